This design comes from an exercise in tuning for small area on the open sky130 flow, not from production work.
RTL that was checked went through simulation tests only; none was proved equivalent to the original.
Runs are listed by start time; runs that overlapped did not see each other's results, and the first one shown may already differ from the original design.
The series may have gaps, and a smaller design here may also do less where the tests do not look.
Only the layout flow was run in run 8; the RTL was not checked for function there.
Power and IR drop assume default switching activity.

`design/flow/config.mk`:
```
export PLATFORM = sky130hd
export DESIGN_NAME = qsub_extractor
export DESIGN_NICKNAME = qsub_extractor
export VERILOG_FILES = /design/flow/design.v
export SDC_FILE = /design/flow/constraint.sdc
export NUM_CORES = 4
export LEC_CHECK = 0
export CAP_MARGIN = 20
export CORE_MARGIN = 2
export CORE_UTILIZATION = 30
export PLACE_DENSITY = 0.5
export SLEW_MARGIN = 20
```
`design/flow/constraint.sdc`:
```
create_clock -name core_clock -period 15.0 [get_ports {clk}]
set_input_delay 3.0000 -clock core_clock [delete_from_list [all_inputs] [get_ports {clk}]]
set_output_delay 3.0000 -clock core_clock [all_outputs]
set_load 0.01 [all_outputs]
```
`design/flow/design.v`:
```
module qsub_extractor (
    input  wire         clk,
    input  wire         rst,
    input  wire         cmd_valid,
    input  wire [31:0]  cmd,
    output wire [31:0]  status,
    output wire [31:0]  res,
    output wire [103:0] rstr,
    output wire [31:0]  finfo,
    output wire [31:0]  fcmd
);
    localparam [3:0] C_ILLEGAL = 4'd1, C_LENGTH = 4'd2, C_NOFRAME = 4'd3,
                     C_VIEW    = 4'd4, C_WIDTH  = 4'd5, C_OFFSET  = 4'd6,
                     C_END     = 4'd7, C_BCD    = 4'd8, C_CHARSET = 4'd9;
    localparam [1:0] K_NONE = 2'd0, K_INT = 2'd1, K_BOOL = 2'd2, K_STR = 2'd3;
    localparam [7:0] OP_SYM_BIT    = 8'h10, OP_SYM_TEST   = 8'h11, OP_SYM_PLANES = 8'h12,
                     OP_DEC_BCD2   = 8'h20, OP_DEC_DIGIT  = 8'h21, OP_DEC_SIX    = 8'h22,
                     OP_LD_BEGIN   = 8'h30, OP_LD_SYM     = 8'h31, OP_LD_COMMIT  = 8'h32,
                     OP_FR_EXTRACT = 8'h40, OP_FR_PEXTRACT= 8'h41, OP_FR_CONTROL = 8'h42,
                     OP_FR_ADDRESS = 8'h43, OP_FR_CRC     = 8'h44,
                     OP_VIEW_M1    = 8'h51, OP_VIEW_M2    = 8'h52, OP_VIEW_M3    = 8'h53,
                     OP_M1_TNO     = 8'h60, OP_M1_POINT   = 8'h61, OP_M1_MIN     = 8'h62,
                     OP_M1_SEC     = 8'h63, OP_M1_FRAME   = 8'h64, OP_M1_AMIN    = 8'h65,
                     OP_M1_ASEC    = 8'h66, OP_M1_AFRAME  = 8'h67,
                     OP_M2_CATALOG = 8'h70,
                     OP_M3_COUNTRY = 8'h80, OP_M3_OWNER   = 8'h81, OP_M3_YEAR    = 8'h82,
                     OP_M3_SERIAL  = 8'h83, OP_M3_ISRC    = 8'h84;
    reg  [95:0]  qf;         
    reg          fv;
    reg  [95:0]  stq;        
    reg  [6:0]   symcnt;
    reg  [1:0]   view;
    reg  [1:0]   rkind;
    reg  [31:0]  res_q;
    reg  [3:0]   rlen;
    reg  [103:0] rstr_q;
    reg          fault;
    reg  [3:0]   fcause;
    reg  [31:0]  finfo_q;
    reg  [31:0]  fcmd_q;
    assign status = {9'b0, symcnt, fcause, rlen, 2'b0, rkind, view, fv, fault};
    assign res    = res_q;
    assign rstr   = rstr_q;
    assign finfo  = finfo_q;
    assign fcmd   = fcmd_q;
    wire [7:0] op     = cmd[31:24];
    wire [7:0] byte_v = cmd[7:0];
    wire [2:0] plane  = cmd[10:8];
    wire [5:0] imm6   = cmd[5:0];
    wire [3:0] imm4   = cmd[3:0];
    wire [5:0] width  = cmd[13:8];
    wire [6:0] offset = cmd[6:0];
    wire [71:0] pv = qf[87:16];
    reg        known;
    reg [31:0] rmask;
    always @* begin
        known = 1'b1;
        case (op)
            OP_SYM_BIT, OP_SYM_TEST:                  rmask = 32'h00FFF800;
            OP_SYM_PLANES, OP_DEC_BCD2, OP_LD_SYM:    rmask = 32'h00FFFF00;
            OP_DEC_SIX:                               rmask = 32'h00FFFFC0;
            OP_DEC_DIGIT:                             rmask = 32'h00FFFFF0;
            OP_FR_EXTRACT, OP_FR_PEXTRACT:            rmask = 32'h00FFC080;
            OP_LD_BEGIN, OP_LD_COMMIT, OP_FR_CONTROL, OP_FR_ADDRESS, OP_FR_CRC,
            OP_VIEW_M1, OP_VIEW_M2, OP_VIEW_M3,
            OP_M1_TNO, OP_M1_POINT, OP_M1_MIN, OP_M1_SEC, OP_M1_FRAME,
            OP_M1_AMIN, OP_M1_ASEC, OP_M1_AFRAME, OP_M2_CATALOG,
            OP_M3_COUNTRY, OP_M3_OWNER, OP_M3_YEAR, OP_M3_SERIAL, OP_M3_ISRC:
                                                      rmask = 32'h00FFFFFF;
            default: begin
                known = 1'b0;
                rmask = 32'h0;
            end
        endcase
    end
    wire illegal = !known || ((cmd & rmask) != 32'h0);
    wire        is_pext  = (op == OP_FR_PEXTRACT);
    wire [7:0]  lim      = is_pext ? 8'd71 : 8'd95;
    wire [7:0]  last_bit = {1'b0, offset} + {2'b0, width} - 8'd1;
    wire        w_bad    = (width > 6'd32);
    wire        o_bad    = ({1'b0, offset} > lim);
    wire        e_bad    = ((offset == 7'd0) && (width == 6'd0)) || (last_bit > lim);
    wire [7:0]  frm_off  = is_pext ? ({1'b0, offset} + 8'd8) : {1'b0, offset};
    wire [7:0]  shamt    = 8'd96 - frm_off - {2'b0, width};
    wire [95:0] shifted  = qf >> shamt;
    wire [32:0] wmask    = (33'd1 << width) - 33'd1;
    wire [31:0] ext_val  = shifted[31:0] & wmask[31:0];
    reg  [6:0] m1_off;
    always @* begin
        case (op)
            OP_M1_TNO:    m1_off = 7'd0;
            OP_M1_POINT:  m1_off = 7'd8;
            OP_M1_MIN:    m1_off = 7'd16;
            OP_M1_SEC:    m1_off = 7'd24;
            OP_M1_FRAME:  m1_off = 7'd32;
            OP_M1_AMIN:   m1_off = 7'd48;
            OP_M1_ASEC:   m1_off = 7'd56;
            default:      m1_off = 7'd64;
        endcase
    end
    wire [7:0] m1_byte = pv[7'd71 - m1_off -: 8];
    wire       is_dec_bcd = (op == OP_DEC_BCD2);
    wire [7:0] bcd_in     = is_dec_bcd ? byte_v : m1_byte;
    wire       bcd_bad    = (bcd_in[7:4] > 4'd9) || (bcd_in[3:0] > 4'd9);
    wire [6:0] bcd_val    = {3'b0, bcd_in[7:4]} * 7'd10 + {3'b0, bcd_in[3:0]};
    wire [7:0] bcd_site   = is_dec_bcd ? 8'hFF : {1'b0, m1_off};
    reg  [103:0] m2_str;
    reg          m2_bad;
    reg  [31:0]  m2_info;
    integer k;
    reg [7:0] site2;
    always @* begin
        m2_str  = 104'h0;
        m2_bad  = 1'b0;
        m2_info = 32'h0;
        site2   = 8'h0;
        for (k = 0; k < 13; k = k + 1) begin
            m2_str[8*k +: 8] = {4'h3, pv[71 - 4*k -: 4]};
            if (!m2_bad && (pv[71 - 4*k -: 4] > 4'd9)) begin
                m2_bad  = 1'b1;
                site2   = 4*k;
                m2_info = {16'h0, site2, 4'h0, pv[71 - 4*k -: 4]};
            end
        end
    end
    reg [7:0]  m3_char [0:11];
    reg [11:0] m3_fbad;
    reg [31:0] m3_finfo [0:11];
    reg [5:0]  sv;
    reg [3:0]  dv;
    reg [7:0]  site3;
    integer j;
    always @* begin
        site3 = 8'h0;
        for (j = 0; j < 5; j = j + 1) begin
            sv = pv[71 - 6*j -: 6];
            m3_char[j]  = {2'b00, sv} + 8'h30;
            m3_fbad[j]  = !((sv <= 6'd9) || ((sv >= 6'd17) && (sv <= 6'd42)));
            site3       = 6*j;
            m3_finfo[j] = {16'h0, site3, 2'b00, sv};
        end
        for (j = 5; j < 12; j = j + 1) begin
            dv = pv[71 - (32 + 4*(j-5)) -: 4];
            m3_char[j]  = {4'h3, dv};
            m3_fbad[j]  = (dv > 4'd9);
            site3       = 32 + 4*(j-5);
            m3_finfo[j] = {16'h0, site3, 4'h0, dv};
        end
    end
    reg [3:0] m3_first, m3_last;
    always @* begin
        case (op)
            OP_M3_COUNTRY: begin m3_first = 4'd0; m3_last = 4'd1;  end
            OP_M3_OWNER:   begin m3_first = 4'd2; m3_last = 4'd4;  end
            OP_M3_YEAR:    begin m3_first = 4'd5; m3_last = 4'd6;  end
            OP_M3_SERIAL:  begin m3_first = 4'd7; m3_last = 4'd11; end
            default:       begin m3_first = 4'd0; m3_last = 4'd11; end
        endcase
    end
    reg  [103:0] m3_str;
    reg  [3:0]   m3_len;
    reg          m3_bad;
    reg  [31:0]  m3_info;
    reg  [3:0]   pos;
    integer      f;
    always @* begin
        m3_str  = 104'h0;
        m3_len  = 4'd0;
        m3_bad  = 1'b0;
        m3_info = 32'h0;
        pos     = 4'd0;
        for (f = 0; f < 12; f = f + 1) begin
            if ((f[3:0] >= m3_first) && (f[3:0] <= m3_last)) begin
                m3_str[8*pos +: 8] = m3_char[f];
                pos = pos + 4'd1;
                if (!m3_bad && m3_fbad[f]) begin
                    m3_bad  = 1'b1;
                    m3_info = m3_finfo[f];
                end
            end
        end
        m3_len = pos;
    end
    reg [63:0] pl_str;
    reg [3:0]  pl_len;
    integer c;
    always @* begin
        pl_str = 64'h0;
        pl_len = 4'd0;
        for (c = 0; c < 8; c = c + 1) begin
            if (byte_v[7 - c]) begin
                pl_str[8*pl_len +: 8] = 8'h50 + c[7:0];
                pl_len = pl_len + 4'd1;
            end
        end
    end
    wire six_bad = !((imm6 <= 6'd9) || ((imm6 >= 6'd17) && (imm6 <= 6'd42)));
    reg          x_fault;
    reg  [3:0]   x_cause;
    reg  [31:0]  x_info;
    reg  [1:0]   x_kind;
    reg  [31:0]  x_res;
    reg  [3:0]   x_len;
    reg  [103:0] x_str;
    reg          x_begin, x_sym, x_commit, x_setview;
    reg  [1:0]   x_view;
    wire        addr_known = (qf[91:90] == 2'b00);       
    wire [2:0]  addr_enum  = addr_known ? {1'b0, qf[89:88]} : 3'd4;
    always @* begin
        x_fault   = 1'b0;
        x_cause   = 4'd0;
        x_info    = 32'h0;
        x_kind    = K_NONE;
        x_res     = 32'h0;
        x_len     = 4'd0;
        x_str     = 104'h0;
        x_begin   = 1'b0;
        x_sym     = 1'b0;
        x_commit  = 1'b0;
        x_setview = 1'b0;
        x_view    = 2'd0;
        if (illegal) begin
            x_fault = 1'b1;
            x_cause = C_ILLEGAL;
        end else begin
            case (op)
                OP_SYM_BIT: begin
                    x_kind = K_INT;
                    x_res  = {31'h0, byte_v[3'd7 - plane]};
                end
                OP_SYM_TEST: begin
                    x_kind = K_BOOL;
                    x_res  = {31'h0, byte_v[3'd7 - plane]};
                end
                OP_SYM_PLANES: begin
                    x_kind = K_STR;
                    x_len  = pl_len;
                    x_str  = {40'h0, pl_str};
                end
                OP_DEC_BCD2: begin
                    if (bcd_bad) begin
                        x_fault = 1'b1;
                        x_cause = C_BCD;
                        x_info  = {16'h0, bcd_site, bcd_in};
                    end else begin
                        x_kind = K_INT;
                        x_res  = {25'h0, bcd_val};
                    end
                end
                OP_DEC_DIGIT: begin
                    if (imm4 > 4'd9) begin
                        x_fault = 1'b1;
                        x_cause = C_BCD;
                        x_info  = {16'h0, 8'hFF, 4'h0, imm4};
                    end else begin
                        x_kind = K_STR;
                        x_len  = 4'd1;
                        x_str  = {96'h0, 4'h3, imm4};
                    end
                end
                OP_DEC_SIX: begin
                    if (six_bad) begin
                        x_fault = 1'b1;
                        x_cause = C_CHARSET;
                        x_info  = {16'h0, 8'hFF, 2'b00, imm6};
                    end else begin
                        x_kind = K_STR;
                        x_len  = 4'd1;
                        x_str  = {96'h0, {2'b00, imm6} + 8'h30};
                    end
                end
                OP_LD_BEGIN: begin
                    x_begin = 1'b1;
                end
                OP_LD_SYM: begin
                    x_sym = 1'b1;
                end
                OP_LD_COMMIT: begin
                    if (symcnt != 7'd96) begin
                        x_fault = 1'b1;
                        x_cause = C_LENGTH;
                        x_info  = {25'h0, symcnt};
                    end else begin
                        x_commit = 1'b1;
                    end
                end
                OP_FR_EXTRACT, OP_FR_PEXTRACT: begin
                    if (!fv) begin
                        x_fault = 1'b1;
                        x_cause = C_NOFRAME;
                    end else if (w_bad || o_bad || e_bad) begin
                        x_fault = 1'b1;
                        x_cause = w_bad ? C_WIDTH : (o_bad ? C_OFFSET : C_END);
                        x_info  = {18'h0, width, 1'b0, offset};
                    end else begin
                        x_kind = K_INT;
                        x_res  = ext_val;
                    end
                end
                OP_FR_CONTROL, OP_FR_ADDRESS, OP_FR_CRC: begin
                    if (!fv) begin
                        x_fault = 1'b1;
                        x_cause = C_NOFRAME;
                    end else begin
                        x_kind = K_INT;
                        case (op)
                            OP_FR_CONTROL: x_res = {28'h0, qf[95:92]};
                            OP_FR_ADDRESS: x_res = {29'h0, addr_enum};
                            default:       x_res = {16'h0, qf[15:0]};
                        endcase
                    end
                end
                OP_VIEW_M1, OP_VIEW_M2, OP_VIEW_M3: begin
                    if (!fv) begin
                        x_fault = 1'b1;
                        x_cause = C_NOFRAME;
                    end else begin
                        x_kind = K_BOOL;
                        if (addr_enum == {1'b0, op[1:0]}) begin
                            x_res     = 32'h1;
                            x_setview = 1'b1;
                            x_view    = op[1:0];
                        end
                    end
                end
                OP_M1_TNO, OP_M1_POINT, OP_M1_MIN, OP_M1_SEC,
                OP_M1_FRAME, OP_M1_AMIN, OP_M1_ASEC, OP_M1_AFRAME: begin
                    if (!fv) begin
                        x_fault = 1'b1;
                        x_cause = C_NOFRAME;
                    end else if (view != 2'd1) begin
                        x_fault = 1'b1;
                        x_cause = C_VIEW;
                        x_info  = {16'h0, 8'd1, 6'h0, view};
                    end else if (bcd_bad) begin
                        x_fault = 1'b1;
                        x_cause = C_BCD;
                        x_info  = {16'h0, bcd_site, bcd_in};
                    end else begin
                        x_kind = K_INT;
                        x_res  = {25'h0, bcd_val};
                    end
                end
                OP_M2_CATALOG: begin
                    if (!fv) begin
                        x_fault = 1'b1;
                        x_cause = C_NOFRAME;
                    end else if (view != 2'd2) begin
                        x_fault = 1'b1;
                        x_cause = C_VIEW;
                        x_info  = {16'h0, 8'd2, 6'h0, view};
                    end else if (m2_bad) begin
                        x_fault = 1'b1;
                        x_cause = C_BCD;
                        x_info  = m2_info;
                    end else begin
                        x_kind = K_STR;
                        x_len  = 4'd13;
                        x_str  = m2_str;
                    end
                end
                default: begin  
                    if (!fv) begin
                        x_fault = 1'b1;
                        x_cause = C_NOFRAME;
                    end else if (view != 2'd3) begin
                        x_fault = 1'b1;
                        x_cause = C_VIEW;
                        x_info  = {16'h0, 8'd3, 6'h0, view};
                    end else if (m3_bad) begin
                        x_fault = 1'b1;
                        x_cause = (m3_info[15:8] < 8'd32) ? C_CHARSET : C_BCD;
                        x_info  = m3_info;
                    end else begin
                        x_kind = K_STR;
                        x_len  = m3_len;
                        x_str  = m3_str;
                    end
                end
            endcase
        end
    end
    always @(posedge clk) begin
        if (rst) begin
            qf      <= 96'h0;
            fv      <= 1'b0;
            stq     <= 96'h0;
            symcnt  <= 7'd0;
            view    <= 2'd0;
            rkind   <= K_NONE;
            res_q   <= 32'h0;
            rlen    <= 4'd0;
            rstr_q  <= 104'h0;
            fault   <= 1'b0;
            fcause  <= 4'd0;
            finfo_q <= 32'h0;
            fcmd_q  <= 32'h0;
        end else if (cmd_valid && !fault) begin
            if (x_fault) begin
                fault   <= 1'b1;
                fcause  <= x_cause;
                finfo_q <= x_info;
                fcmd_q  <= cmd;
            end else begin
                rkind  <= x_kind;
                res_q  <= x_res;
                rlen   <= x_len;
                rstr_q <= x_str;
                if (x_begin) begin
                    symcnt <= 7'd0;
                    stq    <= 96'h0;
                end
                if (x_sym) begin
                    if (symcnt < 7'd96)
                        stq[7'd95 - symcnt] <= byte_v[6];
                    if (symcnt != 7'd127)
                        symcnt <= symcnt + 7'd1;
                end
                if (x_commit) begin
                    qf     <= stq;
                    fv     <= 1'b1;
                    view   <= 2'd0;
                    symcnt <= 7'd0;
                end
                if (x_setview)
                    view <= x_view;
            end
        end
    end
endmodule
```
`design/flow/run.sh`:
```
#!/bin/bash
# synth_recipe.tcl (not shown) runs the flow's synth.tcl, then flattens the netlist and writes it again
# the make line also repeats each setting of config.mk as NAME=value (left out here)
make -C /OpenROAD-flow-scripts/flow DESIGN_CONFIG=/design/flow/config.mk WORK_HOME=/design/flow/orfs CLKGATE_MAP_FILE= SYNTH_SCRIPT=/design/flow/synth_recipe.tcl finish
```
==> results of run 1 <==
[worst paths after layout]
kind         startpoint         end  slack [ns]  cells past startpoint
max reg2reg      qf[68]     stq[25]        7.47                     15
max             cmd[30]  rstr_q[29]        1.10                     39
min reg2reg    res_q[6]    res_q[6]        0.45                      2
min            res_q[6]    res_q[6]        0.45                      2
[power by group]
| group | total [uW] | internal [uW] | switching [uW] |
|---|---|---|---|
| clock network | 1320 | 737 | 584 |
| logic | 1470 | 436 | 1030 |
| registers | 1030 | 1030 | 3.78 |
[through the flow]
| step | hold WS, ns | total power (uW) | utilization (%) | worst slack, ns |
|---|---|---|---|---|
| global route | 0.467 | 3930 | 34.7 | 0.820 |
| global placement | 0.438 | 2440 | 33.4 | 1.10 |
| floorplan | 0.433 | 1960 | - | 1.58 |
| detailed placement | 0.443 | 2440 | 33.4 | 0.991 |
| finish | 0.448 | 3820 | 34.8 | 1.10 |
| CTS | 0.442 | 3750 | 34.7 | 1.68 |
[critical path: cells and delay by family]
kind	cells	cell delay [ns]
xor gates and xnor gates	1	0.17
buffers and inverters	4	1.06
and+or+nand+nor	13	3.66
adders and majority gates	9	3.28
muxes	1	0.15
AOI/OAI and AO/OA	11	3.11
[layer usage]
metal	vias to the layer above	part of all wire (%)	GRT usage [%]
met3	699	13	11.5
met4	12	5.9	18.1
li1	21395	-	-
met2	3567	40	53.0
met1	24490	42	51.8
met5	-	0.028	0
[state kept, by name, indices dropped and copies added (netlist names)]
| register | cells |
|---|---|
| stq | 96 |
| view | 2 |
| fcause | 4 |
| res_q | 32 |
| qf | 96 |
| fcmd_q | 32 |
| fault | 1 |
| symcnt | 7 |
| rlen | 4 |
| rstr_q | 91 |
| fv | 1 |
| finfo_q | 16 |
| rkind | 2 |
[layout by cell type, fill, tap and decap left out, drive strengths merged, types with 25 or more instances in the layout]
cell           Yosys  final
and2              36     36
a221oi            37     37
conb               2     41
nand4             70     70
buf              133    224
a22o              26     26
clkdlybuf4s50      0    224
nor3             151    151
or3               54     54
clkbuf           420     73
a31oi             98     98
o31ai             46     46
mux2i            182    182
o22ai             72     72
nand2            848    848
nand3            183    183
nand2b            45     45
inv              151    154
or4               25     25
a22oi             70     70
o21ai            421    421
xnor2             53     53
nor2b             40     40
nor2             438    438
dfxtp            384    384
o2111ai           25     25
a21o              35     35
a21oi            602    602
mux2              77     77
a32oi             28     28
nor4              66     66
mux4              85     85
o211ai           113    113
and3              54     54
ha               114    114
a211oi            89     89
a21boi            28     28
[final cells by class]
type | count | area [um^2] | share of cell area, %
Antenna cell | 5 | 12.5 | 0.0269
Timing Repair Buffer | 451 | 3960 | 8.53
Inverter | 155 | 582 | 1.25
Tap cell | 1768 | 2210 | 4.76
Sequential cell | 384 | 7690 | 16.6
Clock buffer | 70 | 1450 | 3.12
Clock inverter | 26 | 313 | 0.673
Multi-Input combinational cell | 4697 | 30200 | 65.1
[kinds of logic after synthesis]
family | count (synthesis) | share of synthesized area (%)
flops | 384 | 19.0
compound gates | 1988 | 31.8
other cells | 2 | 0.0186
xor+xnor | 83 | 2.19
fa+ha+maj | 120 | 3.80
buf+inv | 708 | 7.19
mux | 344 | 11.4
simple gates | 2121 | 24.6
==> results.json, run 1 <==
{
  "fin_setup_tns_ns": 0,
  "die-height_um": 371,
  "powerDensity_nw_per_um2": 82.2,
  "drv_slew": 0,
  "start_util_pct": 30.2,
  "io_pins": 267,
  "dominantRegCellSynth": "dfxtp_1",
  "synth.top_cells.by_count": "nand2_1 (848), a21oi_1 (602), nor2_1 (435), clkbuf_1 (418), o21ai_0 (405)",
  "fin_crit_sh_pct": 92.7,
  "crit_path_max_fanout": 14,
  "relSlewSlack_pct": 14.0,
  "nets": 5894,
  "stdcell_count": 7556,
  "cts_buffers": 51,
  "cp-start-kind": "input port",
  "ctsLongestPathBuffers": 3,
  "post_cts_buffers": 0,
  "rsz0062_at_grt": "no",
  "setup_viol": 0,
  "max-cap-violations": 0,
  "crit_top_cell": "ha_1",
  "cts_resized": 0,
  "cts.sinks": 384,
  "synthArstFlopShare_pct": 0,
  "synth_edf_count": 0,
  "status": "complete, no violations",
  "antenna_found_initial": 18,
  "ys_seq_elements": 384,
  "leakage_uw": 0.0162,
  "slowest_delay_ns": 1.08,
  "ctsHoldBuffers": 0,
  "peakVddDrop_uv": 88.9,
  "worstSetupPathType": "in2reg",
  "drt_iter0_markers": 8110,
  "ys_warn_count": 3,
  "hpwl_um": 204000,
  "ys_seq_area_share_pct": 19.0,
  "final_layout_size_suffix_gt1_share_pct": 10.2,
  "grt_max_degree": 131,
  "synth_cells": 5750,
  "hp-class": "reg2reg",
  "setup.worst_path.end_class": "register",
  "synth_cell_type_count": 110,
  "synth_top_area_share_pct": 19.0,
  "drt-vias-per-instance": 6.64,
  "final_hold_viol_count": 0,
  "drt-total-wl_um": 269000,
  "htreeDepth": 2,
  "grt_overflow": 0,
  "layout-area-overhead-vs-synth_pct": 15.0,
  "path_clk_slew_ns": 0.06,
  "min_period_ns": 13.90,
  "dp.cells": 7452,
  "synth_area_per_cell_um2": 7.03,
  "ant_nets": 0,
  "yosysTopAreaCell": "dfxtp_1",
  "drt-pass1-iter-count": 6,
  "core-area_um2": 134000,
  "tightest_slew_ns": 1.29,
  "port_buffers": 226,
  "dieArea_um2": 138000,
  "gp_congestion": 1.09,
  "root_buffer": "clkbuf_16",
  "routedWlPerCell_um": 35.7,
  "cts_tree": "built",
  "arrival_ns": 14.44,
  "placed_area_um2": 44600,
  "grt_usage_pct": 37.7,
  "postLayoutCellArea_um2": 46400,
  "post-synth-top-count-cell": "nand2_1",
  "nFillCells": 14434,
  "die_x_um": 371,
  "worst_skew_pair.late_latency_ns": 0.71,
  "grt_pass1_vias": 45473,
  "yosys-top-cells-area": "dfxtp_1 (19%), nand2_1 (7.9%), a21oi_1 (7.5%), o21ai_0 (5.0%), mux4_2 (4.7%)",
  "synth_area_um2": 40400,
  "cp_data_required_time_ns": 15.54,
  "clock_skew_ns": 0.0319,
  "row_count": 134,
  "drc": 0,
  "crit_path_top_delay_cell": "nor4b_1",
  "grt_pass1_wl_um": 371000,
  "vias": 50163,
  "clock.fmax_mhz": 71.9
}
==> run 2, diff against run 1 <==
==> design/flow/design.v (replaced) <==
module qsub_extractor (
    input  wire         clk,
    input  wire         rst,
    input  wire         cmd_valid,
    input  wire [31:0]  cmd,
    output wire [31:0]  status,
    output wire [31:0]  res,
    output wire [103:0] rstr,
    output wire [31:0]  finfo,
    output wire [31:0]  fcmd
);
    localparam [3:0] C_ILLEGAL = 4'd1, C_LENGTH = 4'd2, C_NOFRAME = 4'd3,
                     C_VIEW    = 4'd4, C_WIDTH  = 4'd5, C_OFFSET  = 4'd6,
                     C_END     = 4'd7, C_BCD    = 4'd8, C_CHARSET = 4'd9;
    localparam [2:0] R_NONE = 3'd0, R_INT = 3'd1, R_BOOL = 3'd2, R_EXT = 3'd3,
                     R_PL   = 3'd4, R_CH  = 3'd5, R_M2   = 3'd6, R_M3  = 3'd7;
    reg  [95:0]  qf;         
    reg          fv;
    reg  [95:0]  stq;        
    reg  [6:0]   symcnt;
    reg  [1:0]   view;
    reg          fault;
    reg  [31:0]  fcmd_q;     
    reg  [2:0]   rk;         
    reg  [12:0]  rd;         
    wire [71:0] pv = qf[87:16];                  
    wire [3:0] nib [0:17];
    wire [17:0] nb;                               
    genvar gi;
    generate
        for (gi = 0; gi < 18; gi = gi + 1) begin : g_nib
            assign nib[gi] = pv[71 - 4*gi -: 4];
            assign nb[gi]  = nib[gi][3] & (nib[gi][2] | nib[gi][1]);
        end
    endgenerate
    wire [5:0] six [0:4];
    wire [4:0] sb;
    function six_bad;
        input [5:0] v;
        six_bad = !((v <= 6'd9) || ((v >= 6'd17) && (v <= 6'd42)));
    endfunction
    generate
        for (gi = 0; gi < 5; gi = gi + 1) begin : g_six
            assign six[gi] = pv[71 - 6*gi -: 6];
            assign sb[gi]  = six_bad(six[gi]);
        end
    endgenerate
    wire        addr_known = (qf[91:90] == 2'b00);
    wire [2:0]  addr_enum  = addr_known ? {1'b0, qf[89:88]} : 3'd4;
    wire [31:0] e      = fault ? fcmd_q : cmd;
    wire [7:0]  op     = e[31:24];
    wire [7:0]  byte_v = e[7:0];
    wire [2:0]  plane  = e[10:8];
    wire [5:0]  width  = e[13:8];
    wire [6:0]  offset = e[6:0];
    reg        known;
    reg [23:0] rmask;
    always @* begin
        known = 1'b1;
        case (op)
            8'h10, 8'h11:                    rmask = 24'hFFF800;
            8'h12, 8'h20, 8'h31:             rmask = 24'hFFFF00;
            8'h22:                           rmask = 24'hFFFFC0;
            8'h21:                           rmask = 24'hFFFFF0;
            8'h40, 8'h41:                    rmask = 24'hFFC080;
            8'h30, 8'h32, 8'h42, 8'h43, 8'h44, 8'h51, 8'h52, 8'h53,
            8'h60, 8'h61, 8'h62, 8'h63, 8'h64, 8'h65, 8'h66, 8'h67,
            8'h70, 8'h80, 8'h81, 8'h82, 8'h83, 8'h84:
                                             rmask = 24'hFFFFFF;
            default: begin known = 1'b0;     rmask = 24'h0; end
        endcase
    end
    wire illegal = !known || ((e[23:0] & rmask) != 24'h0);
    wire is_sym   = (op[7:4] == 4'h1);
    wire is_dec   = (op[7:4] == 4'h2);
    wire is_ld    = (op[7:4] == 4'h3);
    wire is_fr    = (op[7:4] == 4'h4);
    wire is_view  = (op[7:4] == 4'h5);
    wire is_m1    = (op[7:4] == 4'h6);
    wire is_m2    = (op[7:4] == 4'h7);
    wire is_m3    = (op[7:4] == 4'h8);
    wire is_ext   = is_fr & (op[2:1] == 2'b00);      
    wire is_pext  = is_fr & op[0] & ~op[1];
    wire needs_fv = is_fr | is_view | is_m1 | is_m2 | is_m3;
    wire is_mode  = is_m1 | is_m2 | is_m3;
    wire [1:0] mode_n = is_m1 ? 2'd1 : (is_m2 ? 2'd2 : 2'd3);
    wire [7:0]  lim      = is_pext ? 8'd71 : 8'd95;
    wire [7:0]  last_bit = {1'b0, offset} + {2'b0, width} - 8'd1;
    wire        w_bad    = (width > 6'd32);
    wire        o_bad    = ({1'b0, offset} > lim);
    wire        e_bad    = ((offset == 7'd0) && (width == 6'd0)) || (last_bit > lim);
    wire [2:0] m1i   = op[2:0];
    wire [3:0] m1n   = {1'b0, m1i} + {3'b0, (m1i > 3'd4)};    
    reg  [7:0] m1_byte;
    reg        m1_bad;
    always @* begin
        case (m1i)
            3'd0: begin m1_byte = {nib[0],  nib[1]};  m1_bad = nb[0]  | nb[1];  end
            3'd1: begin m1_byte = {nib[2],  nib[3]};  m1_bad = nb[2]  | nb[3];  end
            3'd2: begin m1_byte = {nib[4],  nib[5]};  m1_bad = nb[4]  | nb[5];  end
            3'd3: begin m1_byte = {nib[6],  nib[7]};  m1_bad = nb[6]  | nb[7];  end
            3'd4: begin m1_byte = {nib[8],  nib[9]};  m1_bad = nb[8]  | nb[9];  end
            3'd5: begin m1_byte = {nib[12], nib[13]}; m1_bad = nb[12] | nb[13]; end
            3'd6: begin m1_byte = {nib[14], nib[15]}; m1_bad = nb[14] | nb[15]; end
            default: begin m1_byte = {nib[16], nib[17]}; m1_bad = nb[16] | nb[17]; end
        endcase
    end
    wire [7:0] bcd_in  = is_dec ? byte_v : m1_byte;
    wire       dbcd_bad = (byte_v[7:4] > 4'd9) || (byte_v[3:0] > 4'd9);
    wire [6:0] bcd_val = {3'b0, bcd_in[7:4]} * 7'd10 + {3'b0, bcd_in[3:0]};
    reg        m2_bad;
    reg [7:0]  m2_info;
    integer k;
    always @* begin
        m2_bad  = 1'b0;
        m2_info = 8'h0;
        for (k = 12; k >= 0; k = k - 1) begin
            if (nb[k]) begin
                m2_bad  = 1'b1;
                m2_info = 4*k;
            end
        end
    end
    reg [3:0] m2_val;
    always @* begin
        m2_val = 4'h0;
        for (k = 12; k >= 0; k = k - 1)
            if (nb[k]) m2_val = nib[k];
    end
    wire [11:0] fb = {nb[14:8], sb};
    reg  [11:0] rng;
    always @* begin
        case (op[2:0])
            3'd0:    rng = 12'b000000000011;
            3'd1:    rng = 12'b000000011100;
            3'd2:    rng = 12'b000001100000;
            3'd3:    rng = 12'b111110000000;
            default: rng = 12'b111111111111;
        endcase
    end
    wire [11:0] fbr    = fb & rng;
    wire        m3_bad = |fbr;
    reg  [7:0]  m3_site;
    reg  [5:0]  m3_val;
    always @* begin
        m3_site = 8'h0;
        m3_val  = 6'h0;
        for (k = 11; k >= 5; k = k - 1)
            if (fbr[k]) begin m3_site = 32 + 4*(k-5); m3_val = {2'b0, nib[k+3]}; end
        for (k = 4; k >= 0; k = k - 1)
            if (fbr[k]) begin m3_site = 6*k; m3_val = six[k]; end
    end
    wire m3_six = |fbr[4:0];
    wire sym_bit = byte_v[3'd7 - plane];
    reg        x_fault;
    reg [3:0]  x_cause;
    reg [15:0] x_info;
    always @* begin
        x_fault = 1'b1;
        x_cause = 4'd0;
        x_info  = 16'h0;
        if (illegal) begin
            x_cause = C_ILLEGAL;
        end else if (needs_fv && !fv) begin
            x_cause = C_NOFRAME;
        end else if (is_mode && (view != mode_n)) begin
            x_cause = C_VIEW;
            x_info  = {6'h0, mode_n, 6'h0, view};
        end else if (is_ext && (w_bad || o_bad || e_bad)) begin
            x_cause = w_bad ? C_WIDTH : (o_bad ? C_OFFSET : C_END);
            x_info  = {2'b0, width, 1'b0, offset};
        end else if (is_ld && op[1] && (symcnt != 7'd96)) begin
            x_cause = C_LENGTH;
            x_info  = {9'h0, symcnt};
        end else if (is_dec && (op[1] ? six_bad(e[5:0]) :
                               op[0] ? (e[3:0] > 4'd9) : dbcd_bad)) begin
            x_cause = op[1] ? C_CHARSET : C_BCD;
            x_info  = {8'hFF, byte_v};
        end else if (is_m1 && m1_bad) begin
            x_cause = C_BCD;
            x_info  = {1'b0, m1n, 3'b0, m1_byte};
        end else if (is_m2 && m2_bad) begin
            x_cause = C_BCD;
            x_info  = {m2_info, 4'h0, m2_val};
        end else if (is_m3 && m3_bad) begin
            x_cause = m3_six ? C_CHARSET : C_BCD;
            x_info  = {m3_site, 2'b0, m3_val};
        end else begin
            x_fault = 1'b0;
        end
    end
    reg [2:0]  n_rk;
    reg [12:0] n_rd;
    always @* begin
        n_rk = R_NONE;
        n_rd = 13'h0;
        case (op[7:4])
            4'h1: begin
                if (op[1]) begin n_rk = R_PL; n_rd = {5'h0, byte_v}; end
                else begin
                    n_rk = op[0] ? R_BOOL : R_INT;
                    n_rd = {12'h0, sym_bit};
                end
            end
            4'h2: begin
                if (op[1] | op[0]) begin n_rk = R_CH; n_rd = {7'h0, e[5:0]}; end
                else begin n_rk = R_INT; n_rd = {6'h0, bcd_val}; end
            end
            4'h4: begin
                case (op[2:0])
                    3'd0, 3'd1: begin
                        n_rk = R_EXT;
                        n_rd = {width, 7'd96 - offset - {1'b0, width} - (op[0] ? 7'd8 : 7'd0)};
                    end
                    3'd2: begin n_rk = R_EXT; n_rd = {6'd4, 7'd92}; end
                    3'd3: begin n_rk = R_INT; n_rd = {10'h0, addr_enum}; end
                    default: begin n_rk = R_EXT; n_rd = {6'd16, 7'd0}; end
                endcase
            end
            4'h5: begin n_rk = R_BOOL; n_rd = {12'h0, addr_enum == {1'b0, op[1:0]}}; end
            4'h6: begin n_rk = R_INT; n_rd = {6'h0, bcd_val}; end
            4'h7: begin n_rk = R_M2; end
            4'h8: begin n_rk = R_M3; n_rd = {10'h0, op[2:0]}; end
            default: ;
        endcase
    end
    wire exec = cmd_valid & ~fault;
    wire ok   = exec & ~x_fault;
    always @(posedge clk) begin
        if (!fault)
            fcmd_q <= cmd;
        if (ok && is_ld && op[1:0] == 2'd1)
            stq <= {stq[94:0], byte_v[6]};
        if (ok && is_ld && op[1])
            qf <= stq;
        if (ok)
            rd <= n_rd;
    end
    always @(posedge clk) begin
        if (rst) begin
            fv     <= 1'b0;
            symcnt <= 7'd0;
            view   <= 2'd0;
            fault  <= 1'b0;
            rk     <= R_NONE;
        end else if (exec) begin
            if (x_fault) begin
                fault <= 1'b1;
            end else begin
                rk <= n_rk;
                if (is_ld) begin
                    if (op[1:0] == 2'd1) begin
                        if (symcnt != 7'd127)
                            symcnt <= symcnt + 7'd1;
                    end else begin
                        symcnt <= 7'd0;
                        if (op[1]) begin
                            fv   <= 1'b1;
                            view <= 2'd0;
                        end
                    end
                end
                if (is_view && (addr_enum == {1'b0, op[1:0]}))
                    view <= op[1:0];
            end
        end
    end
    reg [1:0] rkind;
    always @* begin
        case (rk)
            R_NONE:         rkind = 2'd0;
            R_INT, R_EXT:   rkind = 2'd1;
            R_BOOL:         rkind = 2'd2;
            default:        rkind = 2'd3;
        endcase
    end
    wire [6:0]   shamt   = rd[6:0];
    wire [5:0]   ewidth  = rd[12:7];
    wire [94:0]  sh6 = {qf[94:32], shamt[6] ? qf[95:64] : qf[31:0]};
    wire [62:0]  sh5;
    wire [46:0]  sh4;
    wire [38:0]  sh3;
    wire [34:0]  sh2;
    wire [32:0]  sh1;
    wire [31:0]  sh0;
    assign sh5 = shamt[5] ? sh6[94:32] : sh6[62:0];
    assign sh4 = shamt[4] ? sh5[62:16] : sh5[46:0];
    assign sh3 = shamt[3] ? sh4[46:8]  : sh4[38:0];
    assign sh2 = shamt[2] ? sh3[38:4]  : sh3[34:0];
    assign sh1 = shamt[1] ? sh2[34:2]  : sh2[32:0];
    assign sh0 = shamt[0] ? sh1[32:1]  : sh1[31:0];
    wire [1:0]   tm1 = {1'b0, ewidth[0]};
    wire [3:0]   tm2 = {{2{ewidth[1]}} & tm1, {2{ewidth[1]}} | tm1};
    wire [7:0]   tm3 = {{4{ewidth[2]}} & tm2, {4{ewidth[2]}} | tm2};
    wire [15:0]  tm4 = {{8{ewidth[3]}} & tm3, {8{ewidth[3]}} | tm3};
    wire [31:0]  tm5 = {{16{ewidth[4]}} & tm4, {16{ewidth[4]}} | tm4};
    wire [31:0]  wmask = {32{ewidth[5]}} | tm5;
    wire [31:0]  ext_val = sh0 & wmask;
    assign res = (rk == R_EXT) ? ext_val :
                 ((rk == R_INT) || (rk == R_BOOL)) ? {25'h0, rd[6:0]} : 32'h0;
    wire [7:0] pb = rd[7:0];
    reg  [8:0] at [0:7];
    integer c, m;
    always @* begin
        at[0] = {7'b0, pb[7], 1'b1};
        for (c = 1; c < 8; c = c + 1) begin
            at[c][0] = 1'b1;
            for (m = 1; m < 9; m = m + 1)
                at[c][m] = at[c-1][m] | (pb[7-c] & at[c-1][m-1]);
        end
    end
    reg [2:0] pl_idx [0:7];
    reg [7:0] t;
    integer q;
    always @* begin
        for (q = 0; q < 8; q = q + 1) begin
            for (c = 0; c < 8; c = c + 1) t[c] = ~at[c][q+1];
            pl_idx[q][2] = t[3];
            pl_idx[q][1] = (t[1] & ~t[3]) | t[5];
            pl_idx[q][0] = (t[0] & ~t[1]) | (t[2] & ~t[3]) | (t[4] & ~t[5]) | t[6];
        end
    end
    wire [8:0] pa = at[7];
    wire [3:0] pl_len = {pa[8], pa[4] & ~pa[8], (pa[2] & ~pa[4]) | (pa[6] & ~pa[8]),
                         (pa[1] & ~pa[2]) | (pa[3] & ~pa[4]) | (pa[5] & ~pa[6]) | (pa[7] & ~pa[8])};
    reg [3:0] rlen;
    always @* begin
        case (rk)
            R_PL: rlen = pl_len;
            R_CH: rlen = 4'd1;
            R_M2: rlen = 4'd13;
            R_M3: case (rd[2:0])
                      3'd0:    rlen = 4'd2;
                      3'd1:    rlen = 4'd3;
                      3'd2:    rlen = 4'd2;
                      3'd3:    rlen = 4'd5;
                      default: rlen = 4'd12;
                  endcase
            default: rlen = 4'd0;
        endcase
    end
    wire [5:0] f3 [0:11];
    generate
        for (gi = 0; gi < 5; gi = gi + 1) begin : g_f3s
            assign f3[gi] = six[gi];
        end
        for (gi = 5; gi < 12; gi = gi + 1) begin : g_f3d
            assign f3[gi] = {2'b0, nib[gi + 3]};
        end
    endgenerate
    reg [5:0]  cc [0:12];
    reg [12:0] on;
    integer p;
    always @* begin
        for (p = 0; p < 13; p = p + 1) begin
            cc[p] = 6'h0;
            on[p] = 1'b0;
            case (rk)
                R_PL: if (p < 8) begin cc[p] = {3'b100, pl_idx[p]}; on[p] = pa[p+1]; end
                R_CH: if (p == 0) begin cc[p] = rd[5:0]; on[p] = 1'b1; end
                R_M2: begin cc[p] = {2'b0, nib[p]}; on[p] = 1'b1; end
                R_M3: begin
                    case (rd[2:0])
                        3'd0: if (p < 2)  begin cc[p] = f3[p];     on[p] = 1'b1; end
                        3'd1: if (p < 3)  begin cc[p] = f3[p + 2]; on[p] = 1'b1; end
                        3'd2: if (p < 2)  begin cc[p] = f3[p + 5]; on[p] = 1'b1; end
                        3'd3: if (p < 5)  begin cc[p] = f3[p + 7]; on[p] = 1'b1; end
                        default: if (p < 12) begin cc[p] = f3[p]; on[p] = 1'b1; end
                    endcase
                end
                default: ;
            endcase
        end
    end
    generate
        for (gi = 0; gi < 13; gi = gi + 1) begin : g_rstr
            wire hi = cc[gi][5] | cc[gi][4];
            assign rstr[8*gi +: 8] = {1'b0, on[gi] & hi, on[gi] & ~hi, on[gi] & ~cc[gi][4],
                                      cc[gi][3:0] & {4{on[gi]}}};
        end
    endgenerate
    wire [3:0]  fcause = fault ? x_cause : 4'd0;
    assign finfo  = {16'h0, fault ? x_info : 16'h0};
    assign fcmd   = fault ? fcmd_q : 32'h0;
    assign status = {9'b0, symcnt, fcause, rlen, 2'b0, rkind, view, fv, fault};
endmodule
==> run 2 against run 1 <==
  * Still clean
  * First-iteration DRC count is 73% lower
  * Via count is 62% lower
  * Maximum frequency is 22% higher
  * Die area is 50% lower
  * Sequential share of layout area is 14 points higher
  * Synthesized area is 51% lower
  * Routed wire length is 67% lower
  * Combinational power is 76% lower
  * Synthesized cell count is 63% lower
  * Highest routed layer is now met4
==> results.json, run 2 <==
{
  "clock.fmax_mhz": 88.0,
  "start_util_pct": 30.2,
  "cts_buffers": 29,
  "post-synth-top-count-cell": "edfxtp_1",
  "drv_slew": 0,
  "synth_cells": 2130,
  "dominantRegCellSynth": "edfxtp_1",
  "row_count": 94,
  "p_sw_uw": 528,
  "cts.sinks": 251,
  "cp-start-kind": "input port",
  "placed_area_um2": 22500,
  "max-cap-violations": 0,
  "finalWorstSetupSlack_ns": 3.63,
  "peakVddDrop_uv": 82.1,
  "port_buffers": 221,
  "ctsLongestPathBuffers": 3,
  "ys_warn_count": 4,
  "synth_cell_type_count": 112,
  "synthArstFlopShare_pct": 0,
  "synth_xor_area_share_pct": 0.927,
  "drt-vias-per-instance": 6.05,
  "grt_pass1_wl_um": 128000,
  "grt_max_degree": 79,
  "core-area_um2": 65600,
  "synth_area_per_cell_um2": 9.32,
  "path_clk_slew_ns": 0.06,
  "largestRegisters": "qf (96), stq (96), fcmd_q (32)",
  "reg2reg_depth": 20,
  "min_period_ns": 11.37,
  "final_layout_size_suffix_gt1_share_pct": 10.9,
  "grt_pass1_vias": 17891,
  "dp_slack_ns": 3.65,
  "dieArea_um2": 68200,
  "sw_frac_of_total_pct": 28.7,
  "final_common_cell": "clkdlybuf4s50_1",
  "root_buffer": "clkbuf_16",
  "final_hold_viol_count": 0,
  "worst_skew_pair.late_latency_ns": 0.59,
  "drt-pass1-iter-count": 6,
  "seqPwrFrac_pct": 41.5,
  "relSlewSlack_pct": 28.1,
  "arrival_ns": 8.37,
  "cp_data_required_time_ns": 12.00,
  "yosysTopAreaCell": "edfxtp_1",
  "fin_crit_sh_pct": 75.8,
  "tightest_slew_ns": 1.08,
  "hpwl_um": 65600,
  "totalPowerFinal_uw": 1840,
  "grt_usage_pct": 25.5,
  "synth_comb_area_leader": "compound AO/OA/AOI/OAI gates",
  "setup_viol": 0,
  "p_int_uw": 1310,
  "synth_compound_area_share_pct": 22.1,
  "synth_top_area_share_pct": 31.0,
  "final_cell_mix": "clkdlybuf4s50_1 (221), edfxtp_1 (205), nand2_1 (163)",
  "cts_tree": "built",
  "synth_simple_gate_area_share_pct": 16.2,
  "setup.worst_path.end_class": "output pin",
  "die-height_um": 261,
  "postLayoutCellArea_um2": 23500,
  "routedWlPerCell_um": 28.8,
  "powerDensity_nw_per_um2": 78.4,
  "cts_resized": 0,
  "drt_iter0_markers": 2176,
  "synth_area_um2": 19900,
  "drc": 0,
  "synthAdderAreaFrac_pct": 3.30,
  "nets": 2311,
  "synth.top_cells.by_count": "edfxtp_1 (205), nor2_1 (166), nand2_1 (163), a21oi_1 (129), mux2i_1 (123)",
  "clock_skew_ns": 0.0532,
  "ys_seq_area_share_pct": 35.7,
  "htreeDepth": 1,
  "leakage_uw": 0.00787,
  "status": "complete, no violations",
  "post_cts_buffers": 0,
  "hp-class": "reg2reg",
  "ctsHoldBuffers": 0,
  "ant_nets": 0,
  "drt-total-wl_um": 89800,
  "whs_path_depth": 0,
  "gp_congestion": 0.917,
  "fin_setup_tns_ns": 0,
  "rsz0062_at_grt": "no",
  "ys_seq_elements": 251,
  "yosys-top-cells-area": "edfxtp_1 (31%), mux2i_1 (6.2%), mux4_2 (5.4%), dfxtp_1 (4.6%), a21oi_1 (3.3%)",
  "antenna_found_initial": 2,
  "die_x_um": 261,
  "io_pins": 267,
  "layout-area-overhead-vs-synth_pct": 18.2,
  "grt_overflow": 0,
  "worstSetupPathType": "in2out",
  "synth_edf_count": 205,
  "vias": 18861,
  "clkPwrFrac_pct": 39.4,
  "synthMuxAreaShare_pct": 14.4,
  "crit_path_max_fanout": 11,
  "p_comb_share_pct": 19.1
}
run 2: cell types whose count changed after synthesis, moves of 99 or more:
cell | previous run | this run
nand2_1 | 848 | 163
a21oi_1 | 602 | 129
dfxtp_1 | 384 | 46
clkbuf_1 | 418 | 120
o21ai_0 | 405 | 122
nor2_1 | 435 | 166
edfxtp_1 | 0 | 205
nand3_1 | 183 | 53
nor3_1 | 148 | 49
run 2: layout make-up:
type	instances	area, um^2
well taps	864	1080
repair buffers	266	2550
fillers	6705	42200
inverters	72	270
diodes	3	7.51
flip-flops and latches	251	7080
multi-input cells	1609	11500
clock buffers	31	733
clock inverters	20	224
run 2: cell families after synthesis:
group / Yosys count
XOR/XNOR: 21
other: 1
buffers and inverters: 314
flip-flops: 251
AO/OA/AOI/OAI: 632
multiplexers: 217
adder cells (fa/ha/maj): 50
AND/OR/NAND/NOR: 644
run 2: routing by layer:
layer / share of wire (%) / routed length, um / track usage (%)
met5: 0 / 0 / 0
met2: 45 / 40200 / 39.8
met4: 4.4 / 3920 / 10.6
met1: 42 / 37600 / 34.4
met3: 8.9 / 8030 / 5.08
run 2: worst paths after layout:
check        startpoint        to  slack [ns]
min             stq[95]    qf[95]        0.42
max reg2reg       fault    qf[94]        7.64
min reg2reg     stq[95]    qf[95]        0.42
max              cmd[9]  finfo[5]        3.63
run 2: stage by stage:
step,util [%],std cells,hold WS (ns)
floorplan,-,2174,0.400
global placement,34.3,3062,0.409
detailed placement,34.3,3062,0.412
CTS,35.7,3113,0.427
global route,35.7,3113,0.432
finish,35.7,3116,0.422
run 2: critical path, stage by stage:
cell	delay (ns)
clkdlybuf4s50_1	0.44
a21oi_1	0.59
ha_1	0.36
inv_1	0.07
ha_1	0.19
inv_1	0.06
fa_1	0.40
xnor2_1	0.17
ha_1	0.24
nand4b_1	0.08
o21ai_0	0.14
a32oi_1	0.18
o2111ai_1	0.26
a31oi_2	0.84
nor2_2	0.20
o221a_2	0.32
a211oi_1	0.21
clkdlybuf4s50_1	0.58
run 2: power by group through the flow:
stage / registers (uW) / clock network, uW / logic (uW)
5_1_grt: 763 / 764 / 383
2_1_floorplan: 772 / 0 / 245
3_5_place_dp: 777 / 0 / 344
3_3_place_gp: 777 / 0 / 347
6_report: 763 / 725 / 352
4_1_cts: 762 / 743 / 347
==> run 3, diff against run 2 <==
--- a/design/flow/design.v
+++ b/design/flow/design.v
@@ -37,7 +37,9 @@
     wire [4:0] sb;
     function six_bad;
         input [5:0] v;
-        six_bad = !((v <= 6'd9) || ((v >= 6'd17) && (v <= 6'd42)));
+        six_bad = !((~v[5] & ~v[4] & (~v[3] | ~(v[2] | v[1]))) |
+                    (~v[5] &  v[4] & (v[3:0] != 4'd0)) |
+                    ( v[5] & ~v[4] & (~v[3] | ~(v[2] | (v[1] & v[0])))));
     endfunction
     generate
         for (gi = 0; gi < 5; gi = gi + 1) begin : g_six
@@ -84,13 +86,21 @@
     wire needs_fv = is_fr | is_view | is_m1 | is_m2 | is_m3;
     wire is_mode  = is_m1 | is_m2 | is_m3;
     wire [1:0] mode_n = is_m1 ? 2'd1 : (is_m2 ? 2'd2 : 2'd3);
-    wire [7:0]  lim      = is_pext ? 8'd71 : 8'd95;
-    wire [7:0]  last_bit = {1'b0, offset} + {2'b0, width} - 8'd1;
-    wire        w_bad    = (width > 6'd32);
-    wire        o_bad    = ({1'b0, offset} > lim);
-    wire        e_bad    = ((offset == 7'd0) && (width == 6'd0)) || (last_bit > lim);
+    wire [7:0]  last_f   = {1'b0, offset} + {2'b0, width} + {{5{~is_pext}}, 3'b111};
+    wire        w_bad    = width[5] & (width[4:0] != 5'd0);
+    wire        o_bad    = offset[6] & (is_pext ? (offset[5] | offset[4] | offset[3]) : offset[5]);
+    wire        e_bad    = ((offset == 7'd0) && (width == 6'd0)) || last_f[7] ||
+                           (last_f[6] & (is_pext ? (last_f[5] | last_f[4]) : last_f[5]));
     wire [2:0] m1i   = op[2:0];
-    wire [3:0] m1n   = {1'b0, m1i} + {3'b0, (m1i > 3'd4)};    
+    reg  [3:0] m1n;                                       
+    always @* begin
+        case (m1i)
+            3'd5:    m1n = 4'd6;
+            3'd6:    m1n = 4'd7;
+            3'd7:    m1n = 4'd8;
+            default: m1n = {1'b0, m1i};
+        endcase
+    end
     reg  [7:0] m1_byte;
     reg        m1_bad;
     always @* begin
@@ -106,29 +116,9 @@
         endcase
     end
     wire [7:0] bcd_in  = is_dec ? byte_v : m1_byte;
-    wire       dbcd_bad = (byte_v[7:4] > 4'd9) || (byte_v[3:0] > 4'd9);
+    wire       dbcd_bad = (byte_v[7] & (byte_v[6] | byte_v[5])) | (byte_v[3] & (byte_v[2] | byte_v[1]));
     wire [6:0] bcd_val = {3'b0, bcd_in[7:4]} * 7'd10 + {3'b0, bcd_in[3:0]};
-    reg        m2_bad;
-    reg [7:0]  m2_info;
-    integer k;
-    always @* begin
-        m2_bad  = 1'b0;
-        m2_info = 8'h0;
-        for (k = 12; k >= 0; k = k - 1) begin
-            if (nb[k]) begin
-                m2_bad  = 1'b1;
-                m2_info = 4*k;
-            end
-        end
-    end
-    reg [3:0] m2_val;
-    always @* begin
-        m2_val = 4'h0;
-        for (k = 12; k >= 0; k = k - 1)
-            if (nb[k]) m2_val = nib[k];
-    end
-    wire [11:0] fb = {nb[14:8], sb};
-    reg  [11:0] rng;
+    reg  [11:0] rng;                  
     always @* begin
         case (op[2:0])
             3'd0:    rng = 12'b000000000011;
@@ -138,19 +128,31 @@
             default: rng = 12'b111111111111;
         endcase
     end
-    wire [11:0] fbr    = fb & rng;
-    wire        m3_bad = |fbr;
-    reg  [7:0]  m3_site;
-    reg  [5:0]  m3_val;
-    always @* begin
-        m3_site = 8'h0;
-        m3_val  = 6'h0;
-        for (k = 11; k >= 5; k = k - 1)
-            if (fbr[k]) begin m3_site = 32 + 4*(k-5); m3_val = {2'b0, nib[k+3]}; end
-        for (k = 4; k >= 0; k = k - 1)
-            if (fbr[k]) begin m3_site = 6*k; m3_val = six[k]; end
+    wire [19:0] cen  = is_m2 ? {7'b0, 13'h1FFF, 5'b0}
+                             : (is_m3 ? {rng[11:5], 8'b0, rng[4:0]} : 20'b0);
+    wire [19:0] cbad = cen & {nb[14:0], sb};
+    reg  [19:0] hot;
+    reg         seen;
+    integer k;
+    always @* begin
+        seen = 1'b0;
+        for (k = 0; k < 20; k = k + 1) begin
+            hot[k] = cbad[k] & ~seen;
+            seen   = seen | cbad[k];
+        end
+    end
+    wire        m23_bad = |cbad;
+    wire        m23_six = |cbad[4:0];
+    reg  [7:0]  m23_site;
+    reg  [5:0]  m23_val;
+    always @* begin
+        m23_site = 8'h0;
+        m23_val  = 6'h0;
+        for (k = 0; k < 5; k = k + 1)
+            if (hot[k]) begin m23_site = m23_site | (6*k); m23_val = m23_val | six[k]; end
+        for (k = 0; k < 15; k = k + 1)
+            if (hot[k+5]) begin m23_site = m23_site | (4*k); m23_val = m23_val | {2'b0, nib[k]}; end
     end
-    wire m3_six = |fbr[4:0];
     wire sym_bit = byte_v[3'd7 - plane];
     reg        x_fault;
     reg [3:0]  x_cause;
@@ -173,18 +175,15 @@
             x_cause = C_LENGTH;
             x_info  = {9'h0, symcnt};
         end else if (is_dec && (op[1] ? six_bad(e[5:0]) :
-                               op[0] ? (e[3:0] > 4'd9) : dbcd_bad)) begin
+                               op[0] ? (e[3] & (e[2] | e[1])) : dbcd_bad)) begin
             x_cause = op[1] ? C_CHARSET : C_BCD;
             x_info  = {8'hFF, byte_v};
         end else if (is_m1 && m1_bad) begin
             x_cause = C_BCD;
             x_info  = {1'b0, m1n, 3'b0, m1_byte};
-        end else if (is_m2 && m2_bad) begin
-            x_cause = C_BCD;
-            x_info  = {m2_info, 4'h0, m2_val};
-        end else if (is_m3 && m3_bad) begin
-            x_cause = m3_six ? C_CHARSET : C_BCD;
-            x_info  = {m3_site, 2'b0, m3_val};
+        end else if (m23_bad) begin
+            x_cause = m23_six ? C_CHARSET : C_BCD;
+            x_info  = {m23_site, 2'b0, m23_val};
         end else begin
             x_fault = 1'b0;
         end
@@ -210,11 +209,11 @@
                 case (op[2:0])
                     3'd0, 3'd1: begin
                         n_rk = R_EXT;
-                        n_rd = {width, 7'd96 - offset - {1'b0, width} - (op[0] ? 7'd8 : 7'd0)};
+                        n_rd = {width, last_f[6:0]};
                     end
-                    3'd2: begin n_rk = R_EXT; n_rd = {6'd4, 7'd92}; end
+                    3'd2: begin n_rk = R_EXT; n_rd = {6'd4, 7'd3}; end
                     3'd3: begin n_rk = R_INT; n_rd = {10'h0, addr_enum}; end
-                    default: begin n_rk = R_EXT; n_rd = {6'd16, 7'd0}; end
+                    default: begin n_rk = R_EXT; n_rd = {6'd16, 7'd95}; end
                 endcase
             end
             4'h5: begin n_rk = R_BOOL; n_rd = {12'h0, addr_enum == {1'b0, op[1:0]}}; end
@@ -274,55 +273,113 @@
             default:        rkind = 2'd3;
         endcase
     end
-    wire [6:0]   shamt   = rd[6:0];
-    wire [5:0]   ewidth  = rd[12:7];
-    wire [94:0]  sh6 = {qf[94:32], shamt[6] ? qf[95:64] : qf[31:0]};
-    wire [62:0]  sh5;
-    wire [46:0]  sh4;
-    wire [38:0]  sh3;
-    wire [34:0]  sh2;
-    wire [32:0]  sh1;
-    wire [31:0]  sh0;
-    assign sh5 = shamt[5] ? sh6[94:32] : sh6[62:0];
-    assign sh4 = shamt[4] ? sh5[62:16] : sh5[46:0];
-    assign sh3 = shamt[3] ? sh4[46:8]  : sh4[38:0];
-    assign sh2 = shamt[2] ? sh3[38:4]  : sh3[34:0];
-    assign sh1 = shamt[1] ? sh2[34:2]  : sh2[32:0];
-    assign sh0 = shamt[0] ? sh1[32:1]  : sh1[31:0];
+    wire [5:0]   ewidth  = rd[12:7] & {6{rk == R_EXT}};
+    wire [2:0]   s6;
+    wire [4:0]   za, zb;                   
+    qsx_sel sel (.u(rd[6:0]), .s6(s6), .za(za), .zb(zb));
+    wire [126:0] xv;
+    generate
+        for (gi = 0; gi < 127; gi = gi + 1) begin : g_xv
+            if (gi >= 31) assign xv[gi] = qf[126 - gi];
+            else          assign xv[gi] = 1'b0;
+        end
+    endgenerate
+    wire [62:0] y5;
+    generate
+        for (gi = 0; gi < 63; gi = gi + 1) begin : g5
+            if (gi < 31)
+                qsx_o22ai m (.a(xv[gi + 32]), .b(xv[gi + 64]), .na(~s6[1]), .nb(s6[1]), .y(y5[gi]));
+            else if (gi + 64 <= 126)
+                qsx_a222oi m (.a(xv[gi]), .b(xv[gi + 32]), .c(xv[gi + 64]),
+                              .sa(s6[0]), .sb(s6[1]), .sc(s6[2]), .y(y5[gi]));
+            else
+                qsx_o22ai m (.a(xv[gi]), .b(xv[gi + 32]), .na(~s6[0]), .nb(s6[0]), .y(y5[gi]));
+        end
+    endgenerate
+    wire [46:0] y4;
+    wire [38:0] y3;
+    wire [34:0] y2;
+    wire [32:0] y1;
+    wire [31:0] y0;
+    generate
+        for (gi = 0; gi < 47; gi = gi + 1) begin : g4
+            qsx_o22ai m (.a(y5[gi]), .b(y5[gi + 16]), .na(za[4]), .nb(zb[4]), .y(y4[gi]));
+        end
+        for (gi = 0; gi < 39; gi = gi + 1) begin : g3
+            qsx_o22ai m (.a(y4[gi]), .b(y4[gi + 8]), .na(za[3]), .nb(zb[3]), .y(y3[gi]));
+        end
+        for (gi = 0; gi < 35; gi = gi + 1) begin : g2
+            qsx_o22ai m (.a(y3[gi]), .b(y3[gi + 4]), .na(za[2]), .nb(zb[2]), .y(y2[gi]));
+        end
+        for (gi = 0; gi < 33; gi = gi + 1) begin : g1
+            qsx_o22ai m (.a(y2[gi]), .b(y2[gi + 2]), .na(za[1]), .nb(zb[1]), .y(y1[gi]));
+        end
+        for (gi = 0; gi < 32; gi = gi + 1) begin : g0
+            qsx_o22ai m (.a(y1[gi]), .b(y1[gi + 1]), .na(za[0]), .nb(zb[0]), .y(y0[gi]));
+        end
+    endgenerate
+    wire [31:0]  shr;
+    generate
+        for (gi = 0; gi < 32; gi = gi + 1) begin : g_shr
+            assign shr[gi] = y0[31 - gi];    
+        end
+    endgenerate
     wire [1:0]   tm1 = {1'b0, ewidth[0]};
     wire [3:0]   tm2 = {{2{ewidth[1]}} & tm1, {2{ewidth[1]}} | tm1};
     wire [7:0]   tm3 = {{4{ewidth[2]}} & tm2, {4{ewidth[2]}} | tm2};
     wire [15:0]  tm4 = {{8{ewidth[3]}} & tm3, {8{ewidth[3]}} | tm3};
     wire [31:0]  tm5 = {{16{ewidth[4]}} & tm4, {16{ewidth[4]}} | tm4};
     wire [31:0]  wmask = {32{ewidth[5]}} | tm5;
-    wire [31:0]  ext_val = sh0 & wmask;
-    assign res = (rk == R_EXT) ? ext_val :
-                 ((rk == R_INT) || (rk == R_BOOL)) ? {25'h0, rd[6:0]} : 32'h0;
+    wire [31:0]  ext_val = shr & wmask;
+    assign res = ext_val | {25'h0, ((rk == R_INT) || (rk == R_BOOL)) ? rd[6:0] : 7'h0};
     wire [7:0] pb = rd[7:0];
-    reg  [8:0] at [0:7];
-    integer c, m;
-    always @* begin
-        at[0] = {7'b0, pb[7], 1'b1};
-        for (c = 1; c < 8; c = c + 1) begin
-            at[c][0] = 1'b1;
-            for (m = 1; m < 9; m = m + 1)
-                at[c][m] = at[c-1][m] | (pb[7-c] & at[c-1][m-1]);
+    wire [7:0] lb = {pb[0], pb[1], pb[2], pb[3], pb[4], pb[5], pb[6], pb[7]};
+    wire [8:0] er [0:8];           
+    assign er[0] = 9'b1;
+    genvar gc, gk;
+    generate
+        for (gc = 0; gc < 8; gc = gc + 1) begin : g_er
+            for (gk = 0; gk <= gc + 1; gk = gk + 1) begin : g_k
+                if (gk == 0) begin : k0
+                    if (gc % 2 == 0) assign er[gc+1][0] = ~(~lb[gc] & er[gc][0]);
+                    else             assign er[gc+1][0] = ~lb[gc] & ~er[gc][0];
+                end else if (gk == gc + 1) begin : kt
+                    if (gc % 2 == 0) assign er[gc+1][gk] = ~(lb[gc] & er[gc][gk-1]);
+                    else             assign er[gc+1][gk] = lb[gc] & ~er[gc][gk-1];
+                end else begin : km
+                    qsx_o22ai m (.a(er[gc][gk]), .b(er[gc][gk-1]), .na(lb[gc]), .nb(~lb[gc]),
+                                 .y(er[gc+1][gk]));
+                end
+            end
+            for (gk = gc + 2; gk < 9; gk = gk + 1) begin : g_z
+                assign er[gc+1][gk] = (gc % 2 == 0) ? 1'b1 : 1'b0;
+            end
         end
-    end
-    reg [2:0] pl_idx [0:7];
-    reg [7:0] t;
-    integer q;
+    endgenerate
+    reg  [7:0] h [0:7];
+    reg  [2:0] pl_idx [0:7];
+    reg  [8:0] ec;
+    integer c, q;
     always @* begin
         for (q = 0; q < 8; q = q + 1) begin
-            for (c = 0; c < 8; c = c + 1) t[c] = ~at[c][q+1];
-            pl_idx[q][2] = t[3];
-            pl_idx[q][1] = (t[1] & ~t[3]) | t[5];
-            pl_idx[q][0] = (t[0] & ~t[1]) | (t[2] & ~t[3]) | (t[4] & ~t[5]) | t[6];
+            pl_idx[q] = 3'd0;
+            for (c = 0; c < 8; c = c + 1) begin
+                ec = (c % 2 == 0) ? er[c] : ~er[c];
+                h[q][c] = (c >= q) ? (lb[c] & ec[q]) : 1'b0;
+                if (h[q][c]) pl_idx[q] = pl_idx[q] | c[2:0];
+            end
         end
     end
-    wire [8:0] pa = at[7];
-    wire [3:0] pl_len = {pa[8], pa[4] & ~pa[8], (pa[2] & ~pa[4]) | (pa[6] & ~pa[8]),
-                         (pa[1] & ~pa[2]) | (pa[3] & ~pa[4]) | (pa[5] & ~pa[6]) | (pa[7] & ~pa[8])};
+    wire [8:0] pe = er[8];         
+    wire [7:0] pl_on;              
+    assign pl_on[7] = pe[8];
+    generate
+        for (gk = 6; gk >= 0; gk = gk - 1) begin : g_on
+            assign pl_on[gk] = pl_on[gk+1] | pe[gk+1];
+        end
+    endgenerate
+    wire [3:0] pl_len = {pe[8], |pe[7:4], pe[2] | pe[3] | pe[6] | pe[7],
+                         pe[1] | pe[3] | pe[5] | pe[7]};
     reg [3:0] rlen;
     always @* begin
         case (rk)
@@ -356,7 +413,7 @@
             cc[p] = 6'h0;
             on[p] = 1'b0;
             case (rk)
-                R_PL: if (p < 8) begin cc[p] = {3'b100, pl_idx[p]}; on[p] = pa[p+1]; end
+                R_PL: if (p < 8) begin cc[p] = {3'b100, pl_idx[p]}; on[p] = pl_on[p]; end
                 R_CH: if (p == 0) begin cc[p] = rd[5:0]; on[p] = 1'b1; end
                 R_M2: begin cc[p] = {2'b0, nib[p]}; on[p] = 1'b1; end
                 R_M3: begin
@@ -384,3 +441,33 @@
     assign fcmd   = fault ? fcmd_q : 32'h0;
     assign status = {9'b0, symcnt, fcause, rlen, 2'b0, rkind, view, fv, fault};
 endmodule
+module qsx_o22ai (
+    input  wire a,
+    input  wire b,
+    input  wire na,
+    input  wire nb,
+    output wire y
+);
+    assign y = ~((a | na) & (b | nb));
+endmodule
+module qsx_a222oi (
+    input  wire a,
+    input  wire b,
+    input  wire c,
+    input  wire sa,
+    input  wire sb,
+    input  wire sc,
+    output wire y
+);
+    assign y = ~((a & sa) | (b & sb) | (c & sc));
+endmodule
+module qsx_sel (
+    input  wire [6:0] u,
+    output wire [2:0] s6,
+    output wire [4:0] za,
+    output wire [4:0] zb
+);
+    assign s6 = {u[6], ~u[6] & u[5], ~u[6] & ~u[5]};
+    assign za = u[4:0];
+    assign zb = ~u[4:0];
+endmodule
==> design/flow/flow/run.sh (new file) <==
#!/bin/bash
# The standard layout (standard.sh: the ORFS flow with the standard
# synthesis) with every port buffered by the smallest buffer,
# sky130_fd_sc_hd__buf_1, instead of the cell buffer_ports picks by itself.
# Each tool's output goes to standard.log in this folder (ORFS also keeps its
# per-step logs under orfs/logs/).
set -o pipefail
export BUFFER_PORTS_ARGS="-buffer_cell sky130_fd_sc_hd__buf_1"
bash standard.sh > standard.log 2>&1
==> design/flow/standard.sh (new file) <==
#!/bin/bash
# synth_recipe.tcl (not shown) runs the flow's synth.tcl, then flattens the netlist and writes it again
# the make line also repeats each setting of config.mk as NAME=value (left out here)
make -C /OpenROAD-flow-scripts/flow DESIGN_CONFIG=/design/flow/config.mk WORK_HOME=/design/flow/orfs CLKGATE_MAP_FILE= SYNTH_SCRIPT=/design/flow/synth_recipe.tcl "${@:-finish}"
--- a/design/flow/config.mk
+++ b/design/flow/config.mk
@@ -7,6 +7,7 @@
 export LEC_CHECK = 0
 export CAP_MARGIN = 20
 export CORE_MARGIN = 2
-export CORE_UTILIZATION = 30
-export PLACE_DENSITY = 0.5
+export CORE_UTILIZATION = 55
+export PLACE_DENSITY = 0.65
 export SLEW_MARGIN = 20
+export SYNTH_HIERARCHICAL = 1
removed: design/flow/run.sh
==> run 3 against run 2 <==
  * Sequential cell count is the same
  * Clock power decreased by about 10%
  * Clock skew fell by 0.035 ns
  * Synthesized cell count shrank 8.3%
  * Sequential power is essentially flat
  * Count of clock-buffer cells in the layout down 3
  * Cell count down 19%
  * Via count decreased by 0.21%
  * Critical path depth fell by 1
  * First-iteration DRC count up 84%
  * Critical path type unchanged
  * Largest cell class unchanged
==> results.json, run 3 <==
{
  "p_int_uw": 1210,
  "seqPwrFrac_pct": 45.2,
  "seq_area_um2": 7080,
  "synth_cell_type_count": 102,
  "vias": 18822,
  "dp.cells": 2470,
  "postLayoutCellArea_um2": 19400,
  "routedWlPerCell_um": 29.5,
  "drt-pass1-iter-count": 17,
  "hpwl_um": 52700,
  "yosys-top-cells-area": "edfxtp_1 (35%), o22ai_1 (9.6%), dfxtp_1 (5.2%), nand2_1 (3.2%), o21ai_0 (3.2%)",
  "htreeDepth": 1,
  "worstSetupPathType": "in2out",
  "met3_usage_pct": 10.1,
  "die-height_um": 183,
  "multi_input_area_um2": 9570,
  "placed_area_um2": 18500,
  "arrival_ns": 8.26,
  "min_period_ns": 11.26,
  "gp_congestion": 1.08,
  "leakage_uw": 0.00634,
  "grt.busiest_layer": "met1",
  "dieArea_um2": 33600,
  "cts_tree": "built",
  "synth_edf_count": 205,
  "yosysTopAreaCell": "edfxtp_1",
  "port_buffers": 221,
  "r2r_slack_ns": 8.49,
  "ant_nets": 0,
  "sw_frac_of_total_pct": 28.5,
  "cp_data_required_time_ns": 12.00,
  "clock_skew_ns": 0.0184,
  "nFillCells": 2773,
  "start_util_pct": 55.9,
  "synth_area_um2": 17700,
  "status": "complete, no violations",
  "final_layout_size_suffix_gt1_share_pct": 7.14,
  "rsz0062_at_grt": "no",
  "drt_iter0_markers": 4010,
  "drv_slew": 0,
  "final_common_cell": "o22ai_1",
  "nets": 2157,
  "fin_crit_sh_pct": 75.1,
  "clkPwrFrac_pct": 38.5,
  "whs_ns": 0.435,
  "path_clk_slew_ns": 0.06,
  "setup.worst_path.end_class": "output pin",
  "row_count": 65,
  "grt_overflow": 0,
  "synth_comb_area_leader": "compound AO/OA/AOI/OAI gates",
  "cts.sinks": 251,
  "tightest_slew_ns": 1.06,
  "synth_area_per_cell_um2": 9.06,
  "final_hold_viol_count": 0,
  "synth.top_cells.by_count": "o22ai_1 (270), edfxtp_1 (205), nand2_1 (151), nor2_1 (116), o21ai_0 (113)",
  "synthMuxAreaShare_pct": 2.25,
  "peakVddDrop_uv": 121,
  "final_cell_mix": "o22ai_1 (270), buf_1 (221), edfxtp_1 (205)",
  "p_comb_share_pct": 16.3,
  "grt_usage_pct": 42.6,
  "cts_resized": 0,
  "grt_use_met1_pct": 60.4,
  "diodes": 0,
  "synthArstFlopShare_pct": 0,
  "stdcell_count": 2516,
  "root_buffer": "clkbuf_16",
  "ys_warn_count": 13,
  "ys_seq_area_share_pct": 40.0,
  "synth_compound_area_share_pct": 32.2,
  "drt-vias-per-instance": 7.48,
  "worst_skew_pair.late_latency_ns": 0.56,
  "drc": 0,
  "max-cap-violations": 0,
  "ctsHoldBuffers": 0,
  "setup_viol": 0,
  "grt_pass1_vias": 16593,
  "dominantRegCellSynth": "edfxtp_1",
  "cp-start-kind": "input port",
  "synth_top_area_share_pct": 34.8,
  "antenna_found_initial": 0,
  "synth_cells": 1953,
  "ys_seq_elements": 251,
  "hp-class": "reg2reg",
  "ctsLongestPathBuffers": 3,
  "drt-total-wl_um": 74200,
  "post_cts_buffers": 0,
  "layout-area-overhead-vs-synth_pct": 9.74,
  "p_sw_uw": 482,
  "core-area_um2": 31600,
  "die_x_um": 183,
  "grt_pass1_wl_um": 107000,
  "synthAdderAreaFrac_pct": 1.95,
  "post-synth-top-count-cell": "o22ai_1",
  "cts_buffers": 26,
  "fin_setup_tns_ns": 0,
  "synth_simple_gate_area_share_pct": 15.7,
  "crit_path_max_fanout": 17,
  "met2_usage_pct": 59.9,
  "grt_max_degree": 83,
  "clock.fmax_mhz": 88.8,
  "synth_xor_area_share_pct": 0.792,
  "io_pins": 267,
  "largestRegisters": "qf (96), stq (96), fcmd_q (32)",
  "powerDensity_nw_per_um2": 87.0,
  "relSlewSlack_pct": 29.1
}
## run 3: cell count changes in the layout (fill, tap and decap cells not counted), sizes merged, moves of 19 or more
cell | before | now
buf | 45 | 255
mux2i | 129 | 23
and2 | 65 | 40
a222oi | 10 | 42
mux2 | 40 | 10
ha | 42 | 18
nor3 | 50 | 28
o22ai | 25 | 273
clkdlybuf4s50 | 221 | 0
nor2 | 168 | 118
mux4 | 48 | 1
o21ai | 134 | 115
## run 3: final cells by class
class                   instances  share of cell area (%)
clock buffers                  28                    3.39
flip-flops and latches        251                    36.5
inverters                      78                    1.51
well taps                     402                    2.59
repair buffers                255                    5.80
clock inverters                16                   0.916
multi-input cells            1486                    49.3
## run 3: critical path, cell delays in order
cell and delay [ns]:
buf_1 0.35, nor3b_2 0.45, o22a_1 0.44, nand2_1 0.14, inv_1 0.16, fa_1 0.43, inv_1 0.07, ha_1 0.19
o21ai_0 0.13, or2_2 0.32, o311ai_0 0.41, a21bo_2 0.29, a41oi_2 0.67, or2_1 0.41, a211oi_1 0.09, a2111oi_0 0.50
buf_1 0.20
## run 3: Yosys stat by module (local to each module, per instance)
module          flip-flops and latches  area (um^2)  cells
qsub_extractor                     251        15800   1663
qsx_sel                              0         76.3     13
qsx_a222oi                           0         10.0      1
qsx_o22ai                            0         6.26      1
## run 3: worst paths after layout
check	startpoint	end	cells after the start
max	cmd[30]	finfo[6]	17
max reg2reg	fault	qf[92]	17
min reg2reg	stq[95]	qf[95]	0
min	stq[95]	qf[95]	0
## run 3: layer usage
metal	share of wire (%)	vias to the layer above
met2	40	1763
met1	38	8680
met4	7.3	0
li1	-	7967
met5	0	-
met3	15	412
## run 3: kinds of logic (layout without fill, tap and decap cells)
family	after synthesis	after routing
buf+inv	260	377
simple gates	543	543
compound gates	824	824
mux	34	34
xor+xnor	16	16
other cells	1	45
flops	251	251
fa+ha+maj	24	24
## run 3: per-stage QoR
step / power (uW) / setup slack (ns) / utilization [%]
floorplan: 975 / 2.72 / -
global placement: 1040 / 3.97 / 58.5
detailed placement: 1040 / 3.90 / 58.5
CTS: 1680 / 3.91 / 61.2
global route: 1740 / 3.44 / 61.3
finish: 1690 / 3.74 / 61.3
## run 3: power by group through the flow
| stage | sequential (uW) | clock (uW) | combinational [uW] |
|---|---|---|---|
| after CTS | 762 | 655 | 265 |
| after detailed placement | 777 | 0 | 264 |
| after global routing | 764 | 679 | 296 |
| after global placement | 777 | 0 | 259 |
| final | 763 | 651 | 275 |
| after floorplan | 772 | 0 | 203 |
==> run 4, diff against run 3 <==
==> design/flow/flow/run.sh (replaced) <==
#!/bin/bash
# The standard layout (standard.sh: the ORFS flow with the standard
# synthesis) with two options changed:
#  - every port is buffered with the smallest buffer, sky130_fd_sc_hd__buf_1,
#    instead of the cell buffer_ports picks by itself;
#  - clock tree synthesis builds the tree from clkbuf_4 cells and adds no
#    dummy load cells.
# Each tool's output goes to standard.log in this folder (ORFS also keeps its
# per-step logs under orfs/logs/).
set -o pipefail
export BUFFER_PORTS_ARGS="-buffer_cell sky130_fd_sc_hd__buf_1"
export CTS_ARGS="-sink_clustering_enable -repair_clock_nets -dont_use_dummy_load -buf_list sky130_fd_sc_hd__clkbuf_4"
bash standard.sh > standard.log 2>&1
==> run 4 against run 3 <==
  * Still clean
  * Sequential share of layout area is 0.76 points higher
  * Total power is 13% lower
  * Clock power is 35% lower
  * Largest cell class unchanged
==> results.json, run 4 <==
{
  "status": "complete, no violations",
  "drt-total-wl_um": 73800,
  "grt_pass1_vias": 16770,
  "drv_slew": 0,
  "synth_edf_count": 205,
  "max-cap-violations": 0,
  "clock.fmax_mhz": 88.7,
  "largestRegisters": "qf (96), stq (96), fcmd_q (32)",
  "worst_skew_pair.late_latency_ns": 0.81,
  "grt_usage_pct": 42.7,
  "whs_ns": 0.365,
  "hp-class": "reg2reg",
  "gp_congestion": 1.08,
  "drc": 0,
  "grt_pass1_wl_um": 107000,
  "clock_skew_ns": 0.102,
  "grt_max_degree": 83,
  "synth_area_per_cell_um2": 9.06,
  "fin_setup_tns_ns": 0,
  "peakVddDrop_uv": 104,
  "ys_warn_count": 13,
  "final_common_cell": "o22ai_1",
  "crit_path_max_fanout": 17,
  "yosys-top-cells-area": "edfxtp_1 (35%), o22ai_1 (9.6%), dfxtp_1 (5.2%), nand2_1 (3.2%), o21ai_0 (3.2%)",
  "antenna_found_initial": 3,
  "synth.top_cells.by_count": "o22ai_1 (270), edfxtp_1 (205), nand2_1 (151), nor2_1 (116), o21ai_0 (113)",
  "cts_buffers": 61,
  "arrival_ns": 8.28,
  "dominantRegCellSynth": "edfxtp_1",
  "synth_cells": 1953,
  "layout-area-overhead-vs-synth_pct": 7.49,
  "powerDensity_nw_per_um2": 76.9,
  "row_count": 65,
  "drt-vias-per-instance": 7.50,
  "nets": 2191,
  "totalPowerFinal_uw": 1460,
  "hpwl_um": 52700,
  "relSlewSlack_pct": 22.7,
  "grt_overflow": 0,
  "synth_top_area_share_pct": 34.8,
  "leakage_uw": 0.00621,
  "synth_cell_type_count": 102,
  "die_x_um": 183,
  "ctsHoldBuffers": 0,
  "final_layout_size_suffix_gt1_share_pct": 8.08,
  "dp.cells": 2470,
  "cp-start-kind": "input port",
  "vias": 19010,
  "worstSetupPathType": "in2out",
  "drt-pass1-iter-count": 17,
  "final_util_pct": 60.1,
  "final_hold_viol_count": 0,
  "port_buffers": 221,
  "io_pins": 267,
  "yosysTopAreaCell": "edfxtp_1",
  "root_buffer": "clkbuf_4",
  "die-height_um": 183,
  "cts.sinks": 251,
  "synthArstFlopShare_pct": 0,
  "ant_nets": 0,
  "drt_iter0_markers": 3684,
  "ys_seq_area_share_pct": 40.0,
  "htreeDepth": 2,
  "stdcell_count": 2535,
  "post_cts_buffers": 0,
  "post-synth-top-count-cell": "o22ai_1",
  "path_clk_slew_ns": 0.07,
  "reg2reg_depth": 17,
  "tightest_slew_ns": 1.16,
  "cts_tree": "built",
  "setup_viol": 0,
  "synth_area_um2": 17700,
  "final_cell_mix": "o22ai_1 (270), buf_1 (221), edfxtp_1 (205)",
  "setup.worst_path.end_class": "output pin",
  "cp_data_required_time_ns": 12.00,
  "routedWlPerCell_um": 29.1,
  "cts_resized": 0,
  "start_util_pct": 55.9,
  "ctsLongestPathBuffers": 3,
  "core-area_um2": 31600,
  "dieArea_um2": 33600,
  "fin_crit_sh_pct": 75.2,
  "rsz0062_at_grt": "no",
  "min_period_ns": 11.28,
  "whs_path_depth": 0,
  "ys_seq_elements": 251
}
==> run 4: cell counts after synthesis <==
No cell type changed its count.
==> run 4: final cells by class <==
class | instances | area [um^2]
Inverter | 78 | 293
Antenna cell | 3 | 7.51
Clock buffer | 61 | 458
Multi-Input combinational cell | 1486 | 9570
Tap cell | 402 | 503
Timing Repair Buffer | 254 | 1100
Sequential cell | 251 | 7080
Fill cell | 2840 | 12600
==> run 4: metal layers <==
| metal | vias up | wire, um | track usage [%] |
|---|---|---|---|
| met1 | 8892 | 28000 | 59.4 |
| met4 | 0 | 4680 | 23.4 |
| met5 | - | 0 | 0 |
| met3 | 359 | 10800 | 12.4 |
| met2 | 1719 | 30300 | 59.8 |
| li1 | 8040 | - | - |
==> run 4: where the power goes <==
group | internal, uW | switching (uW) | leakage, uW
clock network | 182 | 242 | 0.000281
logic | 96.1 | 179 | 0.00403
registers | 753 | 9.89 | 0.00190
total | 1030 | 430 | 0.00621
==> run 4: cells by family after synthesis <==
kind of cell	Yosys count	share of synthesized area, %
AO/OA/AOI/OAI	824	32.2
XOR/XNOR	16	0.792
adder cells (fa/ha/maj)	24	1.95
buffers and inverters	260	7.14
flip-flops	251	40.0
multiplexers	34	2.25
other	1	0.0212
AND/OR/NAND/NOR	543	15.7
==> run 4: per-module statistics from Yosys (local to each module, per instance) <==
| module | area (um^2) | copies in the design | flops+latches |
|---|---|---|---|
| qsx_a222oi | 10.0 | 32 | 0 |
| qsub_extractor | 15800 | 1 | 251 |
| qsx_sel | 76.3 | 1 | 0 |
| qsx_o22ai | 6.26 | 245 | 0 |
==> run 4: final timing paths <==
path | start | slack (ns) | end
max | cmd[30] | 3.72 | finfo[6]
min | stq[29] | 0.37 | stq[30]
max reg2reg | fault | 8.52 | qf[89]
min reg2reg | stq[29] | 0.37 | stq[30]
==> run 4: critical path, stage by stage <==
cell and delay (ns):
buf_1 0.34, nor3b_2 0.46, o22a_1 0.45, nand2_1 0.14
inv_1 0.16, fa_1 0.43, inv_1 0.07, ha_1 0.19
o21ai_0 0.13, or2_2 0.32, o311ai_0 0.41, a21bo_2 0.29
a41oi_2 0.69, or2_1 0.40, a211oi_1 0.09, a2111oi_0 0.50
buf_1 0.20
==> run 4: metrics by stage <==
stage                     instance area (um^2)  setup WS [ns]
final                                    19000           3.72
after global routing                     19000           3.43
after CTS                                19000           3.90
after detailed placement                 18500           3.90
after global placement                   18500           3.97
after floorplan                          17900           2.72
==> run 5, diff against run 4 <==
==> design/flow/flow/run.sh (replaced) <==
#!/bin/bash
# The standard layout (standard.sh: the ORFS flow with the standard
# synthesis) with two options changed:
#  - every port is buffered with the smallest buffer, sky130_fd_sc_hd__buf_1,
#    instead of the cell buffer_ports picks by itself;
#  - clock tree synthesis builds the tree from clkbuf_8 cells, in clusters of up to 16 sinks, and adds no
#    dummy load cells.
# Each tool's output goes to standard.log in this folder (ORFS also keeps its
# per-step logs under orfs/logs/).
set -o pipefail
export BUFFER_PORTS_ARGS="-buffer_cell sky130_fd_sc_hd__buf_1"
export CTS_ARGS="-sink_clustering_enable -repair_clock_nets -dont_use_dummy_load -buf_list sky130_fd_sc_hd__clkbuf_8 -sink_clustering_size 16 -sink_clustering_max_diameter 60"
bash standard.sh > standard.log 2>&1
==> run 5 against run 4 <==
  * Design area is 0.48% lower
  * Largest cell class unchanged
  * Cell count is 1.5% lower
  * Register-to-register slack worse by 0.07 ns
  * Count of clock-buffer cells in the layout is 36 lower
  * Via count is 1.1% lower
  * Maximum frequency is 0.34% lower
  * Largest power group unchanged
  * Routed wire length is 0.50% lower
  * Non-clock buffer count is 1 higher
  * Sequential share of layout area is 0.18 points higher
  * Combinational power hardly changed
  * Clock power is 14% lower
  * First-iteration DRC count is 1.4% lower
==> results.json, run 5 <==
{
  "die_x_um": 183,
  "synth_edf_count": 205,
  "post-synth-top-count-cell": "o22ai_1",
  "synth_area_um2": 17700,
  "tightest_slew_ns": 1.04,
  "row_count": 65,
  "drt-vias-per-instance": 7.52,
  "maxUsedRoutingLayer": "met4",
  "wl_met1_um": 27900,
  "reg2reg_depth": 17,
  "final_layout_size_suffix_gt1_share_pct": 6.54,
  "largestRegisters": "qf (96), stq (96), fcmd_q (32)",
  "grt_pass1_vias": 16466,
  "ys_seq_elements": 251,
  "whs_ns": 0.431,
  "cp_num_cells": 17,
  "cts_tree": "built",
  "crit_path_max_fanout": 17,
  "cts_resized": 0,
  "ctsLongestPathBuffers": 3,
  "p_comb_share_pct": 19.6,
  "synth_top_area_share_pct": 34.8,
  "setup_viol": 0,
  "whs_path_depth": 0,
  "start_util_pct": 55.9,
  "drv_slew": 0,
  "path_buf_inv": 4,
  "synth_cells": 1953,
  "path_delay_family": "compound AO/OA/AOI/OAI gates",
  "status": "complete, no violations",
  "drt-total-wl_um": 73400,
  "drt-pass1-iter-count": 16,
  "fin_setup_tns_ns": 0,
  "dp_slack_ns": 3.90,
  "seqPwrFrac_pct": 54.4,
  "final_common_cell": "o22ai_1",
  "port_buffers": 221,
  "post_cts_buffers": 0,
  "path_clk_slew_ns": 0.09,
  "wl_met3_um": 10800,
  "yosysTopAreaCell": "edfxtp_1",
  "gp_congestion": 1.08,
  "synth.top_cells.by_count": "o22ai_1 (270), edfxtp_1 (205), nand2_1 (151), nor2_1 (116), o21ai_0 (113)",
  "grt_overflow": 0,
  "relSlewSlack_pct": 30.5,
  "arrival_ns": 8.32,
  "routedWlPerCell_um": 29.4,
  "dominantRegCellSynth": "edfxtp_1",
  "slowest_delay_ns": 0.69,
  "ys_warn_count": 13,
  "fin_crit_sh_pct": 75.5,
  "nets": 2156,
  "root_buffer": "clkbuf_8",
  "worst_skew_pair.late_latency_ns": 0.61,
  "synth_area_per_cell_um2": 9.06,
  "min_period_ns": 11.32,
  "leakage_uw": 0.00612,
  "drc": 0,
  "synth_cell_type_count": 102,
  "antenna_found_initial": 0,
  "layout-area-overhead-vs-synth_pct": 6.97,
  "vias": 18797,
  "clock_skew_ns": 0.101,
  "peakVddDrop_uv": 87.2,
  "cts.sinks": 251,
  "finalWorstSetupSlack_ns": 3.68,
  "crit_path_top_delay_cell": "a41oi_2",
  "final_hold_viol_count": 0,
  "grt_max_degree": 83,
  "final_util_pct": 59.8,
  "sw_frac_of_total_pct": 28.9,
  "clock.fmax_mhz": 88.4,
  "hp-class": "reg2reg",
  "yosys-top-cells-area": "edfxtp_1 (35%), o22ai_1 (9.6%), dfxtp_1 (5.2%), nand2_1 (3.2%), o21ai_0 (3.2%)",
  "dieArea_um2": 33600,
  "cts_buffers": 25,
  "rsz0062_at_grt": "no",
  "setup.worst_path.end_class": "output pin",
  "powerDensity_nw_per_um2": 74.1,
  "final_cell_mix": "o22ai_1 (270), buf_1 (221), edfxtp_1 (205)",
  "htreeDepth": 1,
  "ys_seq_area_share_pct": 40.0,
  "synthArstFlopShare_pct": 0,
  "cp-start-kind": "input port",
  "die-height_um": 183,
  "max-cap-violations": 0,
  "clkPwrFrac_pct": 26.0,
  "totalPowerFinal_uw": 1400,
  "cp_data_required_time_ns": 12.00,
  "grt_pass1_wl_um": 106000,
  "worstSetupPathType": "in2out",
  "grt_usage_pct": 42.1,
  "dr_wl_met2_um": 29500,
  "nFillCells": 2829,
  "ant_nets": 0,
  "core-area_um2": 31600,
  "p_sw_uw": 405,
  "hpwl_um": 52700,
  "p_int_uw": 996,
  "drt_iter0_markers": 3634,
  "io_pins": 267,
  "ctsHoldBuffers": 0,
  "cp_cell_sequence": "buf_1, nor3b_2, o22a_1, nand2_1, inv_1, fa_1, inv_1, ha_1, o21ai_0, or2_2, o311ai_0, a21bo_2, a41oi_2, or2_1, a211oi_1, a2111oi_0, buf_1"
}
run 5: per-layer routing:
layer  global-route usage, %  vias up
met5                       0        -
met1                    59.3     8772
met4                    23.6        0
li1                        -     7957
met2                    58.9     1687
met3                    10.9      381
run 5: through the flow:
step,cells,cell area [um^2]
global route,2497,18900
floorplan,1997,17900
CTS,2495,18900
finish,2498,18900
detailed placement,2470,18500
global placement,2470,18500
run 5: layout make-up:
cell class              count  area, um^2  area share [%]
flip-flops and latches    251        7080            37.4
inverters                  78         293            1.55
diodes                      1        2.50          0.0132
clock buffers              25         344            1.82
well taps                 402         503            2.66
repair buffers            255        1120            5.95
multi-input cells        1486        9570            50.6
run 5: power groups by stage:
| stage | Sequential (uW) | Combinational, uW | Clock (uW) |
|---|---|---|---|
| CTS | 762 | 265 | 368 |
| global route | 763 | 295 | 390 |
| finish | 762 | 275 | 364 |
| floorplan | 772 | 203 | 0 |
| global placement | 777 | 259 | 0 |
| detailed placement | 777 | 264 | 0 |
run 5: cells by family after synthesis:
logic type | count (synthesis) | share of synthesized area [%]
AOI/OAI and AO/OA | 824 | 32.2
and+or+nand+nor | 543 | 15.7
buffers and inverters | 260 | 7.14
DFF | 251 | 40.0
muxes | 34 | 2.25
adders and majority gates | 24 | 1.95
xor gates and xnor gates | 16 | 0.792
other | 1 | 0.0212
run 5: worst reg2reg max path: stages (launching register included):
cell,delay [ns]
dfxtp_2,0.53
buf_4,0.39
nor3b_2,0.39
o22a_1,0.45
nand2_1,0.14
inv_1,0.16
fa_1,0.43
inv_1,0.06
ha_1,0.27
nor2b_1,0.16
a221oi_1,0.24
o311ai_0,0.21
a21bo_2,0.25
a41oi_2,0.44
or2_1,0.55
nor4_4,0.25
buf_4,0.35
buf_4,0.78
run 5: modules after synthesis, one instance, submodules excluded:
module	cells inside	flops+latches	copies in the design
qsx_sel	13	0	1
qsx_a222oi	1	0	32
qsx_o22ai	1	0	245
qsub_extractor	1663	251	1
run 5: worst paths after layout:
check	slack, ns	startpoint	to
worst min-delay path	0.43	stq[9]	qf[9]
worst min register to register	0.43	stq[9]	qf[9]
worst max register to register	8.45	fault	qf[40]
worst max-delay path	3.68	cmd[30]	finfo[6]
==> run 6, diff against run 5 <==
==> design/flow/flow/run.sh (replaced) <==
#!/bin/bash
# The standard layout (standard.sh: the ORFS flow with the standard
# synthesis) with two options changed:
#  - every port is buffered with the smallest buffer, sky130_fd_sc_hd__buf_1,
#    instead of the cell buffer_ports picks by itself;
#  - clock tree synthesis builds the tree from clkbuf_4 cells, in clusters of up to 10 sinks, and adds no
#    dummy load cells.
# Each tool's output goes to standard.log in this folder (ORFS also keeps its
# per-step logs under orfs/logs/).
set -o pipefail
export BUFFER_PORTS_ARGS="-buffer_cell sky130_fd_sc_hd__buf_1"
export CTS_ARGS="-sink_clustering_enable -repair_clock_nets -dont_use_dummy_load -buf_list sky130_fd_sc_hd__clkbuf_4 -sink_clustering_size 10 -sink_clustering_max_diameter 50"
bash standard.sh > standard.log 2>&1
==> run 6 against run 5 <==
  * Sequential power about the same
  * Clock skew fell by 0.032 ns
  * Routed wire length down 0.48%
  * Largest power group unchanged
  * Still clean on timing, DRC and antenna
  * Highest routed layer is now met5
  * Sequential cell count unchanged
==> results.json, run 6 <==
{
  "status": "complete, no violations",
  "core-area_um2": 31600,
  "postLayoutCellArea_um2": 18800,
  "grt_overflow": 0,
  "dp.cells": 2470,
  "drc": 0,
  "cp_data_required_time_ns": 12.00,
  "ys_seq_elements": 251,
  "setup.worst_path.end_class": "output pin",
  "drt-total-wl_um": 73100,
  "post-synth-top-count-cell": "o22ai_1",
  "nets": 2165,
  "routedWlPerCell_um": 29.1,
  "synth_cell_type_count": 102,
  "grt_pass1_wl_um": 106000,
  "rsz0062_at_grt": "no",
  "max-cap-violations": 0,
  "tightest_slew_ns": 1.18,
  "final_cell_mix": "o22ai_1 (270), buf_1 (221), edfxtp_1 (205)",
  "powerDensity_nw_per_um2": 72.3,
  "cts_tree": "built",
  "cp-start-kind": "input port",
  "ys_seq_area_share_pct": 40.0,
  "hp-class": "reg2reg",
  "final_hold_viol_count": 0,
  "synth_edf_count": 205,
  "htreeDepth": 2,
  "worst_skew_pair.late_latency_ns": 0.69,
  "drt-vias-per-instance": 7.50,
  "die_x_um": 183,
  "drt-pass1-iter-count": 15,
  "stdcell_count": 2508,
  "dieArea_um2": 33600,
  "yosysTopAreaCell": "edfxtp_1",
  "setup_viol": 0,
  "start_util_pct": 55.9,
  "synth_area_per_cell_um2": 9.06,
  "synth_cells": 1953,
  "layout-area-overhead-vs-synth_pct": 6.37,
  "clock_skew_ns": 0.0688,
  "yosys-top-cells-area": "edfxtp_1 (35%), o22ai_1 (9.6%), dfxtp_1 (5.2%), nand2_1 (3.2%), o21ai_0 (3.2%)",
  "final_layout_size_suffix_gt1_share_pct": 6.94,
  "peakVddDrop_uv": 80.3,
  "totalPowerFinal_uw": 1360,
  "gp_congestion": 1.08,
  "row_count": 65,
  "ctsHoldBuffers": 0,
  "die-height_um": 183,
  "relSlewSlack_pct": 21.0,
  "vias": 18802,
  "synth.top_cells.by_count": "o22ai_1 (270), edfxtp_1 (205), nand2_1 (151), nor2_1 (116), o21ai_0 (113)",
  "drt_iter0_markers": 3665,
  "ctsLongestPathBuffers": 3,
  "root_buffer": "clkbuf_4",
  "final_util_pct": 59.5,
  "grt_max_degree": 83,
  "largestRegisters": "qf (96), stq (96), fcmd_q (32)",
  "synthArstFlopShare_pct": 0,
  "ant_nets": 0,
  "hpwl_um": 52700,
  "leakage_uw": 0.00609,
  "min_period_ns": 11.27,
  "path_clk_slew_ns": 0.10,
  "dominantRegCellSynth": "edfxtp_1",
  "cts_resized": 0,
  "clock.fmax_mhz": 88.8,
  "cts_buffers": 35,
  "fin_crit_sh_pct": 75.1,
  "worstSetupPathType": "in2out",
  "grt_usage_pct": 42.2,
  "post_cts_buffers": 0,
  "antenna_found_initial": 2,
  "drv_slew": 0,
  "fin_setup_tns_ns": 0,
  "final_common_cell": "o22ai_1",
  "arrival_ns": 8.27,
  "io_pins": 267,
  "ys_warn_count": 13,
  "cts.sinks": 251,
  "grt_pass1_vias": 16522,
  "synth_area_um2": 17700,
  "port_buffers": 221,
  "placed_area_um2": 18500,
  "crit_path_max_fanout": 17,
  "synth_top_area_share_pct": 34.8
}
-- run 6: cell counts after synthesis --
No cell type changed its count.
-- run 6: worst paths after layout --
kind              startpoint  endpoint  slack, ns  cells past startpoint
hold / removal       stq[26]    qf[26]       0.43                      0
setup reg to reg       fault    qf[29]       8.48                     17
hold reg to reg      stq[26]    qf[26]       0.43                      0
setup / recovery     cmd[30]  finfo[6]       3.73                     17
-- run 6: Yosys stat by module, one instance, submodules excluded --
module | flops+latches | area, um^2 | copies in the design
qsub_extractor | 251 | 15800 | 1
qsx_a222oi | 0 | 10.0 | 32
qsx_o22ai | 0 | 6.26 | 245
qsx_sel | 0 | 76.3 | 1
-- run 6: power breakdown --
part | switching (uW) | internal (uW) | leakage (uW) | total (uW)
clock network | 215 | 108 | 0.000161 | 323
registers | 9.98 | 752 | 0.00190 | 762
logic | 179 | 96.1 | 0.00403 | 275
total | 404 | 956 | 0.00609 | 1360
-- run 6: cell type report --
cell class	instances	area, um^2
well taps	402	503
inverters	78	293
flip-flops and latches	251	7080
clock buffers	35	263
diodes	2	5.00
multi-input cells	1486	9570
repair buffers	254	1100
fillers	2853	12800
-- run 6: kinds of logic after synthesis --
family / share of synthesized area, %
AOI/OAI and AO/OA: 32.2
and+or+nand+nor: 15.7
buffers and inverters: 7.14
DFF: 40.0
muxes: 2.25
adders and majority gates: 1.95
xor gates and xnor gates: 0.792
other: 0.0212
-- run 6: critical path, stage by stage --
cell,delay (ns)
buf_1,0.34
nor3b_2,0.46
o22a_1,0.45
nand2_1,0.14
inv_1,0.16
fa_1,0.43
inv_1,0.07
ha_1,0.20
a211oi_1,0.09
or2_2,0.33
o311ai_0,0.41
a21bo_2,0.29
a41oi_2,0.67
or2_1,0.40
a211oi_1,0.09
a2111oi_0,0.51
buf_1,0.20
-- run 6: stage by stage --
stage | worst slack, ns | hold WS [ns]
2_1_floorplan | 2.72 | 0.400
3_3_place_gp | 3.97 | 0.420
3_5_place_dp | 3.90 | 0.423
4_1_cts | 3.90 | 0.436
5_1_grt | 3.43 | 0.436
6_report | 3.73 | 0.425
-- run 6: per-layer routing --
| metal | wire length [um] | GRT usage [%] | part of all wire [%] | vias up |
|---|---|---|---|---|
| li1 | - | - | - | 7978 |
| met1 | 27800 | 59.8 | 38 | 8772 |
| met2 | 29600 | 59.1 | 40 | 1687 |
| met3 | 10800 | 10.6 | 15 | 363 |
| met4 | 4950 | 23.3 | 6.8 | 2 |
| met5 | 12 | 0 | 0.016 | - |
==> run 7, diff against run 6 <==
--- a/design/flow/design.v
+++ b/design/flow/design.v
@@ -332,54 +332,16 @@
     wire [31:0]  wmask = {32{ewidth[5]}} | tm5;
     wire [31:0]  ext_val = shr & wmask;
     assign res = ext_val | {25'h0, ((rk == R_INT) || (rk == R_BOOL)) ? rd[6:0] : 7'h0};
-    wire [7:0] pb = rd[7:0];
-    wire [7:0] lb = {pb[0], pb[1], pb[2], pb[3], pb[4], pb[5], pb[6], pb[7]};
-    wire [8:0] er [0:8];           
-    assign er[0] = 9'b1;
-    genvar gc, gk;
+    wire [7:0]  pl_on;
+    wire [23:0] pl_idxv;
+    wire [3:0]  pl_len;
+    qs_pl pl (.pb(rd[7:0]), .on(pl_on), .idx(pl_idxv), .len(pl_len));
+    wire [2:0]  pl_idx [0:7];
     generate
-        for (gc = 0; gc < 8; gc = gc + 1) begin : g_er
-            for (gk = 0; gk <= gc + 1; gk = gk + 1) begin : g_k
-                if (gk == 0) begin : k0
-                    if (gc % 2 == 0) assign er[gc+1][0] = ~(~lb[gc] & er[gc][0]);
-                    else             assign er[gc+1][0] = ~lb[gc] & ~er[gc][0];
-                end else if (gk == gc + 1) begin : kt
-                    if (gc % 2 == 0) assign er[gc+1][gk] = ~(lb[gc] & er[gc][gk-1]);
-                    else             assign er[gc+1][gk] = lb[gc] & ~er[gc][gk-1];
-                end else begin : km
-                    qsx_o22ai m (.a(er[gc][gk]), .b(er[gc][gk-1]), .na(lb[gc]), .nb(~lb[gc]),
-                                 .y(er[gc+1][gk]));
-                end
-            end
-            for (gk = gc + 2; gk < 9; gk = gk + 1) begin : g_z
-                assign er[gc+1][gk] = (gc % 2 == 0) ? 1'b1 : 1'b0;
-            end
-        end
-    endgenerate
-    reg  [7:0] h [0:7];
-    reg  [2:0] pl_idx [0:7];
-    reg  [8:0] ec;
-    integer c, q;
-    always @* begin
-        for (q = 0; q < 8; q = q + 1) begin
-            pl_idx[q] = 3'd0;
-            for (c = 0; c < 8; c = c + 1) begin
-                ec = (c % 2 == 0) ? er[c] : ~er[c];
-                h[q][c] = (c >= q) ? (lb[c] & ec[q]) : 1'b0;
-                if (h[q][c]) pl_idx[q] = pl_idx[q] | c[2:0];
-            end
-        end
-    end
-    wire [8:0] pe = er[8];         
-    wire [7:0] pl_on;              
-    assign pl_on[7] = pe[8];
-    generate
-        for (gk = 6; gk >= 0; gk = gk - 1) begin : g_on
-            assign pl_on[gk] = pl_on[gk+1] | pe[gk+1];
+        for (gi = 0; gi < 8; gi = gi + 1) begin : g_pli
+            assign pl_idx[gi] = pl_idxv[3*gi +: 3];
         end
     endgenerate
-    wire [3:0] pl_len = {pe[8], |pe[7:4], pe[2] | pe[3] | pe[6] | pe[7],
-                         pe[1] | pe[3] | pe[5] | pe[7]};
     reg [3:0] rlen;
     always @* begin
         case (rk)
@@ -471,3 +433,50 @@
     assign za = u[4:0];
     assign zb = ~u[4:0];
 endmodule
+module qsx_ao21 (
+    input  wire a,
+    input  wire b,
+    input  wire c,
+    output wire y
+);
+    assign y = a | (b & c);
+endmodule
+module qs_pl (
+    input  wire [7:0]  pb,
+    output wire [7:0]  on,
+    output wire [23:0] idx,
+    output wire [3:0]  len
+);
+    wire [7:0] b = {pb[0], pb[1], pb[2], pb[3], pb[4], pb[5], pb[6], pb[7]};
+    wire [8:0] at [0:7];
+    genvar c, m, k;
+    generate
+        assign at[0] = {7'b0, b[0], 1'b1};
+        for (c = 1; c < 8; c = c + 1) begin : g_c
+            assign at[c][0] = 1'b1;
+            for (m = 1; m < 9; m = m + 1) begin : g_m
+                if (m == 1)
+                    assign at[c][m] = at[c-1][1] | b[c];
+                else if (m > c + 1)
+                    assign at[c][m] = 1'b0;
+                else if (m == c + 1)
+                    assign at[c][m] = b[c] & at[c-1][m-1];
+                else
+                    qsx_ao21 u (.a(at[c-1][m]), .b(b[c]), .c(at[c-1][m-1]), .y(at[c][m]));
+            end
+        end
+        for (k = 0; k < 8; k = k + 1) begin : g_k
+            wire [7:0] t;
+            for (c = 0; c < 8; c = c + 1) begin : g_t
+                assign t[c] = ~at[c][k+1];
+            end
+            assign idx[3*k + 2] = t[3];
+            assign idx[3*k + 1] = (t[1] & ~t[3]) | t[5];
+            assign idx[3*k]     = (t[0] & ~t[1]) | (t[2] & ~t[3]) | (t[4] & ~t[5]) | t[6];
+            assign on[k] = at[7][k+1];
+        end
+    endgenerate
+    wire [8:0] pa = at[7];
+    assign len = {pa[8], pa[4] & ~pa[8], (pa[2] & ~pa[4]) | (pa[6] & ~pa[8]),
+                  (pa[1] & ~pa[2]) | (pa[3] & ~pa[4]) | (pa[5] & ~pa[6]) | (pa[7] & ~pa[8])};
+endmodule
==> design/flow/flow/run.sh (replaced) <==
#!/bin/bash
# The standard layout (standard.sh: the ORFS flow with the standard
# synthesis) with two options changed:
#  - every port is buffered with the smallest buffer, sky130_fd_sc_hd__buf_1,
#    instead of the cell buffer_ports picks by itself;
#  - clock tree synthesis builds the tree from clkbuf_8 cells, in clusters of up to 16 sinks, and adds no
#    dummy load cells.
# Each tool's output goes to standard.log in this folder (ORFS also keeps its
# per-step logs under orfs/logs/).
set -o pipefail
export BUFFER_PORTS_ARGS="-buffer_cell sky130_fd_sc_hd__buf_1"
export CTS_ARGS="-sink_clustering_enable -repair_clock_nets -dont_use_dummy_load -buf_list sky130_fd_sc_hd__clkbuf_8 -sink_clustering_size 16 -sink_clustering_max_diameter 60"
bash standard.sh > standard.log 2>&1
==> run 7 against run 6 <==
  * Highest routed layer unchanged
  * Count of clock-buffer cells in the layout is 14 lower
  * Utilization decreased by 0.32 points
  * Combinational power decreased by 3%
==> results.json, run 7 <==
{
  "grt_usage_pct": 41.8,
  "final_hold_viol_count": 0,
  "crit_path_top_delay_cell": "nand2_1",
  "dieArea_um2": 33100,
  "setup_viol": 0,
  "sw_frac_of_total_pct": 28.8,
  "arrival_ns": 7.95,
  "cts.sinks": 251,
  "totalPowerFinal_uw": 1360,
  "drt-pass1-iter-count": 11,
  "cts_resized": 0,
  "die-height_um": 182,
  "grt_max_degree": 85,
  "worstSetupPathType": "in2out",
  "leakage_uw": 0.00626,
  "path_delay_family": "simple AND/OR/NAND/NOR gates",
  "cp_num_cells": 18,
  "synth_xor_area_share_pct": 0.453,
  "core-area_um2": 31300,
  "powerDensity_nw_per_um2": 73.6,
  "synthArstFlopShare_pct": 0,
  "min_period_ns": 10.95,
  "yosys-top-cells-area": "edfxtp_1 (35%), o22ai_1 (8.6%), dfxtp_1 (5.3%), nand2_1 (3.4%), a21oi_1 (3.3%)",
  "synth_compound_area_share_pct": 30.4,
  "ant_nets": 0,
  "htreeDepth": 1,
  "fin_crit_sh_pct": 73.0,
  "ys_warn_count": 9,
  "antenna_found_initial": 2,
  "synth_cell_type_count": 111,
  "start_util_pct": 55.5,
  "seqPwrFrac_pct": 56.0,
  "r2r-start": "fault",
  "synth_comb_area_leader": "compound AO/OA/AOI/OAI gates",
  "slowest_delay_ns": 0.54,
  "clock_skew_ns": 0.0770,
  "crit_top_cell": "nand2_1",
  "drt_iter0_markers": 3723,
  "max-cap-violations": 0,
  "drc": 0,
  "synth_area_um2": 17400,
  "synth_edf_count": 205,
  "fin_setup_tns_ns": 0,
  "cts_tree": "built",
  "status": "complete, no violations",
  "cp_data_required_time_ns": 12.00,
  "cp-start-kind": "input port",
  "drt-vias-per-instance": 7.38,
  "hold_path_startpoint": "stq[51]",
  "die_x_um": 182,
  "r2r-end": "qf[43]",
  "row_count": 65,
  "synth_top_area_share_pct": 35.4,
  "clkPwrFrac_pct": 24.5,
  "placed_area_um2": 18200,
  "clock.fmax_mhz": 91.3,
  "tightest_slew_ns": 1.16,
  "dominantRegCellSynth": "edfxtp_1",
  "ys_seq_elements": 251,
  "final_common_cell": "o22ai_1",
  "cp_cell_sequence": "buf_1, or3b_1, nand2_1, nand2_1, inv_1, fa_1, inv_1, ha_1, or2_2, nand3_1, mux2_2, o22ai_1, o211a_2, o21ba_2, nand2_1, a2111oi_0, nor4_1, buf_1",
  "nFillCells": 2774,
  "p_int_uw": 971,
  "grt_pass1_wl_um": 104000,
  "p_sw_uw": 392,
  "io_pins": 267,
  "yosysTopAreaCell": "edfxtp_1",
  "reg2reg_depth": 10,
  "final_layout_size_suffix_gt1_share_pct": 6.02,
  "seq_area_um2": 7080,
  "root_buffer": "clkbuf_8",
  "p_comb_share_pct": 19.6,
  "crit_path_max_fanout": 13,
  "synthMuxAreaShare_pct": 2.19,
  "port_buffers": 221,
  "hpwl_um": 52200,
  "nets": 2120,
  "final_cell_mix": "o22ai_1 (238), buf_1 (221), edfxtp_1 (205)",
  "postLayoutCellArea_um2": 18500,
  "synthAdderAreaFrac_pct": 1.99,
  "drv_slew": 0,
  "ys_seq_area_share_pct": 40.7,
  "peakVddDrop_uv": 119,
  "grt_overflow": 0,
  "r2r_slack_ns": 8.93,
  "vias": 18175,
  "post_cts_buffers": 0,
  "setup.worst_path.end_class": "output pin",
  "whs_path_depth": 0,
  "hp-class": "reg2reg",
  "gp_congestion": 1.07,
  "routedWlPerCell_um": 29.4,
  "ctsLongestPathBuffers": 3,
  "relSlewSlack_pct": 21.9,
  "synth.top_cells.by_count": "o22ai_1 (238), edfxtp_1 (205), nand2_1 (158), nor2_1 (127), a21oi_1 (113)",
  "synth_cells": 1905,
  "grt_pass1_vias": 16177,
  "cts_buffers": 21,
  "ctsHoldBuffers": 0,
  "synth_area_per_cell_um2": 9.13,
  "worst_skew_pair.late_latency_ns": 0.58,
  "drt-total-wl_um": 72300,
  "multi_input_area_um2": 9230,
  "synth_simple_gate_area_share_pct": 16.9,
  "whs_endpoint": "qf[51]",
  "layout-area-overhead-vs-synth_pct": 6.48,
  "path_clk_slew_ns": 0.11,
  "largestRegisters": "qf (96), stq (96), fcmd_q (32)",
  "post-synth-top-count-cell": "o22ai_1",
  "rsz0062_at_grt": "no",
  "path_buf_inv": 4
}
run 7: cell types whose count changed after synthesis, moves of 7 or more:
cell	before	now
nand2_1	151	158
buf_4	62	71
o22ai_1	270	238
o211ai_1	15	6
nor3_1	27	37
clkbuf_1	92	79
nand3_1	48	34
nor2_1	116	127
a21o_1	18	42
o21ai_0	113	87
nand2b_1	22	15
run 7: cell families (layout without fill, tap and decap cells):
logic type,after synthesis,in the layout
compound gates,762,762
xor+xnor,9,9
fa+ha+maj,24,24
buf+inv,255,359
flops,251,251
mux,34,34
other cells,2,53
simple gates,568,568
run 7: per-stage QoR:
step           util [%]  setup WS [ns]  instances  hold WS (ns)
2_1_floorplan         -           2.80       1955         0.400
3_3_place_gp       58.2           4.40       2440         0.401
3_5_place_dp       58.2           4.19       2440         0.416
4_1_cts            59.1           4.17       2461         0.425
5_1_grt            59.1           3.80       2461         0.434
6_report           59.1           4.05       2462         0.415
run 7: power groups by stage:
stage	logic, uW	registers, uW	clock network (uW)
6_report	267	763	334
5_1_grt	284	764	362
4_1_cts	257	763	338
3_5_place_dp	254	779	0
3_3_place_gp	248	778	0
2_1_floorplan	195	772	0
run 7: cell type report:
type,instances,area share (%)
antenna,1,0.0135
tap,402,2.72
clock buffer,21,1.56
timing repair buffer,259,6.02
multi-input combinational,1449,49.8
inverter,79,1.61
sequential,251,38.2
run 7: worst max-delay path by stage:
stage,from,endpoint
floorplan,cmd[25],stq[0]
global placement,cmd[24],finfo[5]
detailed placement,cmd[24],finfo[5]
CTS,cmd[24],finfo[5]
global route,cmd[24],finfo[5]
finish,cmd[24],finfo[5]
run 7: worst reg2reg max path, cell delays in order (launching register included):
cell and delay (ns):
dfxtp_2 0.46, buf_4 0.64, mux2_4 0.37, a211o_1 0.49
a211oi_1 0.17, a2111o_1 0.46, o31ai_2 0.28, nand4_2 0.25
or3_1 0.63, nor4_4 0.93, buf_4 0.92
run 7: Yosys stat by module, one instance, submodules excluded:
module,cells inside,flops+latches,times used
qs_pl,60,0,1
qsx_sel,13,0,1
qsx_a222oi,1,0,32
qsx_ao21,1,0,21
qsx_o22ai,1,0,217
qsub_extractor,1562,251,1
run 7: routing by layer:
metal,GRT usage (%),part of all wire [%]
met5,1.48,0.12
met1,56.5,38
met2,60.6,42
met4,23.1,6.5
met3,11.5,14
==> run 8, diff against run 7 <==
--- a/design/flow/design.v
+++ b/design/flow/design.v
@@ -332,72 +332,8 @@
     wire [31:0]  wmask = {32{ewidth[5]}} | tm5;
     wire [31:0]  ext_val = shr & wmask;
     assign res = ext_val | {25'h0, ((rk == R_INT) || (rk == R_BOOL)) ? rd[6:0] : 7'h0};
-    wire [7:0]  pl_on;
-    wire [23:0] pl_idxv;
-    wire [3:0]  pl_len;
-    qs_pl pl (.pb(rd[7:0]), .on(pl_on), .idx(pl_idxv), .len(pl_len));
-    wire [2:0]  pl_idx [0:7];
-    generate
-        for (gi = 0; gi < 8; gi = gi + 1) begin : g_pli
-            assign pl_idx[gi] = pl_idxv[3*gi +: 3];
-        end
-    endgenerate
-    reg [3:0] rlen;
-    always @* begin
-        case (rk)
-            R_PL: rlen = pl_len;
-            R_CH: rlen = 4'd1;
-            R_M2: rlen = 4'd13;
-            R_M3: case (rd[2:0])
-                      3'd0:    rlen = 4'd2;
-                      3'd1:    rlen = 4'd3;
-                      3'd2:    rlen = 4'd2;
-                      3'd3:    rlen = 4'd5;
-                      default: rlen = 4'd12;
-                  endcase
-            default: rlen = 4'd0;
-        endcase
-    end
-    wire [5:0] f3 [0:11];
-    generate
-        for (gi = 0; gi < 5; gi = gi + 1) begin : g_f3s
-            assign f3[gi] = six[gi];
-        end
-        for (gi = 5; gi < 12; gi = gi + 1) begin : g_f3d
-            assign f3[gi] = {2'b0, nib[gi + 3]};
-        end
-    endgenerate
-    reg [5:0]  cc [0:12];
-    reg [12:0] on;
-    integer p;
-    always @* begin
-        for (p = 0; p < 13; p = p + 1) begin
-            cc[p] = 6'h0;
-            on[p] = 1'b0;
-            case (rk)
-                R_PL: if (p < 8) begin cc[p] = {3'b100, pl_idx[p]}; on[p] = pl_on[p]; end
-                R_CH: if (p == 0) begin cc[p] = rd[5:0]; on[p] = 1'b1; end
-                R_M2: begin cc[p] = {2'b0, nib[p]}; on[p] = 1'b1; end
-                R_M3: begin
-                    case (rd[2:0])
-                        3'd0: if (p < 2)  begin cc[p] = f3[p];     on[p] = 1'b1; end
-                        3'd1: if (p < 3)  begin cc[p] = f3[p + 2]; on[p] = 1'b1; end
-                        3'd2: if (p < 2)  begin cc[p] = f3[p + 5]; on[p] = 1'b1; end
-                        3'd3: if (p < 5)  begin cc[p] = f3[p + 7]; on[p] = 1'b1; end
-                        default: if (p < 12) begin cc[p] = f3[p]; on[p] = 1'b1; end
-                    endcase
-                end
-                default: ;
-            endcase
-        end
-    end
-    generate
-        for (gi = 0; gi < 13; gi = gi + 1) begin : g_rstr
-            wire hi = cc[gi][5] | cc[gi][4];
-            assign rstr[8*gi +: 8] = {1'b0, on[gi] & hi, on[gi] & ~hi, on[gi] & ~cc[gi][4],
-                                      cc[gi][3:0] & {4{on[gi]}}};
-        end
-    endgenerate
+    wire [3:0] rlen;
+    qs_rstr rs (.rk(rk), .rdl(rd[7:0]), .pv(pv), .rstr(rstr), .rlen(rlen));
     wire [3:0]  fcause = fault ? x_cause : 4'd0;
     assign finfo  = {16'h0, fault ? x_info : 16'h0};
     assign fcmd   = fault ? fcmd_q : 32'h0;
@@ -480,3 +416,92 @@
     assign len = {pa[8], pa[4] & ~pa[8], (pa[2] & ~pa[4]) | (pa[6] & ~pa[8]),
                   (pa[1] & ~pa[2]) | (pa[3] & ~pa[4]) | (pa[5] & ~pa[6]) | (pa[7] & ~pa[8])};
 endmodule
+module qs_rstr (
+    input  wire [2:0]   rk,
+    input  wire [7:0]   rdl,
+    input  wire [71:0]  pv,
+    output wire [103:0] rstr,
+    output reg  [3:0]   rlen
+);
+    localparam [2:0] R_PL = 3'd4, R_CH = 3'd5, R_M2 = 3'd6, R_M3 = 3'd7;
+    genvar gi;
+    wire [3:0] nib [0:12];
+    wire [3:0] nibx [8:14];
+    wire [5:0] six [0:4];
+    generate
+        for (gi = 0; gi < 13; gi = gi + 1) begin : g_nib
+            assign nib[gi] = pv[71 - 4*gi -: 4];
+        end
+        for (gi = 8; gi < 15; gi = gi + 1) begin : g_nibx
+            assign nibx[gi] = pv[71 - 4*gi -: 4];
+        end
+        for (gi = 0; gi < 5; gi = gi + 1) begin : g_six
+            assign six[gi] = pv[71 - 6*gi -: 6];
+        end
+    endgenerate
+    wire [7:0]  pl_on;
+    wire [23:0] pl_idxv;
+    wire [3:0]  pl_len;
+    qs_pl pl (.pb(rdl), .on(pl_on), .idx(pl_idxv), .len(pl_len));
+    wire [2:0]  pl_idx [0:7];
+    generate
+        for (gi = 0; gi < 8; gi = gi + 1) begin : g_pli
+            assign pl_idx[gi] = pl_idxv[3*gi +: 3];
+        end
+    endgenerate
+    always @* begin
+        case (rk)
+            R_PL: rlen = pl_len;
+            R_CH: rlen = 4'd1;
+            R_M2: rlen = 4'd13;
+            R_M3: case (rdl[2:0])
+                      3'd0:    rlen = 4'd2;
+                      3'd1:    rlen = 4'd3;
+                      3'd2:    rlen = 4'd2;
+                      3'd3:    rlen = 4'd5;
+                      default: rlen = 4'd12;
+                  endcase
+            default: rlen = 4'd0;
+        endcase
+    end
+    wire [5:0] f3 [0:11];
+    generate
+        for (gi = 0; gi < 5; gi = gi + 1) begin : g_f3s
+            assign f3[gi] = six[gi];
+        end
+        for (gi = 5; gi < 12; gi = gi + 1) begin : g_f3d
+            assign f3[gi] = {2'b0, nibx[gi + 3]};
+        end
+    endgenerate
+    reg [5:0]  cc [0:12];
+    reg [12:0] on;
+    integer p;
+    always @* begin
+        for (p = 0; p < 13; p = p + 1) begin
+            cc[p] = 6'h0;
+            on[p] = 1'b0;
+            case (rk)
+                R_PL: if (p < 8) begin cc[p] = {3'b100, pl_idx[p]}; on[p] = pl_on[p]; end
+                R_CH: if (p == 0) begin cc[p] = rdl[5:0]; on[p] = 1'b1; end
+                R_M2: begin cc[p] = {2'b0, nib[p]}; on[p] = 1'b1; end
+                R_M3: begin
+                    case (rdl[2:0])
+                        3'd0: if (p < 2)  begin cc[p] = f3[p];     on[p] = 1'b1; end
+                        3'd1: if (p < 3)  begin cc[p] = f3[p + 2]; on[p] = 1'b1; end
+                        3'd2: if (p < 2)  begin cc[p] = f3[p + 5]; on[p] = 1'b1; end
+                        3'd3: if (p < 5)  begin cc[p] = f3[p + 7]; on[p] = 1'b1; end
+                        default: if (p < 12) begin cc[p] = f3[p]; on[p] = 1'b1; end
+                    endcase
+                end
+                default: ;
+            endcase
+        end
+    end
+    generate
+        for (gi = 0; gi < 13; gi = gi + 1) begin : g_rstr
+            wire hi = cc[gi][5] | cc[gi][4];
+            assign rstr[8*gi +: 8] = {1'b0, on[gi] & hi, on[gi] & ~hi, on[gi] & ~cc[gi][4],
+                                      cc[gi][3:0] & {4{on[gi]}}};
+        end
+    endgenerate
+endmodule
==> run 8 against run 7 <==
  * Sequential cell count did not move
  * Synthesized cell count shrank 2.8%
  * Synthesized area about the same
  * Die area barely moved
  * Clock skew is 0.011 ns lower
  * Maximum frequency is 0.92% lower
  * Combinational power decreased by 2%
  * Setup slack worse by 0.10 ns
  * First-iteration DRC count is 8.9% lower
  * Global-route usage hardly changed
  * Design area is 1.4% higher
  * Routed wire length decreased by 0.81%
  * Largest cell class unchanged
==> results.json, run 8 <==
{
  "tightest_slew_ns": 1.07,
  "p_comb_share_pct": 18.8,
  "die_x_um": 182,
  "antenna_found_initial": 0,
  "cts_resized": 0,
  "hpwl_um": 50000,
  "stdcell_count": 2454,
  "fin_crit_sh_pct": 73.7,
  "io_pins": 267,
  "r2r-end": "qf[85]",
  "arrival_ns": 8.05,
  "min_period_ns": 11.05,
  "met3_usage_pct": 12.2,
  "path_clk_slew_ns": 0.06,
  "port_buffers": 221,
  "synth_edf_count": 205,
  "cp-start-kind": "input port",
  "ys_seq_elements": 251,
  "seqPwrFrac_pct": 54.6,
  "met2_usage_pct": 59.7,
  "synthArstFlopShare_pct": 0,
  "grt_pass1_wl_um": 104000,
  "nFillCells": 2769,
  "relSlewSlack_pct": 27.6,
  "row_count": 65,
  "nets": 2110,
  "synth_area_um2": 17400,
  "hp-class": "reg2reg",
  "grt_max_degree": 88,
  "max-cap-violations": 0,
  "cp_data_required_time_ns": 12.00,
  "synth_cells": 1852,
  "synth.top_cells.by_count": "o22ai_1 (240), edfxtp_1 (205), nor2_1 (120), nand2_1 (116), inv_1 (89)",
  "powerDensity_nw_per_um2": 74.0,
  "setup.worst_path.end_class": "output pin",
  "drt_iter0_markers": 3390,
  "grt.busiest_layer": "met2",
  "sw_frac_of_total_pct": 28.5,
  "whs_endpoint": "qf[95]",
  "dp.cells": 2423,
  "clock_skew_ns": 0.0659,
  "r2r_slack_ns": 7.76,
  "layout-area-overhead-vs-synth_pct": 8.11,
  "synth_cell_type_count": 104,
  "rsz0062_at_grt": "no",
  "multi_input_area_um2": 9280,
  "synth_top_area_share_pct": 35.4,
  "p_int_uw": 994,
  "setup_viol": 0,
  "whs_path_depth": 0,
  "grt_overflow": 0,
  "seq_area_um2": 7080,
  "post_cts_buffers": 0,
  "drt-vias-per-instance": 7.41,
  "cts_tree": "built",
  "r2r-start": "fault",
  "totalPowerFinal_uw": 1390,
  "status": "complete, no violations",
  "yosysTopAreaCell": "edfxtp_1",
  "grt_use_met1_pct": 56.8,
  "routedWlPerCell_um": 29.2,
  "vias": 18173,
  "clock.fmax_mhz": 90.5,
  "drt-pass1-iter-count": 15,
  "fin_setup_tns_ns": 0,
  "cts.sinks": 251,
  "ctsLongestPathBuffers": 3,
  "worst_skew_pair.late_latency_ns": 0.60,
  "dominantRegCellSynth": "edfxtp_1",
  "die-height_um": 182,
  "clkPwrFrac_pct": 26.5,
  "leakage_uw": 0.00623,
  "reg2reg_depth": 20,
  "drc": 0,
  "final_cell_mix": "o22ai_1 (240), buf_1 (222), edfxtp_1 (205)",
  "crit_path_max_fanout": 37,
  "grt_usage_pct": 41.8,
  "ys_warn_count": 10,
  "ys_seq_area_share_pct": 40.7,
  "largestRegisters": "qf (96), stq (96), fcmd_q (32)",
  "root_buffer": "clkbuf_8",
  "drv_slew": 0,
  "peakVddDrop_uv": 90.5,
  "core-area_um2": 31300,
  "p_sw_uw": 397,
  "final_layout_size_suffix_gt1_share_pct": 6.54,
  "final_common_cell": "o22ai_1",
  "grt_pass1_vias": 16338,
  "cts_buffers": 25,
  "start_util_pct": 55.5,
  "final_hold_viol_count": 0,
  "hold_path_startpoint": "stq[95]",
  "gp_congestion": 1.04,
  "synth_area_per_cell_um2": 9.38,
  "drt-total-wl_um": 71700,
  "ant_nets": 0,
  "ctsHoldBuffers": 0,
  "dieArea_um2": 33000,
  "htreeDepth": 1,
  "worstSetupPathType": "in2out",
  "post-synth-top-count-cell": "o22ai_1",
  "yosys-top-cells-area": "edfxtp_1 (35%), o22ai_1 (8.6%), dfxtp_1 (5.3%), a222oi_1 (3.2%), buf_4 (3.1%)"
}
[run 8: cell types whose count changed in the layout (fill, tap and decap cells not counted), moves of 9 or more]
cell	before	now
a222oi_1	46	55
a21oi_1	113	77
nor3_1	36	25
o221ai_1	14	4
nor2_1	127	118
inv_1	76	89
nand2_1	158	116
o211ai_1	6	18
[run 8: worst max-delay path, cell delays in order]
cell	delay (ns)
buf_1	0.13
mux2i_2	0.16
buf_4	0.37
inv_2	0.36
nor2_1	0.58
nand2_1	0.20
inv_1	0.18
fa_1	0.43
inv_1	0.07
ha_1	0.25
and3_1	0.19
a221oi_1	0.30
xnor2_1	0.13
a311oi_1	0.22
a31oi_1	0.13
buf_4	0.22
or2_2	0.33
or2_2	0.40
nor2b_1	0.17
buf_1	0.18
[run 8: area by class of cell]
cell class                 count  share of cell area, %
timing repair buffer         269                   6.51
sequential                   251                   37.7
tap                          402                   2.68
multi-input combinational   1412                   49.4
inverter                      92                   1.84
antenna                        3                 0.0400
clock buffer                  25                   1.83
[run 8: cell families after synthesis]
logic type	synth area share [%]
AOI/OAI and AO/OA	31.6
muxes	2.50
other	0.0648
xor gates and xnor gates	0.806
buffers and inverters	7.14
adders and majority gates	1.99
DFF	40.7
and+or+nand+nor	15.2
[run 8: metrics by stage]
step	setup slack (ns)	hold WS [ns]	utilization (%)	area, um^2
2_1_floorplan	4.33	0.400	-	17600
3_3_place_gp	4.26	0.406	58.7	18400
3_5_place_dp	4.13	0.413	58.7	18400
4_1_cts	4.10	0.427	59.8	18700
5_1_grt	3.62	0.430	60.0	18800
6_report	3.95	0.427	60.0	18800
[run 8: per-module statistics from Yosys, one instance, submodules excluded]
module	copies in the design	cell area [um^2]	cells	flops+latches
qsx_ao21	21	7.51	1	0
qsx_o22ai	217	6.26	1	0
qs_pl	1	360	60	0
qsx_a222oi	32	10.0	1	0
qsx_sel	1	76.3	13	0
qsub_extractor	1	13300	1233	251
qs_rstr	1	1840	276	0
[run 8: worst max path at each step]
stage	start	to	cells past startpoint
after floorplan	cmd[29]	qf[0]	16
after global placement	cmd[25]	finfo[14]	20
after detailed placement	cmd[25]	finfo[2]	20
after CTS	cmd[25]	status[15]	20
after global routing	cmd[25]	finfo[10]	20
final	cmd[25]	status[15]	20
[run 8: power by group through the flow]
| stage | clock network [uW] | logic [uW] | registers (uW) |
|---|---|---|---|
| final | 369 | 262 | 760 |
| after global routing | 392 | 284 | 761 |
| after CTS | 371 | 254 | 760 |
| after detailed placement | 0 | 253 | 775 |
| after global placement | 0 | 251 | 775 |
| after floorplan | 0 | 193 | 773 |
[run 8: layer usage]
layer	up-vias	part of all wire, %
li1	7722	-
met1	8527	37
met2	1596	41
met3	328	15
met4	0	6.7
met5	-	0
==> run 9, diff against run 8 <==
--- a/design/flow/design.v
+++ b/design/flow/design.v
@@ -130,29 +130,11 @@
     end
     wire [19:0] cen  = is_m2 ? {7'b0, 13'h1FFF, 5'b0}
                              : (is_m3 ? {rng[11:5], 8'b0, rng[4:0]} : 20'b0);
-    wire [19:0] cbad = cen & {nb[14:0], sb};
-    reg  [19:0] hot;
-    reg         seen;
-    integer k;
-    always @* begin
-        seen = 1'b0;
-        for (k = 0; k < 20; k = k + 1) begin
-            hot[k] = cbad[k] & ~seen;
-            seen   = seen | cbad[k];
-        end
-    end
-    wire        m23_bad = |cbad;
-    wire        m23_six = |cbad[4:0];
-    reg  [7:0]  m23_site;
-    reg  [5:0]  m23_val;
-    always @* begin
-        m23_site = 8'h0;
-        m23_val  = 6'h0;
-        for (k = 0; k < 5; k = k + 1)
-            if (hot[k]) begin m23_site = m23_site | (6*k); m23_val = m23_val | six[k]; end
-        for (k = 0; k < 15; k = k + 1)
-            if (hot[k+5]) begin m23_site = m23_site | (4*k); m23_val = m23_val | {2'b0, nib[k]}; end
-    end
+    wire        m23_bad, m23_six;
+    wire [7:0]  m23_site;
+    wire [5:0]  m23_val;
+    qs_first fst (.cbad(cen & {nb[14:0], sb}), .pv(pv), .bad(m23_bad), .is_six(m23_six),
+                  .site(m23_site), .val(m23_val));
     wire sym_bit = byte_v[3'd7 - plane];
     reg        x_fault;
     reg [3:0]  x_cause;
@@ -332,8 +314,72 @@
     wire [31:0]  wmask = {32{ewidth[5]}} | tm5;
     wire [31:0]  ext_val = shr & wmask;
     assign res = ext_val | {25'h0, ((rk == R_INT) || (rk == R_BOOL)) ? rd[6:0] : 7'h0};
-    wire [3:0] rlen;
-    qs_rstr rs (.rk(rk), .rdl(rd[7:0]), .pv(pv), .rstr(rstr), .rlen(rlen));
+    wire [7:0]  pl_on;
+    wire [23:0] pl_idxv;
+    wire [3:0]  pl_len;
+    qs_pl pl (.pb(rd[7:0]), .on(pl_on), .idx(pl_idxv), .len(pl_len));
+    wire [2:0]  pl_idx [0:7];
+    generate
+        for (gi = 0; gi < 8; gi = gi + 1) begin : g_pli
+            assign pl_idx[gi] = pl_idxv[3*gi +: 3];
+        end
+    endgenerate
+    reg [3:0] rlen;
+    always @* begin
+        case (rk)
+            R_PL: rlen = pl_len;
+            R_CH: rlen = 4'd1;
+            R_M2: rlen = 4'd13;
+            R_M3: case (rd[2:0])
+                      3'd0:    rlen = 4'd2;
+                      3'd1:    rlen = 4'd3;
+                      3'd2:    rlen = 4'd2;
+                      3'd3:    rlen = 4'd5;
+                      default: rlen = 4'd12;
+                  endcase
+            default: rlen = 4'd0;
+        endcase
+    end
+    wire [5:0] f3 [0:11];
+    generate
+        for (gi = 0; gi < 5; gi = gi + 1) begin : g_f3s
+            assign f3[gi] = six[gi];
+        end
+        for (gi = 5; gi < 12; gi = gi + 1) begin : g_f3d
+            assign f3[gi] = {2'b0, nib[gi + 3]};
+        end
+    endgenerate
+    reg [5:0]  cc [0:12];
+    reg [12:0] on;
+    integer p;
+    always @* begin
+        for (p = 0; p < 13; p = p + 1) begin
+            cc[p] = 6'h0;
+            on[p] = 1'b0;
+            case (rk)
+                R_PL: if (p < 8) begin cc[p] = {3'b100, pl_idx[p]}; on[p] = pl_on[p]; end
+                R_CH: if (p == 0) begin cc[p] = rd[5:0]; on[p] = 1'b1; end
+                R_M2: begin cc[p] = {2'b0, nib[p]}; on[p] = 1'b1; end
+                R_M3: begin
+                    case (rd[2:0])
+                        3'd0: if (p < 2)  begin cc[p] = f3[p];     on[p] = 1'b1; end
+                        3'd1: if (p < 3)  begin cc[p] = f3[p + 2]; on[p] = 1'b1; end
+                        3'd2: if (p < 2)  begin cc[p] = f3[p + 5]; on[p] = 1'b1; end
+                        3'd3: if (p < 5)  begin cc[p] = f3[p + 7]; on[p] = 1'b1; end
+                        default: if (p < 12) begin cc[p] = f3[p]; on[p] = 1'b1; end
+                    endcase
+                end
+                default: ;
+            endcase
+        end
+    end
+    generate
+        for (gi = 0; gi < 13; gi = gi + 1) begin : g_rstr
+            wire hi = cc[gi][5] | cc[gi][4];
+            assign rstr[8*gi +: 8] = {1'b0, on[gi] & hi, on[gi] & ~hi, on[gi] & ~cc[gi][4],
+                                      cc[gi][3:0] & {4{on[gi]}}};
+        end
+    endgenerate
     wire [3:0]  fcause = fault ? x_cause : 4'd0;
     assign finfo  = {16'h0, fault ? x_info : 16'h0};
     assign fcmd   = fault ? fcmd_q : 32'h0;
@@ -416,92 +462,37 @@
     assign len = {pa[8], pa[4] & ~pa[8], (pa[2] & ~pa[4]) | (pa[6] & ~pa[8]),
                   (pa[1] & ~pa[2]) | (pa[3] & ~pa[4]) | (pa[5] & ~pa[6]) | (pa[7] & ~pa[8])};
 endmodule
-module qs_rstr (
-    input  wire [2:0]   rk,
-    input  wire [7:0]   rdl,
-    input  wire [71:0]  pv,
-    output wire [103:0] rstr,
-    output reg  [3:0]   rlen
+module qs_first (
+    input  wire [19:0] cbad,
+    input  wire [71:0] pv,
+    output wire        bad,
+    output wire        is_six,
+    output wire [7:0]  site,
+    output wire [5:0]  val
 );
-    localparam [2:0] R_PL = 3'd4, R_CH = 3'd5, R_M2 = 3'd6, R_M3 = 3'd7;
-    genvar gi;
-    wire [3:0] nib [0:12];
-    wire [3:0] nibx [8:14];
-    wire [5:0] six [0:4];
-    generate
-        for (gi = 0; gi < 13; gi = gi + 1) begin : g_nib
-            assign nib[gi] = pv[71 - 4*gi -: 4];
-        end
-        for (gi = 8; gi < 15; gi = gi + 1) begin : g_nibx
-            assign nibx[gi] = pv[71 - 4*gi -: 4];
-        end
-        for (gi = 0; gi < 5; gi = gi + 1) begin : g_six
-            assign six[gi] = pv[71 - 6*gi -: 6];
-        end
-    endgenerate
-    wire [7:0]  pl_on;
-    wire [23:0] pl_idxv;
-    wire [3:0]  pl_len;
-    qs_pl pl (.pb(rdl), .on(pl_on), .idx(pl_idxv), .len(pl_len));
-    wire [2:0]  pl_idx [0:7];
-    generate
-        for (gi = 0; gi < 8; gi = gi + 1) begin : g_pli
-            assign pl_idx[gi] = pl_idxv[3*gi +: 3];
-        end
-    endgenerate
-    always @* begin
-        case (rk)
-            R_PL: rlen = pl_len;
-            R_CH: rlen = 4'd1;
-            R_M2: rlen = 4'd13;
-            R_M3: case (rdl[2:0])
-                      3'd0:    rlen = 4'd2;
-                      3'd1:    rlen = 4'd3;
-                      3'd2:    rlen = 4'd2;
-                      3'd3:    rlen = 4'd5;
-                      default: rlen = 4'd12;
-                  endcase
-            default: rlen = 4'd0;
-        endcase
-    end
-    wire [5:0] f3 [0:11];
-    generate
-        for (gi = 0; gi < 5; gi = gi + 1) begin : g_f3s
-            assign f3[gi] = six[gi];
-        end
-        for (gi = 5; gi < 12; gi = gi + 1) begin : g_f3d
-            assign f3[gi] = {2'b0, nibx[gi + 3]};
-        end
-    endgenerate
-    reg [5:0]  cc [0:12];
-    reg [12:0] on;
-    integer p;
+    reg  [19:0] hot;
+    reg         seen;
+    reg  [7:0]  six_site, nib_site;
+    reg  [5:0]  six_val;
+    reg  [2:0]  nib_val;
+    integer k;
     always @* begin
-        for (p = 0; p < 13; p = p + 1) begin
-            cc[p] = 6'h0;
-            on[p] = 1'b0;
-            case (rk)
-                R_PL: if (p < 8) begin cc[p] = {3'b100, pl_idx[p]}; on[p] = pl_on[p]; end
-                R_CH: if (p == 0) begin cc[p] = rdl[5:0]; on[p] = 1'b1; end
-                R_M2: begin cc[p] = {2'b0, nib[p]}; on[p] = 1'b1; end
-                R_M3: begin
-                    case (rdl[2:0])
-                        3'd0: if (p < 2)  begin cc[p] = f3[p];     on[p] = 1'b1; end
-                        3'd1: if (p < 3)  begin cc[p] = f3[p + 2]; on[p] = 1'b1; end
-                        3'd2: if (p < 2)  begin cc[p] = f3[p + 5]; on[p] = 1'b1; end
-                        3'd3: if (p < 5)  begin cc[p] = f3[p + 7]; on[p] = 1'b1; end
-                        default: if (p < 12) begin cc[p] = f3[p]; on[p] = 1'b1; end
-                    endcase
-                end
-                default: ;
-            endcase
+        seen = 1'b0;
+        for (k = 0; k < 20; k = k + 1) begin
+            hot[k] = cbad[k] & ~seen;
+            seen   = seen | cbad[k];
         end
+        six_site = 8'h0;
+        six_val  = 6'h0;
+        nib_site = 8'h0;
+        nib_val  = 3'h0;
+        for (k = 0; k < 5; k = k + 1)
+            if (hot[k]) begin six_site = six_site | (6*k); six_val = six_val | pv[71 - 6*k -: 6]; end
+        for (k = 0; k < 15; k = k + 1)
+            if (hot[k+5]) begin nib_site = nib_site | (4*k); nib_val = nib_val | pv[70 - 4*k -: 3]; end
     end
-    generate
-        for (gi = 0; gi < 13; gi = gi + 1) begin : g_rstr
-            wire hi = cc[gi][5] | cc[gi][4];
-            assign rstr[8*gi +: 8] = {1'b0, on[gi] & hi, on[gi] & ~hi, on[gi] & ~cc[gi][4],
-                                      cc[gi][3:0] & {4{on[gi]}}};
-        end
-    endgenerate
+    assign bad    = |cbad;
+    assign is_six = |cbad[4:0];
+    assign site   = is_six ? six_site : nib_site;
+    assign val    = is_six ? six_val : {3'b001, nib_val};
 endmodule
==> run 9 against run 8 <==
  * Via count shrank 0.80%
  * Synthesized cell count grew 2.9%
  * Register-to-register slack improved by 0.05 ns
  * Sequential cell count stayed put
  * Clock power is 5.4% lower
  * Synthesized area decreased by 0.41%
  * First-iteration DRC count grew 15%
  * Routed wire length decreased by 3.1%
  * Utilization is 0.41 points higher
  * Total power up 2.1%
  * Worst hold slack improved by 0.0084 ns
  * Design area fell by 1.1%
==> results.json, run 9 <==
{
  "min_period_ns": 10.95,
  "die-height_um": 181,
  "nFillCells": 2767,
  "path_clk_slew_ns": 0.09,
  "cts_tree": "built",
  "dp_slack_ns": 4.20,
  "p_comb_share_pct": 21.8,
  "r2r-start": "fault",
  "p_sw_uw": 420,
  "cp_cell_sequence": "buf_1, or4b_4, a21oi_1, nand2_1, fa_1, ha_1, o21ai_0, o21a_1, o311ai_0, o21ai_0, a31oi_1, buf_4, or2_0, nor2_1, a211oi_1, buf_1",
  "io_pins": 267,
  "grt_usage_pct": 40.3,
  "synth_edf_count": 205,
  "fin_crit_sh_pct": 73.0,
  "final_util_pct": 60.4,
  "cts.sinks": 251,
  "seq_area_um2": 7080,
  "synth_cells": 1905,
  "ys_warn_count": 10,
  "seqPwrFrac_pct": 53.6,
  "hpwl_um": 50200,
  "vias": 18027,
  "die_x_um": 181,
  "dieArea_um2": 32900,
  "hp-class": "reg2reg",
  "cts_buffers": 23,
  "synth_top_area_share_pct": 35.6,
  "port_buffers": 221,
  "start_util_pct": 56.3,
  "ys_seq_elements": 251,
  "synth_cell_type_count": 101,
  "nets": 2140,
  "crit_path_top_delay_cell": "or4b_4",
  "leakage_uw": 0.00632,
  "ant_nets": 0,
  "drt-vias-per-instance": 7.28,
  "finalWorstSetupSlack_ns": 4.05,
  "drv_slew": 0,
  "relSlewSlack_pct": 28.7,
  "root_buffer": "clkbuf_8",
  "worst_skew_pair.late_latency_ns": 0.57,
  "startpoint": "cmd[31]",
  "post_cts_buffers": 0,
  "routedWlPerCell_um": 28.1,
  "clock.fmax_mhz": 91.3,
  "grt_pass1_wl_um": 100000,
  "largestRegisters": "qf (96), stq (96), fcmd_q (32)",
  "cp-start-kind": "input port",
  "tightest_slew_ns": 1.06,
  "grt_pass1_vias": 15808,
  "drt-pass1-iter-count": 17,
  "drt_iter0_markers": 3898,
  "slowest_delay_ns": 0.59,
  "dominantRegCellSynth": "edfxtp_1",
  "ys_seq_area_share_pct": 40.9,
  "final_layout_size_suffix_gt1_share_pct": 5.72,
  "clkPwrFrac_pct": 24.6,
  "powerDensity_nw_per_um2": 76.5,
  "yosysTopAreaCell": "edfxtp_1",
  "antenna_found_initial": 0,
  "crit_path_max_fanout": 13,
  "final_cell_mix": "o22ai_1 (243), buf_1 (221), edfxtp_1 (205)",
  "htreeDepth": 1,
  "final_common_cell": "o22ai_1",
  "gp_congestion": 1.05,
  "rsz0062_at_grt": "no",
  "layout-area-overhead-vs-synth_pct": 7.34,
  "setup.worst_path.end_class": "output pin",
  "ctsLongestPathBuffers": 3,
  "yosys-top-cells-area": "edfxtp_1 (36%), o22ai_1 (8.8%), dfxtp_1 (5.3%), nand2_1 (3.5%), buf_4 (3.3%)",
  "grt_overflow": 0,
  "ctsHoldBuffers": 0,
  "drc": 0,
  "drt-total-wl_um": 69500,
  "clock_skew_ns": 0.0646,
  "multi_input_area_um2": 9260,
  "post-synth-top-count-cell": "o22ai_1",
  "grt_max_degree": 65,
  "cts_resized": 0,
  "setup_viol": 0,
  "max-cap-violations": 0,
  "sw_frac_of_total_pct": 29.6,
  "fin_setup_tns_ns": 0,
  "synth_area_per_cell_um2": 9.08,
  "synth.top_cells.by_count": "o22ai_1 (243), edfxtp_1 (205), nand2_1 (160), nor2_1 (135), a21oi_1 (112)",
  "hold_path_startpoint": "stq[94]",
  "cp_data_required_time_ns": 12.00,
  "peakVddDrop_uv": 90.1,
  "synth_area_um2": 17300,
  "arrival_ns": 7.95,
  "row_count": 64,
  "worstSetupPathType": "in2out",
  "final_hold_viol_count": 0,
  "core-area_um2": 30700,
  "synthArstFlopShare_pct": 0,
  "status": "complete, no violations",
  "p_int_uw": 1000
}
-- run 9: cell types whose count changed after synthesis, moves of 8 or more --
cell      delta
o211ai_1    -13
a21oi_1     +35
clkbuf_1    +32
inv_1       -16
nand2_1     +44
o21ai_0     +13
a22oi_1     +11
o221ai_1     +8
nor3_1      +21
a222oi_1    -10
nor2_1      +15
o21ai_1     -11
mux2i_1     +10
buf_2       -20
-- run 9: area by class of cell --
class                      instances  area share, %
tap                              396           2.67
timing repair buffer             262           6.12
sequential                       251           38.1
multi-input combinational       1468           49.9
clock buffer                      23           1.70
inverter                          75           1.52
antenna                            1         0.0135
-- run 9: stage by stage --
| stage | cell area [um^2] | power [uW] | std cells | hold slack [ns] |
|---|---|---|---|---|
| after floorplan | 17500 | 999 | 1957 | 0.400 |
| after global placement | 18300 | 1070 | 2452 | 0.423 |
| after detailed placement | 18300 | 1070 | 2452 | 0.431 |
| after CTS | 18600 | 1420 | 2475 | 0.426 |
| after global routing | 18600 | 1470 | 2475 | 0.436 |
| final | 18600 | 1420 | 2476 | 0.435 |
-- run 9: critical path, delay by kind of cell --
kind,cells,cell delay [ns]
AOI/OAI and AO/OA,7,2.04
adders and majority gates,2,0.87
buffers and inverters,3,0.59
and+or+nand+nor,4,1.43
-- run 9: cells by family after synthesis --
group	count (synthesis)	synth area share (%)
AOI/OAI and AO/OA	768	30.2
xor gates and xnor gates	11	0.557
adders and majority gates	24	2.00
buffers and inverters	238	6.92
DFF	251	40.9
muxes	40	2.60
other	3	0.0651
and+or+nand+nor	570	16.8
-- run 9: worst paths after layout --
check	depth (start not counted)	slack, ns	to
max	16	4.05	finfo[5]
min reg2reg	0	0.43	stq[95]
min	0	0.43	stq[95]
max reg2reg	16	7.81	qf[95]
-- run 9: Yosys stat by module (local to each module, per instance) --
module          cells  cell area [um^2]  copies in the design
qs_first          161               980                     1
qs_pl              60               360                     1
qsub_extractor   1401             14100                     1
qsx_a222oi          1              10.0                    32
qsx_ao21            1              7.51                    21
qsx_o22ai           1              6.26                   217
qsx_sel            13              76.3                     1
-- run 9: power groups by stage --
| stage | registers (uW) | logic (uW) | clock network (uW) |
|---|---|---|---|
| floorplan | 772 | 227 | 0 |
| global route | 763 | 332 | 379 |
| CTS | 761 | 298 | 356 |
| detailed placement | 777 | 297 | 0 |
| global placement | 777 | 294 | 0 |
| finish | 761 | 309 | 349 |
-- run 9: per-layer routing --
metal / vias up / track usage, % / wire (um)
met5: - / 0 / 0
met4: 0 / 18.9 / 4260
met3: 299 / 10.8 / 10300
met2: 1544 / 58.9 / 28500
met1: 8439 / 55.8 / 26400
li1: 7745 / - / -
==> run 10, diff against run 9 <==
==> design/flow/design.v: back to that of run 7 <==
--- a/design/flow/config.mk
+++ b/design/flow/config.mk
@@ -5,9 +5,9 @@
 export SDC_FILE = /design/flow/constraint.sdc
 export NUM_CORES = 4
 export LEC_CHECK = 0
-export CAP_MARGIN = 20
+export CAP_MARGIN = 5
 export CORE_MARGIN = 2
 export CORE_UTILIZATION = 55
 export PLACE_DENSITY = 0.65
-export SLEW_MARGIN = 20
+export SLEW_MARGIN = 5
 export SYNTH_HIERARCHICAL = 1
==> run 10 against run 9 <==
  * Worst hold slack lost 0.020 ns
  * Total power shrank 4.0%
  * Clock power shrank 4%
  * Largest power group unchanged
  * Sequential cell count is the same
  * Design area shrank 0.31%
  * Setup slack lost 0.0037 ns
  * Still clean on timing, DRC and antenna
  * First-iteration DRC count shrank 4.5%
  * Maximum frequency is essentially flat
  * Utilization shrank 1.3 points
==> results.json, run 10 <==
{
  "largestRegisters": "qf (96), stq (96), fcmd_q (32)",
  "whs_endpoint": "qf[51]",
  "totalPowerFinal_uw": 1360,
  "drt_iter0_markers": 3723,
  "post_cts_buffers": 0,
  "powerDensity_nw_per_um2": 73.6,
  "drt-pass1-iter-count": 11,
  "cp_cell_sequence": "buf_1, or3b_1, nand2_1, nand2_1, inv_1, fa_1, inv_1, ha_1, or2_2, nand3_1, mux2_2, o22ai_1, o211a_2, o21ba_2, nand2_1, a2111oi_0, nor4_1, buf_1",
  "p_sw_uw": 392,
  "ys_seq_area_share_pct": 40.7,
  "leakage_uw": 0.00626,
  "whs_path_depth": 0,
  "final_hold_viol_count": 0,
  "whs_ns": 0.415,
  "final_cell_mix": "o22ai_1 (238), buf_1 (221), edfxtp_1 (205)",
  "hp-class": "reg2reg",
  "cts_buffers": 21,
  "dieArea_um2": 33100,
  "synth_cell_type_count": 111,
  "r2r_slack_ns": 8.93,
  "grt_usage_pct": 41.8,
  "p_comb_share_pct": 19.6,
  "relSlewSlack_pct": 21.9,
  "max-cap-violations": 0,
  "ant_nets": 0,
  "grt_pass1_wl_um": 104000,
  "yosys-top-cells-area": "edfxtp_1 (35%), o22ai_1 (8.6%), dfxtp_1 (5.3%), nand2_1 (3.4%), a21oi_1 (3.3%)",
  "core-area_um2": 31300,
  "reg2reg_depth": 10,
  "seqPwrFrac_pct": 56.0,
  "cts.sinks": 251,
  "port_buffers": 221,
  "clkPwrFrac_pct": 24.5,
  "synth_cells": 1905,
  "final_common_cell": "o22ai_1",
  "grt_overflow": 0,
  "grt_max_degree": 85,
  "drc": 0,
  "hold_path_startpoint": "stq[51]",
  "post-synth-top-count-cell": "o22ai_1",
  "crit_path_top_delay_cell": "nand2_1",
  "final_util_pct": 59.1,
  "hpwl_um": 52200,
  "tightest_slew_ns": 1.16,
  "die-height_um": 182,
  "cp-start-kind": "input port",
  "ctsHoldBuffers": 0,
  "final_layout_size_suffix_gt1_share_pct": 6.02,
  "setup.worst_path.end_class": "output pin",
  "clock.fmax_mhz": 91.3,
  "startpoint": "cmd[24]",
  "fin_setup_tns_ns": 0,
  "synth_top_area_share_pct": 35.4,
  "cp_data_required_time_ns": 12.00,
  "arrival_ns": 7.95,
  "fin_crit_sh_pct": 73.0,
  "ctsLongestPathBuffers": 3,
  "crit_path_max_fanout": 13,
  "clock_skew_ns": 0.0770,
  "ys_seq_elements": 251,
  "synth_area_per_cell_um2": 9.13,
  "r2r-start": "fault",
  "seq_area_um2": 7080,
  "path_delay_family": "simple AND/OR/NAND/NOR gates",
  "r2r-end": "qf[43]",
  "slowest_delay_ns": 0.54,
  "grt_pass1_vias": 16177,
  "sw_frac_of_total_pct": 28.8,
  "die_x_um": 182,
  "antenna_found_initial": 2,
  "worstSetupPathType": "in2out",
  "root_buffer": "clkbuf_8",
  "row_count": 65,
  "synth.top_cells.by_count": "o22ai_1 (238), edfxtp_1 (205), nand2_1 (158), nor2_1 (127), a21oi_1 (113)",
  "path_buf_inv": 4,
  "path_clk_slew_ns": 0.11,
  "htreeDepth": 1,
  "postLayoutCellArea_um2": 18500,
  "start_util_pct": 55.5,
  "cts_resized": 0,
  "vias": 18175,
  "multi_input_area_um2": 9230,
  "dominantRegCellSynth": "edfxtp_1",
  "drv_slew": 0,
  "routedWlPerCell_um": 29.4,
  "worst_skew_pair.late_latency_ns": 0.58,
  "synth_area_um2": 17400,
  "p_int_uw": 971,
  "status": "complete, no violations",
  "setup_viol": 0,
  "cts_tree": "built",
  "drt-total-wl_um": 72300,
  "nFillCells": 2774,
  "nets": 2120,
  "peakVddDrop_uv": 119,
  "min_period_ns": 10.95,
  "placed_area_um2": 18200,
  "crit_top_cell": "nand2_1",
  "io_pins": 267,
  "synth_edf_count": 205,
  "yosysTopAreaCell": "edfxtp_1",
  "layout-area-overhead-vs-synth_pct": 6.48,
  "gp_congestion": 1.07,
  "drt-vias-per-instance": 7.38,
  "ys_warn_count": 9,
  "rsz0062_at_grt": "no",
  "synthArstFlopShare_pct": 0
}
## run 10: logic make-up after synthesis
| kind of cell | synth area share (%) |
|---|---|
| compound gates | 30.4 |
| simple gates | 16.9 |
| buf+inv | 7.40 |
| flops | 40.7 |
| mux | 2.19 |
| fa+ha+maj | 1.99 |
| xor+xnor | 0.453 |
| other cells | 0.0432 |
## run 10: per-module statistics from Yosys (local to each module, per instance)
| module | cells | times used | area [um^2] |
|---|---|---|---|
| qsub_extractor | 1562 | 1 | 15100 |
| qs_pl | 60 | 1 | 360 |
| qsx_sel | 13 | 1 | 76.3 |
| qsx_a222oi | 1 | 32 | 10.0 |
| qsx_ao21 | 1 | 21 | 7.51 |
| qsx_o22ai | 1 | 217 | 6.26 |
## run 10: layout make-up
type / count / area share [%]
Inverter: 79 / 1.61
Multi-Input combinational cell: 1449 / 49.8
Antenna cell: 1 / 0.0135
Sequential cell: 251 / 38.2
Clock buffer: 21 / 1.56
Timing Repair Buffer: 259 / 6.02
Tap cell: 402 / 2.72
## run 10: worst max-delay path by stage
stage               end  cells after the start  slack (ns)
2_1_floorplan    stq[0]                     10        2.80
3_3_place_gp   finfo[5]                     18        4.40
3_5_place_dp   finfo[5]                     18        4.19
4_1_cts        finfo[5]                     18        4.17
5_1_grt        finfo[5]                     18        3.80
6_report       finfo[5]                     18        4.05
## run 10: power by group through the flow
stage / Sequential [uW] / Combinational, uW / Clock [uW]
2_1_floorplan: 772 / 195 / 0
3_3_place_gp: 778 / 248 / 0
3_5_place_dp: 779 / 254 / 0
4_1_cts: 763 / 257 / 338
5_1_grt: 764 / 284 / 362
6_report: 763 / 267 / 334
## run 10: stage by stage
step	setup WS (ns)	instances
final	4.05	2462
after global routing	3.80	2461
after CTS	4.17	2461
after detailed placement	4.19	2440
after global placement	4.40	2440
after floorplan	2.80	1955
## run 10: layer usage
layer / vias to the layer above / track usage (%) / wire length (um)
li1: 7695 / - / -
met1: 8635 / 56.5 / 27300
met2: 1476 / 60.6 / 30300
met3: 363 / 11.5 / 9830
met4: 6 / 23.1 / 4720
met5: - / 1.48 / 90

==> port drivers added, routing unchanged <==
The flow's constraints put no driver on any port. The routed layouts listed below were extracted and timed again, unchanged, in two steps.
Step 1: set_driving_cell puts a clkbuf_16 on clk and a buf_2 on each other input, an assumption about the parent block.
Step 2 times the ports against the registers' clock, not the clock port: input delays grow and output delays shrink by t, the midpoint of the rising clock arrivals with the driver on.
Slacks: ideal ports / drivers / drivers and shift; pairs: ideal ports / drivers.
| run | shift t [ns] | setup slack, ns | worst setup path at the end |
|---|---|---|---|
| run 1 | 0.776 | 1.099 / 1.150 / 0.375 | input to register |
| run 2 | 0.627 | 3.632 / 3.608 / 3.608 | input to output |
| run 3 | 0.605 | 3.736 / 3.701 / 3.701 | input to output |
| run 4 | 0.810 | 3.720 / 3.686 / 3.686 | input to output |
| run 5 | 0.617 | 3.682 / 3.649 / 3.649 | input to output |
| run 6 | 0.705 | 3.735 / 3.702 / 3.702 | input to output |
| run 7 | 0.591 | 4.048 / 4.023 / 4.023 | input to output |
| run 8 | 0.613 | 3.947 / 3.922 / 3.922 | input to output |
| run 9 | 0.593 | 4.052 / 4.029 / 4.029 | input to output |
| run 10 | 0.591 | 4.048 / 4.023 / 4.023 | input to output |
After both steps setup and hold are still met in every run listed. The setup slack of run 1, which loses most, moves by +0.051 ns with the drivers and by -0.724 ns with both steps.
